Source: an optimization exercise on an open RTL-to-GDS flow (aim: small area, a short achievable clock period and few clock cycles). Production flows keep margins and buffers that such runs may drop.
The RTL was checked by simulation tests, not by an equivalence proof against the original design.
Runs are listed by start time; runs that overlapped did not see each other's results, and the first one shown may already differ from the original design.
Some runs may be left out. An edit can pass the tests and still lose a function that they never use.

File: config.mk
export PLATFORM = sky130hd
export DESIGN_NAME = pnr_seq
export DESIGN_NICKNAME = pnr_seq
export VERILOG_FILES = /design/flow/design.v
export SDC_FILE = /design/flow/constraint.sdc
export NUM_CORES = 4
export LEC_CHECK = 0
export CAP_MARGIN = 20
export CORE_MARGIN = 2
export CORE_UTILIZATION = 40
export SLEW_MARGIN = 20
File: run.sh
#!/bin/bash
# synth_recipe.tcl (not shown) runs the flow's synth.tcl, then flattens the netlist and writes it again
# the make line also repeats each setting of config.mk as NAME=value (left out here)
make -C /OpenROAD-flow-scripts/flow DESIGN_CONFIG=/design/flow/config.mk WORK_HOME=/design/flow/orfs CLKGATE_MAP_FILE= SYNTH_SCRIPT=/design/flow/synth_recipe.tcl finish
File: constraint.sdc
create_clock -name core_clock -period 12.0 [get_ports {clk}]
set_input_delay 2.4000 -clock core_clock [delete_from_list [all_inputs] [get_ports {clk}]]
set_output_delay 2.4000 -clock core_clock [all_outputs]
set_load 0.01 [all_outputs]
File: design.v
module pnr_seq (
    input  wire        clk,
    input  wire        rst,
    input  wire        cmd_valid,
    output wire        cmd_ready,
    input  wire [31:0] cmd_word,
    input  wire [31:0] cmd_arg0,
    input  wire [31:0] cmd_arg1,
    input  wire [31:0] cmd_arg2,
    input  wire [9:0]  cfg_cell,
    input  wire [11:0] cfg_rs_mask,
    input  wire [15:0] cfg_rs_moff,
    output reg         done,
    output reg  [7:0]  err_code,
    output reg  [30:0] prbs_x1,
    output reg  [30:0] prbs_x2,
    output reg  [30:0] prbs_cinit,
    output reg  [31:0] prbs_pos,
    output reg  [31:0] prbs_out,
    output reg  [4:0]  map_i,
    output reg  [4:0]  map_q,
    output reg  [7:0]  map_norm,
    output reg  [30:0] rs_cinit,
    output reg         re_valid,
    output reg  [11:0] re_k,
    output reg  [1:0]  re_bits
);
    localparam [7:0] OP_NOP      = 8'h00;
    localparam [7:0] OP_PRBS_SEED = 8'h10;
    localparam [7:0] OP_PRBS_GEN  = 8'h11;
    localparam [7:0] OP_PRBS_SKIP = 8'h12;
    localparam [7:0] OP_QAM_MAP   = 8'h20;
    localparam [7:0] OP_RS_CINIT  = 8'h30;
    localparam [7:0] OP_RS_GEN    = 8'h31;
    localparam [7:0] ERR_NONE    = 8'h00;
    localparam [7:0] ERR_RANGE   = 8'h11;
    localparam [7:0] ERR_ILLEGAL = 8'h12;
    localparam [10:0] NC       = 11'd1600;
    localparam [9:0]  NRB_MAX  = 10'd273;
    localparam [3:0] S_IDLE    = 4'd0;
    localparam [3:0] S_SEED    = 4'd1;
    localparam [3:0] S_GEN     = 4'd2;
    localparam [3:0] S_SKIP    = 4'd3;
    localparam [3:0] S_RS_SEED = 4'd4;
    localparam [3:0] S_RS_SKIP = 4'd5;
    localparam [3:0] S_RS_EMIT = 4'd6;
    function [30:0] step_x1(input [30:0] x);
        step_x1 = {x[3] ^ x[0], x[30:1]};
    endfunction
    function [30:0] step_x2(input [30:0] x);
        step_x2 = {x[3] ^ x[2] ^ x[1] ^ x[0], x[30:1]};
    endfunction
    wire [7:0]  op     = cmd_word[31:24];
    wire [5:0]  cnt    = cmd_word[5:0];
    wire [2:0]  ord    = cmd_word[2:0];
    wire [1:0]  sel    = cmd_word[1:0];
    reg cmd_legal;
    always @(*) begin
        case (op)
            OP_NOP:       cmd_legal = (cmd_word[23:0] == 24'd0);
            OP_PRBS_SEED: cmd_legal = (cmd_word[23:0] == 24'd0);
            OP_PRBS_GEN:  cmd_legal = (cmd_word[23:6] == 18'd0) && (cnt >= 6'd1) && (cnt <= 6'd32);
            OP_PRBS_SKIP: cmd_legal = (cmd_word[23:0] == 24'd0);
            OP_QAM_MAP:   cmd_legal = (cmd_word[23:3] == 21'd0) && (ord <= 3'd4);
            OP_RS_CINIT:  cmd_legal = (cmd_word[23:2] == 22'd0) && (sel != 2'd3);
            OP_RS_GEN:    cmd_legal = (cmd_word[23:2] == 22'd0) && (sel != 2'd3);
            default:      cmd_legal = 1'b0;
        endcase
    end
    wire [7:0] f_slot = cmd_arg1[7:0];
    wire [3:0] f_symb = cmd_arg1[11:8];
    wire [5:0] f_ssb  = cmd_arg1[17:12];
    wire       f_hf   = cmd_arg1[18];
    wire [30:0] pdsch_cinit = 31'd131072 * (31'd14 * f_slot + f_symb + 31'd1) * (31'd2 * cfg_cell + 31'd1)
                              + 31'd2 * cfg_cell;
    wire [6:0]  i_ssb = (f_ssb <= 6'd3) ? ({1'b0, f_ssb} + {4'd0, f_hf, 2'b00})
                                         : ({1'b0, f_ssb} + {3'd0, f_hf, 3'b000});
    wire [30:0] pbch_cinit = 31'd2048 * (i_ssb + 31'd1) * (cfg_cell / 31'd4 + 31'd1)
                             + 31'd64 * (i_ssb + 31'd1) + cfg_cell % 31'd4;
    reg [30:0] sel_cinit;
    always @(*) begin
        case (sel)
            2'd0:    sel_cinit = pdsch_cinit;
            2'd1:    sel_cinit = pbch_cinit;
            default: sel_cinit = cmd_arg2[30:0];
        endcase
    end
    wire [8:0] f_rb0  = cmd_arg0[8:0];
    wire [8:0] f_nrbf = cmd_arg0[24:16];
    wire       rs_range_err = ({1'b0, f_rb0} + {1'b0, f_nrbf}) > NRB_MAX;
    function signed [5:0] sgn(input b);
        sgn = b ? -6'sd1 : 6'sd1;
    endfunction
    reg signed [5:0] qa, qb;
    reg        [7:0] qn;
    always @(*) begin
        case (ord)
            3'd0: begin
                qa = sgn(cmd_arg0[0]);
                qb = sgn(cmd_arg0[0]);
                qn = 8'd2;
            end
            3'd1: begin
                qa = sgn(cmd_arg0[0]);
                qb = sgn(cmd_arg0[1]);
                qn = 8'd2;
            end
            3'd2: begin
                qa = sgn(cmd_arg0[0]) * (6'sd2 - sgn(cmd_arg0[2]));
                qb = sgn(cmd_arg0[1]) * (6'sd2 - sgn(cmd_arg0[3]));
                qn = 8'd10;
            end
            3'd3: begin
                qa = sgn(cmd_arg0[0]) * (6'sd4 - sgn(cmd_arg0[2]) * (6'sd2 - sgn(cmd_arg0[4])));
                qb = sgn(cmd_arg0[1]) * (6'sd4 - sgn(cmd_arg0[3]) * (6'sd2 - sgn(cmd_arg0[5])));
                qn = 8'd42;
            end
            default: begin
                qa = sgn(cmd_arg0[0]) * (6'sd8 - sgn(cmd_arg0[2]) * (6'sd4 - sgn(cmd_arg0[4]) * (6'sd2 - sgn(cmd_arg0[6]))));
                qb = sgn(cmd_arg0[1]) * (6'sd8 - sgn(cmd_arg0[3]) * (6'sd4 - sgn(cmd_arg0[5]) * (6'sd2 - sgn(cmd_arg0[7]))));
                qn = 8'd170;
            end
        endcase
    end
    reg [3:0]  state;
    reg [31:0] count;         
    reg [10:0] seed_left;     
    reg [5:0]  gen_idx;       
    reg [30:0] rs_x1;         
    reg [30:0] rs_x2;
    reg [11:0] rs_mask;
    reg [3:0]  rs_p;          
    reg [11:0] rs_k;          
    reg [8:0]  rs_rb_left;    
    assign cmd_ready = (state == S_IDLE);
    wire prbs_bit = prbs_x1[0] ^ prbs_x2[0];
    always @(posedge clk) begin
        if (rst) begin
            state      <= S_IDLE;
            count      <= 32'd0;
            seed_left  <= 11'd0;
            rs_k       <= 12'd0;
            gen_idx    <= 6'd0;
            done       <= 1'b0;
            err_code   <= ERR_NONE;
            prbs_x1    <= 31'd0;
            prbs_x2    <= 31'd0;
            prbs_cinit <= 31'd0;
            prbs_pos   <= 32'd0;
            prbs_out   <= 32'd0;
            map_i      <= 5'd0;
            map_q      <= 5'd0;
            map_norm   <= 8'd0;
            rs_cinit   <= 31'd0;
            rs_x1      <= 31'd0;
            rs_x2      <= 31'd0;
            rs_mask    <= 12'd0;
            rs_p       <= 4'd0;
            rs_rb_left <= 9'd0;
            re_valid   <= 1'b0;
            re_k       <= 12'd0;
            re_bits    <= 2'd0;
        end else begin
            done     <= 1'b0;
            re_valid <= 1'b0;
            case (state)
                S_IDLE: begin
                    if (cmd_valid) begin
                        err_code <= ERR_NONE;
                        if (!cmd_legal) begin
                            err_code <= ERR_ILLEGAL;
                            done     <= 1'b1;
                        end else begin
                            case (op)
                                OP_PRBS_SEED: begin
                                    prbs_cinit <= cmd_arg0[30:0];
                                    prbs_x1    <= 31'd1;
                                    prbs_x2    <= cmd_arg0[30:0];
                                    prbs_pos   <= 32'd0;
                                    prbs_out   <= 32'd0;
                                    seed_left  <= NC;
                                    state      <= S_SEED;
                                end
                                OP_PRBS_GEN: begin
                                    prbs_out <= 32'd0;
                                    gen_idx  <= 6'd0;
                                    count    <= {26'd0, cnt};
                                    state    <= S_GEN;
                                end
                                OP_PRBS_SKIP: begin
                                    if (cmd_arg0 == 32'd0) begin
                                        done <= 1'b1;
                                    end else begin
                                        count <= cmd_arg0;
                                        state <= S_SKIP;
                                    end
                                end
                                OP_QAM_MAP: begin
                                    map_i    <= qa[4:0];
                                    map_q    <= qb[4:0];
                                    map_norm <= qn;
                                    done     <= 1'b1;
                                end
                                OP_RS_CINIT: begin
                                    rs_cinit <= sel_cinit;
                                    done     <= 1'b1;
                                end
                                OP_RS_GEN: begin
                                    if (rs_range_err) begin
                                        err_code <= ERR_RANGE;
                                        done     <= 1'b1;
                                    end else begin
                                        rs_cinit   <= sel_cinit;
                                        rs_x1      <= 31'd1;
                                        rs_x2      <= sel_cinit;
                                        rs_mask    <= cfg_rs_mask;
                                        rs_p       <= 4'd0;
                                        rs_rb_left <= f_nrbf;
                                        rs_k       <= 12'd12 * f_rb0;
                                        seed_left  <= NC;
                                        count      <= {15'd0, cfg_rs_moff, 1'b0};
                                        state      <= S_RS_SEED;
                                    end
                                end
                                default: begin   
                                    done <= 1'b1;
                                end
                            endcase
                        end
                    end
                end
                S_SEED: begin
                    prbs_x1   <= step_x1(prbs_x1);
                    prbs_x2   <= step_x2(prbs_x2);
                    seed_left <= seed_left - 11'd1;
                    if (seed_left == 11'd1) begin
                        done  <= 1'b1;
                        state <= S_IDLE;
                    end
                end
                S_GEN: begin
                    prbs_out[gen_idx[4:0]] <= prbs_bit;
                    prbs_x1  <= step_x1(prbs_x1);
                    prbs_x2  <= step_x2(prbs_x2);
                    prbs_pos <= prbs_pos + 32'd1;
                    gen_idx  <= gen_idx + 6'd1;
                    count    <= count - 32'd1;
                    if (count == 32'd1) begin
                        done  <= 1'b1;
                        state <= S_IDLE;
                    end
                end
                S_SKIP: begin
                    prbs_x1  <= step_x1(prbs_x1);
                    prbs_x2  <= step_x2(prbs_x2);
                    prbs_pos <= prbs_pos + 32'd1;
                    count    <= count - 32'd1;
                    if (count == 32'd1) begin
                        done  <= 1'b1;
                        state <= S_IDLE;
                    end
                end
                S_RS_SEED: begin
                    rs_x1     <= step_x1(rs_x1);
                    rs_x2     <= step_x2(rs_x2);
                    seed_left <= seed_left - 11'd1;
                    if (seed_left == 11'd1) begin
                        state <= (count == 32'd0) ? S_RS_EMIT : S_RS_SKIP;
                    end
                end
                S_RS_SKIP: begin
                    rs_x1 <= step_x1(rs_x1);
                    rs_x2 <= step_x2(rs_x2);
                    count <= count - 32'd1;
                    if (count == 32'd1) begin
                        state <= S_RS_EMIT;
                    end
                end
                S_RS_EMIT: begin
                    if (rs_rb_left == 9'd0) begin
                        done  <= 1'b1;
                        state <= S_IDLE;
                    end else begin
                        if (rs_mask[rs_p]) begin
                            re_valid <= 1'b1;
                            re_k     <= rs_k;
                            re_bits  <= {rs_x1[1] ^ rs_x2[1], rs_x1[0] ^ rs_x2[0]};
                            rs_x1    <= step_x1(step_x1(rs_x1));
                            rs_x2    <= step_x2(step_x2(rs_x2));
                        end
                        rs_k <= rs_k + 12'd1;
                        if (rs_p == 4'd11) begin
                            rs_p       <= 4'd0;
                            rs_rb_left <= rs_rb_left - 9'd1;
                        end else begin
                            rs_p <= rs_p + 4'd1;
                        end
                    end
                end
                default: begin
                    state <= S_IDLE;
                end
            endcase
        end
    end
endmodule
==> flow_summary_export.csv, run 1 <==
group,metric,value,unit
layout,synthToLayoutAreaGrowth,23.1,%
routing,wire_per_inst,19.1,um
clock_tree,clkLatencyLatePin,580,ps
setup_path,r2r_slack,8000,ps
setup_path,startpoint,"cmd_arg1[0]",
clock_tree,cts_resized,0,
setup_path,timing.rr.start,"state[2]",
global_routing,grt_usage,0.245,
setup_path,arrival,11020,ps
sta,final-hold-violation-count,0,
status,outcome,"finished clean",
synthesis,yosys.area.top_type_share,0.283,
setup_path,endpoint_kind,"flop",
placement,port_buffers,376,
synthesis,ys_ff_latch,369,
synthesis,synthTopCellsByArea,"dfxtp_1, fa_1, ha_1, nor2_1, a21oi_1",
setup_path,cp.required,12530,ps
sta,rsz0062_at_grt,"no",
synthesis,synthDistinctLibCells,88,
global_routing,grt_pass1_vias,23352,
clock_tree,cts.root.buffer_cell,"clkbuf_16",
clock_tree,ctsHoldBuffers,0,
global_routing,antenna_found_initial,1,
sta,fmax,95.4,MHz
setup_path,critPathLaunchType,"input port",
sta,relSlewSlack,0.264,
routing,postRouteAntennaNets,0,
layout,drive_above_1_share,0.0516,
routing,routed_wl,84.5,mm
sta,clock_skew,29.7,ps
routing,routed_via_density,5.50,
synthesis,yosysMostFrequentCell,"nor2_1",
clock_tree,postCtsSetupRepairBufs,0,
sta,finalCritPeriodShare,0.874,
sta,slew_violations,0,
routing,drt_pass1_iterations,5,
placement,gp_congestion,0.894,
clock_tree,cts_buffer_depth,3,
global_routing,grt_pass1_wl,133,mm
synthesis,ys_top_cells_by_count,"nor2_1, dfxtp_1, nand2_1",
job,cap_violations,0,
synthesis,synth_edf_count,0,
sta,fin_setup_tns,0,ps
floorplan,start_util,0.405,
synthesis,yosysTopAreaCell,"dfxtp_1",
global_routing,grt_overflow,0,
floorplan,die_area,67400,sq um
min_path,min_path_type,"reg -> reg",
routing,vias,24321,
setup_path,cp-endpoint,"rs_x2[30]",
clock_tree,cts_sinks,369,
synthesis,yosysWarnings,1,
layout,nets,3993,
routing,first_iter_violations,1846,
clock_tree,clk_pin_slew,60,ps
setup_path,r2r_end,"seed_left[9]",
floorplan,num_rows,93,
placement,hpwlAfterDp,61.0,mm
synthesis,syn_avg_cell_area,8.01,sq um
floorplan,fp.dieH,260,um
setup_path,crit_fanout,7,
sta,setup_viol,0,
sta,fin_crit,10480,ps
setup_path,path_class,"in -> reg",
floorplan,core,64600,sq um
floorplan,die_w,260,um
setup_path,rr_worst_depth,8,
floorplan,io_pins,400,
synthesis,synthFlopType,"dfxtp_1",
synthesis,ys_async_sr_fraction,0,
global_routing,grt_max_degree,118,
sta,worstMarginPinSlew,1100,ps
synthesis,synth_area,26100,sq um
clock_tree,cts_buffers,44,
routing,drc_errors,0,
clock_tree,cts_tree,"built",
clock_tree,cts_max_level,2,
synthesis,ys_seq_area_frac,0.283,
synthesis,synthCells,3265,
critical path, cell delays in order:
cell             delay (ps)
clkdlybuf4s50_1         520
fa_1                    520
ha_1                    240
fa_1                    430
and3_1                  240
or3_1                   390
and2_1                  190
xor2_1                  520
nor2b_1                 140
fa_1                    580
inv_1                    60
fa_1                    520
fa_1                    450
fa_1                    530
fa_1                    460
xnor2_1                 190
xnor2_1                 150
xnor2_1                 150
xnor2_1                 130
xnor3_1                 450
xnor3_1                 390
xnor3_1                 370
xnor3_1                 370
nand2b_1                240
o211ai_1                200
o211a_1                 170
per-stage QoR:
step                hold slack (ps)  instance area, sq um  instances   util  setup WS, ps
CTS                             454                 32200       4424  0.498          1560
detailed placement              446                 30600       4342  0.474           967
global route                    469                 32200       4425  0.498          1150
floorplan                       444                 26200       3273      -          2260
global placement                440                 30600       4342  0.474           973
finish                          451                 32200       4425  0.498          1520
layout make-up:
cell class | count | area [sq um]
fillers | 6313 | 32400
repair buffers | 428 | 4160
diodes | 1 | 2.50
multi-input cells | 2492 | 17200
flip-flops and latches | 369 | 7390
well taps | 855 | 1070
clock inverters | 12 | 196
inverters | 198 | 743
clock buffers | 70 | 1380
flip-flops by register name, indices dropped and copies added, names as in the netlist, 5 cells and up:
| name | count |
|---|---|
| count | 32 |
| prbs_out | 32 |
| prbs_pos | 32 |
| prbs_cinit | 31 |
| prbs_x1 | 31 |
| prbs_x2 | 31 |
| rs_cinit | 31 |
| rs_x1 | 31 |
| rs_x2 | 31 |
| re_k | 12 |
| rs_k | 12 |
| rs_mask | 12 |
| seed_left | 11 |
| rs_rb_left | 9 |
| gen_idx | 5 |
worst min path at each step:
stage,start,endpoint,slack [ps],depth (start not counted)
after detailed placement,rs_cinit[9],rs_cinit[9],450,2
after global routing,prbs_cinit[17],prbs_cinit[17],470,2
after global placement,err_code[0],err_code[0],440,2
after CTS,prbs_cinit[23],prbs_cinit[23],450,2
after floorplan,count[6],count[6],440,2
final,prbs_cinit[23],prbs_cinit[23],450,2
per-layer routing:
layer,GRT usage,share of wire,vias to the layer above,wire [um]
met1,0.326,0.45,11532,37700
met5,0,0,-,0
met3,0.0478,0.070,118,5940
met2,0.403,0.46,725,38500
li1,-,-,11946,-
met4,0.0712,0.028,0,2340
cells by family (layout without fill, tap and decap cells):
family,after synthesis,after routing,share of synthesized area
AND/OR/NAND/NOR,1118,1118,0.194
multiplexers,46,46,0.0187
flip-flops,369,369,0.283
AO/OA/AOI/OAI,851,851,0.208
XOR/XNOR,177,177,0.0622
other,1,10,0.000143
buffers and inverters,412,708,0.0616
adder cells (fa/ha/maj),291,291,0.173
cells in the final DEF, fill, tap and decap left out, types with 25 or more instances in the layout:
cell type,synthesis,layout
mux2i_1,42,42
clkbuf_16,0,45
a211oi_1,72,72
xor2_1,75,75
xnor2_1,96,96
a22oi_1,108,108
nor2_1,426,423
buf_4,11,51
nand3_1,65,65
clkdlybuf4s50_1,0,374
inv_1,194,194
nor4_1,27,27
and3_1,34,33
a311oi_1,40,40
o21ai_0,157,157
and2_1,33,33
a31oi_1,40,39
ha_1,174,174
a21oi_1,261,259
fa_1,117,117
nand2_1,321,321
nor3_1,67,67
nand2b_1,25,25
dfxtp_1,369,368
Testbench counts, summed over its fixed seeds: cycles 645,953.
Power of run 1 is not shown: the default activity estimate is doubtful for this run.
==> run 2, diff against run 1 <==
==> design.v (replaced) <==
module pnr_seq (
    input  wire        clk,
    input  wire        rst,
    input  wire        cmd_valid,
    output wire        cmd_ready,
    input  wire [31:0] cmd_word,
    input  wire [31:0] cmd_arg0,
    input  wire [31:0] cmd_arg1,
    input  wire [31:0] cmd_arg2,
    input  wire [9:0]  cfg_cell,
    input  wire [11:0] cfg_rs_mask,
    input  wire [15:0] cfg_rs_moff,
    output reg         done,
    output wire [7:0]  err_code,
    output reg  [30:0] prbs_x1,
    output reg  [30:0] prbs_x2,
    output reg  [30:0] prbs_cinit,
    output reg  [31:0] prbs_pos,
    output reg  [31:0] prbs_out,
    output reg  [4:0]  map_i,
    output reg  [4:0]  map_q,
    output wire [7:0]  map_norm,
    output reg  [30:0] rs_cinit,
    output reg         re_valid,
    output reg  [11:0] re_k,
    output reg  [1:0]  re_bits
);
    localparam [7:0] OP_NOP       = 8'h00;
    localparam [7:0] OP_PRBS_SEED = 8'h10;
    localparam [7:0] OP_PRBS_GEN  = 8'h11;
    localparam [7:0] OP_PRBS_SKIP = 8'h12;
    localparam [7:0] OP_QAM_MAP   = 8'h20;
    localparam [7:0] OP_RS_CINIT  = 8'h30;
    localparam [7:0] OP_RS_GEN    = 8'h31;
    localparam [4:0] NC_STEPS = 5'd25;
    localparam integer EXT = 64 + 31;
    function [EXT-1:0] ext1(input [30:0] x);
        integer k;
        begin
            ext1 = {EXT{1'b0}};
            ext1[30:0] = x;
            for (k = 31; k < EXT; k = k + 1)
                ext1[k] = ext1[k-28] ^ ext1[k-31];
        end
    endfunction
    function [EXT-1:0] ext2(input [30:0] x);
        integer k;
        begin
            ext2 = {EXT{1'b0}};
            ext2[30:0] = x;
            for (k = 31; k < EXT; k = k + 1)
                ext2[k] = ext2[k-28] ^ ext2[k-29] ^ ext2[k-30] ^ ext2[k-31];
        end
    endfunction
    wire [EXT-1:0] e1 = ext1(prbs_x1);
    wire [EXT-1:0] e2 = ext2(prbs_x2);
    localparam [2:0] S_IDLE  = 3'd0;
    localparam [2:0] S_SINIT = 3'd1;    
    localparam [2:0] S_JUMP  = 3'd2;    
    localparam [2:0] S_MS1   = 3'd3;    
    localparam [2:0] S_MUL   = 3'd4;    
    localparam [2:0] S_RINIT = 3'd5;    
    localparam [2:0] S_EMIT  = 3'd6;    
    reg [2:0]  state;
    reg        idle;
    reg        err_rng, err_ill;
    reg [3:0]  norm_t;         
    reg [30:0] sav_x1, sav_x2;
    reg [31:0] rem;            
    reg [4:0]  ncnt;           
    reg        first;          
    reg        f_gen;          
    reg        f_rs;           
    reg        f_cin;          
    reg        f_pb;           
    reg [3:0]  mcnt;
    reg [11:0] mask;
    reg [11:0] mrem;           
    reg [11:0] kb;             
    reg [8:0]  rb_left;
    assign cmd_ready = idle;
    assign err_code  = {3'b000, err_rng | err_ill, 2'b00, err_ill, err_rng};
    assign map_norm  = {norm_t[3], 1'b0, norm_t[2], 1'b0, norm_t[1], 1'b0, norm_t[0], 1'b0};
    wire [7:0]  op  = cmd_word[31:24];
    wire [5:0]  cnt = cmd_word[5:0];
    wire [2:0]  ord = cmd_word[2:0];
    wire [1:0]  sel = cmd_word[1:0];
    wire z23_6 = (cmd_word[23:6] == 18'd0);
    wire z5_3  = (cmd_word[5:3] == 3'd0);
    wire z2    = ~cmd_word[2];
    wire z1_0  = (cmd_word[1:0] == 2'd0);
    wire z24   = z23_6 & z5_3 & z2 & z1_0;
    wire is_nop  = (op == OP_NOP)       & z24;
    wire is_seed = (op == OP_PRBS_SEED) & z24;
    wire is_gen  = (op == OP_PRBS_GEN)  & z23_6 & (cnt != 6'd0) & (~cnt[5] | (cnt[4:0] == 5'd0));
    wire is_skip = (op == OP_PRBS_SKIP) & z24;
    wire is_qam  = (op == OP_QAM_MAP)   & z23_6 & z5_3 & (~ord[2] | (ord[1:0] == 2'd0));
    wire is_rsc  = (op == OP_RS_CINIT)  & z23_6 & z5_3 & z2 & (sel != 2'd3);
    wire is_rsg  = (op == OP_RS_GEN)    & z23_6 & z5_3 & z2 & (sel != 2'd3);
    wire legal   = is_nop | is_seed | is_gen | is_skip | is_qam | is_rsc | is_rsg;
    wire accept = idle & cmd_valid;
    wire [8:0] f_rb0  = cmd_arg0[8:0];
    wire [8:0] f_nrbf = cmd_arg0[24:16];
    wire [9:0] rb_end = {1'b0, f_rb0} + {1'b0, f_nrbf};
    wire       rs_range_err = (rb_end > 10'd273);
    wire [30:0] raw_fields = {2'b00, cmd_arg1[18:12], cmd_arg1[11:8], cmd_arg1[7:0], cfg_cell};
    function signed [5:0] sgn(input b);
        sgn = b ? -6'sd1 : 6'sd1;
    endfunction
    reg signed [5:0] qa, qb;
    always @(*) begin
        case (ord)
            3'd0: begin
                qa = sgn(cmd_arg0[0]);
                qb = sgn(cmd_arg0[0]);
            end
            3'd1: begin
                qa = sgn(cmd_arg0[0]);
                qb = sgn(cmd_arg0[1]);
            end
            3'd2: begin
                qa = sgn(cmd_arg0[0]) * (6'sd2 - sgn(cmd_arg0[2]));
                qb = sgn(cmd_arg0[1]) * (6'sd2 - sgn(cmd_arg0[3]));
            end
            3'd3: begin
                qa = sgn(cmd_arg0[0]) * (6'sd4 - sgn(cmd_arg0[2]) * (6'sd2 - sgn(cmd_arg0[4])));
                qb = sgn(cmd_arg0[1]) * (6'sd4 - sgn(cmd_arg0[3]) * (6'sd2 - sgn(cmd_arg0[5])));
            end
            default: begin
                qa = sgn(cmd_arg0[0]) * (6'sd8 - sgn(cmd_arg0[2]) * (6'sd4 - sgn(cmd_arg0[4]) * (6'sd2 - sgn(cmd_arg0[6]))));
                qb = sgn(cmd_arg0[1]) * (6'sd8 - sgn(cmd_arg0[3]) * (6'sd4 - sgn(cmd_arg0[5]) * (6'sd2 - sgn(cmd_arg0[7]))));
            end
        endcase
    end
    wire [3:0] qn_t = {ord == 3'd4, ord >= 3'd3, ord >= 3'd2, 1'b1};
    wire        nc_nz  = (ncnt != 5'd0);
    wire        hi_nz  = (rem[31:6] != 26'd0);
    wire        mid_nz = (rem[5:4] != 2'd0);
    wire        lo_nz  = (rem[3:1] != 3'd0);
    wire        low6_z = (rem[5:0] == 6'd0);
    wire        rem_z  = ~hi_nz & low6_z;
    reg  [1:0]  jsel;         
    reg         jlast;
    always @(*) begin
        if (nc_nz) begin
            jsel  = 2'd3;
            jlast = (ncnt == 5'd1) & rem_z;
        end else if (hi_nz) begin
            jsel  = 2'd3;
            jlast = (rem[31:6] == 26'd1) & low6_z;
        end else if (mid_nz) begin
            jsel  = 2'd2;
            jlast = (rem[5:4] == 2'd1) & (rem[3:0] == 4'd0);
        end else if (lo_nz) begin
            jsel  = 2'd1;
            jlast = (rem[3:1] == 3'd1) & ~rem[0];
        end else begin
            jsel  = 2'd0;
            jlast = 1'b1;
        end
    end
    wire [31:0] rem_dec;
    assign rem_dec[31:6] = (nc_nz | ~hi_nz) ? rem[31:6] : rem[31:6] - 26'd1;
    assign rem_dec[5:4]  = (nc_nz | hi_nz | ~mid_nz) ? rem[5:4] : rem[5:4] - 2'd1;
    assign rem_dec[3:1]  = (nc_nz | hi_nz | mid_nz | ~lo_nz) ? rem[3:1] : rem[3:1] - 3'd1;
    assign rem_dec[0]    = (nc_nz | hi_nz | mid_nz | lo_nz) ? rem[0] : 1'b0;
    reg [1:0] esel;
    always @(*) esel = (state == S_EMIT) ? 2'd1 : jsel;
    reg [30:0] nx1, nx2;
    always @(*) begin
        case (esel)
            2'd0: begin nx1 = e1[31:1];  nx2 = e2[31:1];  end
            2'd1: begin nx1 = e1[32:2];  nx2 = e2[32:2];  end
            2'd2: begin nx1 = e1[46:16]; nx2 = e2[46:16]; end
            default: begin nx1 = e1[94:64]; nx2 = e2[94:64]; end
        endcase
    end
    wire [31:0] cbits = e1[31:0] ^ e2[31:0];
    reg  [31:0] gmask;
    integer gj;
    always @(*) begin
        for (gj = 0; gj < 32; gj = gj + 1)
            gmask[gj] = (gj < rem[5:0]);
    end
    wire [9:0]  r_cell = rs_cinit[9:0];
    wire [7:0]  r_slot = rs_cinit[17:10];
    wire [3:0]  r_symb = rs_cinit[21:18];
    wire [5:0]  r_ssb  = rs_cinit[27:22];
    wire        r_hf   = rs_cinit[28];
    wire [11:0] op_a   = 12'd14 * r_slot + r_symb + 12'd1;
    wire [6:0]  i_ssb  = (r_ssb <= 6'd3) ? ({1'b0, r_ssb} + {4'd0, r_hf, 2'b00})
                                         : ({1'b0, r_ssb} + {3'd0, r_hf, 3'b000});
    wire [6:0]  i_p1   = i_ssb + 7'd1;
    wire [8:0]  c4p1   = {1'b0, r_cell[9:2]} + 9'd1;
    wire [13:0] mx     = f_pb ? {re_k[8:0], 5'b00001} : {2'b00, re_k};
    wire [19:0] acc_n  = {rs_cinit[18:0], 1'b0} + (rs_cinit[30] ? {6'd0, mx} : 20'd0);
    wire [30:0] c_form = f_pb ? {5'd0, acc_n, 4'd0, mrem[1:0]}
                              : {acc_n[13:0], 6'd0, mrem[9:0], 1'b0};
    reg [3:0] ep;
    integer ei;
    always @(*) begin
        ep = 4'd0;
        for (ei = 11; ei >= 0; ei = ei - 1)
            if (mrem[ei]) ep = ei[3:0];
    end
    wire [11:0] mnext   = mrem & (mrem - 12'd1);
    wire        rb_end_ = (mnext == 12'd0);
    wire        no_res  = (mask == 12'd0) | (rb_left == 9'd0);
    always @(posedge clk) begin
        if (idle) begin
            sav_x1 <= prbs_x1;
            sav_x2 <= prbs_x2;
        end
        if (rst) begin
            state      <= S_IDLE;
            idle       <= 1'b1;
            done       <= 1'b0;
            err_rng    <= 1'b0;
            err_ill    <= 1'b0;
            prbs_x1    <= 31'd0;
            prbs_x2    <= 31'd0;
            prbs_cinit <= 31'd0;
            prbs_pos   <= 32'd0;
            prbs_out   <= 32'd0;
            map_i      <= 5'd0;
            map_q      <= 5'd0;
            norm_t     <= 4'd0;
            rs_cinit   <= 31'd0;
            re_valid   <= 1'b0;
        end else begin
            done     <= 1'b0;
            re_valid <= 1'b0;
            case (state)
                S_IDLE: begin
                    if (cmd_valid) begin
                        err_rng <= 1'b0;
                        err_ill <= ~legal;
                        first   <= is_gen | is_skip;
                        f_gen   <= is_gen;
                        f_rs    <= is_rsg;
                        f_cin   <= is_rsc;
                        f_pb    <= sel[0];
                        ncnt    <= NC_STEPS;
                        mask    <= cfg_rs_mask;
                        rb_left <= f_nrbf;
                        kb      <= {3'd0, f_rb0};
                        if (is_seed) begin
                            prbs_cinit <= cmd_arg0[30:0];
                            prbs_pos   <= 32'd0;
                            prbs_out   <= 32'd0;
                            rem        <= 32'd0;
                            idle       <= 1'b0;
                            state      <= S_SINIT;
                        end else if (is_gen) begin
                            rem   <= {26'd0, cnt};
                            ncnt  <= 5'd0;
                            idle  <= 1'b0;
                            state <= S_JUMP;
                        end else if (is_skip) begin
                            rem  <= cmd_arg0;
                            ncnt <= 5'd0;
                            if (cmd_arg0 == 32'd0) begin
                                done <= 1'b1;
                            end else begin
                                idle  <= 1'b0;
                                state <= S_JUMP;
                            end
                        end else if (is_qam) begin
                            map_i  <= qa[4:0];
                            map_q  <= qb[4:0];
                            norm_t <= qn_t;
                            done   <= 1'b1;
                        end else if (is_rsc) begin
                            rs_cinit <= sel[1] ? cmd_arg2[30:0] : raw_fields;
                            if (sel[1]) begin
                                done <= 1'b1;
                            end else begin
                                idle  <= 1'b0;
                                state <= S_MS1;
                            end
                        end else if (is_rsg) begin
                            if (rs_range_err) begin
                                err_rng <= 1'b1;
                                err_ill <= 1'b0;
                                done    <= 1'b1;
                            end else begin
                                rs_cinit <= sel[1] ? cmd_arg2[30:0] : raw_fields;
                                rem      <= {15'd0, cfg_rs_moff, 1'b0};
                                idle     <= 1'b0;
                                state    <= sel[1] ? S_RINIT : S_MS1;
                            end
                        end else begin
                            done <= 1'b1;
                        end
                    end
                end
                S_SINIT: begin
                    prbs_x1 <= 31'd1;
                    prbs_x2 <= prbs_cinit;
                    state   <= S_JUMP;
                end
                S_MS1: begin
                    kb       <= {kb[8:0], 3'd0} + {kb[9:0], 2'd0};
                    re_k     <= f_pb ? {3'd0, c4p1} : op_a;
                    mrem     <= {2'd0, r_cell};
                    rs_cinit <= {(f_pb ? {i_p1, 4'd0} : {r_cell, 1'b1}), 20'd0};
                    mcnt     <= f_pb ? 4'd7 : 4'd11;
                    state    <= S_MUL;
                end
                S_MUL: begin
                    mcnt     <= mcnt - 4'd1;
                    rs_cinit <= {rs_cinit[29:20], 1'b0, acc_n};
                    if (mcnt == 4'd1) begin
                        rs_cinit <= c_form;
                        mrem     <= mask;
                        if (f_cin | no_res) begin
                            done  <= 1'b1;
                            idle  <= 1'b1;
                            state <= S_IDLE;
                        end else begin
                            prbs_x1 <= 31'd1;
                            prbs_x2 <= c_form;
                            state   <= S_JUMP;
                        end
                    end
                end
                S_RINIT: begin
                    kb   <= {kb[8:0], 3'd0} + {kb[9:0], 2'd0};
                    mrem <= mask;
                    if (no_res) begin
                        done  <= 1'b1;
                        idle  <= 1'b1;
                        state <= S_IDLE;
                    end else begin
                        prbs_x1 <= 31'd1;
                        prbs_x2 <= rs_cinit;
                        state   <= S_JUMP;
                    end
                end
                S_JUMP: begin
                    prbs_x1 <= nx1;
                    prbs_x2 <= nx2;
                    ncnt    <= nc_nz ? ncnt - 5'd1 : 5'd0;
                    rem     <= rem_dec;
                    first   <= 1'b0;
                    if (first) begin
                        prbs_pos <= prbs_pos + rem;
                        if (f_gen)
                            prbs_out <= cbits & gmask;
                    end
                    if (jlast) begin
                        if (f_rs) begin
                            state <= S_EMIT;
                        end else begin
                            done  <= 1'b1;
                            idle  <= 1'b1;
                            state <= S_IDLE;
                        end
                    end
                end
                S_EMIT: begin
                    re_valid <= 1'b1;
                    re_k     <= kb + {8'd0, ep};
                    re_bits  <= {e1[1] ^ e2[1], e1[0] ^ e2[0]};
                    prbs_x1  <= nx1;
                    prbs_x2  <= nx2;
                    if (rb_end_) begin
                        mrem    <= mask;
                        kb      <= kb + 12'd12;
                        rb_left <= rb_left - 9'd1;
                        if (rb_left == 9'd1) begin
                            prbs_x1 <= sav_x1;
                            prbs_x2 <= sav_x2;
                            done    <= 1'b1;
                            idle    <= 1'b1;
                            state   <= S_IDLE;
                        end
                    end else begin
                        mrem <= mnext;
                    end
                end
                default: begin
                    idle  <= 1'b1;
                    state <= S_IDLE;
                end
            endcase
        end
    end
endmodule
==> flow_summary_export.csv, run 2 <==
group,metric,value,unit
status,outcome,"finished clean",
clock_tree,cts_resized,0,
synthesis,synthCells,3246,
floorplan,die_w,264,um
routing,wire_per_inst,24.7,um
layout,drive_above_1_share,0.0546,
synthesis,ys_top_cells_by_count,"nand2_1, a21oi_1, nor2_1",
synthesis,ys_seq_area_frac,0.340,
floorplan,io_pins,400,
routing,routed_via_density,6.09,
sta,rsz0062_at_grt,"no",
clock_tree,cts_sinks,375,
layout,final_util,0.489,
clock_tree,cts.root.buffer_cell,"clkbuf_16",
clock_tree,cts_tree,"built",
sta,whs,455,ps
routing,first_iter_violations,2823,
layout,final_cell_mix,"clkdlybuf4s50_1, nand2_1, a21oi_1",
placement,gp_congestion,0.923,
placement,dpl_cell_area,31300,sq um
sta,finalCritPeriodShare,0.536,
floorplan,core,67000,sq um
synthesis,synthMuxAreaShare,0.0246,
setup_path,critPathLaunchType,"input port",
synthesis,yosysMostFrequentCell,"nand2_1",
global_routing,grt_pass1_wl,159,mm
clock_tree,postCtsSetupRepairBufs,0,
synthesis,synthSimpleGateAreaFrac,0.173,
synthesis,yosysTopAreaCell,"edfxtp_1",
floorplan,fp.dieH,264,um
routing,vias,26599,
synthesis,synthDistinctLibCells,94,
layout,layout_commonest_cell,"clkdlybuf4s50_1",
clock_tree,clkLatencyLatePin,630,ps
synthesis,synth_fa_ha_area_frac,0.0818,
sta,clock_skew,44.8,ps
synthesis,synthTopCellsByArea,"edfxtp_1, dfxtp_1, ha_1, a21oi_1, xnor2_1",
global_routing,grt_max_degree,73,
layout,fin_area,32800,sq um
synthesis,yosys.area.top_type_share,0.186,
sta,fin_crit,6440,ps
floorplan,die_area,69700,sq um
setup_path,crit_fanout,8,
clock_tree,cts_max_level,2,
setup_path,cp.required,12500,ps
placement,hpwlAfterDp,77.5,mm
clock_tree,cts_buffers,46,
sta,slew_violations,0,
sta,final-hold-violation-count,0,
setup_path,arrival,6940,ps
synthesis,syn_avg_cell_area,8.33,sq um
sta,setup_viol,0,
setup_path,path_class,"in -> reg",
min_path,min_path_type,"reg -> reg",
routing,postRouteAntennaNets,0,
routing,routed_wl,108,mm
synthesis,synth_edf_count,167,
global_routing,antenna_found_initial,1,
clock_tree,cts_buffer_depth,3,
synthesis,synth_xor_area_frac,0.0940,
global_routing,grt_overflow,0,
sta,worstMarginPinSlew,1090,ps
layout,largestRegisters,"prbs_out: 32 flops, prbs_pos: 32 flops, rem: 32 flops",
routing,drc_errors,0,
synthesis,synthFlopType,"dfxtp_1",
job,cap_violations,0,
synthesis,ys_ff_latch,375,
global_routing,grt_pass1_vias,24693,
synthesis,synth_compound_area_frac,0.232,
synthesis,ys_async_sr_fraction,0,
sta,fmax,155,MHz
synthesis,yosysWarnings,1,
routing,drt_pass1_iterations,10,
floorplan,start_util,0.403,
clock_tree,ctsHoldBuffers,0,
layout,synthToLayoutAreaGrowth,21.2,%
floorplan,num_rows,95,
global_routing,grt_usage,0.298,
sta,fin_setup_tns,0,ps
setup_path,endpoint_kind,"flop",
synthesis,synth_area,27000,sq um
synthesis,synth_comb_area_leader,"compound AO/OA/AOI/OAI gates",
sta,relSlewSlack,0.272,
clock_tree,clk_pin_slew,60,ps
placement,port_buffers,376,
layout,nets,3791,
[run 2: cell types whose count changed in the layout (fill, tap and decap cells not counted), moves of 31 or more]
cell      delta
a211oi_1    -43
dfxtp_1    -161
ha_1        -31
nor2_1     -113
inv_1      -110
xnor2_1     +85
edfxtp_1   +167
xor2_1      +34
fa_1        -97
a22oi_1     -62
a21oi_1     +63
[run 2: worst paths after layout]
kind                                    from           end  slack, ps  depth (start not counted)
worst max-delay path             cmd_arg0[6]      map_i[4]       5560                         20
worst min register to register  prbs_out[16]  prbs_out[16]        460                          2
worst max register to register       mrem[0]   prbs_x2[25]       7550                         10
worst min-delay path            prbs_out[16]  prbs_out[16]        460                          2
[run 2: worst max-delay path, cell delays in order]
cell	delay (ps)
clkdlybuf4s50_1	460
buf_4	210
inv_1	120
ha_1	330
inv_1	50
ha_1	190
ha_1	300
fa_1	540
inv_1	40
ha_1	340
xor2_1	160
ha_1	300
fa_1	420
xor2_1	180
xnor2_1	190
xnor2_1	150
xnor2_1	140
nand2_1	70
o31a_1	110
a211oi_1	210
[run 2: metrics by stage]
step	setup WS, ps	cells
after global placement	4960	4284
after floorplan	5950	3254
final	5560	4371
after global routing	5270	4370
after CTS	5540	4370
after detailed placement	4920	4284
[run 2: cell families after synthesis]
| logic type | after synthesis |
|---|---|
| AOI/OAI and AO/OA | 976 |
| xor gates and xnor gates | 290 |
| buffers and inverters | 358 |
| DFF | 375 |
| muxes | 65 |
| adders and majority gates | 165 |
| other | 1 |
| and+or+nand+nor | 1016 |
[run 2: cell type report]
class                           count  area (sq um)
Clock buffer                       62          1270
Multi-Input combinational cell   2521         16500
Timing Repair Buffer              431          4170
Inverter                           84           315
Clock inverter                     24           220
Sequential cell                   375          9180
Fill cell                        6639         34300
Antenna cell                        1          2.50
Tap cell                          873          1090
[run 2: metal layers]
metal | share of wire | GRT usage | up-vias
met1 | 0.41 | 0.399 | 12768
met3 | 0.099 | 0.0635 | 241
met2 | 0.45 | 0.467 | 1359
met5 | 0.00011 | 0 | -
met4 | 0.042 | 0.119 | 2
li1 | - | - | 12229
Testbench counts for the RTL of run 2, summed over its fixed seeds: cycles 49,784.
Power of run 2 is not shown: the default activity estimate is doubtful for this run.
==> run 3, diff against run 2 <==
--- a/design.v
+++ b/design.v
@@ -17,8 +17,8 @@
     output reg  [30:0] prbs_cinit,
     output reg  [31:0] prbs_pos,
     output reg  [31:0] prbs_out,
-    output reg  [4:0]  map_i,
-    output reg  [4:0]  map_q,
+    output wire [4:0]  map_i,
+    output wire [4:0]  map_q,
     output wire [7:0]  map_norm,
     output reg  [30:0] rs_cinit,
     output reg         re_valid,
@@ -64,7 +64,9 @@
     reg [2:0]  state;
     reg        idle;
     reg        err_rng, err_ill;
-    reg [3:0]  norm_t;         
+    reg [3:1]  norm_t;         
+    reg        map_v;          
+    reg [4:1]  map_ih, map_qh;
     reg [30:0] sav_x1, sav_x2;
     reg [31:0] rem;            
     reg [4:0]  ncnt;           
@@ -76,11 +78,13 @@
     reg [3:0]  mcnt;
     reg [11:0] mask;
     reg [11:0] mrem;           
-    reg [11:0] kb;             
+    reg [9:0]  kb;             
     reg [8:0]  rb_left;
     assign cmd_ready = idle;
     assign err_code  = {3'b000, err_rng | err_ill, 2'b00, err_ill, err_rng};
-    assign map_norm  = {norm_t[3], 1'b0, norm_t[2], 1'b0, norm_t[1], 1'b0, norm_t[0], 1'b0};
+    assign map_norm  = {norm_t[3], 1'b0, norm_t[2], 1'b0, norm_t[1], 1'b0, map_v, 1'b0};
+    assign map_i     = {map_ih, map_v};
+    assign map_q     = {map_qh, map_v};
     wire [7:0]  op  = cmd_word[31:24];
     wire [5:0]  cnt = cmd_word[5:0];
     wire [2:0]  ord = cmd_word[2:0];
@@ -104,35 +108,19 @@
     wire [9:0] rb_end = {1'b0, f_rb0} + {1'b0, f_nrbf};
     wire       rs_range_err = (rb_end > 10'd273);
     wire [30:0] raw_fields = {2'b00, cmd_arg1[18:12], cmd_arg1[11:8], cmd_arg1[7:0], cfg_cell};
-    function signed [5:0] sgn(input b);
-        sgn = b ? -6'sd1 : 6'sd1;
-    endfunction
-    reg signed [5:0] qa, qb;
-    always @(*) begin
-        case (ord)
-            3'd0: begin
-                qa = sgn(cmd_arg0[0]);
-                qb = sgn(cmd_arg0[0]);
-            end
-            3'd1: begin
-                qa = sgn(cmd_arg0[0]);
-                qb = sgn(cmd_arg0[1]);
-            end
-            3'd2: begin
-                qa = sgn(cmd_arg0[0]) * (6'sd2 - sgn(cmd_arg0[2]));
-                qb = sgn(cmd_arg0[1]) * (6'sd2 - sgn(cmd_arg0[3]));
-            end
-            3'd3: begin
-                qa = sgn(cmd_arg0[0]) * (6'sd4 - sgn(cmd_arg0[2]) * (6'sd2 - sgn(cmd_arg0[4])));
-                qb = sgn(cmd_arg0[1]) * (6'sd4 - sgn(cmd_arg0[3]) * (6'sd2 - sgn(cmd_arg0[5])));
-            end
-            default: begin
-                qa = sgn(cmd_arg0[0]) * (6'sd8 - sgn(cmd_arg0[2]) * (6'sd4 - sgn(cmd_arg0[4]) * (6'sd2 - sgn(cmd_arg0[6]))));
-                qb = sgn(cmd_arg0[1]) * (6'sd8 - sgn(cmd_arg0[3]) * (6'sd4 - sgn(cmd_arg0[5]) * (6'sd2 - sgn(cmd_arg0[7]))));
-            end
+    function [3:0] qam_t(input [2:0] o, input x2, input x4, input x6);
+        case (o)
+            3'd2:    qam_t = {3'b000, x2};
+            3'd3:    qam_t = {2'b00, x2, ~(x2 ^ x4)};
+            3'd4:    qam_t = {1'b0, x2, ~(x4 ^ x2), ~(x4 ^ x6) ^ ~x2};
+            default: qam_t = 4'd0;
         endcase
-    end
-    wire [3:0] qn_t = {ord == 3'd4, ord >= 3'd3, ord >= 3'd2, 1'b1};
+    endfunction
+    wire [3:0] qt_i = qam_t(ord, cmd_arg0[2], cmd_arg0[4], cmd_arg0[6]);
+    wire [3:0] qt_q = qam_t(ord, cmd_arg0[3], cmd_arg0[5], cmd_arg0[7]);
+    wire       qs_i = cmd_arg0[0];
+    wire       qs_q = (ord == 3'd0) ? cmd_arg0[0] : cmd_arg0[1];
+    wire [3:1] qn_t = {ord == 3'd4, ord >= 3'd3, ord >= 3'd2};
     wire        nc_nz  = (ncnt != 5'd0);
     wire        hi_nz  = (rem[31:6] != 26'd0);
     wire        mid_nz = (rem[5:4] != 2'd0);
@@ -159,6 +147,15 @@
             jlast = 1'b1;
         end
     end
+    reg  [6:0]  step_val;
+    always @(*) begin
+        case (jsel)
+            2'd0:    step_val = 7'd1;
+            2'd1:    step_val = 7'd2;
+            2'd2:    step_val = 7'd16;
+            default: step_val = 7'd64;
+        endcase
+    end
     wire [31:0] rem_dec;
     assign rem_dec[31:6] = (nc_nz | ~hi_nz) ? rem[31:6] : rem[31:6] - 26'd1;
     assign rem_dec[5:4]  = (nc_nz | hi_nz | ~mid_nz) ? rem[5:4] : rem[5:4] - 2'd1;
@@ -180,7 +177,7 @@
     integer gj;
     always @(*) begin
         for (gj = 0; gj < 32; gj = gj + 1)
-            gmask[gj] = (gj < rem[5:0]);
+            gmask[gj] = rem[5] | (gj < rem[4:0]);
     end
     wire [9:0]  r_cell = rs_cinit[9:0];
     wire [7:0]  r_slot = rs_cinit[17:10];
@@ -203,6 +200,7 @@
         for (ei = 11; ei >= 0; ei = ei - 1)
             if (mrem[ei]) ep = ei[3:0];
     end
+    wire [9:0]  kb_sum  = kb + ((state == S_EMIT) ? 10'd3 : {kb[8:0], 1'b0});
     wire [11:0] mnext   = mrem & (mrem - 12'd1);
     wire        rb_end_ = (mnext == 12'd0);
     wire        no_res  = (mask == 12'd0) | (rb_left == 9'd0);
@@ -222,9 +220,10 @@
             prbs_cinit <= 31'd0;
             prbs_pos   <= 32'd0;
             prbs_out   <= 32'd0;
-            map_i      <= 5'd0;
-            map_q      <= 5'd0;
-            norm_t     <= 4'd0;
+            map_ih     <= 4'd0;
+            map_qh     <= 4'd0;
+            map_v      <= 1'b0;
+            norm_t     <= 3'd0;
             rs_cinit   <= 31'd0;
             re_valid   <= 1'b0;
         end else begin
@@ -235,7 +234,7 @@
                     if (cmd_valid) begin
                         err_rng <= 1'b0;
                         err_ill <= ~legal;
-                        first   <= is_gen | is_skip;
+                        first   <= is_gen;
                         f_gen   <= is_gen;
                         f_rs    <= is_rsg;
                         f_cin   <= is_rsc;
@@ -243,7 +242,7 @@
                         ncnt    <= NC_STEPS;
                         mask    <= cfg_rs_mask;
                         rb_left <= f_nrbf;
-                        kb      <= {3'd0, f_rb0};
+                        kb      <= {1'b0, f_rb0};
                         if (is_seed) begin
                             prbs_cinit <= cmd_arg0[30:0];
                             prbs_pos   <= 32'd0;
@@ -266,8 +265,9 @@
                                 state <= S_JUMP;
                             end
                         end else if (is_qam) begin
-                            map_i  <= qa[4:0];
-                            map_q  <= qb[4:0];
+                            map_ih <= qt_i ^ {4{qs_i}};
+                            map_qh <= qt_q ^ {4{qs_q}};
+                            map_v  <= 1'b1;
                             norm_t <= qn_t;
                             done   <= 1'b1;
                         end else if (is_rsc) begin
@@ -300,7 +300,6 @@
                     state   <= S_JUMP;
                 end
                 S_MS1: begin
-                    kb       <= {kb[8:0], 3'd0} + {kb[9:0], 2'd0};
                     re_k     <= f_pb ? {3'd0, c4p1} : op_a;
                     mrem     <= {2'd0, r_cell};
                     rs_cinit <= {(f_pb ? {i_p1, 4'd0} : {r_cell, 1'b1}), 20'd0};
@@ -312,20 +311,17 @@
                     rs_cinit <= {rs_cinit[29:20], 1'b0, acc_n};
                     if (mcnt == 4'd1) begin
                         rs_cinit <= c_form;
-                        mrem     <= mask;
-                        if (f_cin | no_res) begin
+                        if (f_cin) begin
                             done  <= 1'b1;
                             idle  <= 1'b1;
                             state <= S_IDLE;
                         end else begin
-                            prbs_x1 <= 31'd1;
-                            prbs_x2 <= c_form;
-                            state   <= S_JUMP;
+                            state <= S_RINIT;
                         end
                     end
                 end
                 S_RINIT: begin
-                    kb   <= {kb[8:0], 3'd0} + {kb[9:0], 2'd0};
+                    kb   <= kb_sum;
                     mrem <= mask;
                     if (no_res) begin
                         done  <= 1'b1;
@@ -343,11 +339,10 @@
                     ncnt    <= nc_nz ? ncnt - 5'd1 : 5'd0;
                     rem     <= rem_dec;
                     first   <= 1'b0;
-                    if (first) begin
-                        prbs_pos <= prbs_pos + rem;
-                        if (f_gen)
-                            prbs_out <= cbits & gmask;
-                    end
+                    if (~f_rs & ~nc_nz)
+                        prbs_pos <= prbs_pos + step_val;
+                    if (first & f_gen)
+                        prbs_out <= cbits & gmask;
                     if (jlast) begin
                         if (f_rs) begin
                             state <= S_EMIT;
@@ -360,13 +355,13 @@
                 end
                 S_EMIT: begin
                     re_valid <= 1'b1;
-                    re_k     <= kb + {8'd0, ep};
+                    re_k     <= {kb + {8'd0, ep[3:2]}, ep[1:0]};
                     re_bits  <= {e1[1] ^ e2[1], e1[0] ^ e2[0]};
                     prbs_x1  <= nx1;
                     prbs_x2  <= nx2;
                     if (rb_end_) begin
                         mrem    <= mask;
-                        kb      <= kb + 12'd12;
+                        kb      <= kb_sum;
                         rb_left <= rb_left - 9'd1;
                         if (rb_left == 9'd1) begin
                             prbs_x1 <= sav_x1;
==> flow_summary_export.csv, run 3 <==
group,metric,value,unit
setup_path,critPathLaunchType,"input port",
placement,gp_congestion,0.942,
floorplan,die_area,63600,sq um
routing,routed_via_density,6.20,
placement,dpl_cell_area,28900,sq um
setup_path,cp.required,12470,ps
routing,drt_pass1_iterations,6,
clock_tree,ctsHoldBuffers,0,
job,cap_violations,0,
layout,layout_commonest_cell,"clkdlybuf4s50_1",
clock_tree,cts_buffer_depth,3,
sta,clock_skew,15.1,ps
global_routing,grt_max_degree,88,
floorplan,core,60600,sq um
synthesis,ys_seq_area_frac,0.370,
clock_tree,cts_max_level,2,
clock_tree,clkLatencyLatePin,590,ps
synthesis,synth_fa_ha_area_frac,0.0509,
sta,timing.final.ws_setup,5820,ps
min_path,min_path_type,"reg -> reg",
layout,seq_area,9120,sq um
synthesis,ys_ff_latch,373,
routing,drc_errors,0,
global_routing,grt_pass1_vias,23357,
clock_tree,postCtsSetupRepairBufs,0,
layout,drive_above_1_share,0.0646,
synthesis,synth_comb_area_leader,"compound AO/OA/AOI/OAI gates",
synthesis,synth_area,24600,sq um
floorplan,io_pins,400,
floorplan,die_w,252,um
placement,hpwlAfterDp,75.3,mm
setup_path,arrival,6660,ps
sta,fin_crit,6180,ps
global_routing,grt_pass1_wl,152,mm
layout,nets,3367,
synthesis,synth_xor_area_frac,0.0979,
synthesis,yosysWarnings,1,
sta,slew_violations,0,
synthesis,ys_async_sr_fraction,0,
layout,synthToLayoutAreaGrowth,22.9,%
floorplan,start_util,0.407,
layout,num-fill-cells,5759,
placement,dp_slack,5310,ps
layout,antenna_cells,0,
routing,postRouteAntennaNets,0,
layout,multi_input_area,14400,sq um
global_routing,grt_usage,0.314,
routing,vias,24325,
synthesis,ys_top_cells_by_count,"nand2_1, nor2_1, dfxtp_1",
sta,relSlewSlack,0.291,
synthesis,syn_avg_cell_area,8.59,sq um
synthesis,synthCells,2869,
synthesis,synth_compound_area_frac,0.215,
clock_tree,cts_tree,"built",
synthesis,synthDistinctLibCells,92,
sta,rsz0062_at_grt,"no",
clock_tree,cts_sinks,373,
layout,final_util,0.500,
layout,fin_area,30300,sq um
sta,worstMarginPinSlew,1060,ps
routing,first_iter_violations,2746,
setup_path,crit_fanout,17,
status,outcome,"finished clean",
global_routing,grt_overflow,0,
floorplan,fp.dieH,252,um
sta,final-hold-violation-count,0,
routing,wire_per_inst,26.3,um
sta,finalCritPeriodShare,0.515,
clock_tree,cts_buffers,44,
setup_path,rr_worst_depth,17,
setup_path,endpoint_kind,"flop",
floorplan,num_rows,90,
synthesis,synthTopCellsByArea,"edfxtp_1, dfxtp_1, xnor2_1, nand2_1, a21oi_1",
synthesis,yosysMostFrequentCell,"nand2_1",
synthesis,synthSimpleGateAreaFrac,0.180,
synthesis,synth_edf_count,165,
routing,routed_wl,103,mm
clock_tree,cts_resized,0,
clock_tree,clk_pin_slew,60,ps
clock_tree,cts.root.buffer_cell,"clkbuf_16",
layout,largestRegisters,"prbs_out: 32 flops, prbs_pos: 32 flops, rem: 32 flops",
min_path,holdPathStages,2,
placement,port_buffers,376,
synthesis,yosysTopAreaCell,"edfxtp_1",
global_routing,antenna_found_initial,1,
sta,fin_setup_tns,0,ps
layout,final_cell_mix,"clkdlybuf4s50_1, nand2_1, nor2_1",
synthesis,synthFlopType,"dfxtp_1",
synthesis,yosys.area.top_type_share,0.201,
setup_path,path_class,"in -> reg",
synthesis,synthMuxAreaShare,0.0346,
sta,fmax,162,MHz
sta,setup_viol,0,
==> run 3: changes by cell type in the layout (fill, tap and decap cells not counted), sizes merged, moves of 16 or more <==
cell | previous run | this run
a22oi | 46 | 28
nand2 | 337 | 293
a22o | 2 | 18
a21oi | 324 | 207
o211ai | 30 | 13
inv | 85 | 62
o21ai | 203 | 172
nor2 | 315 | 269
nand3 | 81 | 62
ha | 143 | 77
==> run 3: layout make-up <==
class | instances | share of cell area
tap | 782 | 0.0323
timing repair buffer | 429 | 0.137
inverter | 60 | 0.00743
clock buffer | 64 | 0.0416
sequential | 373 | 0.301
clock inverter | 18 | 0.00434
multi-input combinational | 2199 | 0.476
==> run 3: final timing paths <==
| kind | from | to | slack (ps) |
|---|---|---|---|
| worst min-delay path | map_ih[2] | map_ih[2] | 460 |
| worst min register to register | map_ih[2] | map_ih[2] | 460 |
| worst max-delay path | cmd_arg0[1] | rs_cinit[7] | 5820 |
| worst max register to register | ncnt[0] | prbs_pos[30] | 6150 |
==> run 3: worst max-delay path, cell delays in order <==
cell and delay (ps):
clkdlybuf4s50_1 700, fa_1 580, a211oi_1 390, o21ai_0 200, a21o_1 220, a21oi_1 170
xnor2_1 170, o32a_1 220, buf_4 260, a21o_1 560, buf_4 390, mux2_2 370
==> run 3: kinds of logic (layout without fill, tap and decap cells) <==
logic type	after synthesis	in the layout
AOI/OAI and AO/OA	803	803
xor gates and xnor gates	274	274
adders and majority gates	92	92
buffers and inverters	305	571
DFF	373	373
muxes	82	82
other	1	9
and+or+nand+nor	939	939
==> run 3: per-stage QoR <==
step	hold WS (ps)	instances
6_report	457	3925
5_1_grt	483	3925
4_1_cts	456	3924
3_5_place_dp	448	3842
3_3_place_gp	444	3842
2_1_floorplan	439	2877
==> run 3: per-layer routing <==
layer / up-vias / global-route usage / part of all wire
met1: 11789 / 0.412 / 0.41
met4: 2 / 0.139 / 0.045
li1: 10985 / - / -
met3: 231 / 0.0576 / 0.089
met5: - / 0 / 0.00013
met2: 1318 / 0.505 / 0.46
Testbench counts for the RTL of run 3, summed over its fixed seeds: cycles 49,926.
Power of run 3 is not shown: the default activity estimate is doubtful for this run.
==> run 4, diff against run 3 <==
==> design.v (replaced) <==
module pnr_seq (
    input  wire        clk,
    input  wire        rst,
    input  wire        cmd_valid,
    output wire        cmd_ready,
    input  wire [31:0] cmd_word,
    input  wire [31:0] cmd_arg0,
    input  wire [31:0] cmd_arg1,
    input  wire [31:0] cmd_arg2,
    input  wire [9:0]  cfg_cell,
    input  wire [11:0] cfg_rs_mask,
    input  wire [15:0] cfg_rs_moff,
    output reg         done,
    output wire [7:0]  err_code,
    output reg  [30:0] prbs_x1,
    output reg  [30:0] prbs_x2,
    output reg  [30:0] prbs_cinit,
    output reg  [31:0] prbs_pos,
    output reg  [31:0] prbs_out,
    output wire [4:0]  map_i,
    output wire [4:0]  map_q,
    output wire [7:0]  map_norm,
    output reg  [30:0] rs_cinit,
    output reg         re_valid,
    output reg  [11:0] re_k,
    output reg  [1:0]  re_bits
);
    localparam [7:0] OP_NOP       = 8'h00;
    localparam [7:0] OP_PRBS_SEED = 8'h10;
    localparam [7:0] OP_PRBS_GEN  = 8'h11;
    localparam [7:0] OP_PRBS_SKIP = 8'h12;
    localparam [7:0] OP_QAM_MAP   = 8'h20;
    localparam [7:0] OP_RS_CINIT  = 8'h30;
    localparam [7:0] OP_RS_GEN    = 8'h31;
    localparam [25:0] NC_STEPS = 26'd25;
    localparam integer EXT = 64 + 31;
    function [EXT-1:0] ext1(input [30:0] x);
        integer k;
        begin
            ext1 = {EXT{1'b0}};
            ext1[30:0] = x;
            for (k = 31; k < EXT; k = k + 1)
                ext1[k] = ext1[k-28] ^ ext1[k-31];
        end
    endfunction
    function [EXT-1:0] ext2(input [30:0] x);
        integer k;
        begin
            ext2 = {EXT{1'b0}};
            ext2[30:0] = x;
            for (k = 31; k < EXT; k = k + 1)
                ext2[k] = ext2[k-28] ^ ext2[k-29] ^ ext2[k-30] ^ ext2[k-31];
        end
    endfunction
    wire [EXT-1:0] e1 = ext1(prbs_x1);
    wire [EXT-1:0] e2 = ext2(prbs_x2);
    reg        st_idle, st_dec, st_mul, st_rinit, st_jump, st_emit;
    reg        err_rng, err_ill, err_any;
    reg [3:1]  norm_t;         
    reg        map_v;          
    reg [4:1]  map_ih, map_qh;
    reg [5:0]  s_lo;           
    reg        d_nop, d_seed, d_gen, d_skip, d_qam, d_rsc, d_rsg;
    reg [30:0] sav_x1, sav_x2;
    reg [31:0] rem;            
    reg        nz64, nz16, nz2, nz1;
    reg        f_gs;           
    reg        f_rs;           
    reg        f_cin;          
    reg        f_pb;           
    reg        f_raw;          
    reg [3:0]  mcnt;
    reg [1:0]  xh;             
    reg [11:0] mask;
    reg        mask_one;       
    reg [11:0] mrem;           
    reg [11:0] cur;            
    reg        rb_end;         
    reg [9:0]  kb;             
    reg [8:0]  rb_left;
    reg        rb_one;         
    assign cmd_ready = st_idle;
    assign err_code  = {3'b000, err_any, 2'b00, err_ill, err_rng};
    assign map_norm  = {norm_t[3], 1'b0, norm_t[2], 1'b0, norm_t[1], 1'b0, map_v, 1'b0};
    assign map_i     = {map_ih, map_v};
    assign map_q     = {map_qh, map_v};
    wire [7:0] i_op  = cmd_word[31:24];
    wire [5:0] i_lo  = cmd_word[5:0];
    wire       i_zhi = (cmd_word[23:6] == 18'd0);
    wire       i_z24 = i_zhi & (i_lo == 6'd0);
    wire       i_rs  = i_zhi & (i_lo[5:2] == 4'd0) & (i_lo[1:0] != 2'd3);
    wire [2:0] ord   = s_lo[2:0];
    wire [1:0] sel   = s_lo[1:0];
    wire       legal = d_nop | d_seed | d_gen | d_skip | d_qam | d_rsc | d_rsg;
    wire [9:0] rb_sum   = {1'b0, rem[8:0]} + {1'b0, rem[24:16]};
    wire       rng_err  = (rb_sum > 10'd273);
    wire       rem_zero = (rem == 32'd0);
    wire [15:0] s_moff = {re_k, mcnt};
    wire [9:0]  r_cell = sav_x2[9:0];
    wire [7:0]  r_slot = sav_x2[17:10];
    wire [3:0]  r_symb = sav_x2[21:18];
    wire [5:0]  r_ssb  = sav_x2[27:22];
    wire        r_hf   = sav_x2[28];
    wire rs_go   = d_rsc | (d_rsg & ~rng_err);
    wire dec_fin = d_nop | d_qam | ~legal | (d_skip & rem_zero) | (d_rsc & sel[1]) | (d_rsg & rng_err);
    function [3:0] qam_t(input [2:0] o, input x2, input x4, input x6);
        case (o)
            3'd2:    qam_t = {3'b000, x2};
            3'd3:    qam_t = {2'b00, x2, ~(x2 ^ x4)};
            3'd4:    qam_t = {1'b0, x2, ~(x4 ^ x2), ~(x4 ^ x6) ^ ~x2};
            default: qam_t = 4'd0;
        endcase
    endfunction
    wire [3:0] qt_i = qam_t(ord, rem[2], rem[4], rem[6]);
    wire [3:0] qt_q = qam_t(ord, rem[3], rem[5], rem[7]);
    wire       qs_i = rem[0];
    wire       qs_q = (ord == 3'd0) ? rem[0] : rem[1];
    wire [3:1] qn_t = {ord == 3'd4, ord >= 3'd3, ord >= 3'd2};
    wire hi_one  = (rem[31:6] == 26'd1);
    wire mid_one = (rem[5:4] == 2'd1);
    wire lo_one  = (rem[3:1] == 3'd1);
    wire jlast   = nz64 ? (hi_one & ~nz16 & ~nz2 & ~nz1)
                 : nz16 ? (mid_one & ~nz2 & ~nz1)
                 : nz2  ? (lo_one & ~nz1)
                 : 1'b1;
    wire j64 = nz64;
    wire j16 = ~nz64 & nz16;
    wire j2  = ~nz64 & ~nz16 & nz2;
    wire j1  = ~nz64 & ~nz16 & ~nz2;
    wire e64 = st_jump & j64;
    wire e16 = st_jump & j16;
    wire e1s = st_jump & j1;
    wire [30:0] nx1 = e64 ? e1[94:64] : e16 ? e1[46:16] : e1s ? e1[31:1] : e1[32:2];
    wire [30:0] nx2 = e64 ? e2[94:64] : e16 ? e2[46:16] : e1s ? e2[31:1] : e2[32:2];
    wire [31:0] cbits = e1[31:0] ^ e2[31:0];
    reg  [31:0] gmask;
    integer gj;
    always @(*) begin
        for (gj = 0; gj < 32; gj = gj + 1)
            gmask[gj] = s_lo[5] | (gj < s_lo[4:0]);
    end
    wire [11:0] op_a   = 12'd14 * r_slot + r_symb + 12'd1;
    wire [6:0]  i_ssb  = (r_ssb <= 6'd3) ? ({1'b0, r_ssb} + {4'd0, r_hf, 2'b00})
                                         : ({1'b0, r_ssb} + {3'd0, r_hf, 3'b000});
    wire [6:0]  i_p1   = i_ssb + 7'd1;
    wire [8:0]  c4p1   = {1'b0, r_cell[9:2]} + 9'd1;
    wire [13:0] mx     = {xh, re_k};
    wire [19:0] acc_n  = {rs_cinit[18:0], 1'b0} + (rs_cinit[30] ? {6'd0, mx} : 20'd0);
    wire [30:0] c_form = f_raw ? rs_cinit
                       : f_pb  ? {5'd0, rs_cinit[19:0], 4'd0, mrem[1:0]}
                               : {rs_cinit[13:0], 6'd0, mrem[9:0], 1'b0};
    wire        mul_last = (mcnt == 4'd1);
    wire [3:0] ep = {cur[8] | cur[9] | cur[10] | cur[11],
                     cur[4] | cur[5] | cur[6] | cur[7],
                     cur[2] | cur[3] | cur[6] | cur[7] | cur[10] | cur[11],
                     cur[1] | cur[3] | cur[5] | cur[7] | cur[9] | cur[11]};
    wire [11:0] mnext   = mrem & ~cur;
    wire [11:0] mnext2  = mnext & (mnext - 12'd1);
    wire [11:0] mlow    = mnext & (~mnext + 12'd1);
    wire [11:0] masklow = mask & (~mask + 12'd1);
    wire [11:0] mask_m1 = mask & (mask - 12'd1);
    wire        e_last  = rb_end & rb_one;
    wire        rinit_fin = f_cin | (mask == 12'd0) | (rb_left == 9'd0);
    wire fin = (st_dec & dec_fin) | (st_rinit & rinit_fin) | (st_jump & jlast & ~f_rs)
             | (st_emit & e_last);
    always @(posedge clk) begin
        if (rst) begin
            st_idle    <= 1'b1;
            st_dec     <= 1'b0;
            st_mul     <= 1'b0;
            st_rinit   <= 1'b0;
            st_jump    <= 1'b0;
            st_emit    <= 1'b0;
            done       <= 1'b0;
            err_rng    <= 1'b0;
            err_ill    <= 1'b0;
            err_any    <= 1'b0;
            prbs_x1    <= 31'd0;
            prbs_x2    <= 31'd0;
            prbs_cinit <= 31'd0;
            prbs_pos   <= 32'd0;
            prbs_out   <= 32'd0;
            map_ih     <= 4'd0;
            map_qh     <= 4'd0;
            map_v      <= 1'b0;
            norm_t     <= 3'd0;
            rs_cinit   <= 31'd0;
            re_valid   <= 1'b0;
        end else begin
            done     <= fin;
            re_valid <= st_emit;
            st_idle  <= (st_idle & ~cmd_valid) | fin;
            st_dec   <= st_idle & cmd_valid;
            st_mul   <= (st_dec & rs_go & ~sel[1]) | (st_mul & ~mul_last);
            st_rinit <= (st_dec & d_rsg & ~rng_err & sel[1]) | (st_mul & mul_last);
            st_jump  <= (st_dec & (d_seed | d_gen | (d_skip & ~rem_zero)))
                      | (st_rinit & ~rinit_fin) | (st_jump & ~jlast);
            st_emit  <= (st_jump & jlast & f_rs) | (st_emit & ~e_last);
            if (st_dec) begin
                err_rng <= d_rsg & rng_err;
                err_ill <= ~legal;
                err_any <= ~legal | (d_rsg & rng_err);
                if (d_seed) begin
                    prbs_cinit <= rem[30:0];
                    prbs_pos   <= 32'd0;
                    prbs_out   <= 32'd0;
                    prbs_x1    <= 31'd1;
                    prbs_x2    <= rem[30:0];
                end
                if (d_gen)
                    prbs_out <= cbits & gmask;
                if (d_qam) begin
                    map_ih <= qt_i ^ {4{qs_i}};
                    map_qh <= qt_q ^ {4{qs_q}};
                    map_v  <= 1'b1;
                    norm_t <= qn_t;
                end
                if (rs_go)
                    rs_cinit <= sel[1] ? sav_x1
                                       : {(sel[0] ? {i_p1, 4'd0} : {r_cell, 1'b1}), 20'd0};
            end
            if (st_mul)
                rs_cinit <= {rs_cinit[29:20], 1'b0, acc_n};
            if (st_rinit) begin
                rs_cinit <= c_form;
                if (~rinit_fin) begin
                    prbs_x1 <= 31'd1;
                    prbs_x2 <= c_form;
                end
            end
            if (st_jump) begin
                prbs_x1 <= nx1;
                prbs_x2 <= nx2;
                if (f_gs)
                    prbs_pos <= prbs_pos + {25'd0, j64, 1'b0, j16, 2'b00, j2, j1};
            end
            if (st_emit) begin
                if (e_last) begin
                    prbs_x1 <= sav_x1;
                    prbs_x2 <= sav_x2;
                end else begin
                    prbs_x1 <= nx1;
                    prbs_x2 <= nx2;
                end
            end
        end
    end
    always @(posedge clk) begin
        if (st_idle) begin
            s_lo   <= i_lo;
            d_nop  <= (i_op == OP_NOP)       & i_z24;
            d_seed <= (i_op == OP_PRBS_SEED) & i_z24;
            d_gen  <= (i_op == OP_PRBS_GEN)  & i_zhi & (i_lo != 6'd0) & (~i_lo[5] | (i_lo[4:0] == 5'd0));
            d_skip <= (i_op == OP_PRBS_SKIP) & i_z24;
            d_qam  <= (i_op == OP_QAM_MAP)   & i_zhi & (i_lo[5:3] == 3'd0) & (~i_lo[2] | (i_lo[1:0] == 2'd0));
            d_rsc  <= (i_op == OP_RS_CINIT)  & i_rs;
            d_rsg  <= (i_op == OP_RS_GEN)    & i_rs;
            rem    <= cmd_arg0;
            sav_x1 <= cmd_arg2[30:0];
            sav_x2 <= {2'b00, cmd_arg1[18:12], cmd_arg1[11:8], cmd_arg1[7:0], cfg_cell};
            mask   <= cfg_rs_mask;
            re_k   <= cfg_rs_moff[15:4];
            mcnt   <= cfg_rs_moff[3:0];
        end
        if (st_dec) begin
            sav_x1  <= prbs_x1;
            sav_x2  <= prbs_x2;
            f_gs    <= d_gen | d_skip;
            f_rs    <= d_rsg;
            f_cin   <= d_rsc;
            f_pb    <= sel[0];
            f_raw   <= sel[1];
            kb      <= {1'b0, rem[8:0]} + {rem[8:0], 1'b0};
            rb_left <= rem[24:16];
            if (d_seed) begin
                rem  <= {NC_STEPS, 6'd0};
                nz64 <= 1'b1;
                nz16 <= 1'b0;
                nz2  <= 1'b0;
                nz1  <= 1'b0;
            end else if (d_gen) begin
                rem  <= {26'd0, s_lo};
                nz64 <= 1'b0;
                nz16 <= (s_lo[5:4] != 2'd0);
                nz2  <= (s_lo[3:1] != 3'd0);
                nz1  <= s_lo[0];
            end else if (d_skip) begin
                nz64 <= (rem[31:6] != 26'd0);
                nz16 <= (rem[5:4] != 2'd0);
                nz2  <= (rem[3:1] != 3'd0);
                nz1  <= rem[0];
            end else begin
                rem  <= {{15'd0, s_moff[15:5]} + NC_STEPS, s_moff[4:3], s_moff[2:0], 1'b0};
                nz64 <= 1'b1;
                nz16 <= (s_moff[4:3] != 2'd0);
                nz2  <= (s_moff[2:0] != 3'd0);
                nz1  <= 1'b0;
            end
            re_k <= sel[0] ? {c4p1[6:0], 5'b00001} : op_a;
            xh   <= sel[0] ? c4p1[8:7] : 2'b00;
            mrem <= {2'd0, r_cell};
            mcnt <= sel[0] ? 4'd7 : 4'd11;
        end
        if (st_mul)
            mcnt <= mcnt - 4'd1;
        if (st_rinit) begin
            mrem     <= mask;
            cur      <= masklow;
            rb_end   <= (mask_m1 == 12'd0);
            mask_one <= (mask_m1 == 12'd0);
            rb_one   <= (rb_left == 9'd1);
        end
        if (st_jump) begin
            if (nz64) begin
                rem[31:6] <= rem[31:6] - 26'd1;
                nz64      <= ~hi_one;
            end else if (nz16) begin
                rem[5:4] <= rem[5:4] - 2'd1;
                nz16     <= ~mid_one;
            end else if (nz2) begin
                rem[3:1] <= rem[3:1] - 3'd1;
                nz2      <= ~lo_one;
            end else begin
                rem[0] <= 1'b0;
                nz1    <= 1'b0;
            end
        end
        if (st_emit) begin
            re_k    <= {kb + {8'd0, ep[3:2]}, ep[1:0]};
            re_bits <= {e1[1] ^ e2[1], e1[0] ^ e2[0]};
            if (rb_end) begin
                mrem    <= mask;
                cur     <= masklow;
                rb_end  <= mask_one;
                kb      <= kb + 10'd3;
                rb_left <= rb_left - 9'd1;
                rb_one  <= (rb_left == 9'd2);
            end else begin
                mrem   <= mnext;
                cur    <= mlow;
                rb_end <= (mnext2 == 12'd0);
            end
        end
    end
endmodule
==> flow_summary_export.csv, run 4 <==
group,metric,value,unit
routing,routed_via_density,6.31,
clock_tree,cts_buffers,49,
layout,largestRegisters,"prbs_out: 32 flops, prbs_pos: 32 flops, rem: 32 flops",
routing,wire_per_inst,28.3,um
setup_path,timing.rr.start,"rem[16]",
routing,drc_errors,0,
sta,final-hold-violation-count,0,
global_routing,grt_pass1_vias,25716,
clock_tree,cts_buffer_depth,3,
min_path,min_path_type,"reg -> reg",
setup_path,worst-path-stages,1,
synthesis,synthFlopType,"dfxtp_1",
setup_path,path_class,"reg -> out",
setup_path,rr_worst_depth,10,
sta,relSlewSlack,0.242,
layout,synthToLayoutAreaGrowth,21.6,%
clock_tree,ctsHoldBuffers,0,
layout,final_cell_mix,"nand2_1, clkdlybuf4s50_1, nor2_1",
sta,fin_crit,4700,ps
global_routing,grt_overflow,0,
sta,slew_violations,0,
status,outcome,"finished clean",
synthesis,ys_seq_area_frac,0.354,
setup_path,cp-endpoint,"prbs_x2[16]",
sta,fin_setup_tns,0,ps
floorplan,die_w,263,um
routing,wl_met1,49.7,mm
routing,dr_wl_met3,13.6,mm
global_routing,grt_max_degree,109,
setup_path,cp.required,9600,ps
setup_path,endpoint_kind,"output port",
setup_path,slowest_delay,990,ps
floorplan,core,66100,sq um
synthesis,syn_avg_cell_area,8.19,sq um
layout,multi_input_area,15900,sq um
sta,fmax,213,MHz
synthesis,synthDistinctLibCells,76,
floorplan,start_util,0.406,
layout,layout_commonest_cell,"nand2_1",
setup_path,r2r_slack,7740,ps
synthesis,synthTopCellsByArea,"dfxtp_1, edfxtp_1, nand2_1, xnor2_1, a21oi_1",
routing,first_iter_violations,3925,
synthesis,synthCells,3273,
setup_path,cp_slowest_cell,"dfxtp_1",
synthesis,yosysTopAreaCell,"dfxtp_1",
synthesis,yosys.area.top_type_share,0.199,
routing,drt_pass1_iterations,10,
routing,top_layer_used,"met5",
placement,port_buffers,376,
floorplan,num_rows,94,
layout,final_util,0.493,
routing,routed_wl,123,mm
sta,setup_viol,0,
synthesis,ys_ff_latch,405,
clock_tree,cts_max_level,2,
synthesis,synth_area,26800,sq um
layout,nets,3712,
synthesis,synth_edf_count,138,
global_routing,antenna_found_initial,3,
floorplan,io_pins,400,
clock_tree,clk_pin_slew,60,ps
setup_path,arrival,2300,ps
sta,finalCritPeriodShare,0.391,
routing,routed-wl-met2,53.2,mm
global_routing,grt_usage,0.342,
sta,worstMarginPinSlew,1130,ps
layout,num-fill-cells,6328,
setup_path,startpoint,"prbs_x2[16]",
layout,drive_above_1_share,0.0687,
job,cap_violations,0,
placement,gp_congestion,0.971,
synthesis,yosysMostFrequentCell,"nand2_1",
placement,hpwlAfterDp,88.5,mm
setup_path,r2r_end,"rs_cinit[10]",
routing,vias,27494,
clock_tree,cts_sinks,405,
clock_tree,clkLatencyLatePin,610,ps
clock_tree,cts_resized,0,
setup_path,crit_chain,"clkdlybuf4s50_1",
floorplan,die_area,69100,sq um
setup_path,path_delay_family,"flip-flops",
floorplan,fp.dieH,263,um
setup_path,path_buf_inv,1,
layout,antenna_cells,0,
clock_tree,cts_tree,"built",
clock_tree,cts.root.buffer_cell,"clkbuf_16",
layout,seq_area,9500,sq um
setup_path,critPathLaunchType,"flop",
routing,postRouteAntennaNets,0,
clock_tree,postCtsSetupRepairBufs,0,
synthesis,ys_async_sr_fraction,0,
sta,clock_skew,14.9,ps
synthesis,yosysWarnings,1,
setup_path,crit_fanout,11,
sta,rsz0062_at_grt,"no",
synthesis,ys_top_cells_by_count,"nand2_1, nor2_1, dfxtp_1",
global_routing,grt_pass1_wl,177,mm
-- run 4: changes by cell type after synthesis, sizes merged, moves of 27 or more --
| cell | before | now |
|---|---|---|
| a21oi | 207 | 250 |
| o22ai | 50 | 19 |
| nand3 | 62 | 98 |
| a311o | 0 | 50 |
| edfxtp | 165 | 138 |
| a221oi | 56 | 22 |
| clkbuf | 204 | 234 |
| o211ai | 13 | 50 |
| mux2 | 25 | 65 |
| buf | 41 | 73 |
| dfxtp | 208 | 267 |
| o21ai | 172 | 208 |
| nand2 | 293 | 453 |
-- run 4: cell type report --
| cell class | count | share of cell area |
|---|---|---|
| timing repair buffer | 429 | 0.128 |
| tap | 864 | 0.0331 |
| multi-input combinational | 2504 | 0.487 |
| sequential | 405 | 0.291 |
| inverter | 65 | 0.00748 |
| clock buffer | 61 | 0.0418 |
| clock inverter | 30 | 0.0116 |
-- run 4: layer usage --
metal,GRT usage,vias to the layer above
li1,-,12167
met1,0.461,13221
met2,0.519,1782
met3,0.0762,322
met4,0.163,2
met5,0,-
-- run 4: kinds of logic (layout without fill, tap and decap cells) --
| group | count (synthesis) | count (layout) | synth area share |
|---|---|---|---|
| other | 1 | 9 | 0.000140 |
| AO/OA/AOI/OAI | 902 | 902 | 0.222 |
| multiplexers | 116 | 116 | 0.0463 |
| adder cells (fa/ha/maj) | 91 | 91 | 0.0462 |
| AND/OR/NAND/NOR | 1139 | 1139 | 0.193 |
| XOR/XNOR | 247 | 247 | 0.0807 |
| buffers and inverters | 372 | 585 | 0.0579 |
| flip-flops | 405 | 405 | 0.354 |
-- run 4: worst min-delay path by stage --
stage | start | endpoint | cells after the start
floorplan | rb_left[6] | rb_left[6] | 2
CTS | prbs_cinit[30] | prbs_cinit[30] | 2
global route | prbs_cinit[30] | prbs_cinit[30] | 2
finish | prbs_cinit[30] | prbs_cinit[30] | 2
detailed placement | prbs_cinit[30] | prbs_cinit[30] | 2
global placement | prbs_cinit[8] | prbs_cinit[8] | 2
-- run 4: metrics by stage --
step | worst slack, ps | area, sq um | hold WS [ps] | std cells
2_1_floorplan | 8020 | 26800 | 432 | 3281
3_3_place_gp | 7080 | 30800 | 446 | 4266
3_5_place_dp | 7090 | 30800 | 447 | 4266
4_1_cts | 7340 | 32600 | 455 | 4357
5_1_grt | 7290 | 32600 | 474 | 4358
6_report | 7300 | 32600 | 453 | 4358
Testbench counts for the RTL of run 4, summed over its fixed seeds: cycles 50,581.
Power of run 4 is not shown: the default activity estimate is doubtful for this run.
==> run 5, diff against run 4 <==
--- a/design.v
+++ b/design.v
@@ -52,25 +52,28 @@
                 ext2[k] = ext2[k-28] ^ ext2[k-29] ^ ext2[k-30] ^ ext2[k-31];
         end
     endfunction
-    wire [EXT-1:0] e1 = ext1(prbs_x1);
-    wire [EXT-1:0] e2 = ext2(prbs_x2);
-    reg        st_idle, st_dec, st_mul, st_rinit, st_jump, st_emit;
+    reg  [30:0]    wx1, wx2;   
+    wire [EXT-1:0] e1 = ext1(wx1);
+    wire [EXT-1:0] e2 = ext2(wx2);
+    reg        st_idle, busy, st_dec, st_mul, st_rinit, st_jump, st_emit;
     reg        err_rng, err_ill, err_any;
     reg [3:1]  norm_t;         
     reg        map_v;          
     reg [4:1]  map_ih, map_qh;
     reg [5:0]  s_lo;           
     reg        d_nop, d_seed, d_gen, d_skip, d_qam, d_rsc, d_rsg;
-    reg [30:0] sav_x1, sav_x2;
     reg [31:0] rem;            
     reg        nz64, nz16, nz2, nz1;
+    reg        first;          
     reg        f_gs;           
+    reg        f_gen;          
     reg        f_rs;           
     reg        f_cin;          
+    reg        f_seed;         
     reg        f_pb;           
     reg        f_raw;          
+    reg        f_rng;          
     reg [3:0]  mcnt;
-    reg [1:0]  xh;             
     reg [11:0] mask;
     reg        mask_one;       
     reg [11:0] mrem;           
@@ -95,14 +98,15 @@
     wire [9:0] rb_sum   = {1'b0, rem[8:0]} + {1'b0, rem[24:16]};
     wire       rng_err  = (rb_sum > 10'd273);
     wire       rem_zero = (rem == 32'd0);
-    wire [15:0] s_moff = {re_k, mcnt};
-    wire [9:0]  r_cell = sav_x2[9:0];
-    wire [7:0]  r_slot = sav_x2[17:10];
-    wire [3:0]  r_symb = sav_x2[21:18];
-    wire [5:0]  r_ssb  = sav_x2[27:22];
-    wire        r_hf   = sav_x2[28];
-    wire rs_go   = d_rsc | (d_rsg & ~rng_err);
-    wire dec_fin = d_nop | d_qam | ~legal | (d_skip & rem_zero) | (d_rsc & sel[1]) | (d_rsg & rng_err);
+    wire [15:0] s_moff = {cur, mcnt};
+    wire [9:0]  r_cell = wx2[9:0];
+    wire [7:0]  r_slot = wx2[17:10];
+    wire [3:0]  r_symb = wx2[21:18];
+    wire [5:0]  r_ssb  = wx2[27:22];
+    wire        r_hf   = wx2[28];
+    wire dec_fin  = d_nop | d_qam | ~legal | (d_skip & rem_zero);
+    wire dec_jump = d_gen | (d_skip & ~rem_zero);
+    wire dec_rs   = d_rsc | d_rsg;
     function [3:0] qam_t(input [2:0] o, input x2, input x4, input x6);
         case (o)
             3'd2:    qam_t = {3'b000, x2};
@@ -144,11 +148,12 @@
                                          : ({1'b0, r_ssb} + {3'd0, r_hf, 3'b000});
     wire [6:0]  i_p1   = i_ssb + 7'd1;
     wire [8:0]  c4p1   = {1'b0, r_cell[9:2]} + 9'd1;
-    wire [13:0] mx     = {xh, re_k};
-    wire [19:0] acc_n  = {rs_cinit[18:0], 1'b0} + (rs_cinit[30] ? {6'd0, mx} : 20'd0);
-    wire [30:0] c_form = f_raw ? rs_cinit
-                       : f_pb  ? {5'd0, rs_cinit[19:0], 4'd0, mrem[1:0]}
-                               : {rs_cinit[13:0], 6'd0, mrem[9:0], 1'b0};
+    wire [13:0] m_x    = sel[0] ? {c4p1, 5'b00001} : {2'b00, op_a};
+    wire [10:0] m_y    = sel[0] ? {i_p1, 4'd0} : {r_cell, 1'b1};
+    wire [19:0] acc_n  = {wx2[18:0], 1'b0} + (wx1[30] ? {6'd0, wx1[13:0]} : 20'd0);
+    wire [30:0] c_form = f_raw ? wx1
+                       : f_pb  ? {5'd0, wx2[19:0], 4'd0, mrem[1:0]}
+                               : {wx2[13:0], 6'd0, mrem[9:0], 1'b0};
     wire        mul_last = (mcnt == 4'd1);
     wire [3:0] ep = {cur[8] | cur[9] | cur[10] | cur[11],
                      cur[4] | cur[5] | cur[6] | cur[7],
@@ -160,12 +165,14 @@
     wire [11:0] masklow = mask & (~mask + 12'd1);
     wire [11:0] mask_m1 = mask & (mask - 12'd1);
     wire        e_last  = rb_end & rb_one;
-    wire        rinit_fin = f_cin | (mask == 12'd0) | (rb_left == 9'd0);
+    wire        no_res  = (mask == 12'd0) | (rb_left == 9'd0);
+    wire        rinit_fin = f_rng | f_cin | (f_rs & no_res);
     wire fin = (st_dec & dec_fin) | (st_rinit & rinit_fin) | (st_jump & jlast & ~f_rs)
              | (st_emit & e_last);
     always @(posedge clk) begin
         if (rst) begin
             st_idle    <= 1'b1;
+            busy       <= 1'b0;
             st_dec     <= 1'b0;
             st_mul     <= 1'b0;
             st_rinit   <= 1'b0;
@@ -190,55 +197,42 @@
             done     <= fin;
             re_valid <= st_emit;
             st_idle  <= (st_idle & ~cmd_valid) | fin;
+            busy     <= (busy | cmd_valid) & ~fin;
             st_dec   <= st_idle & cmd_valid;
-            st_mul   <= (st_dec & rs_go & ~sel[1]) | (st_mul & ~mul_last);
-            st_rinit <= (st_dec & d_rsg & ~rng_err & sel[1]) | (st_mul & mul_last);
-            st_jump  <= (st_dec & (d_seed | d_gen | (d_skip & ~rem_zero)))
-                      | (st_rinit & ~rinit_fin) | (st_jump & ~jlast);
+            st_mul   <= (st_dec & dec_rs & ~sel[1]) | (st_mul & ~mul_last);
+            st_rinit <= (st_dec & (d_seed | (dec_rs & sel[1]))) | (st_mul & mul_last);
+            st_jump  <= (st_dec & dec_jump) | (st_rinit & ~rinit_fin) | (st_jump & ~jlast);
             st_emit  <= (st_jump & jlast & f_rs) | (st_emit & ~e_last);
             if (st_dec) begin
-                err_rng <= d_rsg & rng_err;
+                err_rng <= 1'b0;
                 err_ill <= ~legal;
-                err_any <= ~legal | (d_rsg & rng_err);
+                err_any <= ~legal;
                 if (d_seed) begin
                     prbs_cinit <= rem[30:0];
                     prbs_pos   <= 32'd0;
                     prbs_out   <= 32'd0;
-                    prbs_x1    <= 31'd1;
-                    prbs_x2    <= rem[30:0];
                 end
-                if (d_gen)
-                    prbs_out <= cbits & gmask;
                 if (d_qam) begin
                     map_ih <= qt_i ^ {4{qs_i}};
                     map_qh <= qt_q ^ {4{qs_q}};
                     map_v  <= 1'b1;
                     norm_t <= qn_t;
                 end
-                if (rs_go)
-                    rs_cinit <= sel[1] ? sav_x1
-                                       : {(sel[0] ? {i_p1, 4'd0} : {r_cell, 1'b1}), 20'd0};
             end
-            if (st_mul)
-                rs_cinit <= {rs_cinit[29:20], 1'b0, acc_n};
             if (st_rinit) begin
-                rs_cinit <= c_form;
-                if (~rinit_fin) begin
-                    prbs_x1 <= 31'd1;
-                    prbs_x2 <= c_form;
+                if (f_rng) begin
+                    err_rng <= 1'b1;
+                    err_any <= 1'b1;
+                end else if (~f_seed) begin
+                    rs_cinit <= c_form;
                 end
             end
             if (st_jump) begin
-                prbs_x1 <= nx1;
-                prbs_x2 <= nx2;
                 if (f_gs)
                     prbs_pos <= prbs_pos + {25'd0, j64, 1'b0, j16, 2'b00, j2, j1};
-            end
-            if (st_emit) begin
-                if (e_last) begin
-                    prbs_x1 <= sav_x1;
-                    prbs_x2 <= sav_x2;
-                end else begin
+                if (first & f_gen)
+                    prbs_out <= cbits & gmask;
+                if (jlast & ~f_rs) begin
                     prbs_x1 <= nx1;
                     prbs_x2 <= nx2;
                 end
@@ -246,7 +240,7 @@
         end
     end
     always @(posedge clk) begin
-        if (st_idle) begin
+        if (~busy) begin
             s_lo   <= i_lo;
             d_nop  <= (i_op == OP_NOP)       & i_z24;
             d_seed <= (i_op == OP_PRBS_SEED) & i_z24;
@@ -256,22 +250,33 @@
             d_rsc  <= (i_op == OP_RS_CINIT)  & i_rs;
             d_rsg  <= (i_op == OP_RS_GEN)    & i_rs;
             rem    <= cmd_arg0;
-            sav_x1 <= cmd_arg2[30:0];
-            sav_x2 <= {2'b00, cmd_arg1[18:12], cmd_arg1[11:8], cmd_arg1[7:0], cfg_cell};
+            wx1    <= cmd_arg2[30:0];
+            wx2    <= {2'b00, cmd_arg1[18:12], cmd_arg1[11:8], cmd_arg1[7:0], cfg_cell};
             mask   <= cfg_rs_mask;
-            re_k   <= cfg_rs_moff[15:4];
+            cur    <= cfg_rs_moff[15:4];
             mcnt   <= cfg_rs_moff[3:0];
         end
         if (st_dec) begin
-            sav_x1  <= prbs_x1;
-            sav_x2  <= prbs_x2;
-            f_gs    <= d_gen | d_skip;
+            f_gs    <= dec_jump;
+            f_gen   <= d_gen;
             f_rs    <= d_rsg;
             f_cin   <= d_rsc;
+            f_seed  <= d_seed;
             f_pb    <= sel[0];
-            f_raw   <= sel[1];
+            f_raw   <= d_seed | sel[1];
+            f_rng   <= d_rsg & rng_err;
+            first   <= 1'b1;
             kb      <= {1'b0, rem[8:0]} + {rem[8:0], 1'b0};
             rb_left <= rem[24:16];
+            if (dec_jump) begin
+                wx1 <= prbs_x1;
+                wx2 <= prbs_x2;
+            end else if (d_seed) begin
+                wx1 <= rem[30:0];
+            end else if (dec_rs & ~sel[1]) begin
+                wx1 <= {m_y, 6'd0, m_x};
+                wx2 <= 31'd0;
+            end
             if (d_seed) begin
                 rem  <= {NC_STEPS, 6'd0};
                 nz64 <= 1'b1;
@@ -296,21 +301,27 @@
                 nz2  <= (s_moff[2:0] != 3'd0);
                 nz1  <= 1'b0;
             end
-            re_k <= sel[0] ? {c4p1[6:0], 5'b00001} : op_a;
-            xh   <= sel[0] ? c4p1[8:7] : 2'b00;
             mrem <= {2'd0, r_cell};
             mcnt <= sel[0] ? 4'd7 : 4'd11;
         end
-        if (st_mul)
-            mcnt <= mcnt - 4'd1;
+        if (st_mul) begin
+            mcnt      <= mcnt - 4'd1;
+            wx1[30:20] <= {wx1[29:20], 1'b0};
+            wx2[19:0] <= acc_n;
+        end
         if (st_rinit) begin
             mrem     <= mask;
             cur      <= masklow;
             rb_end   <= (mask_m1 == 12'd0);
             mask_one <= (mask_m1 == 12'd0);
             rb_one   <= (rb_left == 9'd1);
+            wx1      <= 31'd1;
+            wx2      <= c_form;
         end
         if (st_jump) begin
+            wx1   <= nx1;
+            wx2   <= nx2;
+            first <= 1'b0;
             if (nz64) begin
                 rem[31:6] <= rem[31:6] - 26'd1;
                 nz64      <= ~hi_one;
@@ -326,6 +337,8 @@
             end
         end
         if (st_emit) begin
+            wx1     <= nx1;
+            wx2     <= nx2;
             re_k    <= {kb + {8'd0, ep[3:2]}, ep[1:0]};
             re_bits <= {e1[1] ^ e2[1], e1[0] ^ e2[0]};
             if (rb_end) begin
==> flow_summary_export.csv, run 5 <==
group,metric,value,unit
synthesis,yosysMostFrequentCell,"nand2_1",
sta,relSlewSlack,0.257,
layout,largestRegisters,"prbs_out: 32 flops, prbs_pos: 32 flops, rem: 32 flops",
synthesis,synthCells,3496,
setup_path,cp_slowest_cell,"clkdlybuf4s50_1",
synthesis,ys_top_cells_by_count,"nand2_1, dfxtp_1, nor2_1",
floorplan,io_pins,400,
synthesis,synthMuxAreaShare,0.0646,
min_path,min_path_type,"reg -> reg",
placement,gp_congestion,0.995,
setup_path,slowest_delay,620,ps
clock_tree,cts_sinks,408,
floorplan,fp.dieH,268,um
floorplan,die_w,268,um
synthesis,synthTopCellsByArea,"dfxtp_1, edfxtp_1, nand2_1, a21oi_1, mux2i_1",
sta,fin_setup_tns,0,ps
routing,vias,28550,
synthesis,synth_edf_count,77,
synthesis,synth_comb_area_leader,"compound AO/OA/AOI/OAI gates",
clock_tree,cts_max_level,2,
sta,clock_skew,46.4,ps
setup_path,startpoint,"prbs_x2[29]",
synthesis,synth_compound_area_frac,0.234,
min_path,holdPathStages,2,
setup_path,path_delay_family,"buffers and inverters",
setup_path,critPathLaunchType,"flop",
synthesis,yosysTopAreaCell,"dfxtp_1",
setup_path,arrival,1840,ps
global_routing,grt_overflow,0,
placement,hpwlAfterDp,91.4,mm
synthesis,synth_xor_area_frac,0.0844,
setup_path,r2r_end,"wx1[11]",
clock_tree,clkLatencyLatePin,660,ps
synthesis,syn_avg_cell_area,7.98,sq um
clock_tree,cts_resized,0,
global_routing,grt_usage,0.339,
setup_path,cp.required,9600,ps
min_path,hold_end,"rs_cinit[30]",
global_routing,grt_pass1_wl,179,mm
clock_tree,cts_tree,"built",
clock_tree,clk_pin_slew,60,ps
layout,num-fill-cells,6808,
sta,finalCritPeriodShare,0.354,
clock_tree,cts_buffer_depth,3,
synthesis,ys_async_sr_fraction,0,
layout,drive_above_1_share,0.0661,
floorplan,core,68800,sq um
layout,synthToLayoutAreaGrowth,21.9,%
layout,final_cell_mix,"nand2_1, clkdlybuf4s50_1, dfxtp_1",
sta,worstMarginPinSlew,1110,ps
setup_path,crit_fanout,3,
placement,dp_slack,7190,ps
global_routing,grt_pass1_vias,26014,
layout,nets,3972,
synthesis,yosys.area.top_type_share,0.237,
setup_path,rr_worst_depth,9,
synthesis,synth_fa_ha_area_frac,0.0518,
job,cap_violations,0,
sta,fmax,236,MHz
routing,routed_via_density,6.11,
setup_path,endpoint_kind,"output port",
synthesis,synth_area,27900,sq um
min_path,min_from,"rs_cinit[30]",
floorplan,die_area,71900,sq um
synthesis,ys_seq_area_frac,0.320,
floorplan,start_util,0.406,
synthesis,ys_ff_latch,408,
synthesis,synthDistinctLibCells,97,
routing,routed_wl,126,mm
sta,slew_violations,0,
setup_path,r2r_slack,7900,ps
clock_tree,postCtsSetupRepairBufs,0,
clock_tree,ctsHoldBuffers,0,
routing,postRouteAntennaNets,0,
routing,drt_pass1_iterations,6,
synthesis,synthSimpleGateAreaFrac,0.189,
setup_path,path_buf_inv,1,
sta,timing.final.ws_setup,7760,ps
routing,first_iter_violations,3577,
clock_tree,cts.root.buffer_cell,"clkbuf_16",
status,outcome,"finished clean",
routing,drc_errors,0,
placement,port_buffers,376,
clock_tree,cts_buffers,49,
layout,layout_commonest_cell,"nand2_1",
global_routing,grt_max_degree,86,
routing,wire_per_inst,26.9,um
sta,final-hold-violation-count,0,
synthesis,yosysWarnings,1,
synthesis,synthFlopType,"dfxtp_1",
setup_path,timing.rr.start,"wx2[10]",
global_routing,antenna_found_initial,5,
sta,setup_viol,0,
sta,fin_crit,4240,ps
setup_path,path_class,"reg -> out",
floorplan,num_rows,96,
setup_path,crit_chain,"clkdlybuf4s50_1",
sta,rsz0062_at_grt,"no",
==> run 5: cell types whose count changed in the layout (fill, tap and decap cells not counted), sizes merged, moves of 31 or more <==
cell	delta
nand3	-32
xor2	+32
dfxtp	+64
edfxtp	-61
mux2	-33
a311o	-49
mux2i	+93
a211oi	+49
nor2	+31
xnor2	-31
a21oi	+60
==> run 5: layout make-up <==
type	instances	area, sq um	share of cell area
repair buffers	458	4380	0.129
flip-flops and latches	408	8940	0.263
diodes	1	2.50	0.0000736
well taps	931	1160	0.0342
inverters	73	277	0.00813
multi-input cells	2709	17500	0.515
clock buffers	67	1430	0.0420
clock inverters	23	309	0.00909
==> run 5: how the worst max path moves through the flow <==
stage                         to  depth (start not counted)  slack [ps]
finish               prbs_x2[29]                          1        7760
global route              wx1[6]                         10        7620
CTS                  prbs_x2[29]                          1        7770
detailed placement  prbs_pos[26]                          6        7190
global placement    prbs_pos[26]                          6        7210
floorplan                 d_skip                          5        7990
==> run 5: kinds of logic after synthesis <==
kind of cell	count (synthesis)
other cells	1
compound gates	1006
mux	176
simple gates	1154
xor+xnor	256
fa+ha+maj	108
buf+inv	387
flops	408
==> run 5: metrics by stage <==
step                instance area, sq um  hold slack [ps]  std cells   util
detailed placement                 32300              448       4579  0.469
finish                             34000              456       4670  0.494
global route                       34000              468       4669  0.494
floorplan                          27900              424       3504      -
CTS                                34000              457       4669  0.494
global placement                   32300              442       4579  0.469
==> run 5: layer usage <==
layer,global-route usage,wire [um]
met5,0,75
met4,0.205,8690
met3,0.0800,13800
met2,0.516,54700
met1,0.434,48400
Testbench counts for the RTL of run 5, summed over its fixed seeds: cycles 50,633.
Power of run 5 is not shown: the default activity estimate is doubtful for this run.
==> run 6, diff against run 5 <==
--- a/design.v
+++ b/design.v
@@ -143,7 +143,7 @@
         for (gj = 0; gj < 32; gj = gj + 1)
             gmask[gj] = s_lo[5] | (gj < s_lo[4:0]);
     end
-    wire [11:0] op_a   = 12'd14 * r_slot + r_symb + 12'd1;
+    wire [11:0] op_a   = {r_slot, r_symb} - {3'd0, r_slot, 1'b0} + 12'd1;
     wire [6:0]  i_ssb  = (r_ssb <= 6'd3) ? ({1'b0, r_ssb} + {4'd0, r_hf, 2'b00})
                                          : ({1'b0, r_ssb} + {3'd0, r_hf, 3'b000});
     wire [6:0]  i_p1   = i_ssb + 7'd1;
==> flow/run.sh (new file) <==
#!/bin/bash
# Layout flow: the standard ORFS flow (standard.sh, unchanged synthesis,
# floorplan, placement, CTS, routing and finish) at the design's clock period
# and constraints, with two changes to how the layout is made:
#  - every input and output port still gets its own buffer, but a
#    sky130_fd_sc_hd__buf_1 one (buffer_ports -buffer_cell);
#  - ORFS's repair_timing passes (floorplan, CTS, global route) aim for a
#    setup slack of SETUP_SLACK_MARGIN ns instead of 0, so they size and
#    buffer the design towards a shorter achieved period.
# make's full output (which includes every tool's output; ORFS also keeps a
# log per step under orfs/logs) goes to flow_make.log in the work folder.
set -euo pipefail
bash standard.sh SETUP_SLACK_MARGIN=8.3 \
    "BUFFER_PORTS_ARGS=-buffer_cell sky130_fd_sc_hd__buf_1" \
    finish > flow_make.log 2>&1
test -s out/final.def
==> standard.sh (new file) <==
#!/bin/bash
# synth_recipe.tcl (not shown) runs the flow's synth.tcl, then flattens the netlist and writes it again
# the make line also repeats each setting of config.mk as NAME=value (left out here)
make -C /OpenROAD-flow-scripts/flow DESIGN_CONFIG=/design/flow/config.mk WORK_HOME=/design/flow/orfs CLKGATE_MAP_FILE= SYNTH_SCRIPT=/design/flow/synth_recipe.tcl "${@:-finish}"
removed: run.sh
==> flow_summary_export.csv, run 6 <==
group,metric,value,unit
status,outcome,"finished clean",
synthesis,yosysWarnings,1,
min_path,min_path_type,"reg -> reg",
setup_path,slowest_delay,360,ps
clock_tree,cts_buffers,48,
floorplan,die_area,70400,sq um
layout,num-fill-cells,6878,
setup_path,path_buf_inv,1,
layout,multi_input_area,16900,sq um
clock_tree,cts_buffer_depth,3,
setup_path,path_delay_family,"flip-flops",
setup_path,path_class,"reg -> out",
routing,wire_per_inst,24.9,um
setup_path,endpoint_kind,"output port",
placement,port_buffers,376,
setup_path,crit_fanout,3,
synthesis,synthTopCellsByArea,"dfxtp_1, edfxtp_1, nand2_1, a21oi_1, mux2i_1",
sta,fin_setup_tns,0,ps
clock_tree,cts_sinks,408,
sta,clock_skew,57.0,ps
synthesis,ys_async_sr_fraction,0,
job,cap_violations,0,
min_path,min_from,"rb_left[8]",
global_routing,grt_max_degree,85,
setup_path,arrival,1290,ps
floorplan,io_pins,400,
clock_tree,cts_tree,"built",
global_routing,gr-usage-met1,0.428,
synthesis,ys_seq_area_frac,0.327,
layout,layout_commonest_cell,"nand2_1",
global_routing,grt_usage,0.309,
layout,seq_area,8950,sq um
layout,synthToLayoutAreaGrowth,12.9,%
clock_tree,cts_max_level,2,
floorplan,die_w,265,um
setup_path,crit_chain,"buf_1",
routing,routed_wl,113,mm
floorplan,num_rows,95,
setup_path,startpoint,"prbs_x1[14]",
placement,dp_slack,7700,ps
setup_path,cp_slowest_cell,"dfxtp_1",
routing,first_iter_violations,3366,
routing,vias,27372,
synthesis,ys_ff_latch,408,
synthesis,synthDistinctLibCells,85,
synthesis,yosys.area.top_type_share,0.242,
layout,nets,3915,
setup_path,cp.required,9600,ps
global_routing,grt_overflow,0,
sta,worstMarginPinSlew,1140,ps
routing,drc_errors,0,
routing,postRouteAntennaNets,0,
floorplan,core,67400,sq um
synthesis,synthCells,3454,
layout,largestRegisters,"prbs_out: 32 flops, prbs_pos: 32 flops, rem: 32 flops",
routing,routed_via_density,6.01,
sta,slew_violations,0,
sta,fmax,271,MHz
placement,hpwlAfterDp,81.6,mm
routing,drt_pass1_iterations,8,
layout,final_cell_mix,"nand2_1, buf_1, nor2_1",
placement,gp_congestion,0.977,
clock_tree,cts.root.buffer_cell,"clkbuf_16",
global_routing,grt_pass1_vias,24649,
floorplan,fp.dieH,265,um
synthesis,syn_avg_cell_area,7.91,sq um
sta,relSlewSlack,0.235,
global_routing,met3_usage,0.0723,
synthesis,synthFlopType,"dfxtp_1",
sta,final-hold-violation-count,0,
global_routing,grt_util_met2,0.464,
setup_path,critPathLaunchType,"flop",
clock_tree,clkLatencyLatePin,650,ps
global_routing,top_usage_layer,"met2",
floorplan,start_util,0.406,
sta,setup_viol,0,
layout,drive_above_1_share,0.0649,
synthesis,yosysTopAreaCell,"dfxtp_1",
clock_tree,clk_pin_slew,60,ps
global_routing,grt_pass1_wl,165,mm
synthesis,synth_edf_count,77,
sta,timing.final.ws_setup,8310,ps
clock_tree,postCtsSetupRepairBufs,0,
sta,fin_crit,3690,ps
synthesis,yosysMostFrequentCell,"nand2_1",
synthesis,synth_area,27300,sq um
global_routing,antenna_found_initial,8,
sta,rsz0062_at_grt,"no",
sta,finalCritPeriodShare,0.308,
synthesis,ys_top_cells_by_count,"nand2_1, nor2_1, dfxtp_1",
setup_path,timing.rr.start,"rem[14]",
==> run 6: cell type report <==
cell class	instances	share of cell area
antenna	1	0.0000811
clock inverter	15	0.00754
sequential	408	0.290
tap	873	0.0354
multi-input combinational	2667	0.548
inverter	82	0.0101
timing repair buffer	438	0.0619
clock buffer	74	0.0470
==> run 6: worst paths after layout <==
check,slack (ps),cells after the start,end
max,8310,1,prbs_x1[14]
min reg2reg,440,2,rb_left[8]
min,440,2,rb_left[8]
max reg2reg,8390,9,wx2[11]
==> run 6: cell families (layout without fill, tap and decap cells) <==
group	count (synthesis)	count (layout)	synth area share
AO/OA/AOI/OAI	965	965	0.227
multiplexers	171	171	0.0638
adder cells (fa/ha/maj)	104	104	0.0490
XOR/XNOR	269	269	0.0862
AND/OR/NAND/NOR	1149	1149	0.189
buffers and inverters	387	609	0.0582
flip-flops	408	408	0.327
other	1	10	0.000137
==> run 6: what timing repair did <==
item                                    4_1_cts  5_1_grt
endpoints found under the setup margin       15      120
hold buffers                                  0        0
gates resized for setup                      15       16
cloned                                        0        0
pin swaps                                     0        0
endpoints found under the hold margin         0        0
==> run 6: stage by stage <==
step,utilization,instance area [sq um],cells,hold WS (ps)
after floorplan,-,27400,3462,409
after CTS,0.457,30800,4557,443
final,0.458,30900,4558,441
after detailed placement,0.432,29100,4468,435
after global placement,0.432,29100,4468,431
after global routing,0.458,30900,4558,464
==> run 6: layer usage <==
layer / up-vias / share of wire
met1: 12918 / 0.42
met5: - / 0.00073
met2: 1495 / 0.43
li1: 12668 / -
met4: 12 / 0.042
met3: 279 / 0.11
==> run 6: worst min-delay path: cells and delay by family (launching register included) <==
family        cells  cell delay, ps
flops             1             310
simple gates      2              90
Testbench counts for the RTL of run 6, summed over its fixed seeds: cycles 50,633.
Power of run 6 is not shown: the default activity estimate is doubtful for this run.
==> run 7, diff against run 6 <==
--- a/design.v
+++ b/design.v
@@ -61,7 +61,7 @@
     reg        map_v;          
     reg [4:1]  map_ih, map_qh;
     reg [5:0]  s_lo;           
-    reg        d_nop, d_seed, d_gen, d_skip, d_qam, d_rsc, d_rsg;
+    reg        d_rsc, d_rsg;
     reg [31:0] rem;            
     reg        nz64, nz16, nz2, nz1;
     reg        first;          
@@ -92,21 +92,31 @@
     wire       i_zhi = (cmd_word[23:6] == 18'd0);
     wire       i_z24 = i_zhi & (i_lo == 6'd0);
     wire       i_rs  = i_zhi & (i_lo[5:2] == 4'd0) & (i_lo[1:0] != 2'd3);
-    wire [2:0] ord   = s_lo[2:0];
+    wire       i_nop   = (i_op == OP_NOP)       & i_z24;
+    wire       i_seed  = (i_op == OP_PRBS_SEED) & i_z24;
+    wire       i_gen   = (i_op == OP_PRBS_GEN)  & i_zhi & (i_lo != 6'd0) & (~i_lo[5] | (i_lo[4:0] == 5'd0));
+    wire       i_skip  = (i_op == OP_PRBS_SKIP) & i_z24;
+    wire       i_qam   = (i_op == OP_QAM_MAP)   & i_zhi & (i_lo[5:3] == 3'd0) & (~i_lo[2] | (i_lo[1:0] == 2'd0));
+    wire       i_rsc   = (i_op == OP_RS_CINIT)  & i_rs;
+    wire       i_rsg   = (i_op == OP_RS_GEN)    & i_rs;
+    wire       i_legal = i_nop | i_seed | i_gen | i_skip | i_qam | i_rsc | i_rsg;
+    wire       acc     = st_idle & cmd_valid;
+    wire       o_seed  = (i_op == OP_PRBS_SEED);
+    wire       o_gen   = (i_op == OP_PRBS_GEN);
+    wire       o_skip  = (i_op == OP_PRBS_SKIP);
+    wire       a_fin   = i_nop | i_qam | ~i_legal;
+    wire       a_jump  = i_gen | i_skip;
+    wire       a_rs    = i_rsc | i_rsg;
+    wire [2:0] ord   = i_lo[2:0];
     wire [1:0] sel   = s_lo[1:0];
-    wire       legal = d_nop | d_seed | d_gen | d_skip | d_qam | d_rsc | d_rsg;
     wire [9:0] rb_sum   = {1'b0, rem[8:0]} + {1'b0, rem[24:16]};
     wire       rng_err  = (rb_sum > 10'd273);
-    wire       rem_zero = (rem == 32'd0);
     wire [15:0] s_moff = {cur, mcnt};
     wire [9:0]  r_cell = wx2[9:0];
     wire [7:0]  r_slot = wx2[17:10];
     wire [3:0]  r_symb = wx2[21:18];
     wire [5:0]  r_ssb  = wx2[27:22];
     wire        r_hf   = wx2[28];
-    wire dec_fin  = d_nop | d_qam | ~legal | (d_skip & rem_zero);
-    wire dec_jump = d_gen | (d_skip & ~rem_zero);
-    wire dec_rs   = d_rsc | d_rsg;
     function [3:0] qam_t(input [2:0] o, input x2, input x4, input x6);
         case (o)
             3'd2:    qam_t = {3'b000, x2};
@@ -115,10 +125,10 @@
             default: qam_t = 4'd0;
         endcase
     endfunction
-    wire [3:0] qt_i = qam_t(ord, rem[2], rem[4], rem[6]);
-    wire [3:0] qt_q = qam_t(ord, rem[3], rem[5], rem[7]);
-    wire       qs_i = rem[0];
-    wire       qs_q = (ord == 3'd0) ? rem[0] : rem[1];
+    wire [3:0] qt_i = qam_t(ord, cmd_arg0[2], cmd_arg0[4], cmd_arg0[6]);
+    wire [3:0] qt_q = qam_t(ord, cmd_arg0[3], cmd_arg0[5], cmd_arg0[7]);
+    wire       qs_i = cmd_arg0[0];
+    wire       qs_q = (ord == 3'd0) ? cmd_arg0[0] : cmd_arg0[1];
     wire [3:1] qn_t = {ord == 3'd4, ord >= 3'd3, ord >= 3'd2};
     wire hi_one  = (rem[31:6] == 26'd1);
     wire mid_one = (rem[5:4] == 2'd1);
@@ -130,7 +140,8 @@
     wire j64 = nz64;
     wire j16 = ~nz64 & nz16;
     wire j2  = ~nz64 & ~nz16 & nz2;
-    wire j1  = ~nz64 & ~nz16 & ~nz2;
+    wire j1  = ~nz64 & ~nz16 & ~nz2 & nz1;
+    wire jnone = ~nz64 & ~nz16 & ~nz2 & ~nz1;    
     wire e64 = st_jump & j64;
     wire e16 = st_jump & j16;
     wire e1s = st_jump & j1;
@@ -167,8 +178,9 @@
     wire        e_last  = rb_end & rb_one;
     wire        no_res  = (mask == 12'd0) | (rb_left == 9'd0);
     wire        rinit_fin = f_rng | f_cin | (f_rs & no_res);
-    wire fin = (st_dec & dec_fin) | (st_rinit & rinit_fin) | (st_jump & jlast & ~f_rs)
+    wire fin = (acc & a_fin) | (st_rinit & rinit_fin) | (st_jump & jlast & ~f_rs)
              | (st_emit & e_last);
+    wire idle_n = (st_idle & ~cmd_valid) | fin;
     always @(posedge clk) begin
         if (rst) begin
             st_idle    <= 1'b1;
@@ -196,29 +208,29 @@
         end else begin
             done     <= fin;
             re_valid <= st_emit;
-            st_idle  <= (st_idle & ~cmd_valid) | fin;
-            busy     <= (busy | cmd_valid) & ~fin;
-            st_dec   <= st_idle & cmd_valid;
-            st_mul   <= (st_dec & dec_rs & ~sel[1]) | (st_mul & ~mul_last);
-            st_rinit <= (st_dec & (d_seed | (dec_rs & sel[1]))) | (st_mul & mul_last);
-            st_jump  <= (st_dec & dec_jump) | (st_rinit & ~rinit_fin) | (st_jump & ~jlast);
+            st_idle  <= idle_n;
+            busy     <= ~idle_n;
+            st_dec   <= acc & a_rs;
+            st_mul   <= (st_dec & ~sel[1]) | (st_mul & ~mul_last);
+            st_rinit <= (acc & i_seed) | (st_dec & sel[1]) | (st_mul & mul_last);
+            st_jump  <= (acc & a_jump) | (st_rinit & ~rinit_fin) | (st_jump & ~jlast);
             st_emit  <= (st_jump & jlast & f_rs) | (st_emit & ~e_last);
-            if (st_dec) begin
+            if (acc) begin
                 err_rng <= 1'b0;
-                err_ill <= ~legal;
-                err_any <= ~legal;
-                if (d_seed) begin
-                    prbs_cinit <= rem[30:0];
-                    prbs_pos   <= 32'd0;
-                    prbs_out   <= 32'd0;
-                end
-                if (d_qam) begin
+                err_ill <= ~i_legal;
+                err_any <= ~i_legal;
+                if (i_qam) begin
                     map_ih <= qt_i ^ {4{qs_i}};
                     map_qh <= qt_q ^ {4{qs_q}};
                     map_v  <= 1'b1;
                     norm_t <= qn_t;
                 end
             end
+            if (st_rinit & f_seed) begin
+                prbs_cinit <= wx1;
+                prbs_pos   <= 32'd0;
+                prbs_out   <= 32'd0;
+            end
             if (st_rinit) begin
                 if (f_rng) begin
                     err_rng <= 1'b1;
@@ -232,7 +244,7 @@
                     prbs_pos <= prbs_pos + {25'd0, j64, 1'b0, j16, 2'b00, j2, j1};
                 if (first & f_gen)
                     prbs_out <= cbits & gmask;
-                if (jlast & ~f_rs) begin
+                if (jlast & ~f_rs & ~jnone) begin
                     prbs_x1 <= nx1;
                     prbs_x2 <= nx2;
                 end
@@ -242,65 +254,47 @@
     always @(posedge clk) begin
         if (~busy) begin
             s_lo   <= i_lo;
-            d_nop  <= (i_op == OP_NOP)       & i_z24;
-            d_seed <= (i_op == OP_PRBS_SEED) & i_z24;
-            d_gen  <= (i_op == OP_PRBS_GEN)  & i_zhi & (i_lo != 6'd0) & (~i_lo[5] | (i_lo[4:0] == 5'd0));
-            d_skip <= (i_op == OP_PRBS_SKIP) & i_z24;
-            d_qam  <= (i_op == OP_QAM_MAP)   & i_zhi & (i_lo[5:3] == 3'd0) & (~i_lo[2] | (i_lo[1:0] == 2'd0));
-            d_rsc  <= (i_op == OP_RS_CINIT)  & i_rs;
-            d_rsg  <= (i_op == OP_RS_GEN)    & i_rs;
-            rem    <= cmd_arg0;
-            wx1    <= cmd_arg2[30:0];
-            wx2    <= {2'b00, cmd_arg1[18:12], cmd_arg1[11:8], cmd_arg1[7:0], cfg_cell};
+            d_rsc  <= i_rsc;
+            d_rsg  <= i_rsg;
+            f_gs   <= o_gen | o_skip;
+            f_gen  <= o_gen;
+            f_seed <= o_seed;
+            f_raw  <= 1'b1;
+            f_rs   <= i_rsg;
+            f_cin  <= i_rsc;
+            f_rng  <= 1'b0;
+            first  <= 1'b1;
+            rem    <= o_gen ? {26'd0, i_lo} : o_seed ? {NC_STEPS, 6'd0} : cmd_arg0;
+            nz64   <= o_seed | (~o_gen & (cmd_arg0[31:6] != 26'd0));
+            nz16   <= o_gen ? (i_lo[5:4] != 2'd0) : (~o_seed & (cmd_arg0[5:4] != 2'd0));
+            nz2    <= o_gen ? (i_lo[3:1] != 3'd0) : (~o_seed & (cmd_arg0[3:1] != 3'd0));
+            nz1    <= o_gen ? i_lo[0] : (~o_seed & cmd_arg0[0]);
+            if (o_gen | o_skip) begin
+                wx1 <= prbs_x1;
+                wx2 <= prbs_x2;
+            end else begin
+                wx1 <= cmd_word[29] ? cmd_arg2[30:0] : cmd_arg0[30:0];
+                wx2 <= {2'b00, cmd_arg1[18:12], cmd_arg1[11:8], cmd_arg1[7:0], cfg_cell};
+            end
             mask   <= cfg_rs_mask;
             cur    <= cfg_rs_moff[15:4];
             mcnt   <= cfg_rs_moff[3:0];
         end
         if (st_dec) begin
-            f_gs    <= dec_jump;
-            f_gen   <= d_gen;
-            f_rs    <= d_rsg;
-            f_cin   <= d_rsc;
-            f_seed  <= d_seed;
             f_pb    <= sel[0];
-            f_raw   <= d_seed | sel[1];
+            f_raw   <= sel[1];
             f_rng   <= d_rsg & rng_err;
-            first   <= 1'b1;
             kb      <= {1'b0, rem[8:0]} + {rem[8:0], 1'b0};
             rb_left <= rem[24:16];
-            if (dec_jump) begin
-                wx1 <= prbs_x1;
-                wx2 <= prbs_x2;
-            end else if (d_seed) begin
-                wx1 <= rem[30:0];
-            end else if (dec_rs & ~sel[1]) begin
+            if (~sel[1]) begin
                 wx1 <= {m_y, 6'd0, m_x};
                 wx2 <= 31'd0;
             end
-            if (d_seed) begin
-                rem  <= {NC_STEPS, 6'd0};
-                nz64 <= 1'b1;
-                nz16 <= 1'b0;
-                nz2  <= 1'b0;
-                nz1  <= 1'b0;
-            end else if (d_gen) begin
-                rem  <= {26'd0, s_lo};
-                nz64 <= 1'b0;
-                nz16 <= (s_lo[5:4] != 2'd0);
-                nz2  <= (s_lo[3:1] != 3'd0);
-                nz1  <= s_lo[0];
-            end else if (d_skip) begin
-                nz64 <= (rem[31:6] != 26'd0);
-                nz16 <= (rem[5:4] != 2'd0);
-                nz2  <= (rem[3:1] != 3'd0);
-                nz1  <= rem[0];
-            end else begin
-                rem  <= {{15'd0, s_moff[15:5]} + NC_STEPS, s_moff[4:3], s_moff[2:0], 1'b0};
-                nz64 <= 1'b1;
-                nz16 <= (s_moff[4:3] != 2'd0);
-                nz2  <= (s_moff[2:0] != 3'd0);
-                nz1  <= 1'b0;
-            end
+            rem  <= {{15'd0, s_moff[15:5]} + NC_STEPS, s_moff[4:3], s_moff[2:0], 1'b0};
+            nz64 <= 1'b1;
+            nz16 <= (s_moff[4:3] != 2'd0);
+            nz2  <= (s_moff[2:0] != 3'd0);
+            nz1  <= 1'b0;
             mrem <= {2'd0, r_cell};
             mcnt <= sel[0] ? 4'd7 : 4'd11;
         end
==> flow_summary_export.csv, run 7 <==
group,metric,value,unit
placement,hpwlAfterDp,82.0,mm
synthesis,ys_ff_latch,401,
layout,synthToLayoutAreaGrowth,18.0,%
min_path,min_path_type,"reg -> reg",
floorplan,num_rows,94,
routing,drt_pass1_iterations,6,
global_routing,grt_overflow,0,
clock_tree,ctsHoldBuffers,0,
clock_tree,clkLatencyLatePin,610,ps
sta,rsz0062_at_grt,"yes",
synthesis,yosysTopAreaCell,"dfxtp_1",
floorplan,fp.dieH,263,um
setup_path,arrival,4280,ps
layout,seq_area,8740,sq um
global_routing,grt_pass1_vias,25711,
routing,drc_errors,0,
layout,drive_above_1_share,0.0969,
clock_tree,cts_buffer_depth,3,
floorplan,start_util,0.406,
routing,routed_wl,118,mm
synthesis,ys_seq_area_frac,0.325,
synthesis,ys_top_cells_by_count,"nor2_1, nand2_1, a21oi_1",
global_routing,grt_usage,0.325,
clock_tree,cts_buffers,48,
sta,finalCritPeriodShare,0.317,
routing,postRouteAntennaNets,0,
floorplan,io_pins,400,
setup_path,cp.required,12480,ps
sta,clock_skew,34.7,ps
sta,slew_violations,0,
global_routing,antenna_found_initial,5,
synthesis,syn_avg_cell_area,7.75,sq um
layout,layout_commonest_cell,"nor2_1",
setup_path,path_class,"in -> reg",
synthesis,synth_edf_count,70,
synthesis,synth_area,26900,sq um
floorplan,core,66100,sq um
layout,nets,3964,
global_routing,grt_max_degree,92,
synthesis,ys_async_sr_fraction,0,
placement,port_buffers,376,
clock_tree,clk_pin_slew,60,ps
clock_tree,cts_sinks,401,
setup_path,endpoint_kind,"flop",
floorplan,die_area,69200,sq um
sta,fin_setup_tns,0,ps
sta,worstMarginPinSlew,1150,ps
synthesis,synthDistinctLibCells,88,
synthesis,synthCells,3467,
sta,setup_viol,0,
routing,vias,28493,
floorplan,die_w,263,um
layout,num-fill-cells,6636,
layout,final_cell_mix,"nor2_1, nand2_1, buf_1",
setup_path,crit_chain,"clkbuf_16 -> buf_12 -> nor4b_4 -> nand3_4 -> buf_12 -> buf_16 -> mux2i_2 -> o21ai_1 -> a221o_1 -> a22o_1",
routing,first_iter_violations,3775,
clock_tree,cts_tree,"built",
synthesis,synthFlopType,"dfxtp_1",
clock_tree,cts_max_level,2,
layout,multi_input_area,17500,sq um
setup_path,critPathLaunchType,"input port",
setup_path,crit_fanout,6,
job,cap_violations,0,
sta,fmax,263,MHz
setup_path,slowest_delay,380,ps
status,outcome,"finished clean",
synthesis,yosysMostFrequentCell,"nor2_1",
routing,wire_per_inst,25.6,um
routing,routed_via_density,6.19,
global_routing,grt_pass1_wl,172,mm
setup_path,cp_slowest_cell,"a221o_1",
clock_tree,cts.root.buffer_cell,"clkbuf_16",
sta,final-hold-violation-count,0,
synthesis,yosys.area.top_type_share,0.247,
setup_path,cpMostUsedCell,"buf_12",
synthesis,synthTopCellsByArea,"dfxtp_1, edfxtp_1, a21oi_1, nor2_1, nand2_1",
sta,relSlewSlack,0.230,
sta,fin_crit,3800,ps
layout,largestRegisters,"prbs_out: 32 flops, prbs_pos: 32 flops, rem: 32 flops",
synthesis,yosysWarnings,1,
placement,gp_congestion,0.967,
-- run 7: cell type report --
| class | instances | area share |
|---|---|---|
| Antenna cell | 4 | 0.000316 |
| Timing Repair Buffer | 484 | 0.0825 |
| Multi-Input combinational cell | 2702 | 0.551 |
| Inverter | 62 | 0.00746 |
| Sequential cell | 401 | 0.276 |
| Tap cell | 864 | 0.0341 |
| Clock inverter | 15 | 0.00466 |
| Clock buffer | 73 | 0.0441 |
-- run 7: path summary, 6_finish.rpt --
check / from / to / slack [ps] / cells past startpoint
max: cmd_word[29] / wx2[6] / 8200 / 10
min: prbs_cinit[16] / prbs_cinit[16] / 450 / 2
max reg2reg: wx1[30] / wx2[19] / 8320 / 11
min reg2reg: prbs_cinit[16] / prbs_cinit[16] / 450 / 2
-- run 7: kinds of logic after synthesis --
logic type | after synthesis | synth area share
flip-flops | 401 | 0.325
buffers and inverters | 373 | 0.0555
other | 1 | 0.000140
AO/OA/AOI/OAI | 1018 | 0.245
XOR/XNOR | 257 | 0.0891
AND/OR/NAND/NOR | 1228 | 0.204
adder cells (fa/ha/maj) | 97 | 0.0468
multiplexers | 92 | 0.0345
-- run 7: repair_timing --
action	in CTS	in global routing
pin swaps	24	40
resized for setup	74	79
endpoints found under the setup margin	107	128
setup buffers	23	7
cloned	8	1
-- run 7: critical path: cells and delay by family --
family	cells	cell delay, ps
buffers and inverters	4	570
muxes	1	210
and+or+nand+nor	2	440
AOI/OAI and AO/OA	3	640
-- run 7: per-layer routing --
layer / share of wire / routed length, um / track usage / vias to the layer above
met1: 0.42 / 49200 / 0.448 / 13636
met2: 0.41 / 48900 / 0.476 / 1620
met5: 0.00036 / 42 / 0 / -
li1: - / - / - / 12911
met4: 0.054 / 6380 / 0.146 / 6
met3: 0.12 / 13600 / 0.0824 / 320
-- run 7: metrics by stage --
stage	util	area, sq um	worst slack [ps]	hold slack, ps	instances
2_1_floorplan	-	27300	8020	424	3475
3_3_place_gp	0.438	28900	6810	443	4474
3_5_place_dp	0.438	28900	6800	446	4474
4_1_cts	0.473	31300	8180	453	4593
5_1_grt	0.479	31700	8170	473	4602
6_report	0.480	31700	8200	452	4605
Testbench counts for the RTL of run 7, summed over its fixed seeds: cycles 50,011.
Power of run 7 is not shown: the default activity estimate is doubtful for this run.
==> run 8, diff against run 7 <==
--- a/design.v
+++ b/design.v
@@ -61,7 +61,7 @@
     reg        map_v;          
     reg [4:1]  map_ih, map_qh;
     reg [5:0]  s_lo;           
-    reg        d_rsc, d_rsg;
+    reg        d_rsc, d_rsg, d_gen;
     reg [31:0] rem;            
     reg        nz64, nz16, nz2, nz1;
     reg        first;          
@@ -73,6 +73,7 @@
     reg        f_pb;           
     reg        f_raw;          
     reg        f_rng;          
+    reg        f_rsx;          
     reg [3:0]  mcnt;
     reg [11:0] mask;
     reg        mask_one;       
@@ -104,9 +105,9 @@
     wire       o_seed  = (i_op == OP_PRBS_SEED);
     wire       o_gen   = (i_op == OP_PRBS_GEN);
     wire       o_skip  = (i_op == OP_PRBS_SKIP);
+    wire       o_rs    = (i_op[7:1] == 7'h18);      
     wire       a_fin   = i_nop | i_qam | ~i_legal;
-    wire       a_jump  = i_gen | i_skip;
-    wire       a_rs    = i_rsc | i_rsg;
+    wire       a_dec   = i_gen | i_skip | i_rsc | i_rsg;
     wire [2:0] ord   = i_lo[2:0];
     wire [1:0] sel   = s_lo[1:0];
     wire [9:0] rb_sum   = {1'b0, rem[8:0]} + {1'b0, rem[24:16]};
@@ -160,8 +161,9 @@
     wire [6:0]  i_p1   = i_ssb + 7'd1;
     wire [8:0]  c4p1   = {1'b0, r_cell[9:2]} + 9'd1;
     wire [13:0] m_x    = sel[0] ? {c4p1, 5'b00001} : {2'b00, op_a};
-    wire [10:0] m_y    = sel[0] ? {i_p1, 4'd0} : {r_cell, 1'b1};
-    wire [19:0] acc_n  = {wx2[18:0], 1'b0} + (wx1[30] ? {6'd0, wx1[13:0]} : 20'd0);
+    wire [11:0] m_y    = sel[0] ? {1'b0, i_p1, 4'd0} : {1'b0, r_cell, 1'b1};
+    wire [19:0] acc_n  = {wx2[17:0], 2'b00} + (wx1[30] ? {5'd0, wx1[13:0], 1'b0} : 20'd0)
+                                            + (wx1[29] ? {6'd0, wx1[13:0]} : 20'd0);
     wire [30:0] c_form = f_raw ? wx1
                        : f_pb  ? {5'd0, wx2[19:0], 4'd0, mrem[1:0]}
                                : {wx2[13:0], 6'd0, mrem[9:0], 1'b0};
@@ -210,10 +212,10 @@
             re_valid <= st_emit;
             st_idle  <= idle_n;
             busy     <= ~idle_n;
-            st_dec   <= acc & a_rs;
-            st_mul   <= (st_dec & ~sel[1]) | (st_mul & ~mul_last);
-            st_rinit <= (acc & i_seed) | (st_dec & sel[1]) | (st_mul & mul_last);
-            st_jump  <= (acc & a_jump) | (st_rinit & ~rinit_fin) | (st_jump & ~jlast);
+            st_dec   <= acc & a_dec;
+            st_mul   <= (st_dec & f_rsx & ~sel[1]) | (st_mul & ~mul_last);
+            st_rinit <= (acc & i_seed) | (st_dec & f_rsx & sel[1]) | (st_mul & mul_last);
+            st_jump  <= (st_dec & f_gs) | (st_rinit & ~rinit_fin) | (st_jump & ~jlast);
             st_emit  <= (st_jump & jlast & f_rs) | (st_emit & ~e_last);
             if (acc) begin
                 err_rng <= 1'b0;
@@ -227,7 +229,7 @@
                 end
             end
             if (st_rinit & f_seed) begin
-                prbs_cinit <= wx1;
+                prbs_cinit <= rem[30:0];
                 prbs_pos   <= 32'd0;
                 prbs_out   <= 32'd0;
             end
@@ -256,6 +258,8 @@
             s_lo   <= i_lo;
             d_rsc  <= i_rsc;
             d_rsg  <= i_rsg;
+            d_gen  <= o_gen;
+            f_rsx  <= o_rs;
             f_gs   <= o_gen | o_skip;
             f_gen  <= o_gen;
             f_seed <= o_seed;
@@ -264,30 +268,37 @@
             f_cin  <= i_rsc;
             f_rng  <= 1'b0;
             first  <= 1'b1;
-            rem    <= o_gen ? {26'd0, i_lo} : o_seed ? {NC_STEPS, 6'd0} : cmd_arg0;
-            nz64   <= o_seed | (~o_gen & (cmd_arg0[31:6] != 26'd0));
-            nz16   <= o_gen ? (i_lo[5:4] != 2'd0) : (~o_seed & (cmd_arg0[5:4] != 2'd0));
-            nz2    <= o_gen ? (i_lo[3:1] != 3'd0) : (~o_seed & (cmd_arg0[3:1] != 3'd0));
-            nz1    <= o_gen ? i_lo[0] : (~o_seed & cmd_arg0[0]);
-            if (o_gen | o_skip) begin
-                wx1 <= prbs_x1;
-                wx2 <= prbs_x2;
-            end else begin
-                wx1 <= cmd_word[29] ? cmd_arg2[30:0] : cmd_arg0[30:0];
-                wx2 <= {2'b00, cmd_arg1[18:12], cmd_arg1[11:8], cmd_arg1[7:0], cfg_cell};
-            end
+            rem    <= cmd_arg0;
+            wx1    <= cmd_arg2[30:0];
+            wx2    <= {2'b00, cmd_arg1[18:12], cmd_arg1[11:8], cmd_arg1[7:0], cfg_cell};
             mask   <= cfg_rs_mask;
             cur    <= cfg_rs_moff[15:4];
             mcnt   <= cfg_rs_moff[3:0];
         end
-        if (st_dec) begin
+        if (st_dec & f_gs) begin
+            wx1 <= prbs_x1;
+            wx2 <= prbs_x2;
+            if (d_gen) begin
+                rem  <= {26'd0, s_lo};
+                nz64 <= 1'b0;
+                nz16 <= (s_lo[5:4] != 2'd0);
+                nz2  <= (s_lo[3:1] != 3'd0);
+                nz1  <= s_lo[0];
+            end else begin
+                nz64 <= (rem[31:6] != 26'd0);
+                nz16 <= (rem[5:4] != 2'd0);
+                nz2  <= (rem[3:1] != 3'd0);
+                nz1  <= rem[0];
+            end
+        end
+        if (st_dec & f_rsx) begin
             f_pb    <= sel[0];
             f_raw   <= sel[1];
             f_rng   <= d_rsg & rng_err;
             kb      <= {1'b0, rem[8:0]} + {rem[8:0], 1'b0};
             rb_left <= rem[24:16];
             if (~sel[1]) begin
-                wx1 <= {m_y, 6'd0, m_x};
+                wx1 <= {m_y, 5'd0, m_x};
                 wx2 <= 31'd0;
             end
             rem  <= {{15'd0, s_moff[15:5]} + NC_STEPS, s_moff[4:3], s_moff[2:0], 1'b0};
@@ -296,13 +307,20 @@
             nz2  <= (s_moff[2:0] != 3'd0);
             nz1  <= 1'b0;
             mrem <= {2'd0, r_cell};
-            mcnt <= sel[0] ? 4'd7 : 4'd11;
+            mcnt <= sel[0] ? 4'd4 : 4'd6;
         end
         if (st_mul) begin
             mcnt      <= mcnt - 4'd1;
-            wx1[30:20] <= {wx1[29:20], 1'b0};
+            wx1[30:19] <= {wx1[28:19], 2'b00};
             wx2[19:0] <= acc_n;
         end
+        if (st_rinit & f_seed) begin
+            rem  <= {NC_STEPS, 6'd0};
+            nz64 <= 1'b1;
+            nz16 <= 1'b0;
+            nz2  <= 1'b0;
+            nz1  <= 1'b0;
+        end
         if (st_rinit) begin
             mrem     <= mask;
             cur      <= masklow;
@@ -310,7 +328,7 @@
             mask_one <= (mask_m1 == 12'd0);
             rb_one   <= (rb_left == 9'd1);
             wx1      <= 31'd1;
-            wx2      <= c_form;
+            wx2      <= f_seed ? rem[30:0] : c_form;
         end
         if (st_jump) begin
             wx1   <= nx1;
==> flow_summary_export.csv, run 8 <==
group,metric,value,unit
setup_path,worst-path-stages,9,
routing,drc_errors,0,
synthesis,yosysWarnings,1,
synthesis,ys_top_cells_by_count,"nand2_1, nor2_1, dfxtp_1",
placement,gp_congestion,0.998,
layout,nets,3937,
setup_path,cp-endpoint,"map_ih[2]",
synthesis,synthDistinctLibCells,93,
setup_path,path_delay_family,"simple AND/OR/NAND/NOR gates",
clock_tree,cts_tree,"built",
setup_path,r2r_slack,8320,ps
layout,layout_commonest_cell,"nand2_1",
synthesis,yosysMostFrequentCell,"nand2_1",
setup_path,crit_fanout,5,
floorplan,die_w,265,um
layout,seq_area,8800,sq um
sta,rsz0062_at_grt,"yes",
job,cap_violations,0,
layout,largestRegisters,"prbs_out: 32 flops, prbs_pos: 32 flops, rem: 32 flops",
global_routing,grt_usage,0.318,
global_routing,grt_pass1_vias,24825,
synthesis,synth_area,27200,sq um
synthesis,synthFlopType,"dfxtp_1",
sta,slew_violations,0,
floorplan,fp.dieH,265,um
global_routing,grt_max_degree,95,
routing,postRouteAntennaNets,0,
floorplan,die_area,70200,sq um
sta,timing.final.ws_setup,8200,ps
setup_path,endpoint_kind,"flop",
synthesis,ys_seq_area_frac,0.322,
routing,vias,27773,
layout,layout.cells.non_filler,4569,
setup_path,cpMostUsedCell,"or4_4",
sta,worstMarginPinSlew,1020,ps
sta,whs,452,ps
sta,fin_crit,3800,ps
setup_path,cp.required,12510,ps
placement,dp_cells,4469,
setup_path,critPathLaunchType,"input port",
routing,drt_pass1_iterations,8,
sta,fin_setup_tns,0,ps
synthesis,synthTopCellsByArea,"dfxtp_1, edfxtp_1, nand2_1, a21oi_1, nor2_1",
setup_path,arrival,4310,ps
setup_path,rr_worst_depth,12,
status,outcome,"finished clean",
setup_path,crit_chain,"buf_1 -> or4_4 -> nor3_4 -> nand4_1 -> or4_4 -> nor2_4 -> buf_6 -> mux2i_1 -> nor2_1",
routing,first_iter_violations,3491,
clock_tree,cts_buffer_depth,3,
layout,multi_input_area,17000,sq um
clock_tree,cts_buffers,48,
synthesis,syn_avg_cell_area,7.88,sq um
sta,finalCritPeriodShare,0.317,
synthesis,ys_ff_latch,402,
setup_path,path_class,"in -> reg",
setup_path,startpoint,"cmd_word[9]",
sta,relSlewSlack,0.316,
sta,final-hold-violation-count,0,
sta,fmax,263,MHz
routing,wire_per_inst,25.4,um
clock_tree,clkLatencyLatePin,650,ps
synthesis,synthCells,3455,
global_routing,grt_pass1_wl,168,mm
min_path,min_path_type,"reg -> reg",
synthesis,ys_async_sr_fraction,0,
clock_tree,cts_max_level,2,
floorplan,io_pins,400,
setup_path,r2r_end,"wx2[17]",
floorplan,start_util,0.405,
synthesis,yosys.area.top_type_share,0.243,
setup_path,path_buf_inv,2,
sta,clock_skew,57.2,ps
setup_path,timing.rr.start,"wx2[5]",
layout,num-fill-cells,6859,
synthesis,synth_edf_count,71,
placement,hpwlAfterDp,83.1,mm
setup_path,cp_slowest_cell,"or4_4",
placement,port_buffers,376,
routing,routed_wl,116,mm
placement,dp_slack,7250,ps
floorplan,core,67300,sq um
clock_tree,cts_sinks,402,
synthesis,yosysTopAreaCell,"dfxtp_1",
clock_tree,ctsHoldBuffers,0,
setup_path,slowest_delay,530,ps
layout,drive_above_1_share,0.0899,
layout,synthToLayoutAreaGrowth,13.7,%
clock_tree,cts.root.buffer_cell,"clkbuf_16",
global_routing,grt_overflow,0,
global_routing,antenna_found_initial,4,
layout,final_cell_mix,"nand2_1, nor2_1, buf_1",
min_path,min_from,"prbs_cinit[18]",
routing,routed_via_density,6.08,
sta,setup_viol,0,
floorplan,num_rows,95,
clock_tree,clk_pin_slew,60,ps
run 8: what timing repair did:
action                     CTS  global route
gates resized for setup     44            43
setup buffers                3             6
gates cloned                 1             0
setup endpoints to repair   72            72
pin swaps                    7             7
run 8: worst min path at each step:
stage	slack, ps	depth (start not counted)	end
finish	450	2	prbs_cinit[18]
global route	460	2	prbs_cinit[9]
CTS	460	2	prbs_cinit[18]
detailed placement	450	2	prbs_cinit[18]
global placement	440	2	prbs_cinit[21]
floorplan	420	0	f_pb
run 8: cell families (layout without fill, tap and decap cells):
kind of cell | Yosys count | after routing | synth area share
fa+ha+maj | 113 | 113 | 0.0568
flops | 402 | 402 | 0.322
compound gates | 930 | 930 | 0.222
xor+xnor | 281 | 281 | 0.0935
buf+inv | 398 | 629 | 0.0609
mux | 129 | 129 | 0.0477
other cells | 1 | 11 | 0.000138
simple gates | 1201 | 1201 | 0.197
run 8: routing by layer:
| layer | wire (um) | track usage | part of all wire | up-vias |
|---|---|---|---|---|
| met3 | 13900 | 0.0841 | 0.12 | 320 |
| met2 | 47500 | 0.452 | 0.41 | 1706 |
| met5 | 34 | 0 | 0.00029 | - |
| li1 | - | - | - | 12604 |
| met4 | 6440 | 0.160 | 0.055 | 6 |
| met1 | 48200 | 0.442 | 0.42 | 13137 |
run 8: worst register-to-register path: stages (launching register included):
cell and delay, ps:
dfxtp_4 470, clkinvlp_4 240, fa_1 580, inv_1 40, ha_1 340, o21a_1 210, o211a_1 210, a221oi_2 280
a31oi_1 190, o31ai_1 280, xnor2_1 140, a221oi_2 400, a221oi_1 90
run 8: cell type report:
class                           count  share of cell area
Inverter                           89              0.0109
Multi-Input combinational cell   2663               0.550
Clock buffer                       62              0.0435
Timing Repair Buffer              452              0.0664
Antenna cell                        2            0.000162
Tap cell                          873              0.0353
Clock inverter                     26             0.00886
Sequential cell                   402               0.284
run 8: per-stage QoR:
step,area (sq um),utilization
after floorplan,27300,-
after global placement,29000,0.431
after detailed placement,29000,0.431
after CTS,30800,0.457
after global routing,30900,0.460
final,30900,0.460
Testbench counts for the RTL of run 8, summed over its fixed seeds: cycles 49,452.
Power of run 8 is not shown: the default activity estimate is doubtful for this run.
==> run 9, diff against run 8 <==
--- a/design.v
+++ b/design.v
@@ -161,9 +161,8 @@
     wire [6:0]  i_p1   = i_ssb + 7'd1;
     wire [8:0]  c4p1   = {1'b0, r_cell[9:2]} + 9'd1;
     wire [13:0] m_x    = sel[0] ? {c4p1, 5'b00001} : {2'b00, op_a};
-    wire [11:0] m_y    = sel[0] ? {1'b0, i_p1, 4'd0} : {1'b0, r_cell, 1'b1};
-    wire [19:0] acc_n  = {wx2[17:0], 2'b00} + (wx1[30] ? {5'd0, wx1[13:0], 1'b0} : 20'd0)
-                                            + (wx1[29] ? {6'd0, wx1[13:0]} : 20'd0);
+    wire [10:0] m_y    = sel[0] ? {i_p1, 4'd0} : {r_cell, 1'b1};
+    wire [19:0] acc_n  = {wx2[18:0], 1'b0} + (wx1[30] ? {6'd0, wx1[13:0]} : 20'd0);
     wire [30:0] c_form = f_raw ? wx1
                        : f_pb  ? {5'd0, wx2[19:0], 4'd0, mrem[1:0]}
                                : {wx2[13:0], 6'd0, mrem[9:0], 1'b0};
@@ -298,7 +297,7 @@
             kb      <= {1'b0, rem[8:0]} + {rem[8:0], 1'b0};
             rb_left <= rem[24:16];
             if (~sel[1]) begin
-                wx1 <= {m_y, 5'd0, m_x};
+                wx1 <= {m_y, 6'd0, m_x};
                 wx2 <= 31'd0;
             end
             rem  <= {{15'd0, s_moff[15:5]} + NC_STEPS, s_moff[4:3], s_moff[2:0], 1'b0};
@@ -307,11 +306,11 @@
             nz2  <= (s_moff[2:0] != 3'd0);
             nz1  <= 1'b0;
             mrem <= {2'd0, r_cell};
-            mcnt <= sel[0] ? 4'd4 : 4'd6;
+            mcnt <= sel[0] ? 4'd7 : 4'd11;
         end
         if (st_mul) begin
             mcnt      <= mcnt - 4'd1;
-            wx1[30:19] <= {wx1[28:19], 2'b00};
+            wx1[30:20] <= {wx1[29:20], 1'b0};
             wx2[19:0] <= acc_n;
         end
         if (st_rinit & f_seed) begin
==> flow_summary_export.csv, run 9 <==
group,metric,value,unit
setup_path,crit_fanout,3,
routing,drt_pass1_iterations,6,
placement,hpwlAfterDp,84.8,mm
routing,postRouteAntennaNets,0,
synthesis,synthDistinctLibCells,79,
sta,final-hold-violation-count,0,
status,outcome,"finished clean",
synthesis,yosysTopAreaCell,"dfxtp_1",
floorplan,core,67200,sq um
floorplan,fp.dieH,264,um
global_routing,grt_pass1_vias,25558,
sta,finalCritPeriodShare,0.312,
sta,clock_skew,16.2,ps
sta,fin_crit,3740,ps
placement,port_buffers,376,
setup_path,path_buf_inv,2,
layout,final_cell_mix,"nor2_1, buf_1, nand2_1",
sta,setup_viol,0,
global_routing,grt_usage,0.324,
min_path,holdPathStages,2,
layout,largestRegisters,"prbs_out: 32 flops, prbs_pos: 32 flops, rem: 32 flops",
min_path,min_path_type,"reg -> reg",
routing,vias,27834,
global_routing,grt_max_degree,91,
setup_path,slowest_delay,530,ps
synthesis,synthFlopType,"dfxtp_1",
sta,fmax,267,MHz
synthesis,synthCells,3441,
layout,synthToLayoutAreaGrowth,13.3,%
setup_path,path_class,"in -> reg",
sta,whs,452,ps
floorplan,io_pins,400,
synthesis,yosysWarnings,1,
global_routing,antenna_found_initial,5,
setup_path,arrival,4280,ps
routing,drc_errors,0,
layout,layout.cells.non_filler,4547,
synthesis,ys_seq_area_frac,0.323,
synthesis,synthTopCellsByArea,"dfxtp_1, edfxtp_1, a21oi_1, nor2_1, nand2_1",
layout,drive_above_1_share,0.0692,
sta,slew_violations,0,
synthesis,synth_edf_count,71,
clock_tree,clk_pin_slew,60,ps
floorplan,die_w,264,um
clock_tree,cts_tree,"built",
floorplan,die_area,69900,sq um
floorplan,start_util,0.404,
setup_path,endpoint_kind,"flop",
synthesis,ys_top_cells_by_count,"nor2_1, nand2_1, dfxtp_1",
setup_path,crit_chain,"buf_1 -> or4_4 -> nor4_4 -> nand3b_1 -> buf_4 -> or4_4 -> a21oi_1",
clock_tree,cts_sinks,402,
setup_path,cp_slowest_cell,"or4_4",
clock_tree,cts_max_level,2,
setup_path,rr_worst_depth,7,
synthesis,ys_ff_latch,402,
routing,wire_per_inst,26.0,um
clock_tree,cts_buffers,49,
floorplan,num_rows,95,
clock_tree,ctsHoldBuffers,0,
clock_tree,clkLatencyLatePin,620,ps
routing,routed_via_density,6.12,
synthesis,yosysMostFrequentCell,"nor2_1",
job,cap_violations,0,
placement,dpl_cell_area,29000,sq um
clock_tree,cts.root.buffer_cell,"clkbuf_16",
clock_tree,cts_buffer_depth,3,
layout,num-fill-cells,6821,
routing,first_iter_violations,3374,
setup_path,path_delay_family,"simple AND/OR/NAND/NOR gates",
layout,layout_commonest_cell,"nor2_1",
synthesis,yosys.area.top_type_share,0.244,
setup_path,critPathLaunchType,"input port",
setup_path,cpMostUsedCell,"or4_4",
synthesis,synth_area,27100,sq um
global_routing,grt_pass1_wl,170,mm
sta,relSlewSlack,0.170,
layout,nets,3905,
placement,dp_cells,4450,
routing,routed_wl,118,mm
placement,gp_congestion,1.01,
sta,fin_setup_tns,0,ps
setup_path,cp.required,12540,ps
synthesis,ys_async_sr_fraction,0,
sta,worstMarginPinSlew,1240,ps
layout,fin_area,30700,sq um
synthesis,syn_avg_cell_area,7.88,sq um
sta,rsz0062_at_grt,"yes",
global_routing,grt_overflow,0,
setup_path,worst-path-stages,7,
==> run 9: cell count changes after synthesis, moves of 12 or more <==
cell and change:
nand2_1 -116, xor2_1 -14, inv_1 -27, fa_1 -12
nand3_1 +68, o21ai_0 +44, nor2_2 -31, xnor2_1 -14
or3_1 +16, a22oi_1 +12, nor2_4 -15
==> run 9: path summary, 6_finish.rpt <==
path / from / to / slack, ps
max reg2reg: rem[20] / prbs_x2[2] / 8420
min reg2reg: prbs_cinit[13] / prbs_cinit[13] / 450
min: prbs_cinit[13] / prbs_cinit[13] / 450
max: cmd_word[9] / st_rinit / 8260
==> run 9: per-stage QoR <==
step / setup WS, ps / util
2_1_floorplan: 7680 / -
3_3_place_gp: 7100 / 0.432
3_5_place_dp: 7090 / 0.432
4_1_cts: 8250 / 0.456
5_1_grt: 8160 / 0.458
6_report: 8260 / 0.458
==> run 9: layout make-up <==
type	instances	area (sq um)	area share
flip-flops and latches	402	8780	0.286
clock inverters	18	201	0.00655
clock buffers	68	1350	0.0439
well taps	873	1090	0.0355
inverters	62	233	0.00757
multi-input cells	2662	17000	0.553
repair buffers	460	2090	0.0679
diodes	2	5.00	0.000163
==> run 9: repair_timing <==
action / in CTS / in global routing
gates cloned: 0 / 0
pin swaps: 6 / 6
resized for setup: 8 / 27
endpoints found under the hold margin: 0 / 0
setup buffers: 6 / 2
endpoints found under the setup margin: 109 / 33
==> run 9: kinds of logic after synthesis <==
group / Yosys count / share of synthesized area
adders and majority gates: 102 / 0.0484
DFF: 402 / 0.323
and+or+nand+nor: 1169 / 0.196
other: 1 / 0.000138
buffers and inverters: 385 / 0.0568
muxes: 134 / 0.0496
xor gates and xnor gates: 258 / 0.0892
AOI/OAI and AO/OA: 990 / 0.237
==> run 9: tightest hold or removal path, delay by kind of cell (launching register included) <==
family / cells / cell delay [ps]
compound gates: 1 / 50
flops: 1 / 300
simple gates: 1 / 50
==> run 9: layer usage <==
layer / vias up / part of all wire / global-route usage
met4: 6 / 0.058 / 0.165
met3: 326 / 0.11 / 0.0864
li1: 12742 / - / -
met5: - / 0.00036 / 0
met1: 13111 / 0.40 / 0.424
met2: 1649 / 0.43 / 0.490
Testbench counts for the RTL of run 9, summed over its fixed seeds: cycles 50,285.
Power of run 9 is not shown: the default activity estimate is doubtful for this run.
==> run 10, diff against run 9 <==
--- a/design.v
+++ b/design.v
@@ -161,8 +161,12 @@
     wire [6:0]  i_p1   = i_ssb + 7'd1;
     wire [8:0]  c4p1   = {1'b0, r_cell[9:2]} + 9'd1;
     wire [13:0] m_x    = sel[0] ? {c4p1, 5'b00001} : {2'b00, op_a};
-    wire [10:0] m_y    = sel[0] ? {i_p1, 4'd0} : {r_cell, 1'b1};
-    wire [19:0] acc_n  = {wx2[18:0], 1'b0} + (wx1[30] ? {6'd0, wx1[13:0]} : 20'd0);
+    wire [11:0] m_y    = sel[0] ? {1'b0, i_p1, 4'd0} : {1'b0, r_cell, 1'b1};
+    wire        bz     = (wx1[30] == wx1[29]) & (wx1[29] == wx1[28]);
+    wire        bneg   = wx1[30] & ~bz;
+    wire        btwo   = (wx1[30] ^ wx1[29]) & (wx1[29] == wx1[28]);
+    wire [19:0] bmag   = bz ? 20'd0 : btwo ? {5'd0, wx1[13:0], 1'b0} : {6'd0, wx1[13:0]};
+    wire [19:0] acc_n  = {wx2[17:0], 2'b00} + (bmag ^ {20{bneg}}) + {19'd0, bneg};
     wire [30:0] c_form = f_raw ? wx1
                        : f_pb  ? {5'd0, wx2[19:0], 4'd0, mrem[1:0]}
                                : {wx2[13:0], 6'd0, mrem[9:0], 1'b0};
@@ -297,7 +301,7 @@
             kb      <= {1'b0, rem[8:0]} + {rem[8:0], 1'b0};
             rb_left <= rem[24:16];
             if (~sel[1]) begin
-                wx1 <= {m_y, 6'd0, m_x};
+                wx1 <= {m_y, 5'd0, m_x};
                 wx2 <= 31'd0;
             end
             rem  <= {{15'd0, s_moff[15:5]} + NC_STEPS, s_moff[4:3], s_moff[2:0], 1'b0};
@@ -306,11 +310,11 @@
             nz2  <= (s_moff[2:0] != 3'd0);
             nz1  <= 1'b0;
             mrem <= {2'd0, r_cell};
-            mcnt <= sel[0] ? 4'd7 : 4'd11;
+            mcnt <= sel[0] ? 4'd4 : 4'd6;
         end
         if (st_mul) begin
             mcnt      <= mcnt - 4'd1;
-            wx1[30:20] <= {wx1[29:20], 1'b0};
+            wx1[30:19] <= {wx1[28:19], 2'b00};
             wx2[19:0] <= acc_n;
         end
         if (st_rinit & f_seed) begin
==> flow/run.sh (replaced) <==
#!/bin/bash
# Layout flow: the standard ORFS flow (standard.sh, unchanged synthesis,
# floorplan, placement, CTS, routing and finish) at the design's clock period
# and constraints, with three changes to how the layout is made:
#  - every input and output port still gets its own buffer, but a
#    sky130_fd_sc_hd__buf_1 one (buffer_ports -buffer_cell);
#  - ORFS's repair_timing passes (floorplan, CTS, global route) aim for a
#    setup slack of SETUP_SLACK_MARGIN ns instead of 0, so they size and
#    buffer the design towards a shorter achieved period;
#  - CTS clusters up to 24 sinks within 100 um per leaf buffer (fewer clock
#    buffers; every register still gets the same balanced tree).
# make's full output (which includes every tool's output; ORFS also keeps a
# log per step under orfs/logs) goes to flow_make.log in the work folder.
set -euo pipefail
bash standard.sh SETUP_SLACK_MARGIN=8.3 \
    "BUFFER_PORTS_ARGS=-buffer_cell sky130_fd_sc_hd__buf_1" \
    CTS_CLUSTER_SIZE=24 CTS_CLUSTER_DIAMETER=100 \
    finish > flow_make.log 2>&1
test -s out/final.def
==> flow_summary_export.csv, run 10 <==
group,metric,value,unit
status,outcome,"finished clean",
sta,setup_viol,0,
synthesis,syn_avg_cell_area,7.75,sq um
synthesis,synthFlopType,"dfxtp_1",
sta,clock_skew,46.8,ps
floorplan,core,67000,sq um
synthesis,yosys.area.top_type_share,0.245,
synthesis,ys_top_cells_by_count,"nor2_1, nand2_1, a21oi_1",
placement,hpwlAfterDp,81.9,mm
synthesis,yosysMostFrequentCell,"nor2_1",
layout,nets,3928,
clock_tree,clk_pin_slew,100,ps
routing,postRouteAntennaNets,0,
global_routing,grt_max_degree,91,
clock_tree,cts.root.buffer_cell,"clkbuf_16",
setup_path,r2r_slack,8400,ps
sta,fmax,254,MHz
setup_path,startpoint,"cmd_word[2]",
sta,worstMarginPinSlew,1140,ps
global_routing,grt_pass1_wl,167,mm
setup_path,endpoint_kind,"flop",
layout,final_cell_mix,"nor2_1, nand2_1, buf_1",
setup_path,arrival,4430,ps
sta,final-hold-violation-count,0,
synthesis,synthTopCellsByArea,"dfxtp_1, edfxtp_1, a21oi_1, nor2_1, nand2_1",
synthesis,synthDistinctLibCells,87,
setup_path,path_class,"in -> reg",
global_routing,grt_pass1_vias,25348,
sta,timing.final.ws_setup,8070,ps
routing,drt_pass1_iterations,6,
routing,routed_via_density,6.05,
setup_path,cp-endpoint,"st_idle",
layout,layout_commonest_cell,"nor2_1",
synthesis,ys_seq_area_frac,0.324,
job,cap_violations,0,
setup_path,crit_fanout,2,
synthesis,yosysTopAreaCell,"dfxtp_1",
setup_path,critPathLaunchType,"input port",
synthesis,synthCells,3486,
placement,gp_congestion,0.995,
clock_tree,cts_buffer_depth,3,
global_routing,grt_overflow,0,
sta,fin_setup_tns,0,ps
sta,finalCritPeriodShare,0.328,
sta,fin_crit,3930,ps
routing,routed_wl,115,mm
setup_path,timing.rr.start,"wx1[7]",
routing,wire_per_inst,25.3,um
layout,multi_input_area,17000,sq um
routing,drc_errors,0,
setup_path,rr_worst_depth,12,
layout,seq_area,8790,sq um
layout,drive_above_1_share,0.0615,
routing,vias,27517,
floorplan,fp.dieH,264,um
synthesis,ys_async_sr_fraction,0,
clock_tree,cts_sinks,402,
global_routing,grt_usage,0.315,
setup_path,r2r_end,"wx2[19]",
layout,largestRegisters,"prbs_out: 32 flops, prbs_pos: 32 flops, rem: 32 flops",
placement,port_buffers,376,
layout,synthToLayoutAreaGrowth,11.5,%
clock_tree,clkLatencyLatePin,620,ps
routing,first_iter_violations,3032,
min_path,min_path_type,"reg -> reg",
floorplan,io_pins,400,
layout,num-fill-cells,6926,
clock_tree,cts_tree,"built",
floorplan,die_area,69600,sq um
synthesis,synth_area,27000,sq um
floorplan,num_rows,95,
clock_tree,cts_max_level,1,
sta,relSlewSlack,0.239,
placement,dp_slack,7170,ps
floorplan,die_w,264,um
synthesis,yosysWarnings,1,
sta,slew_violations,0,
sta,rsz0062_at_grt,"yes",
clock_tree,cts_buffers,24,
global_routing,antenna_found_initial,5,
synthesis,synth_edf_count,71,
setup_path,cp.required,12500,ps
floorplan,start_util,0.403,
synthesis,ys_ff_latch,402,
-- run 10: cell count changes after synthesis, moves of 11 or more --
cell,before,now
o21a_1,16,3
nor3_1,74,48
xor2_1,107,136
a211oi_2,24,13
nand3_1,113,94
or3_1,24,13
o21ai_0,214,189
nand2_1,357,389
and2_1,26,8
a21oi_1,319,365
a211oi_1,53,66
nor2_1,398,480
-- run 10: final cells by class --
class | count | area share
diodes | 1 | 0.0000831
clock buffers | 32 | 0.0213
clock inverters | 11 | 0.00557
inverters | 71 | 0.00885
multi-input cells | 2704 | 0.565
flip-flops and latches | 402 | 0.292
well taps | 873 | 0.0363
repair buffers | 455 | 0.0712
-- run 10: how the worst min path moves through the flow --
stage / startpoint / to / slack (ps) / cells past startpoint
after CTS: prbs_out[19] / prbs_out[19] / 460 / 2
after global placement: prbs_out[19] / prbs_out[19] / 440 / 2
after detailed placement: prbs_cinit[7] / prbs_cinit[7] / 450 / 2
after floorplan: st_rinit / mask_one / 430 / 0
after global routing: prbs_out[14] / prbs_out[14] / 470 / 2
final: prbs_out[19] / prbs_out[19] / 460 / 2
-- run 10: repair_timing --
| item | in CTS | in global routing |
|---|---|---|
| setup buffers | 9 | 5 |
| cloned | 1 | 1 |
| pin swaps | 9 | 17 |
| hold buffers | 0 | 0 |
| setup endpoints to repair | 42 | 52 |
| gates resized for setup | 33 | 46 |
-- run 10: metrics by stage --
| step | std cells | cell area, sq um | hold slack (ps) | util |
|---|---|---|---|---|
| after floorplan | 3494 | 27100 | 429 | - |
| after global placement | 4489 | 28900 | 440 | 0.431 |
| after detailed placement | 4489 | 28900 | 447 | 0.431 |
| after CTS | 4542 | 29900 | 459 | 0.446 |
| after global routing | 4549 | 30100 | 475 | 0.449 |
| final | 4549 | 30100 | 457 | 0.449 |
-- run 10: metal layers --
| metal | vias up | track usage | wire, um |
|---|---|---|---|
| met3 | 295 | 0.0640 | 12400 |
| met5 | - | 0 | 22 |
| met4 | 4 | 0.144 | 6000 |
| li1 | 12676 | - | - |
| met1 | 12997 | 0.434 | 48000 |
| met2 | 1545 | 0.471 | 48500 |
-- run 10: worst max-delay path, cell delays in order --
cell       delay, ps
buf_12           100
or3_4            380
o31ai_2          180
nand4b_1         180
a2111oi_4        420
o21ai_2          130
nor2b_1          140
o21ai_1          160
or3b_1           350
-- run 10: cells by family (layout without fill, tap and decap cells) --
| kind of cell | count (synthesis) | count (layout) | share of synthesized area |
|---|---|---|---|
| simple gates | 1186 | 1186 | 0.192 |
| compound gates | 983 | 983 | 0.231 |
| flops | 402 | 402 | 0.324 |
| buf+inv | 388 | 569 | 0.0571 |
| xor+xnor | 284 | 284 | 0.0953 |
| mux | 137 | 137 | 0.0510 |
| fa+ha+maj | 105 | 105 | 0.0496 |
| other cells | 1 | 10 | 0.000139 |
Testbench counts for the RTL of run 10, summed over its fixed seeds: cycles 49,452.
Power of run 10 is not shown: the default activity estimate is doubtful for this run.
==> run 11, diff against run 10 <==
--- a/design.v
+++ b/design.v
@@ -62,6 +62,7 @@
     reg [4:1]  map_ih, map_qh;
     reg [5:0]  s_lo;           
     reg        d_rsc, d_rsg, d_gen;
+    reg        d_ok;           
     reg [31:0] rem;            
     reg        nz64, nz16, nz2, nz1;
     reg        first;          
@@ -100,14 +101,12 @@
     wire       i_qam   = (i_op == OP_QAM_MAP)   & i_zhi & (i_lo[5:3] == 3'd0) & (~i_lo[2] | (i_lo[1:0] == 2'd0));
     wire       i_rsc   = (i_op == OP_RS_CINIT)  & i_rs;
     wire       i_rsg   = (i_op == OP_RS_GEN)    & i_rs;
-    wire       i_legal = i_nop | i_seed | i_gen | i_skip | i_qam | i_rsc | i_rsg;
     wire       acc     = st_idle & cmd_valid;
     wire       o_seed  = (i_op == OP_PRBS_SEED);
     wire       o_gen   = (i_op == OP_PRBS_GEN);
     wire       o_skip  = (i_op == OP_PRBS_SKIP);
     wire       o_rs    = (i_op[7:1] == 7'h18);      
-    wire       a_fin   = i_nop | i_qam | ~i_legal;
-    wire       a_dec   = i_gen | i_skip | i_rsc | i_rsg;
+    wire       o_fin   = ~(o_seed | o_gen | o_skip | o_rs);
     wire [2:0] ord   = i_lo[2:0];
     wire [1:0] sel   = s_lo[1:0];
     wire [9:0] rb_sum   = {1'b0, rem[8:0]} + {1'b0, rem[24:16]};
@@ -183,7 +182,7 @@
     wire        e_last  = rb_end & rb_one;
     wire        no_res  = (mask == 12'd0) | (rb_left == 9'd0);
     wire        rinit_fin = f_rng | f_cin | (f_rs & no_res);
-    wire fin = (acc & a_fin) | (st_rinit & rinit_fin) | (st_jump & jlast & ~f_rs)
+    wire fin = (acc & o_fin) | (st_dec & ~d_ok) | (st_rinit & rinit_fin) | (st_jump & jlast & ~f_rs)
              | (st_emit & e_last);
     wire idle_n = (st_idle & ~cmd_valid) | fin;
     always @(posedge clk) begin
@@ -215,15 +214,20 @@
             re_valid <= st_emit;
             st_idle  <= idle_n;
             busy     <= ~idle_n;
-            st_dec   <= acc & a_dec;
-            st_mul   <= (st_dec & f_rsx & ~sel[1]) | (st_mul & ~mul_last);
-            st_rinit <= (acc & i_seed) | (st_dec & f_rsx & sel[1]) | (st_mul & mul_last);
-            st_jump  <= (st_dec & f_gs) | (st_rinit & ~rinit_fin) | (st_jump & ~jlast);
+            st_dec   <= acc & ~o_fin;
+            st_mul   <= (st_dec & d_ok & f_rsx & ~sel[1]) | (st_mul & ~mul_last);
+            st_rinit <= (st_dec & d_ok & (f_seed | (f_rsx & sel[1]))) | (st_mul & mul_last);
+            st_jump  <= (st_dec & d_ok & f_gs) | (st_rinit & ~rinit_fin) | (st_jump & ~jlast);
             st_emit  <= (st_jump & jlast & f_rs) | (st_emit & ~e_last);
-            if (acc) begin
+            if (st_dec) begin
                 err_rng <= 1'b0;
-                err_ill <= ~i_legal;
-                err_any <= ~i_legal;
+                err_ill <= ~d_ok;
+                err_any <= ~d_ok;
+            end
+            if (acc & o_fin) begin
+                err_rng <= 1'b0;
+                err_ill <= ~(i_nop | i_qam);
+                err_any <= ~(i_nop | i_qam);
                 if (i_qam) begin
                     map_ih <= qt_i ^ {4{qs_i}};
                     map_qh <= qt_q ^ {4{qs_q}};
@@ -259,6 +263,7 @@
     always @(posedge clk) begin
         if (~busy) begin
             s_lo   <= i_lo;
+            d_ok   <= i_seed | i_gen | i_skip | i_rsc | i_rsg;
             d_rsc  <= i_rsc;
             d_rsg  <= i_rsg;
             d_gen  <= o_gen;
==> flow_summary_export.csv, run 11 <==
group,metric,value,unit
setup_path,startpoint,"prbs_x2[28]",
synthesis,synth_edf_count,72,
job,cap_violations,0,
setup_path,cp.required,9600,ps
min_path,min_from,"prbs_cinit[12]",
routing,postRouteAntennaNets,0,
setup_path,cp_slowest_cell,"dfxtp_1",
synthesis,yosysMostFrequentCell,"nor2_1",
layout,nets,3961,
synthesis,ys_ff_latch,403,
synthesis,yosys.area.top_type_share,0.242,
setup_path,slowest_delay,360,ps
min_path,holdPathStages,2,
setup_path,path_buf_inv,1,
synthesis,yosysWarnings,1,
placement,hpwlAfterDp,83.5,mm
sta,fmax,273,MHz
clock_tree,cts_buffer_depth,3,
setup_path,r2r_slack,8410,ps
layout,fin_area,30400,sq um
synthesis,yosysTopAreaCell,"dfxtp_1",
clock_tree,ctsHoldBuffers,0,
sta,final-hold-violation-count,0,
sta,clock_skew,37.2,ps
placement,dpl_cell_area,29200,sq um
setup_path,r2r_end,"wx2[16]",
floorplan,fp.dieH,266,um
clock_tree,cts_tree,"built",
routing,drc_errors,0,
setup_path,arrival,1260,ps
layout,drive_above_1_share,0.0507,
layout,synthToLayoutAreaGrowth,10.7,%
sta,rsz0062_at_grt,"yes",
global_routing,grt_pass1_vias,25367,
routing,wire_per_inst,25.4,um
status,outcome,"finished clean",
clock_tree,cts_max_level,1,
routing,vias,28275,
setup_path,critPathLaunchType,"flop",
synthesis,syn_avg_cell_area,7.75,sq um
synthesis,ys_top_cells_by_count,"nor2_1, a21oi_1, nand2_1",
global_routing,grt_pass1_wl,169,mm
placement,port_buffers,376,
routing,first_iter_violations,3009,
layout,final_util,0.445,
layout,largestRegisters,"prbs_out: 32 flops, prbs_pos: 32 flops, rem: 32 flops",
synthesis,synthDistinctLibCells,86,
routing,drt_pass1_iterations,5,
synthesis,synth_area,27400,sq um
sta,slew_violations,0,
sta,finalCritPeriodShare,0.305,
floorplan,start_util,0.402,
setup_path,crit_fanout,3,
layout,final_cell_mix,"nor2_1, buf_1, nand2_1, a21oi_1, dfxtp_1",
clock_tree,cts.root.buffer_cell,"clkbuf_16",
floorplan,die_w,266,um
setup_path,path_class,"reg -> out",
routing,routed_wl,117,mm
synthesis,synthCells,3539,
min_path,hold_end,"prbs_cinit[12]",
sta,setup_viol,0,
setup_path,endpoint_kind,"output port",
global_routing,antenna_found_initial,1,
global_routing,grt_max_degree,102,
min_path,min_path_type,"reg -> reg",
clock_tree,cts_sinks,403,
synthesis,synthTopCellsByArea,"dfxtp_1, edfxtp_1, a21oi_1, nor2_1, nand2_1",
synthesis,ys_async_sr_fraction,0,
routing,routed_via_density,6.16,
synthesis,synthFlopType,"dfxtp_1",
setup_path,timing.rr.start,"nz64",
setup_path,path_delay_family,"flip-flops",
sta,worstMarginPinSlew,1100,ps
floorplan,die_area,70700,sq um
sta,fin_crit,3660,ps
sta,fin_setup_tns,0,ps
clock_tree,cts_buffers,26,
clock_tree,clkLatencyLatePin,630,ps
global_routing,grt_overflow,0,
floorplan,num_rows,96,
setup_path,rr_worst_depth,6,
placement,gp_congestion,0.986,
floorplan,io_pins,400,
clock_tree,clk_pin_slew,100,ps
synthesis,ys_seq_area_frac,0.320,
floorplan,core,68200,sq um
global_routing,grt_usage,0.315,
layout,layout_commonest_cell,"nor2_1",
sta,relSlewSlack,0.266,
setup_path,crit_chain,"buf_1",
-- run 11: changes by cell type after synthesis, moves of 16 or more --
cell,delta
a21oi_1,-19
a211oi_1,+22
o21ai_0,+63
clkbuf_1,+17
mux2i_1,-19
and3_1,+16
nand2_1,-44
nor2_1,-39
-- run 11: worst max path at each step --
stage                              end  slack [ps]  depth (start not counted)
after floorplan              map_qh[4]        8160                          9
after detailed placement  prbs_pos[21]        7370                          6
after CTS                 rs_cinit[10]        8300                          1
final                      prbs_x2[28]        8340                          1
after global placement    prbs_pos[17]        7360                          6
after global routing      prbs_pos[21]        8270                         11
-- run 11: area by class of cell --
cell class / instances / area [sq um]
fillers: 7044 / 37900
multi-input cells: 2746 / 17300
flip-flops and latches: 403 / 8810
repair buffers: 448 / 2000
well taps: 882 / 1100
clock buffers: 33 / 709
inverters: 66 / 248
clock inverters: 13 / 179
diodes: 2 / 5.00
-- run 11: kinds of logic (layout without fill, tap and decap cells) --
logic type	after synthesis	count (layout)	share of synthesized area
DFF	403	403	0.320
buffers and inverters	399	560	0.0581
and+or+nand+nor	1155	1156	0.189
adders and majority gates	105	105	0.0489
muxes	119	119	0.0437
other	1	11	0.000137
xor gates and xnor gates	288	288	0.0950
AOI/OAI and AO/OA	1069	1069	0.245
-- run 11: per-layer routing --
metal  GRT usage  vias to the layer above  part of all wire
met5           0                        -           0.00023
met4       0.157                        4             0.057
met3      0.0626                      316             0.099
met2       0.478                     1553              0.43
met1       0.426                    13440              0.41
li1            -                    12962                 -
-- run 11: per-stage QoR --
| stage | worst slack, ps | hold WS [ps] | instances |
|---|---|---|---|
| after floorplan | 8160 | 424 | 3547 |
| after global placement | 7360 | 441 | 4536 |
| after detailed placement | 7370 | 446 | 4536 |
| after CTS | 8300 | 460 | 4584 |
| after global routing | 8270 | 475 | 4591 |
| final | 8340 | 459 | 4593 |
-- run 11: what timing repair did --
action | CTS | global route
resized for setup | 19 | 28
setup buffers | 2 | 4
endpoints found under the hold margin | 0 | 0
gates cloned | 0 | 1
endpoints found under the setup margin | 44 | 45
Testbench counts for the RTL of run 11, summed over its fixed seeds: cycles 49,504.
Power of run 11 is not shown: the default activity estimate is doubtful for this run.
==> run 12, diff against run 11 <==
==> flow/run.sh (replaced) <==
#!/bin/bash
# Layout flow: the standard ORFS flow (standard.sh, unchanged synthesis,
# floorplan, placement, CTS, routing and finish) at the design's clock period
# and constraints, with two changes to how the layout is made:
#  - every input and output port still gets its own buffer, but a
#    sky130_fd_sc_hd__buf_1 one (buffer_ports -buffer_cell);
#  - ORFS's repair_timing passes (floorplan, CTS, global route) aim for a
#    setup slack of SETUP_SLACK_MARGIN ns instead of 0, so they size and
#    buffer the design towards a shorter achieved period.
# make's full output (which includes every tool's output; ORFS also keeps a
# log per step under orfs/logs) goes to flow_make.log in the work folder.
set -euo pipefail
bash standard.sh SETUP_SLACK_MARGIN=8.3 \
    "BUFFER_PORTS_ARGS=-buffer_cell sky130_fd_sc_hd__buf_1" \
    finish > flow_make.log 2>&1
test -s out/final.def
==> flow_summary_export.csv, run 12 <==
group,metric,value,unit
synthesis,synth_edf_count,72,
floorplan,num_rows,96,
synthesis,ys_async_sr_fraction,0,
routing,first_iter_violations,3256,
sta,finalCritPeriodShare,0.308,
clock_tree,cts_tree,"built",
status,outcome,"finished clean",
setup_path,endpoint_kind,"output port",
layout,drive_above_1_share,0.0587,
setup_path,crit_chain,"buf_1",
global_routing,grt_util_met2,0.480,
floorplan,die_w,266,um
sta,fmax,271,MHz
clock_tree,cts_max_level,2,
floorplan,start_util,0.402,
clock_tree,cts_buffer_depth,3,
setup_path,crit_fanout,2,
sta,slew_violations,0,
routing,wire_per_inst,25.3,um
layout,largestRegisters,"prbs_out: 32 flops, prbs_pos: 32 flops, rem: 32 flops",
synthesis,syn_avg_cell_area,7.75,sq um
clock_tree,clk_pin_slew,60,ps
synthesis,synth_compound_area_frac,0.245,
setup_path,path_delay_family,"flip-flops",
min_path,holdPathStages,2,
placement,gp_congestion,0.986,
setup_path,critPathLaunchType,"flop",
layout,num-fill-cells,6979,
sta,clock_skew,29.4,ps
floorplan,core,68200,sq um
synthesis,ys_ff_latch,403,
synthesis,synth_area,27400,sq um
sta,setup_viol,0,
global_routing,grt_overflow,0,
floorplan,fp.dieH,266,um
routing,routed_wl,117,mm
synthesis,yosys.area.top_type_share,0.242,
global_routing,grt_pass1_vias,25518,
clock_tree,cts_sinks,403,
synthesis,synthMuxAreaShare,0.0437,
setup_path,worst-path-stages,1,
routing,drt_pass1_iterations,6,
synthesis,synthSimpleGateAreaFrac,0.189,
clock_tree,clkLatencyLatePin,610,ps
layout,synthToLayoutAreaGrowth,13.5,%
global_routing,gr-usage-met1,0.428,
synthesis,yosysWarnings,1,
layout,final_cell_mix,"nor2_1, buf_1, nand2_1, a21oi_1, dfxtp_1",
synthesis,synthCells,3539,
synthesis,synth_comb_area_leader,"compound AO/OA/AOI/OAI gates",
routing,routed_via_density,6.14,
synthesis,yosysMostFrequentCell,"nor2_1",
clock_tree,cts.root.buffer_cell,"clkbuf_16",
setup_path,rr_worst_depth,12,
min_path,min_path_type,"reg -> reg",
sta,fin_setup_tns,0,ps
setup_path,cp_slowest_cell,"dfxtp_1",
routing,postRouteAntennaNets,0,
layout,layout_commonest_cell,"nor2_1",
setup_path,path_class,"reg -> out",
sta,worstMarginPinSlew,1090,ps
synthesis,yosysTopAreaCell,"dfxtp_1",
floorplan,io_pins,400,
sta,relSlewSlack,0.272,
placement,hpwlAfterDp,83.5,mm
clock_tree,ctsHoldBuffers,0,
floorplan,die_area,70700,sq um
job,cap_violations,0,
placement,port_buffers,376,
synthesis,synth_xor_area_frac,0.0950,
setup_path,cp.required,9600,ps
layout,nets,3980,
clock_tree,cts_buffers,48,
setup_path,arrival,1290,ps
setup_path,slowest_delay,500,ps
global_routing,met3_usage,0.0642,
sta,fin_crit,3690,ps
global_routing,top_usage_layer,"met2",
global_routing,antenna_found_initial,1,
routing,drc_errors,0,
setup_path,path_buf_inv,1,
synthesis,ys_top_cells_by_count,"nor2_1, a21oi_1, nand2_1",
global_routing,grt_usage,0.318,
global_routing,grt_pass1_wl,170,mm
synthesis,synth_fa_ha_area_frac,0.0489,
routing,vias,28450,
sta,rsz0062_at_grt,"yes",
synthesis,synthTopCellsByArea,"dfxtp_1, edfxtp_1, a21oi_1, nor2_1, nand2_1",
global_routing,grt_max_degree,102,
synthesis,synthDistinctLibCells,86,
synthesis,synthFlopType,"dfxtp_1",
synthesis,ys_seq_area_frac,0.320,
sta,final-hold-violation-count,0,
-- run 12: cell types whose count changed in the layout (fill, tap and decap cells not counted), moves of 5 or more --
cell,delta
clkbuf_16,+23
dfxtp_2,-7
clkinvlp_4,+5
clkinv_2,+7
bufinv_16,+6
clkbuf_8,+7
dfxtp_1,+7
-- run 12: path summary, 6_finish.rpt --
kind	slack [ps]	endpoint	from
setup / recovery	8310	rs_cinit[10]	rs_cinit[10]
hold reg to reg	450	prbs_cinit[12]	prbs_cinit[12]
hold / removal	450	prbs_cinit[12]	prbs_cinit[12]
setup reg to reg	8350	wx2[11]	wx1[30]
-- run 12: metrics by stage --
stage	hold slack [ps]	cell area, sq um	worst slack, ps	instances	util
after global placement	441	29200	7360	4536	0.428
after floorplan	424	27500	8160	3547	-
after global routing	467	31100	8260	4630	0.457
after detailed placement	446	29200	7370	4536	0.428
final	452	31100	8310	4631	0.457
after CTS	454	31000	8300	4626	0.454
-- run 12: timing repair --
action / 4_1_cts / 5_1_grt
endpoints found under the setup margin: 42 / 41
cloned: 0 / 1
pin swaps: 0 / 1
setup buffers: 2 / 2
gates resized for setup: 17 / 27
-- run 12: per-layer routing --
| layer | vias to the layer above | wire length [um] |
|---|---|---|
| li1 | 13041 | - |
| met1 | 13469 | 48000 |
| met2 | 1614 | 50400 |
| met3 | 326 | 11800 |
| met4 | 0 | 6830 |
| met5 | - | 0 |
-- run 12: cell type report --
| class | count | area, sq um | area share |
|---|---|---|---|
| clock buffer | 66 | 1410 | 0.0453 |
| timing repair buffer | 445 | 1970 | 0.0633 |
| sequential | 403 | 8800 | 0.283 |
| multi-input combinational | 2746 | 17300 | 0.556 |
| tap | 882 | 1100 | 0.0354 |
| clock inverter | 22 | 295 | 0.00948 |
| inverter | 66 | 248 | 0.00795 |
| antenna | 1 | 2.50 | 0.0000803 |
-- run 12: cell families (layout without fill, tap and decap cells) --
kind of cell	after synthesis	in the layout
AOI/OAI and AO/OA	1069	1069
xor gates and xnor gates	288	288
adders and majority gates	105	105
buffers and inverters	399	599
DFF	403	403
muxes	119	119
other	1	10
and+or+nand+nor	1155	1156
Power of run 12 is not shown: the default activity estimate is doubtful for this run.

re-timing with driven ports:
Ports are ideal in the flow. The routed layouts listed here were re-timed in OpenROAD.
Step 1 assumes that a clkbuf_16 drives the clock port and a buf_2 every other input.
Step 2, shift: input delay + t, output delay - t, t = (earliest + latest rising clock arrival at the registers) / 2. This alone moves slack from input paths to output paths.
Three values: no drivers, after step 1, after step 2; two values: the first two.
run | t (ns) | setup WS [ns] | worst setup path after step 2 | latest minus earliest clock arrival (ns) | cell pins on the clock port's net
run 1 | 0.637 | 1.517 / 1.558 / 0.921 | input to register | 0.031 / 0.031 | 1
run 2 | 0.672 | 5.564 / 5.597 / 4.925 | input to register | 0.046 / 0.046 | 1
run 3 | 0.649 | 5.815 / 5.847 / 5.198 | input to register | 0.015 / 0.016 | 1
run 4 | 0.673 | 7.303 / 7.236 / 6.947 | input to register | 0.016 / 0.016 | 1
run 5 | 0.699 | 7.757 / 7.696 / 7.110 | input to register | 0.048 / 0.047 | 1
run 6 | 0.686 | 8.308 / 8.243 / 7.782 | input to register | 0.057 / 0.057 | 1
run 7 | 0.657 | 8.199 / 8.213 / 7.555 | input to register | 0.035 / 0.035 | 1
run 8 | 0.688 | 8.201 / 8.242 / 7.554 | input to register | 0.059 / 0.059 | 1
run 9 | 0.671 | 8.259 / 8.241 / 7.629 | input to register | 0.016 / 0.016 | 1
run 10 | 0.659 | 8.068 / 8.082 / 7.423 | input to register | 0.047 / 0.046 | 1
run 11 | 0.681 | 8.339 / 8.268 / 7.760 | input to register | 0.039 / 0.038 | 1
run 12 | 0.663 | 8.306 / 8.239 / 7.828 | input to register | 0.032 / 0.031 | 1
After both steps every run listed still meets setup and hold.
